Context: an optimization exercise on an open-source flow, tuned for small area. The choices shown serve that exercise and are no tape-out recipe.
Where RTL was checked, it was by simulation tests only, not by an equivalence proof against the original.
Order is by start time. A run may have started before the one above it ended, and the first run may already hold edits.
Not every run is shown, and edits may drop behaviour that the tests do not exercise.
For run 2, only the layout was checked, not whether the RTL still works.

[flow/run.sh]
#!/bin/bash
# synth_recipe.tcl (not shown) runs the flow's synth.tcl, then flattens the netlist and writes it again
# the make line also repeats each setting of config.mk as NAME=value (left out here)
make -C /OpenROAD-flow-scripts/flow DESIGN_CONFIG=/design/flow/config.mk WORK_HOME=/design/flow/orfs CLKGATE_MAP_FILE= SYNTH_SCRIPT=/design/flow/synth_recipe.tcl finish
[flow/config.mk]
export PLATFORM = sky130hd
export DESIGN_NAME = nau_ctrl
export DESIGN_NICKNAME = nau_ctrl
export VERILOG_FILES = /design/flow/design.v
export SDC_FILE = /design/flow/constraint.sdc
export NUM_CORES = 4
export LEC_CHECK = 0
export CAP_MARGIN = 20
export CORE_MARGIN = 2
export CORE_UTILIZATION = 40
export PLACE_DENSITY = 0.6
export SLEW_MARGIN = 20
[flow/constraint.sdc]
create_clock -name core_clock -period 5.0 [get_ports {clk}]
set_input_delay 1.0000 -clock core_clock [delete_from_list [all_inputs] [get_ports {clk}]]
set_output_delay 1.0000 -clock core_clock [all_outputs]
set_load 0.01 [all_outputs]
[flow/design.v]
module nau_ctrl (
    input  wire        clk,
    input  wire        rst,
    input  wire        cmd_valid,
    input  wire [15:0] cmd,
    output wire        cmd_ready,
    output reg         rsp_valid,
    output reg  [2:0]  rsp_status,
    output reg  [31:0] rsp_data,
    output wire        bus_req_valid,
    output wire [27:0] bus_req,
    input  wire        bus_rsp_valid,
    input  wire        bus_rsp_ok,
    input  wire [1:0]  bus_rsp_errk,
    input  wire [7:0]  bus_rsp_rb0,
    input  wire [7:0]  bus_rsp_rb1,
    input  wire [7:0]  bus_rsp_rb2,
    output wire        dly_req_valid,
    output wire [9:0]  dly_ms,
    input  wire        dly_done
);
    localparam [3:0] OP_NEW     = 4'h1, OP_RESET   = 4'h2, OP_ENABLE   = 4'h3,
                     OP_AVAIL   = 4'h4, OP_READ    = 4'h5, OP_SET_LDO  = 4'h6,
                     OP_GET_LDO = 4'h7, OP_SET_GAIN= 4'h8, OP_GET_GAIN = 4'h9,
                     OP_SET_RATE= 4'hA, OP_GET_RATE= 4'hB, OP_CAL      = 4'hC;
    localparam [2:0] ST_OK = 3'd0, ST_TRANSPORT = 3'd1, ST_NOT_READY = 3'd2,
                     ST_INVALID = 3'd3, ST_CAL_ERR = 3'd4, ST_REV = 3'd5,
                     ST_REFUSED = 3'd7;
    localparam [1:0] A_RD = 2'd0, A_WR = 2'd1, A_RD3 = 2'd2, A_DLY = 2'd3;
    reg        busy;       
    reg [3:0]  op;         
    reg [4:0]  step;       
    reg [7:0]  t;          
    reg [3:0]  a_ldo;
    reg [2:0]  a_gain;
    reg [2:0]  a_rate;
    reg [1:0]  a_mode;
    reg        a_pwr;
    reg        hvalid;
    wire [3:0] opc      = cmd[15:12];
    wire [3:0] c_ldo_n  = cmd[3:0];
    wire [2:0] c_gain_n = cmd[6:4];
    wire [2:0] c_rate_n = cmd[9:7];
    wire [2:0] c_rate_s = cmd[2:0];
    function rate_ok(input [2:0] r);
        rate_ok = (r <= 3'd3) || (r == 3'd7);
    endfunction
    reg cmd_legal;
    always @* begin
        case (opc)
            OP_NEW:      cmd_legal = (cmd[11:10] == 2'b00) && (c_ldo_n <= 4'd8) && rate_ok(c_rate_n);
            OP_RESET,
            OP_AVAIL,
            OP_READ,
            OP_GET_LDO,
            OP_GET_GAIN,
            OP_GET_RATE: cmd_legal = (cmd[11:0] == 12'd0);
            OP_ENABLE:   cmd_legal = (cmd[11:1] == 11'd0);
            OP_SET_LDO:  cmd_legal = (cmd[11:4] == 8'd0) && (cmd[3:0] <= 4'd8);
            OP_SET_GAIN: cmd_legal = (cmd[11:3] == 9'd0);
            OP_SET_RATE: cmd_legal = (cmd[11:3] == 9'd0) && rate_ok(c_rate_s);
            OP_CAL:      cmd_legal = (cmd[11:2] == 10'd0) && (cmd[1:0] != 2'd1);
            default:     cmd_legal = 1'b0;
        endcase
    end
    assign cmd_ready = !busy;
    wire accept = cmd_valid && !busy;
    reg [1:0] act;
    reg [7:0] act_addr;
    reg [9:0] act_ms;
    always @* begin
        act      = A_RD;
        act_addr = 8'h00;
        act_ms   = 10'd0;
        case (op)
            OP_NEW: begin
                case (step)
                    5'd0:  begin act = A_RD;  act_addr = 8'h00; end
                    5'd1:  begin act = A_WR;  act_addr = 8'h00; end
                    5'd2:  begin act = A_DLY; act_ms = 10'd10;  end
                    5'd3:  begin act = A_RD;  act_addr = 8'h00; end
                    5'd4:  begin act = A_WR;  act_addr = 8'h00; end
                    5'd5:  begin act = A_DLY; act_ms = 10'd1;   end
                    5'd6:  begin act = A_RD;  act_addr = 8'h00; end
                    5'd7:  begin act = A_RD;  act_addr = 8'h00; end
                    5'd8:  begin act = A_WR;  act_addr = 8'h00; end
                    5'd9:  begin act = A_DLY; act_ms = 10'd600; end
                    5'd10: begin act = A_RD;  act_addr = 8'h00; end
                    5'd11: begin act = A_WR;  act_addr = 8'h00; end
                    5'd12: begin act = A_RD;  act_addr = 8'h00; end
                    5'd13: begin act = A_RD;  act_addr = 8'h1F; end
                    5'd14: begin act = A_RD;  act_addr = 8'h00; end
                    5'd15: begin act = A_WR;  act_addr = 8'h00; end
                    5'd16: begin act = A_RD;  act_addr = 8'h01; end
                    5'd17: begin act = A_WR;  act_addr = 8'h01; end
                    5'd18: begin act = A_RD;  act_addr = 8'h01; end
                    5'd19: begin act = A_WR;  act_addr = 8'h01; end
                    5'd20: begin act = A_RD;  act_addr = 8'h02; end
                    5'd21: begin act = A_WR;  act_addr = 8'h02; end
                    5'd22: begin act = A_RD;  act_addr = 8'h15; end
                    5'd23: begin act = A_WR;  act_addr = 8'h15; end
                    5'd24: begin act = A_RD;  act_addr = 8'h1B; end
                    5'd25: begin act = A_WR;  act_addr = 8'h1B; end
                    5'd26: begin act = A_RD;  act_addr = 8'h1C; end
                    default: begin act = A_WR; act_addr = 8'h1C; end
                endcase
            end
            OP_RESET: begin
                case (step)
                    5'd0:    begin act = A_RD;  act_addr = 8'h00; end
                    5'd1:    begin act = A_WR;  act_addr = 8'h00; end
                    5'd2:    begin act = A_DLY; act_ms = 10'd10;  end
                    5'd3:    begin act = A_RD;  act_addr = 8'h00; end
                    5'd4:    begin act = A_WR;  act_addr = 8'h00; end
                    5'd5:    begin act = A_DLY; act_ms = 10'd1;   end
                    default: begin act = A_RD;  act_addr = 8'h00; end
                endcase
            end
            OP_ENABLE: begin
                case (step)
                    5'd0:    begin act = A_RD;  act_addr = 8'h00; end
                    5'd1:    begin act = A_WR;  act_addr = 8'h00; end
                    5'd2:    begin act = A_DLY; act_ms = 10'd600; end
                    5'd3:    begin act = A_RD;  act_addr = 8'h00; end
                    5'd4:    begin act = A_WR;  act_addr = 8'h00; end
                    default: begin act = A_RD;  act_addr = 8'h00; end
                endcase
            end
            OP_AVAIL: begin
                act = A_RD; act_addr = 8'h00;
            end
            OP_READ: begin
                act = A_RD3; act_addr = 8'h12;
            end
            OP_SET_LDO: begin
                case (step)
                    5'd0:    begin act = A_RD; act_addr = 8'h00; end
                    5'd1:    begin act = A_WR; act_addr = 8'h00; end
                    5'd2:    begin act = A_RD; act_addr = 8'h01; end
                    default: begin act = A_WR; act_addr = 8'h01; end
                endcase
            end
            OP_GET_LDO: begin
                case (step)
                    5'd0:    begin act = A_RD; act_addr = 8'h00; end
                    default: begin act = A_RD; act_addr = 8'h01; end
                endcase
            end
            OP_SET_GAIN: begin
                case (step)
                    5'd0:    begin act = A_RD; act_addr = 8'h01; end
                    default: begin act = A_WR; act_addr = 8'h01; end
                endcase
            end
            OP_GET_GAIN: begin
                act = A_RD; act_addr = 8'h01;
            end
            OP_SET_RATE: begin
                case (step)
                    5'd0:    begin act = A_RD; act_addr = 8'h02; end
                    default: begin act = A_WR; act_addr = 8'h02; end
                endcase
            end
            OP_GET_RATE: begin
                act = A_RD; act_addr = 8'h02;
            end
            OP_CAL: begin
                case (step)
                    5'd0:    begin act = A_RD;  act_addr = 8'h02; end
                    5'd1:    begin act = A_WR;  act_addr = 8'h02; end
                    5'd2:    begin act = A_RD;  act_addr = 8'h02; end
                    default: begin act = A_DLY; act_ms = 10'd10;  end
                endcase
            end
            default: begin act = A_RD; act_addr = 8'h00; end
        endcase
    end
    localparam [6:0] DEV = 7'h2A;
    reg [27:0] req_word;
    always @* begin
        case (act)
            A_WR:    req_word = {1'b0, DEV, 2'd2, act_addr, t,     2'd0};
            A_RD3:   req_word = {1'b1, DEV, 2'd1, act_addr, 8'h00, 2'd3};
            default: req_word = {1'b1, DEV, 2'd1, act_addr, 8'h00, 2'd1};
        endcase
    end
    assign bus_req_valid = busy && (act != A_DLY);
    assign bus_req       = req_word;
    assign dly_req_valid = busy && (act == A_DLY);
    assign dly_ms        = act_ms;
    wire [7:0] rb = bus_rsp_rb0;
    wire answered = busy && ((act == A_DLY) ? dly_done : bus_rsp_valid);
    wire bus_err  = (act != A_DLY) && !bus_rsp_ok;
    reg        n_end;      
    reg [2:0]  n_status;
    reg [31:0] n_data;
    reg [4:0]  n_step;
    reg [7:0]  n_t;
    reg        n_hvalid;
    always @* begin
        n_end    = 1'b0;
        n_status = ST_OK;
        n_data   = 32'd0;
        n_step   = step + 5'd1;
        n_t      = t;
        n_hvalid = hvalid;
        if (bus_err) begin
            n_end    = 1'b1;
            n_status = ST_TRANSPORT;
            n_data   = {30'd0, bus_rsp_errk};
        end else begin
            if (act == A_RD)
                n_t = rb;
            case (op)
                OP_NEW: begin
                    case (step)
                        5'd0:  n_t = rb | 8'h01;                        
                        5'd3:  n_t = (rb & 8'hFE) | 8'h02;              
                        5'd6:  if (!rb[3]) begin n_end = 1'b1; n_status = ST_NOT_READY; end
                        5'd7:  n_t = rb | 8'h06;                        
                        5'd10: n_t = rb | 8'h10;                        
                        5'd12: if (!rb[3]) begin n_end = 1'b1; n_status = ST_NOT_READY; end
                        5'd13: if (rb[3:0] != 4'hF) begin
                                   n_end    = 1'b1;
                                   n_status = ST_REV;
                                   n_data   = {28'd0, rb[3:0]};
                               end
                        5'd14: n_t = {(a_ldo != 4'd8), rb[6:0]};        
                        5'd15: if (a_ldo == 4'd8) n_step = 5'd18;
                        5'd16: n_t = {rb[7:6], a_ldo[2:0], rb[2:0]};    
                        5'd18: n_t = {rb[7:3], a_gain};                 
                        5'd20: n_t = {rb[7], a_rate, rb[3:0]};          
                        5'd22: n_t = rb | 8'h30;                        
                        5'd24: n_t = rb & 8'hBF;                        
                        5'd26: n_t = rb | 8'h80;                        
                        5'd27: begin n_end = 1'b1; n_hvalid = 1'b1; end
                        default: ;
                    endcase
                end
                OP_RESET: begin
                    case (step)
                        5'd0: n_t = rb | 8'h01;
                        5'd3: n_t = (rb & 8'hFE) | 8'h02;
                        5'd6: begin
                            n_end = 1'b1;
                            if (!rb[3]) n_status = ST_NOT_READY;
                        end
                        default: ;
                    endcase
                end
                OP_ENABLE: begin
                    case (step)
                        5'd0: n_t = a_pwr ? (rb | 8'h06) : (rb & 8'hF9);
                        5'd1: if (!a_pwr) n_end = 1'b1;
                        5'd3: n_t = rb | 8'h10;
                        5'd5: begin
                            n_end = 1'b1;
                            if (!rb[3]) n_status = ST_NOT_READY;
                        end
                        default: ;
                    endcase
                end
                OP_AVAIL: begin
                    n_end  = 1'b1;
                    n_data = {31'd0, rb[5]};
                end
                OP_READ: begin
                    n_end  = 1'b1;
                    n_data = {{8{bus_rsp_rb0[7]}}, bus_rsp_rb0, bus_rsp_rb1, bus_rsp_rb2};
                end
                OP_SET_LDO: begin
                    case (step)
                        5'd0: n_t = {(a_ldo != 4'd8), rb[6:0]};
                        5'd1: if (a_ldo == 4'd8) n_end = 1'b1;
                        5'd2: n_t = {rb[7:6], a_ldo[2:0], rb[2:0]};
                        5'd3: n_end = 1'b1;
                        default: ;
                    endcase
                end
                OP_GET_LDO: begin
                    case (step)
                        5'd0: if (!rb[7]) begin n_end = 1'b1; n_data = 32'd8; end
                        default: begin n_end = 1'b1; n_data = {29'd0, rb[5:3]}; end
                    endcase
                end
                OP_SET_GAIN: begin
                    case (step)
                        5'd0:    n_t = {rb[7:3], a_gain};
                        default: n_end = 1'b1;
                    endcase
                end
                OP_GET_GAIN: begin
                    n_end  = 1'b1;
                    n_data = {29'd0, rb[2:0]};
                end
                OP_SET_RATE: begin
                    case (step)
                        5'd0:    n_t = {rb[7], a_rate, rb[3:0]};
                        default: n_end = 1'b1;
                    endcase
                end
                OP_GET_RATE: begin
                    n_end = 1'b1;
                    if (rb[6:4] >= 3'd4 && rb[6:4] <= 3'd6)
                        n_status = ST_INVALID;
                    else
                        n_data = {29'd0, rb[6:4]};
                end
                OP_CAL: begin
                    case (step)
                        5'd0: n_t = {rb[7:3], 1'b1, a_mode};            
                        5'd2: begin
                            if (!rb[2]) begin
                                n_end = 1'b1;
                                if (rb[3]) n_status = ST_CAL_ERR;
                            end
                        end
                        5'd3: n_step = 5'd2;                            
                        default: ;
                    endcase
                end
                default: n_end = 1'b1;
            endcase
        end
    end
    always @(posedge clk) begin
        if (rst) begin
            busy       <= 1'b0;
            hvalid     <= 1'b0;
            rsp_valid  <= 1'b0;
        end else begin
            rsp_valid <= 1'b0;
            if (accept) begin
                if (!cmd_legal || (!hvalid && opc != OP_NEW)) begin
                    rsp_valid  <= 1'b1;
                    rsp_status <= ST_REFUSED;
                    rsp_data   <= 32'd0;
                end else begin
                    busy <= 1'b1;
                    op   <= opc;
                    step <= 5'd0;
                    case (opc)
                        OP_NEW: begin
                            hvalid <= 1'b0;
                            a_ldo  <= c_ldo_n;
                            a_gain <= c_gain_n;
                            a_rate <= c_rate_n;
                        end
                        OP_ENABLE:   a_pwr  <= cmd[0];
                        OP_SET_LDO:  a_ldo  <= cmd[3:0];
                        OP_SET_GAIN: a_gain <= cmd[2:0];
                        OP_SET_RATE: a_rate <= cmd[2:0];
                        OP_CAL:      a_mode <= cmd[1:0];
                        default: ;
                    endcase
                end
            end else if (answered) begin
                t      <= n_t;
                step   <= n_step;
                hvalid <= n_hvalid;
                if (n_end) begin
                    busy       <= 1'b0;
                    rsp_valid  <= 1'b1;
                    rsp_status <= n_status;
                    rsp_data   <= n_data;
                end
            end
        end
    end
endmodule
==> qor.txt, run 1 <==
Crit Path Max Fanout -> 27
Non-Filler Instances -> 913
Critical path type -> register to primary output
Drt pass-1 iters -> 6
Max-slew violations -> 0
Main synth FF type -> edfxtp_1
Row cnt -> 42
Maximum number of pins on one net before global-route repair -> 28
Skew final -> 0.00757 ns
YS warnings -> 1
# diodes -> 0
Worst-margin pin slew -> 1.01 ns
Via count -> 5498
Seq/Total Area, Yosys -> 36.0%
WP data required -> 4.00 ns
DP HPWL -> 13600 um
Setup crit start kind -> register
Largest delay contributor family on the critical path -> simple AND/OR/NAND/NOR gates
Crit path depth -> 8
Post_cts resized -> 0
Setup crit end kind -> primary output
Largest stage delay, worst path -> 0.79 ns
Post-CTS setup buffers -> 0
Dpl ws -> 0.688 ns
EDFF count, synth -> 57
Gpl congestion -> 0.987
Maxcap violations -> 0
RSZ-0062 raised after global routing -> false
Worst-Skew Late Latency -> 0.34 ns
Worst path bufs/invs -> 3
Top Ports -> 125
Routed len/inst -> 19.9 um
Final setup violation count -> 0
Clock tree sinks -> 71
Cell chain of the critical path -> nor4b_4 -> buf_4 -> o31ai_1 -> a211oi_1 -> nand3_1 -> and2_1 -> inv_1 -> clkdlybuf4s50_1
Clk root buf -> clkbuf_16
Core Footprint -> 13400 um^2
Tcrit/Tclk final -> 89.5%
Netlist cell types -> 84
Clock buffer count from CTS -> 9
R2r worst-path depth -> 10
Routed WL -> 18200 um
Worst hold-check path type -> register to register
# hold bufs at CTS -> 0
Worst Hold Path Cells -> 2
Overall Global Routing Usage -> 24.5%
Post-DRT Antenna Nets -> 0
Nets -> 787
Vias per inst -> 6.02
IO buf count -> 110
Peak Freq -> 0.224 GHz
Final min period -> 4.47 ns
Vias in the first global route -> 5083
Final Hold Vio Count -> 0
Die height -> 122 um
Critical Path AT -> 3.47 ns
Yosys reg bits -> 71
Die width -> 122 um
Clock Pin Slew Worst Setup and Hold Paths -> 0.06 ns
Cells after Synth -> 647
Headroom to the max-slew limit -> 32.4%
CTS H-tree lvls -> 3
Starting Density -> 41.3%
DRC -> 0
Syn avg cell area -> 8.56 um^2
Fraction of layout cells with a size suffix above 1 -> 10.2%
Fin util -> 52.4%
Setup ws final -> 0.526 ns
CTS tree -> done
Initial antenna violation count -> 0
Die footprint -> 14800 um^2
Post-synth ARST share -> 0%
Starting DRT DRC Count -> 512
First-pass GRT wire length -> 27900 um
Setup TNS -> 0 ns
Crit path max-delay cell type -> edfxtp_1
Mapped cell area -> 5540 um^2
Synth-to-Final Area Change -> 26.9%
Outcome -> complete, no violations
Placed cells -> 897
Clk buf depth -> 2
Remaining Overflow, GRT -> 0
==> routing by layer <==
metal	vias up	wire length [um]	share of wire, %	GRT usage (%)
li1	2563	-	-	-
met1	2570	7920	44	32.2
met2	325	8300	46	39.7
met3	40	1360	7.5	3.65
met4	0	613	3.4	11.8
met5	-	0	0	0
==> tightest hold or removal path, delay by kind of cell, from the launching register on <==
family           cells  cell delay (ns)
AO/OA/AOI/OAI        1             0.14
AND/OR/NAND/NOR      1             0.06
flip-flops           1             0.31
==> synthesized netlist by cell type, types with 3 or more instances <==
master	count	area share, %
a22oi_1	9	1.2
a21oi_2	3	0.47
a32oi_1	3	0.47
nor3b_1	4	0.54
o22ai_1	8	0.90
a21oi_1	56	5.1
nand3_1	15	1.4
a21o_1	4	0.54
buf_2	10	0.90
edfxtp_1	57	31
ha_1	7	1.6
a21boi_0	3	0.41
nor2b_1	6	0.68
o21ai_1	4	0.36
nor4bb_1	3	0.54
o221ai_1	6	0.95
o31ai_1	5	0.68
or2_2	3	0.34
nor4_1	10	1.1
o32ai_1	3	0.47
clkbuf_1	27	1.8
a31oi_1	11	1.2
and2_1	25	2.8
nand2_1	57	3.9
o211ai_1	4	0.54
a211oi_1	9	1.2
buf_4	26	3.5
buf_1	6	0.41
inv_1	20	1.4
and3_1	10	1.1
mux2i_1	15	2.7
dfxtp_1	14	5.1
nand4_1	3	0.34
nor3_1	14	1.3
a221oi_1	6	0.95
o21ai_0	36	3.3
nor2_1	60	4.1
mux2_2	9	1.8
nand2b_1	11	1.2
==> cells in the final DEF (no fill, tap or decap), types with 4 or more instances in the layout <==
cell / instances
nand2_1: 57
mux2_2: 9
dfxtp_1: 14
conb_1: 14
mux2i_1: 15
a22oi_1: 9
a221oi_1: 6
buf_4: 22
nor2b_1: 6
o31ai_1: 5
clkdlybuf4s50_1: 110
o221ai_1: 6
nor3b_1: 4
o211ai_1: 4
and2_1: 25
o22ai_1: 8
clkbuf_16: 11
nand3_1: 15
o21ai_1: 4
nand2b_1: 11
o21ai_0: 36
ha_1: 7
nor4_1: 10
a21o_1: 4
edfxtp_1: 57
nor3_1: 14
a211oi_1: 9
inv_1: 20
a31oi_1: 11
and3_1: 10
a21oi_1: 55
nor2_1: 60
a21oi_2: 4
==> cell families (layout without fill, tap and decap cells) <==
family / after synthesis / count (layout) / share of synthesized area (%)
compound gates: 202 / 202 / 25.0
xor+xnor: 3 / 3 / 0.475
fa+ha+maj: 8 / 8 / 1.79
buf+inv: 94 / 172 / 8.50
flops: 71 / 71 / 36.0
mux: 26 / 26 / 5.08
other cells: 2 / 14 / 0.136
simple gates: 241 / 241 / 23.0
==> stage by stage <==
stage               instance area, um^2  hold WS, ns
global placement                   6690        0.552
finish                             7020        0.558
detailed placement                 6700        0.543
floorplan                          5580        0.521
global route                       7020        0.603
CTS                                7020        0.557
==> area by class of cell <==
class	count	area [um^2]
clock buffers	15	320
repair buffers	132	1270
well taps	176	220
inverters	24	90.1
fillers	1259	6380
flip-flops and latches	71	1990
multi-input cells	494	3130
clock inverters	1	5.00
==> path summary, 6_finish.rpt <==
check                           startpoint           to  slack (ns)
worst max register to register     step[3]     register        0.93
worst min register to register      hvalid       hvalid        0.56
worst max-delay path               step[4]  bus_req[18]        0.53
worst min-delay path                hvalid       hvalid        0.56
Power of run 1 is not shown: the default activity estimate is doubtful for this run.
==> run 2, diff against run 1 <==
==> flow/design.v (replaced) <==
module nau_ctrl (
    input  wire        clk,
    input  wire        rst,
    input  wire        cmd_valid,
    input  wire [15:0] cmd,
    output wire        cmd_ready,
    output reg         rsp_valid,
    output reg  [2:0]  rsp_status,
    output reg  [31:0] rsp_data,
    output wire        bus_req_valid,
    output wire [27:0] bus_req,
    input  wire        bus_rsp_valid,
    input  wire        bus_rsp_ok,
    input  wire [1:0]  bus_rsp_errk,
    input  wire [7:0]  bus_rsp_rb0,
    input  wire [7:0]  bus_rsp_rb1,
    input  wire [7:0]  bus_rsp_rb2,
    output wire        dly_req_valid,
    output wire [9:0]  dly_ms,
    input  wire        dly_done
);
    localparam [3:0] OP_NEW     = 4'h1, OP_RESET   = 4'h2, OP_ENABLE   = 4'h3,
                     OP_AVAIL   = 4'h4, OP_READ    = 4'h5, OP_SET_LDO  = 4'h6,
                     OP_GET_LDO = 4'h7, OP_SET_GAIN= 4'h8, OP_GET_GAIN = 4'h9,
                     OP_SET_RATE= 4'hA, OP_GET_RATE= 4'hB, OP_CAL      = 4'hC;
    localparam [2:0] ST_OK = 3'd0, ST_TRANSPORT = 3'd1, ST_NOT_READY = 3'd2,
                     ST_INVALID = 3'd3, ST_CAL_ERR = 3'd4, ST_REV = 3'd5,
                     ST_REFUSED = 3'd7;
    localparam [4:0]
        S_IDLE = 5'd0,
        S_RR1  = 5'd1,    
        S_D10  = 5'd2,    
        S_RR0  = 5'd3,    
        S_D1   = 5'd4,    
        S_PUR1 = 5'd5,    
        S_PWR  = 5'd6,    
        S_D600 = 5'd7,    
        S_CS   = 5'd8,    
        S_PUR2 = 5'd9,    
        S_REV  = 5'd10,   
        S_AVDD = 5'd11,   
        S_VLDO = 5'd12,   
        S_GAIN = 5'd13,   
        S_CRS  = 5'd14,   
        S_CHPS = 5'd15,   
        S_LDOM = 5'd16,   
        S_PGA  = 5'd17,   
        S_AVL  = 5'd18,   
        S_RD3  = 5'd19,   
        S_GL0  = 5'd20,   
        S_GL1  = 5'd21,   
        S_GG   = 5'd22,   
        S_GR   = 5'd23,   
        S_CAL  = 5'd24,   
        S_POLL = 5'd25,   
        S_CD10 = 5'd26,   
        S_REF  = 5'd27;   
    reg [4:0]  sl;         
    reg        w;          
    reg        isnew;      
    reg [9:0]  p;          
    reg [7:0]  t;          
    reg        hvalid;     
    wire idle = (sl == S_IDLE);
    assign cmd_ready = idle;
    wire       ldo8 = p[3];
    wire [2:0] gain = isnew ? p[6:4] : p[2:0];
    wire [2:0] rate = isnew ? p[9:7] : p[2:0];
    wire       pwr  = isnew | p[0];
    wire [3:0] opc = cmd[15:12];
    function rate_ok(input [2:0] r);
        rate_ok = (r <= 3'd3) || (r == 3'd7);
    endfunction
    reg cmd_legal;
    always @* begin
        case (opc)
            OP_NEW:      cmd_legal = (cmd[11:10] == 2'b00) && (cmd[3:0] <= 4'd8) && rate_ok(cmd[9:7]);
            OP_RESET,
            OP_AVAIL,
            OP_READ,
            OP_GET_LDO,
            OP_GET_GAIN,
            OP_GET_RATE: cmd_legal = (cmd[11:0] == 12'd0);
            OP_ENABLE:   cmd_legal = (cmd[11:1] == 11'd0);
            OP_SET_LDO:  cmd_legal = (cmd[11:4] == 8'd0) && (cmd[3:0] <= 4'd8);
            OP_SET_GAIN: cmd_legal = (cmd[11:3] == 9'd0);
            OP_SET_RATE: cmd_legal = (cmd[11:3] == 9'd0) && rate_ok(cmd[2:0]);
            OP_CAL:      cmd_legal = (cmd[11:2] == 10'd0) && (cmd[1:0] != 2'd1);
            default:     cmd_legal = 1'b0;
        endcase
    end
    reg [4:0] entry;
    always @* begin
        case (opc)
            OP_NEW, OP_RESET: entry = S_RR1;
            OP_ENABLE:        entry = S_PWR;
            OP_AVAIL:         entry = S_AVL;
            OP_READ:          entry = S_RD3;
            OP_SET_LDO:       entry = S_AVDD;
            OP_GET_LDO:       entry = S_GL0;
            OP_SET_GAIN:      entry = S_GAIN;
            OP_GET_GAIN:      entry = S_GG;
            OP_SET_RATE:      entry = S_CRS;
            OP_GET_RATE:      entry = S_GR;
            default:          entry = S_CAL;
        endcase
        if (!cmd_legal || (!hvalid && opc != OP_NEW))
            entry = S_REF;
    end
    wire at_d10  = (sl == S_D10),  at_d1   = (sl == S_D1),   at_d600 = (sl == S_D600),
         at_cd10 = (sl == S_CD10), at_rd3  = (sl == S_RD3),  at_rev  = (sl == S_REV),
         at_vldo = (sl == S_VLDO), at_gain = (sl == S_GAIN), at_gl1  = (sl == S_GL1),
         at_gg   = (sl == S_GG),   at_crs  = (sl == S_CRS),  at_gr   = (sl == S_GR),
         at_cal  = (sl == S_CAL),  at_poll = (sl == S_POLL), at_chps = (sl == S_CHPS),
         at_ldom = (sl == S_LDOM), at_pga  = (sl == S_PGA);
    wire is_dly = at_d10 | at_d1 | at_d600 | at_cd10;
    wire is_rd3 = at_rd3;
    wire a01    = at_vldo | at_gain | at_gl1 | at_gg;
    wire a02    = at_crs | at_gr | at_cal | at_poll;
    wire [7:0] addr = {3'b000,
                       at_rd3 | at_chps | at_ldom | at_pga | at_rev,
                       at_ldom | at_pga | at_rev,
                       at_chps | at_pga | at_rev,
                       a02 | at_rd3 | at_ldom | at_rev,
                       a01 | at_chps | at_ldom | at_rev};
    reg [7:0] wdata;
    always @* begin
        wdata = t;
        case (sl)
            S_RR1:  wdata = t | 8'h01;
            S_RR0:  wdata = (t & 8'hFE) | 8'h02;
            S_PWR:  wdata = pwr ? (t | 8'h06) : (t & 8'hF9);
            S_CS:   wdata = t | 8'h10;
            S_AVDD: wdata = {!ldo8, t[6:0]};
            S_VLDO: wdata = {t[7:6], p[2:0], t[2:0]};
            S_GAIN: wdata = {t[7:3], gain};
            S_CRS:  wdata = {t[7], rate, t[3:0]};
            S_CHPS: wdata = t | 8'h30;
            S_LDOM: wdata = t & 8'hBF;
            S_PGA:  wdata = t | 8'h80;
            S_CAL:  wdata = {t[7:3], 1'b1, p[1:0]};
            default: ;
        endcase
    end
    localparam [6:0] DEV = 7'h2A;
    assign bus_req_valid = !idle && !is_dly && sl != S_REF;
    assign bus_req       = w ? {1'b0, DEV, 2'd2, addr, wdata, 2'd0}
                             : {1'b1, DEV, 2'd1, addr, 8'h00, is_rd3, 1'b1};
    assign dly_req_valid = is_dly;
    assign dly_ms        = (sl == S_D600) ? 10'd600 : (sl == S_D1) ? 10'd1 : 10'd10;
    wire [7:0] rb       = bus_rsp_rb0;
    wire       answered = is_dly ? dly_done : bus_rsp_valid;
    wire       bus_err  = !is_dly && !bus_rsp_ok;
    reg        n_end;      
    reg [4:0]  n_sl;
    reg        n_w;
    reg [2:0]  n_status;
    reg [31:0] n_data;
    always @* begin
        n_end    = 1'b0;
        n_sl     = sl;
        n_w      = 1'b0;
        n_status = ST_OK;
        n_data   = 32'd0;
        case (sl)
            S_RR1:  if (!w) n_w = 1'b1; else n_sl = S_D10;
            S_D10:  n_sl = S_RR0;
            S_RR0:  if (!w) n_w = 1'b1; else n_sl = S_D1;
            S_D1:   n_sl = S_PUR1;
            S_PUR1: if (!rb[3]) begin n_end = 1'b1; n_status = ST_NOT_READY; end
                    else if (!isnew) n_end = 1'b1;
                    else n_sl = S_PWR;
            S_PWR:  if (!w) n_w = 1'b1;
                    else if (!pwr) n_end = 1'b1;
                    else n_sl = S_D600;
            S_D600: n_sl = S_CS;
            S_CS:   if (!w) n_w = 1'b1; else n_sl = S_PUR2;
            S_PUR2: if (!rb[3]) begin n_end = 1'b1; n_status = ST_NOT_READY; end
                    else if (!isnew) n_end = 1'b1;
                    else n_sl = S_REV;
            S_REV:  if (rb[3:0] != 4'hF) begin
                        n_end    = 1'b1;
                        n_status = ST_REV;
                        n_data   = {28'd0, rb[3:0]};
                    end else n_sl = S_AVDD;
            S_AVDD: if (!w) n_w = 1'b1;
                    else if (!ldo8) n_sl = S_VLDO;
                    else if (!isnew) n_end = 1'b1;
                    else n_sl = S_GAIN;
            S_VLDO: if (!w) n_w = 1'b1;
                    else if (!isnew) n_end = 1'b1;
                    else n_sl = S_GAIN;
            S_GAIN: if (!w) n_w = 1'b1;
                    else if (!isnew) n_end = 1'b1;
                    else n_sl = S_CRS;
            S_CRS:  if (!w) n_w = 1'b1;
                    else if (!isnew) n_end = 1'b1;
                    else n_sl = S_CHPS;
            S_CHPS: if (!w) n_w = 1'b1; else n_sl = S_LDOM;
            S_LDOM: if (!w) n_w = 1'b1; else n_sl = S_PGA;
            S_PGA:  if (!w) n_w = 1'b1; else n_end = 1'b1;
            S_AVL:  begin n_end = 1'b1; n_data = {31'd0, rb[5]}; end
            S_RD3:  begin
                        n_end  = 1'b1;
                        n_data = {{8{bus_rsp_rb0[7]}}, bus_rsp_rb0, bus_rsp_rb1, bus_rsp_rb2};
                    end
            S_GL0:  if (!rb[7]) begin n_end = 1'b1; n_data = 32'd8; end
                    else n_sl = S_GL1;
            S_GL1:  begin n_end = 1'b1; n_data = {29'd0, rb[5:3]}; end
            S_GG:   begin n_end = 1'b1; n_data = {29'd0, rb[2:0]}; end
            S_GR:   begin
                        n_end = 1'b1;
                        if (rb[6:4] >= 3'd4 && rb[6:4] <= 3'd6)
                            n_status = ST_INVALID;
                        else
                            n_data = {29'd0, rb[6:4]};
                    end
            S_CAL:  if (!w) n_w = 1'b1; else n_sl = S_POLL;
            S_POLL: if (!rb[2]) begin
                        n_end = 1'b1;
                        if (rb[3]) n_status = ST_CAL_ERR;
                    end else n_sl = S_CD10;
            S_CD10: n_sl = S_POLL;
            default: ;
        endcase
        if (bus_err) begin
            n_end    = 1'b1;
            n_status = ST_TRANSPORT;
            n_data   = {30'd0, bus_rsp_errk};
        end
        if (n_end) begin
            n_sl = S_IDLE;
            n_w  = 1'b0;
        end
    end
    always @* begin
        if (sl == S_REF) begin
            rsp_valid  = 1'b1;
            rsp_status = ST_REFUSED;
            rsp_data   = 32'd0;
        end else begin
            rsp_valid  = !idle && answered && n_end;
            rsp_status = n_status;
            rsp_data   = n_data;
        end
    end
    always @(posedge clk) begin
        if (!w)
            t <= rb;
        if (idle) begin
            p     <= cmd[9:0];
            isnew <= (opc == OP_NEW);
        end
        if (rst) begin
            sl     <= S_IDLE;
            w      <= 1'b0;
            hvalid <= 1'b0;
        end else if (idle) begin
            if (cmd_valid) begin
                sl <= entry;
                w  <= 1'b0;
                if (opc == OP_NEW && cmd_legal)
                    hvalid <= 1'b0;
            end
        end else if (sl == S_REF) begin
            sl <= S_IDLE;
            w  <= 1'b0;
        end else if (answered) begin
            sl <= n_sl;
            w  <= n_w;
            if (sl == S_PGA && w && !bus_err)
                hvalid <= 1'b1;
        end
    end
endmodule
==> run 2 against run 1 <==
Synthesized cell count decreased by 33%. Critical path type unchanged. Via count fell by 36%. Area after synthesis is 42% lower. Still clean. Clock skew fell by 0.0024 ns. Setup slack better by 0.16 ns. Clock-buffer cell count down 12.
==> qor.txt, run 2 <==
Outcome -> complete, no violations
Post_cts resized -> 0 (unchanged)
Worst path bufs/invs -> 2 (-1)
Nets -> 567 (-28%)
Post-synth ARST share -> 0% (unchanged)
Crit path max-delay cell type -> dfxtp_1
DP HPWL -> 8280 um (-39%)
Setup crit end kind -> primary output
Clock buffer count from CTS -> 3 (-6)
Worst-margin pin slew -> 0.858 ns (-0.157 ns)
R2r worst-path depth -> 6 (-4)
Top post-synthesis cells by area -> edfxtp_1 18%, buf_4 6.8%, nor2_1 6.1%
Netlist cell types -> 69 (-18%)
Worst-Skew Late Latency -> 0.28 ns (-0.06 ns)
Worst Hold Path Cells -> 2 (unchanged)
WP data required -> 4.00 ns (about the same)
Mapped cell area -> 3190 um^2 (-42%)
Starting Density -> 41.2% (-0.076 points)
Hold_sp -> hvalid
IO buf count -> 110 (unchanged)
Drt pass-1 iters -> 5 (-1)
Commonest non-fill, non-tap cell in the layout -> clkdlybuf4s50_1
Synth cell count leaders -> 52 x nor2_1, 35 x nand2_1, 35 x o21ai_0
Worst hold-check path type -> register to register
EDFF count, synth -> 19 (-67%)
Max reg flops -> 10
Final setup violation count -> 0 (unchanged)
Reg-to-Reg Start -> sl[2]
Clk root buf -> clkbuf_8
# hold bufs at CTS -> 0 (unchanged)
Remaining Overflow, GRT -> 0 (unchanged)
Peak Freq -> 0.232 GHz (+3.6%)
Yosys reg bits -> 26 (-63%)
Die footprint -> 8700 um^2 (-41%)
CTS tree -> done
Non-Filler Instances -> 615 (-33%)
Main synth FF type -> edfxtp_1
Regs by FF count -> p: 10 flops, t: 8 flops, sl: 5 flops
Maxcap violations -> 0 (unchanged)
Final Hold Vio Count -> 0 (unchanged)
Fraction of layout cells with a size suffix above 1 -> 6.24% (-3.9 points)
Most flops, register -> p
Top cell type's share of synthesized area -> 17.9% (-13 points)
CTS H-tree lvls -> 1 (-2)
Top Ports -> 125 (unchanged)
Setup TNS -> 0 ns (unchanged)
Clock tree sinks -> 26 (-63%)
Post-CTS setup buffers -> 0 (unchanged)
Syn avg cell area -> 7.34 um^2 (-14%)
Overall Global Routing Usage -> 24.1% (-0.41 points)
Maximum number of pins on one net before global-route repair -> 36 (+29%)
DRC -> 0 (unchanged)
Final min period -> 4.32 ns (-0.156 ns)
Min Hold Slack -> 0.515 ns (-0.0427 ns)
YS warnings -> 1 (unchanged)
Routed len/inst -> 17.9 um (-10%)
Setup crit start kind -> register
Synth-to-Final Area Change -> 33.7%
Row cnt -> 32 (-24%)
Worst Hold Endpoint -> hvalid
Crit Path Max Fanout -> 22 (-19%)
Seq/Total Area, Yosys -> 22.3% (-14 points)
Initial antenna violation count -> 0 (unchanged)
Most frequent cells in the layout -> 110 x clkdlybuf4s50_1, 52 x nor2_1, 35 x nand2_1, 35 x o21ai_0, 32 x a21oi_1
Cells after Synth -> 434 (-33%)
Core Footprint -> 7730 um^2 (-42%)
Cell chain of the critical path -> nand2_1 -> nor3_4 -> or3_1 -> nor2_1 -> nor2_1 -> buf_4 -> and2_1 -> clkdlybuf4s50_1
Tcrit/Tclk final -> 86.4% (-3.1 points)
Starting DRT DRC Count -> 275 (-46%)
Critical path type -> register to primary output
Largest stage delay, worst path -> 0.80 ns (about the same)
Skew final -> 0.00517 ns (-0.00240 ns)
Post-DRT Antenna Nets -> 0 (unchanged)
Die height -> 93.3 um (-23%)
Reg2Reg Setup Slack -> 1.86 ns (+0.93 ns)
Via count -> 3525 (-36%)
Most frequent CP cell -> nor2_1
Clock Pin Slew Worst Setup and Hold Paths -> 0.11 ns (+0.05 ns)
Critical Path AT -> 3.32 ns (-0.15 ns)
Top-count cell post-synth -> nor2_1
Vias in the first global route -> 3247 (-36%)
RSZ-0062 raised after global routing -> false
Vias per inst -> 5.73 (-4.8%)
Dpl ws -> 0.798 ns (+0.110 ns)
RR Endpoint -> w
Setup ws final -> 0.682 ns (+0.156 ns)
Max-slew violations -> 0 (unchanged)
Gpl congestion -> 0.906 (-8.1%)
Placed cells -> 611 (-32%)
# diodes -> 0 (unchanged)
Headroom to the max-slew limit -> 42.7% (+10 points)
Routed WL -> 11000 um (-40%)
Synth area leader -> edfxtp_1
Die width -> 93.3 um (-23%)
First-pass GRT wire length -> 16700 um (-40%)
Largest delay contributor family on the critical path -> simple AND/OR/NAND/NOR gates
Clk buf depth -> 2 (unchanged)
## run 2: cell count changes in the layout (fill, tap and decap cells not counted), moves of 8 or more
cell,before,now
a21oi_1,55,32
and3_1,10,1
buf_4,22,12
clkbuf_16,11,0
edfxtp_1,57,19
mux2i_1,15,7
nand2_1,57,35
nor2_1,60,52
nor3_1,14,5
## run 2: layout make-up
type,count,area (um^2)
clock inverters,1,30.0
flip-flops and latches,26,711
fillers,740,3470
well taps,102,128
inverters,13,48.8
clock buffers,3,41.3
multi-input cells,348,2110
repair buffers,122,1190
## run 2: worst max-delay path by stage
stage              startpoint  slack [ns]            to  cells after the start
3_5_place_dp   bus_rsp_rb0[3]        0.80     rsp_valid                      7
4_1_cts                 sl[2]        0.70  rsp_data[27]                      8
2_1_floorplan           sl[1]        1.92  rsp_data[24]                      9
5_1_grt                 sl[2]        0.46  rsp_data[23]                      8
3_3_place_gp   bus_rsp_rb0[3]        0.79     rsp_valid                      7
6_report                sl[2]        0.68  rsp_data[27]                      8
## run 2: routing by layer
layer | up-vias | wire (um) | global-route usage [%]
li1 | 1692 | - | -
met3 | 20 | 800 | 3.22
met4 | 0 | 288 | 8.21
met2 | 182 | 5190 | 41.5
met1 | 1631 | 4720 | 30.9
met5 | - | 0 | 0
## run 2: kinds of logic (layout without fill, tap and decap cells)
logic type / after synthesis / after routing / synth area share [%]
AOI/OAI and AO/OA: 138 / 138 / 28.3
xor gates and xnor gates: 1 / 1 / 0.275
adders and majority gates: 5 / 5 / 1.96
buffers and inverters: 72 / 139 / 12.8
DFF: 26 / 26 / 22.3
muxes: 10 / 10 / 3.26
other: 2 / 14 / 0.236
and+or+nand+nor: 180 / 180 / 30.9
## run 2: worst min-delay path: stages (launching register included)
cell and delay [ns]:
dfxtp_1 0.34, o21ai_0 0.07, a21oi_1 0.07
## run 2: through the flow
| stage | instance area [um^2] | util, % |
|---|---|---|
| 2_1_floorplan | 3230 | - |
| 3_3_place_gp | 4190 | 54.2 |
| 3_5_place_dp | 4190 | 54.2 |
| 4_1_cts | 4260 | 55.1 |
| 5_1_grt | 4260 | 55.1 |
| 6_report | 4260 | 55.1 |
Power of run 2 is not shown: the default activity estimate is doubtful for this run.
==> run 3, diff against run 2 <==
==> flow/design.v (replaced) <==
module nau_ctrl (
    input  wire        clk,
    input  wire        rst,
    input  wire        cmd_valid,
    input  wire [15:0] cmd,
    output wire        cmd_ready,
    output wire        rsp_valid,
    output wire [2:0]  rsp_status,
    output wire [31:0] rsp_data,
    output wire        bus_req_valid,
    output wire [27:0] bus_req,
    input  wire        bus_rsp_valid,
    input  wire        bus_rsp_ok,
    input  wire [1:0]  bus_rsp_errk,
    input  wire [7:0]  bus_rsp_rb0,
    input  wire [7:0]  bus_rsp_rb1,
    input  wire [7:0]  bus_rsp_rb2,
    output wire        dly_req_valid,
    output wire [9:0]  dly_ms,
    input  wire        dly_done
);
    localparam [3:0] OP_NEW     = 4'h1, OP_RESET   = 4'h2, OP_ENABLE   = 4'h3,
                     OP_AVAIL   = 4'h4, OP_READ    = 4'h5, OP_SET_LDO  = 4'h6,
                     OP_GET_LDO = 4'h7, OP_SET_GAIN= 4'h8, OP_GET_GAIN = 4'h9,
                     OP_SET_RATE= 4'hA, OP_GET_RATE= 4'hB, OP_CAL      = 4'hC;
    localparam [4:0]
        S_IDLE = 5'd0,
        S_RR1  = 5'd1,    
        S_RR1R = 5'd2,    
        S_PWR  = 5'd3,    
        S_AVL  = 5'd4,    
        S_RD3  = 5'd5,    
        S_AVDD = 5'd6,    
        S_GL0  = 5'd7,    
        S_GAIN = 5'd8,    
        S_GG   = 5'd9,    
        S_CRS  = 5'd10,   
        S_GR   = 5'd11,   
        S_CAL  = 5'd12,   
        S_REF  = 5'd13,   
        S_D10  = 5'd14,   
        S_RR0  = 5'd15,   
        S_D1   = 5'd16,   
        S_PUR1 = 5'd17,   
        S_D600 = 5'd18,   
        S_CS   = 5'd19,   
        S_PUR2 = 5'd20,   
        S_REV  = 5'd21,   
        S_VLDO = 5'd22,   
        S_CHPS = 5'd23,   
        S_LDOM = 5'd24,   
        S_PGA  = 5'd25,   
        S_GL1  = 5'd26,   
        S_POLL = 5'd27,   
        S_CD10 = 5'd28;   
    reg [4:0]  sl;         
    reg        w;          
    reg        isnew;      
    reg [9:0]  p;          
    reg [7:0]  t;          
    reg        hvalid;     
    wire idle = (sl == S_IDLE);
    assign cmd_ready = idle;
    wire       ldo8 = p[3];
    wire [2:0] gain = isnew ? p[6:4] : p[2:0];
    wire [2:0] rate = isnew ? p[9:7] : p[2:0];
    wire       pwr  = isnew | p[0];
    wire [3:0] opc = cmd[15:12];
    function rate_ok(input [2:0] r);
        rate_ok = (r <= 3'd3) || (r == 3'd7);
    endfunction
    reg cmd_legal;
    always @* begin
        case (opc)
            OP_NEW:      cmd_legal = (cmd[11:10] == 2'b00) && (cmd[3:0] <= 4'd8) && rate_ok(cmd[9:7]);
            OP_RESET,
            OP_AVAIL,
            OP_READ,
            OP_GET_LDO,
            OP_GET_GAIN,
            OP_GET_RATE: cmd_legal = (cmd[11:0] == 12'd0);
            OP_ENABLE:   cmd_legal = (cmd[11:1] == 11'd0);
            OP_SET_LDO:  cmd_legal = (cmd[11:4] == 8'd0) && (cmd[3:0] <= 4'd8);
            OP_SET_GAIN: cmd_legal = (cmd[11:3] == 9'd0);
            OP_SET_RATE: cmd_legal = (cmd[11:3] == 9'd0) && rate_ok(cmd[2:0]);
            OP_CAL:      cmd_legal = (cmd[11:2] == 10'd0) && (cmd[1:0] != 2'd1);
            default:     cmd_legal = 1'b0;
        endcase
    end
    wire       cmd_new = (opc == OP_NEW);
    wire [4:0] entry   = (cmd_legal && (hvalid || cmd_new)) ? {1'b0, opc} : S_REF;
    wire at_d10  = (sl == S_D10),  at_d1   = (sl == S_D1),   at_d600 = (sl == S_D600),
         at_cd10 = (sl == S_CD10), at_rd3  = (sl == S_RD3),  at_rev  = (sl == S_REV),
         at_vldo = (sl == S_VLDO), at_gain = (sl == S_GAIN), at_gl1  = (sl == S_GL1),
         at_gg   = (sl == S_GG),   at_crs  = (sl == S_CRS),  at_gr   = (sl == S_GR),
         at_cal  = (sl == S_CAL),  at_poll = (sl == S_POLL), at_chps = (sl == S_CHPS),
         at_ldom = (sl == S_LDOM), at_pga  = (sl == S_PGA),  at_ref  = (sl == S_REF),
         at_rr1  = (sl == S_RR1) | (sl == S_RR1R),
         at_rr0  = (sl == S_RR0),  at_pwr  = (sl == S_PWR),  at_cs   = (sl == S_CS),
         at_avdd = (sl == S_AVDD), at_avl  = (sl == S_AVL),  at_gl0  = (sl == S_GL0),
         at_pur  = (sl == S_PUR1) | (sl == S_PUR2);
    wire is_dly = at_d10 | at_d1 | at_d600 | at_cd10;
    wire a01    = at_vldo | at_gain | at_gl1 | at_gg;
    wire a02    = at_crs | at_gr | at_cal | at_poll;
    wire [4:0] addr = {at_rd3 | at_chps | at_ldom | at_pga | at_rev,
                       at_ldom | at_pga | at_rev,
                       at_chps | at_pga | at_rev,
                       a02 | at_rd3 | at_ldom | at_rev,
                       a01 | at_chps | at_ldom | at_rev};
    reg [7:0] wdata;
    always @* begin
        wdata = t;
        if (at_rr1)  wdata = t | 8'h01;
        if (at_rr0)  wdata = (t & 8'hFE) | 8'h02;
        if (at_pwr)  wdata = pwr ? (t | 8'h06) : (t & 8'hF9);
        if (at_cs)   wdata = t | 8'h10;
        if (at_avdd) wdata = {!ldo8, t[6:0]};
        if (at_vldo) wdata = {t[7:6], p[2:0], t[2:0]};
        if (at_gain) wdata = {t[7:3], gain};
        if (at_crs)  wdata = {t[7], rate, t[3:0]};
        if (at_chps) wdata = t | 8'h30;
        if (at_ldom) wdata = t & 8'hBF;
        if (at_pga)  wdata = t | 8'h80;
        if (at_cal)  wdata = {t[7:3], 1'b1, p[1:0]};
    end
    localparam [6:0] DEV = 7'h2A;
    assign bus_req_valid = !idle && !is_dly && !at_ref;
    assign bus_req       = {!w, DEV, w, !w, 3'b000, addr, wdata & {8{w}}, at_rd3 & !w, !w};
    assign dly_req_valid = is_dly;
    assign dly_ms        = {at_d600, 2'b00, at_d600, 1'b0, at_d600, at_d600 | !at_d1, 1'b0, !at_d600 & !at_d1, at_d1};
    wire [7:0] rb       = bus_rsp_rb0;
    wire       answered = is_dly ? dly_done : bus_rsp_valid;
    wire       bus_err  = !is_dly && !bus_rsp_ok;
    reg       n_end;
    reg [4:0] n_sl;
    reg       n_w;
    always @* begin
        n_end = 1'b0;
        n_sl  = sl;
        n_w   = 1'b0;
        case (sl)
            S_RR1, S_RR1R:
                    if (!w) n_w = 1'b1; else n_sl = S_D10;
            S_D10:  n_sl = S_RR0;
            S_RR0:  if (!w) n_w = 1'b1; else n_sl = S_D1;
            S_D1:   n_sl = S_PUR1;
            S_PUR1: if (!rb[3] || !isnew) n_end = 1'b1;
                    else n_sl = S_PWR;
            S_PWR:  if (!w) n_w = 1'b1;
                    else if (!pwr) n_end = 1'b1;
                    else n_sl = S_D600;
            S_D600: n_sl = S_CS;
            S_CS:   if (!w) n_w = 1'b1; else n_sl = S_PUR2;
            S_PUR2: if (!rb[3] || !isnew) n_end = 1'b1;
                    else n_sl = S_REV;
            S_REV:  if (rb[3:0] != 4'hF) n_end = 1'b1;
                    else n_sl = S_AVDD;
            S_AVDD: if (!w) n_w = 1'b1;
                    else if (!ldo8) n_sl = S_VLDO;
                    else if (!isnew) n_end = 1'b1;
                    else n_sl = S_GAIN;
            S_VLDO: if (!w) n_w = 1'b1;
                    else if (!isnew) n_end = 1'b1;
                    else n_sl = S_GAIN;
            S_GAIN: if (!w) n_w = 1'b1;
                    else if (!isnew) n_end = 1'b1;
                    else n_sl = S_CRS;
            S_CRS:  if (!w) n_w = 1'b1;
                    else if (!isnew) n_end = 1'b1;
                    else n_sl = S_CHPS;
            S_CHPS: if (!w) n_w = 1'b1; else n_sl = S_LDOM;
            S_LDOM: if (!w) n_w = 1'b1; else n_sl = S_PGA;
            S_PGA:  if (!w) n_w = 1'b1; else n_end = 1'b1;
            S_GL0:  if (!rb[7]) n_end = 1'b1; else n_sl = S_GL1;
            S_CAL:  if (!w) n_w = 1'b1; else n_sl = S_POLL;
            S_POLL: if (!rb[2]) n_end = 1'b1; else n_sl = S_CD10;
            S_CD10: n_sl = S_POLL;
            default: n_end = 1'b1;    
        endcase
    end
    wire fin = bus_err | n_end;
    assign rsp_valid = at_ref | (!idle & answered & fin);
    wire gr_bad = rb[6] & !(rb[5] & rb[4]);     
    assign rsp_status[2] = at_ref | (!bus_err & (at_rev | (at_poll & rb[3])));
    assign rsp_status[1] = at_ref | (!bus_err & ((at_pur & !rb[3]) | (at_gr & gr_bad)));
    assign rsp_status[0] = at_ref | bus_err | at_rev | (at_gr & gr_bad);
    wire g = at_rd3 & bus_rsp_ok;
    wire [23:0] rd24 = {bus_rsp_rb0, bus_rsp_rb1, bus_rsp_rb2};
    reg  [3:0] d_lo;
    always @* begin
        d_lo = 4'd0;
        if (at_rd3)  d_lo = rd24[3:0];
        if (at_avl)  d_lo = {3'd0, rb[5]};
        if (at_gl0)  d_lo = 4'd8;
        if (at_gl1)  d_lo = {1'b0, rb[5:3]};
        if (at_gg)   d_lo = {1'b0, rb[2:0]};
        if (at_gr)   d_lo = {1'b0, rb[6:4] & {3{!gr_bad}}};
        if (at_rev)  d_lo = rb[3:0];
        if (bus_err) d_lo = {2'b00, bus_rsp_errk};
        if (at_ref)  d_lo = 4'd0;
    end
    assign rsp_data = {{8{g & rd24[23]}}, rd24[23:4] & {20{g}}, d_lo};
    always @(posedge clk) begin
        if (!w)
            t <= rb;
        if (idle) begin
            p     <= cmd[9:0];
            isnew <= cmd_new;
        end
        if (rst) begin
            sl     <= S_IDLE;
            w      <= 1'b0;
            hvalid <= 1'b0;
        end else if (idle) begin
            if (cmd_valid) begin
                sl <= entry;
                if (cmd_new && cmd_legal)
                    hvalid <= 1'b0;
            end
        end else if (at_ref) begin
            sl <= S_IDLE;
        end else if (answered) begin
            sl <= fin ? S_IDLE : n_sl;
            w  <= !fin & n_w;
            if (at_pga && w && !bus_err)
                hvalid <= 1'b1;
        end
    end
endmodule
==> flow/flow/run.sh (new file) <==
#!/bin/bash
# Standard layout, with the ports buffered by the smallest buffer cell.
set -euo pipefail
bash standard.sh "BUFFER_PORTS_ARGS=-buffer_cell sky130_fd_sc_hd__buf_1" finish > standard.log 2>&1
==> flow/standard.sh (new file) <==
#!/bin/bash
# synth_recipe.tcl (not shown) runs the flow's synth.tcl, then flattens the netlist and writes it again
# the make line also repeats each setting of config.mk as NAME=value (left out here)
make -C /OpenROAD-flow-scripts/flow DESIGN_CONFIG=/design/flow/config.mk WORK_HOME=/design/flow/orfs CLKGATE_MAP_FILE= SYNTH_SCRIPT=/design/flow/synth_recipe.tcl "${@:-finish}"
removed: flow/run.sh
==> run 3 against run 2 <==
Still clean on timing, DRC and antenna. Hold slack improved by 0.086 ns. Global-route usage decreased by 1.4 points. Synthesized cell count decreased by 13%. Setup slack improved by 0.38 ns. Sequential share of layout area increased by 5.9 points. Critical path depth decreased by 1. Wire length decreased by 18%. Critical path type unchanged.
==> qor.txt, run 3 <==
R2r worst-path depth -> 7 (+1)
Final min period -> 3.93 ns (-0.385 ns)
Max reg flops -> 10 (unchanged)
Drt pass-1 iters -> 5 (unchanged)
Via count -> 3175 (-9.9%)
Main synth FF type -> edfxtp_1
Top Ports -> 125 (unchanged)
RSZ-0062 raised after global routing -> false
Post-synth ARST share -> 0% (unchanged)
Clk root buf -> clkbuf_8
Die height -> 88.1 um (-5.6%)
Post-CTS setup buffers -> 0 (unchanged)
Crit Path Max Fanout -> 33 (+50%)
Top cell type's share of synthesized area -> 20.2% (+2.3 points)
Gpl congestion -> 0.912 (+0.63%)
Tcrit/Tclk final -> 78.7% (-7.7 points)
Maximum number of pins on one net before global-route repair -> 35 (-2.8%)
Setup crit end kind -> primary output
CTS H-tree lvls -> 1 (unchanged)
Cells after Synth -> 379 (-13%)
Outcome -> complete, no violations
Critical Path AT -> 2.93 ns (-0.39 ns)
Post-DRT Antenna Nets -> 0 (unchanged)
Routed WL -> 8980 um (-18%)
Yosys reg bits -> 26 (unchanged)
Syn avg cell area -> 7.46 um^2 (+1.6%)
Post_cts resized -> 0 (unchanged)
Critical path type -> register to primary output
Register Area -> 711 um^2 (unchanged)
Starting Density -> 41.4% (+0.13 points)
Headroom to the max-slew limit -> 27.4% (-15 points)
Remaining Overflow, GRT -> 0 (unchanged)
Routed len/inst -> 16.4 um (-8.3%)
Clock Pin Slew Worst Setup and Hold Paths -> 0.10 ns (about the same)
EDFF count, synth -> 19 (unchanged)
IO buf count -> 110 (unchanged)
First-pass GRT wire length -> 13900 um (-17%)
Die footprint -> 7750 um^2 (-11%)
Die width -> 88.1 um (-5.6%)
Skew final -> 0.00421 ns (-0.000963 ns)
Max-slew violations -> 0 (unchanged)
YS warnings -> 1 (unchanged)
Row cnt -> 30 (-6.3%)
Fraction of layout cells with a size suffix above 1 -> 4.87% (-1.4 points)
Mapped cell area -> 2830 um^2 (-11%)
Netlist cell types -> 62 (-10%)
RR Endpoint -> sl[2]
Starting DRT DRC Count -> 311 (+13%)
Worst-Skew Late Latency -> 0.27 ns (about the same)
Clock tree sinks -> 26 (unchanged)
Setup crit start kind -> register
Critical Path Source -> sl[3]
Worst setup path endpoint -> rsp_valid
Final Hold Vio Count -> 0 (unchanged)
Synth area leader -> edfxtp_1
Regs by FF count -> p: 10 flops, t: 8 flops, sl: 5 flops
Top-count cell post-synth -> nor2_1
Most flops, register -> p
DP HPWL -> 6830 um (-17%)
# diodes -> 0 (unchanged)
Vias in the first global route -> 2712 (-16%)
Setup TNS -> 0 ns (unchanged)
Reg-to-Reg Start -> sl[3]
Initial antenna violation count -> 0 (unchanged)
Synth cell count leaders -> 41 x nor2_1, 34 x buf_4, 29 x nand2_1
Maxcap violations -> 0 (unchanged)
Final setup violation count -> 0 (unchanged)
Clk buf depth -> 2 (unchanged)
Peak Freq -> 0.254 GHz (+9.8%)
Worst hold-check path type -> register to register
CTS tree -> done
Worst-margin pin slew -> 1.09 ns (+0.230 ns)
WP data required -> 4.00 ns (about the same)
Nets -> 501 (-12%)
Seq/Total Area, Yosys -> 25.1% (+2.8 points)
Vias per inst -> 5.79 (+1.1%)
Top post-synthesis cells by area -> edfxtp_1 20%, buf_4 9.0%, nor2_1 5.4%
Commonest non-fill, non-tap cell in the layout -> buf_1
Area of the multi-input gates -> 1770 um^2 (-16%)
DRC -> 0 (unchanged)
# hold bufs at CTS -> 0 (unchanged)
Clock buffer count from CTS -> 3 (unchanged)
Core Footprint -> 6830 um^2 (-12%)
Most frequent cells in the layout -> 110 x buf_1, 41 x nor2_1, 29 x nand2_1
Synth-to-Final Area Change -> 11.3%
Reg2Reg Setup Slack -> 1.97 ns (+0.11 ns)
# fillers -> 723 (-2.3%)
Overall Global Routing Usage -> 22.7% (-1.4 points)
run 3: kinds of logic (layout without fill, tap and decap cells):
| group | Yosys count | after routing | synth area share, % |
|---|---|---|---|
| other | 2 | 14 | 0.266 |
| buffers and inverters | 67 | 128 | 14.0 |
| xor gates and xnor gates | 4 | 4 | 1.24 |
| DFF | 26 | 26 | 25.1 |
| and+or+nand+nor | 167 | 167 | 30.4 |
| muxes | 7 | 7 | 2.61 |
| AOI/OAI and AO/OA | 106 | 106 | 26.4 |
run 3: layer usage:
| layer | vias up | GRT usage, % | wire, um |
|---|---|---|---|
| met5 | - | 0 | 0 |
| met4 | 0 | 5.92 | 186 |
| met3 | 16 | 3.30 | 655 |
| met2 | 162 | 36.2 | 4130 |
| met1 | 1479 | 32.3 | 4010 |
| li1 | 1518 | - | - |
run 3: stage by stage:
step / utilization, % / area, um^2 / setup WS (ns) / cells / hold WS [ns]
floorplan: - / 2870 / 2.02 / 391 / 0.518
global placement: 45.1 / 3080 / 1.56 / 544 / 0.570
detailed placement: 45.1 / 3080 / 1.45 / 544 / 0.585
CTS: 46.1 / 3150 / 1.13 / 548 / 0.599
global route: 46.1 / 3150 / 0.814 / 548 / 0.624
finish: 46.1 / 3150 / 1.07 / 548 / 0.602
run 3: critical path, cell delays in order (launching register included):
cell     delay [ns]
dfxtp_1        1.05
nand2_1        0.29
o31ai_4        0.37
or2_1          0.18
nand4_1        0.18
nor2_1         0.32
o31ai_1        0.12
buf_1          0.16
run 3: final cells by class:
cell class                 count  share of cell area, %
clock buffer                   4                   2.11
tap                           96                   3.82
multi-input combinational    298                   56.1
sequential                    26                   22.6
inverter                       9                   1.07
timing repair buffer         115                   14.3
run 3: worst min-delay path by stage:
stage / from / end / slack (ns) / depth (start not counted)
finish: hvalid / sl[1] / 0.60 / 2
global route: hvalid / sl[1] / 0.62 / 2
CTS: hvalid / sl[1] / 0.60 / 2
detailed placement: hvalid / sl[1] / 0.58 / 2
global placement: hvalid / sl[1] / 0.57 / 2
floorplan: hvalid / sl[1] / 0.52 / 2
Power of run 3 is not shown: the default activity estimate is doubtful for this run.
==> run 4, diff against run 3 <==
==> flow/run.sh (new file) <==
#!/bin/bash
# synth_recipe.tcl (not shown) runs the flow's synth.tcl, then flattens the netlist and writes it again
# the make line also repeats each setting of config.mk as NAME=value (left out here)
make -C /OpenROAD-flow-scripts/flow DESIGN_CONFIG=/design/flow/config.mk WORK_HOME=/design/flow/orfs CLKGATE_MAP_FILE= SYNTH_SCRIPT=/design/flow/synth_recipe.tcl finish
removed: flow/flow/run.sh
removed: flow/standard.sh
==> run 4 against run 3 <==
Still clean. Die area did not move. Area after synthesis is the same. First-iteration DRC count fell by 10%. Design area grew 23%. Synthesized cell count unchanged. Hold slack improved by 0.022 ns. Clock skew up 0.0027 ns. Flip-flop and latch count did not move. Largest cell class unchanged.
==> qor.txt, run 4 <==
Outcome -> complete, no violations
Yosys reg bits -> 26 (unchanged)
Most frequent cells in the layout -> 110 x clkdlybuf4s50_1, 41 x nor2_1, 29 x nand2_1
WP data required -> 4.00 ns (about the same)
Register Area -> 711 um^2 (unchanged)
EDFF count, synth -> 19 (unchanged)
Clock tree sinks -> 26 (unchanged)
Post-synth ARST share -> 0% (unchanged)
Core Footprint -> 6830 um^2 (unchanged)
Starting DRT DRC Count -> 280 (-10%)
Critical path type -> register to primary output
Die width -> 88.1 um (unchanged)
Commonest non-fill, non-tap cell in the layout -> clkdlybuf4s50_1
YS warnings -> 1 (unchanged)
Maximum number of pins on one net before global-route repair -> 29 (-17%)
Max reg flops -> 10 (unchanged)
Top-count cell post-synth -> nor2_1
Dpl ws -> 0.886 ns (-0.568 ns)
Worst-margin pin slew -> 0.799 ns (-0.289 ns)
Headroom to the max-slew limit -> 46.7% (+19 points)
Area of the multi-input gates -> 1770 um^2 (unchanged)
Setup ws final -> 0.820 ns (-0.246 ns)
Crit Path Max Fanout -> 18 (-45%)
Synth cell count leaders -> 41 x nor2_1, 34 x buf_4, 29 x nand2_1
Skew final -> 0.00695 ns (+0.00274 ns)
Gpl congestion -> 1.01 (+11%)
Final min period -> 4.18 ns (+0.246 ns)
Netlist cell types -> 62 (unchanged)
Clock Pin Slew Worst Setup and Hold Paths -> 0.10 ns (about the same)
DRC -> 0 (unchanged)
Seq/Total Area, Yosys -> 25.1% (unchanged)
Post-DRT Antenna Nets -> 0 (unchanged)
Worst-Skew Late Latency -> 0.28 ns (about the same)
First-pass GRT wire length -> 15300 um (+9.8%)
Cells after Synth -> 379 (unchanged)
Drt pass-1 iters -> 5 (unchanged)
Max-slew violations -> 0 (unchanged)
Regs by FF count -> p: 10 flops, t: 8 flops, sl: 5 flops
Starting Density -> 41.4% (unchanged)
Routed WL -> 9900 um (+10%)
Critical Path Source -> sl[1]
Largest stage delay, worst path -> 0.82 ns (-0.23 ns)
Tcrit/Tclk final -> 83.6% (+4.9 points)
Mapped cell area -> 2830 um^2 (unchanged)
Final Hold Vio Count -> 0 (unchanged)
Worst hold-check path type -> register to register
Clock buffer count from CTS -> 3 (unchanged)
Met3 WL -> 557 um (-15%)
Nets -> 509 (+1.6%)
# hold bufs at CTS -> 0 (unchanged)
# diodes -> 0 (unchanged)
Peak Freq -> 0.239 GHz (-5.9%)
Setup crit end kind -> primary output
Via count -> 3220 (+1.4%)
RSZ-0062 raised after global routing -> false
Syn avg cell area -> 7.46 um^2 (unchanged)
Post-CTS setup buffers -> 0 (unchanged)
Fraction of layout cells with a size suffix above 1 -> 6.52% (+1.7 points)
Routed len/inst -> 17.8 um (+8.6%)
Post_cts resized -> 0 (unchanged)
Final setup violation count -> 0 (unchanged)
Reg-to-Reg Start -> sl[2]
Critical Path AT -> 3.18 ns (+0.25 ns)
Top Ports -> 125 (unchanged)
Highest Signal Layer -> met4
RR Endpoint -> sl[1]
Row cnt -> 30 (unchanged)
Setup crit start kind -> register
R2r worst-path depth -> 7 (unchanged)
Clk buf depth -> 2 (unchanged)
Met2 WL post-DR -> 4580 um (+11%)
Cell chain of the critical path -> buf_4 -> nand2b_1 -> o22ai_1 -> a211oi_1 -> nand4_1 -> nor2_1 -> o31ai_1 -> clkdlybuf4s50_1
Crit path max-delay cell type -> dfxtp_1
Maxcap violations -> 0 (unchanged)
Main synth FF type -> edfxtp_1
IO buf count -> 110 (unchanged)
Most flops, register -> p
CTS tree -> done
Vias in the first global route -> 2875 (+6.0%)
Die footprint -> 7750 um^2 (unchanged)
DP HPWL -> 7610 um (+11%)
Synth-to-Final Area Change -> 37.4%
Setup TNS -> 0 ns (unchanged)
Top cell type's share of synthesized area -> 20.2% (unchanged)
Vias per inst -> 5.79 (about the same)
Remaining Overflow, GRT -> 0 (unchanged)
Top post-synthesis cells by area -> edfxtp_1 20%, buf_4 9.0%, nor2_1 5.4%
Wl on met1 -> 4480 um (+12%)
Overall Global Routing Usage -> 25.3% (+2.6 points)
# fillers -> 653 (-9.7%)
Reg2Reg Setup Slack -> 2.07 ns (+0.10 ns)
Die height -> 88.1 um (unchanged)
Synth area leader -> edfxtp_1
Worst Hold Path Cells -> 2 (unchanged)
Worst setup path endpoint -> rsp_valid
Clk root buf -> clkbuf_8
Initial antenna violation count -> 0 (unchanged)
CTS H-tree lvls -> 1 (unchanged)
## run 4: cell counts after synthesis
No cell type changed its count.
## run 4: critical path, delay by kind of cell, from the launching register on
family / cells / cell delay, ns
AO/OA/AOI/OAI: 3 / 0.46
AND/OR/NAND/NOR: 3 / 0.77
flip-flops: 1 / 0.82
buffers and inverters: 2 / 0.85
## run 4: per-layer routing
metal  global-route usage, %  vias to the layer above
met5                       0                        -
met4                    7.71                        0
met3                    2.36                       23
met2                    41.1                      148
met1                    35.8                     1512
li1                        -                     1537
## run 4: stage by stage
stage	cells	hold WS (ns)	utilization (%)	instance area, um^2
CTS	556	0.620	56.8	3880
global route	556	0.646	56.8	3880
detailed placement	552	0.600	56.0	3830
finish	556	0.623	56.8	3880
floorplan	391	0.518	-	2870
global placement	552	0.600	56.0	3830
## run 4: kinds of logic after synthesis
group | after synthesis | synth area share (%)
AOI/OAI and AO/OA | 106 | 26.4
xor gates and xnor gates | 4 | 1.24
buffers and inverters | 67 | 14.0
DFF | 26 | 25.1
muxes | 7 | 2.61
other | 2 | 0.266
and+or+nand+nor | 167 | 30.4
## run 4: worst min-delay path by stage
stage | start | endpoint | slack (ns)
finish | hvalid | sl[1] | 0.62
detailed placement | hvalid | sl[1] | 0.60
global route | hvalid | sl[1] | 0.65
floorplan | hvalid | sl[1] | 0.52
CTS | hvalid | sl[1] | 0.62
global placement | hvalid | sl[1] | 0.60
## run 4: layout make-up
cell class,instances,area share (%)
repair buffers,123,30.9
multi-input cells,298,45.5
well taps,96,3.09
clock buffers,4,1.42
flip-flops and latches,26,18.3
inverters,9,0.870
Power of run 4 is not shown: the default activity estimate is doubtful for this run.
==> run 5, diff against run 4 <==
==> flow/flow/run.sh (new file) <==
#!/bin/bash
# Standard layout (standard.sh), except that:
#  - synthesis maps the logic with an area-oriented ABC script (flow/synth.tcl,
#    flow/area.abc); the flip-flops are mapped before ABC, as in the standard synthesis;
#  - the ports are buffered by the smallest buffer cell.
# Each tool's output is in standard.log (make's), and ORFS's own logs under orfs/logs.
set -euo pipefail
export FLOW_WORK=$PWD
export FLOW_ABC_SCRIPT=$PWD/flow/area.abc
sed "s#SYNTH_SCRIPT=[^ ]*#SYNTH_SCRIPT=$PWD/flow/synth.tcl#" standard.sh > flow_standard.sh
grep -q "SYNTH_SCRIPT=$PWD/flow/synth.tcl" flow_standard.sh
bash flow_standard.sh "BUFFER_PORTS_ARGS=-buffer_cell sky130_fd_sc_hd__buf_1" finish > standard.log 2>&1
==> flow/flow/area.abc (new file) <==
strash
dc2
strash
dch -f
map -a
strash
dch -f
map -a
topo
dnsize
==> flow/flow/synth.tcl (new file) <==
# The standard synthesis (synth_recipe.tcl), with ABC mapping the logic by
# the area-oriented script flow/area.abc instead of ORFS's speed script. The
# flip-flops are mapped before ABC runs, so they are the standard synthesis's.
proc abc {args} {
  set a {}
  set skip 0
  foreach x $args {
    if {$skip} { set skip 0; continue }
    if {$x eq "-script" || $x eq "-D"} { set skip 1; continue }
    lappend a $x
  }
  yosys abc -script $::env(FLOW_ABC_SCRIPT) {*}$a
}
source $::env(FLOW_WORK)/synth_recipe.tcl
==> flow/standard.sh (new file) <==
#!/bin/bash
# synth_recipe.tcl (not shown) runs the flow's synth.tcl, then flattens the netlist and writes it again
# the make line also repeats each setting of config.mk as NAME=value (left out here)
make -C /OpenROAD-flow-scripts/flow DESIGN_CONFIG=/design/flow/config.mk WORK_HOME=/design/flow/orfs CLKGATE_MAP_FILE= SYNTH_SCRIPT=/design/flow/synth_recipe.tcl "${@:-finish}"
removed: flow/run.sh
==> run 5 against run 4 <==
Hold slack worse by 0.063 ns. Die area down 14%. Area after synthesis down 14%. Global-route usage down 0.62 points. Register-to-register slack worse by 0.44 ns. Maximum frequency up 2.0%. Clock skew down 0.0039 ns. Wire length down 17%. Core utilization down 8.1 points. Clock-buffer cell count down 1.
==> qor.txt, run 5 <==
Netlist cell types -> 31 (-50%)
Most flops, register -> p
Outcome -> complete, no violations
Hold_sp -> hvalid
Clk root buf -> clkbuf_8
Drt pass-1 iters -> 5 (unchanged)
Synth area leader -> edfxtp_1
Critical Path AT -> 3.10 ns (-0.08 ns)
Main combinational cell family by area after synthesis -> simple AND/OR/NAND/NOR gates
# hold bufs at CTS -> 0 (unchanged)
Overall Global Routing Usage -> 24.7% (-0.62 points)
Clock Pin Slew Worst Setup and Hold Paths -> 0.09 ns (about the same)
CTS H-tree lvls -> 1 (unchanged)
Die footprint -> 6700 um^2 (-14%)
Met3 track utilization from global routing -> 3.30% (+0.94 points)
Skew final -> 0.00300 ns (-0.00395 ns)
Top Ports -> 125 (unchanged)
Routed len/inst -> 14.8 um (-17%)
Final setup violation count -> 0 (unchanged)
# diodes -> 0 (unchanged)
RSZ-0062 raised after global routing -> false
Critical Path Source -> sl[2]
Final min period -> 4.10 ns (-0.0831 ns)
Gpl congestion -> 0.962 (-4.8%)
Headroom to the max-slew limit -> 57.0% (+10 points)
Max reg flops -> 10 (unchanged)
Core Footprint -> 5890 um^2 (-14%)
Die width -> 81.9 um (-7.0%)
Post-synthesis simple-gate area fraction -> 27.8% (-2.5 points)
Regs by FF count -> p: 10 flops, t: 8 flops, sl: 5 flops
Remaining Overflow, GRT -> 0 (unchanged)
Vias per inst -> 5.28 (-8.8%)
Worst hold-check path type -> register to register
Setup TNS -> 0 ns (unchanged)
Most frequent CP cell -> clkinv_1
Post-synth ARST share -> 0% (unchanged)
Die height -> 81.9 um (-7.0%)
Final Hold Vio Count -> 0 (unchanged)
Maxcap violations -> 0 (unchanged)
IO buf count -> 110 (unchanged)
CTS tree -> done
Row cnt -> 28 (-6.7%)
Met1 GRT Util -> 35.3% (-0.48 points)
Fraction of layout cells with a size suffix above 1 -> 2.07% (-4.5 points)
Crit path max-delay cell type -> a41oi_1
Commonest non-fill, non-tap cell in the layout -> buf_1
WP data required -> 4.00 ns (about the same)
Dpl ws -> 1.25 ns (+0.365 ns)
Setup crit start kind -> register
Crit Path Max Fanout -> 7 (-11)
Worst path bufs/invs -> 4 (+2)
Top-count cell post-synth -> nor2_1
Setup ws final -> 0.903 ns (+0.0831 ns)
YS warnings -> 1 (unchanged)
Main synth FF type -> edfxtp_1
Mux contribution to synthesized area -> 0% (-2.6 points)
Met2 Usage GRT -> 39.0% (-2.1 points)
Top cell type's share of synthesized area -> 23.5% (+3.3 points)
Maximum number of pins on one net before global-route repair -> 20 (-31%)
Cell chain of the critical path -> clkinv_1 -> nor3_1 -> clkinv_1 -> nor2_1 -> clkinv_1 -> nand3_1 -> nor2_1 -> nor4_1 -> nand3_1 -> a41oi_1 -> o31ai_1 -> buf_1
DRC -> 0 (unchanged)
Post-DRT Antenna Nets -> 0 (unchanged)
Worst-Skew Late Latency -> 0.27 ns (about the same)
Largest stage delay, worst path -> 0.52 ns (-0.30 ns)
Starting Density -> 41.2% (-0.15 points)
Reg-to-Reg Start -> sl[2]
Layer with the highest usage -> met2
Post-CTS setup buffers -> 0 (unchanged)
Vias in the first global route -> 2469 (-14%)
Clock buffer count from CTS -> 3 (unchanged)
Post-synthesis xor/xnor area fraction -> 0% (-1.2 points)
Adder-Cell Fraction of Synth Area -> 0% (unchanged)
Top post-synthesis cells by area -> edfxtp_1 24%, nor2_1 14%, clkinv_1 11%
Critical path type -> register to primary output
Seq/Total Area, Yosys -> 29.3% (+4.1 points)
EDFF count, synth -> 19 (unchanged)
Nets -> 533 (+4.7%)
Syn avg cell area -> 6.35 um^2 (-15%)
Largest delay contributor family on the critical path -> simple AND/OR/NAND/NOR gates
Setup crit end kind -> primary output
# fillers -> 623 (-4.6%)
Cells after Synth -> 382 (+0.79%)
DP HPWL -> 6830 um (-10%)
Post_cts resized -> 0 (unchanged)
Yosys reg bits -> 26 (unchanged)
Post-synthesis compound-gate area fraction -> 22.3% (-4.1 points)
Peak Freq -> 0.244 GHz (+2.0%)
Clock tree sinks -> 26 (unchanged)
Min Hold Slack -> 0.560 ns (-0.0632 ns)
First-pass GRT wire length -> 12500 um (-18%)
Most frequent cells in the layout -> 110 x buf_1, 88 x nor2_1, 73 x clkinv_1
Tcrit/Tclk final -> 81.9% (-1.7 points)
Clk buf depth -> 2 (unchanged)
Worst-margin pin slew -> 0.636 ns (-0.163 ns)
Synth-to-Final Area Change -> 18.3%
Routed WL -> 8260 um (-17%)
Starting DRT DRC Count -> 167 (-40%)
Initial antenna violation count -> 0 (unchanged)
Synth cell count leaders -> 88 x nor2_1, 73 x clkinv_1, 41 x nand2_1
Mapped cell area -> 2430 um^2 (-14%)
Max-slew violations -> 0 (unchanged)
Via count -> 2951 (-8.4%)
==> run 5: cell types whose count changed in the layout (fill, tap and decap cells not counted), sizes merged, moves of 9 or more <==
| cell | delta |
|---|---|
| clkdlybuf4s50 | -110 |
| buf | +102 |
| clkinv | +73 |
| nor2 | +43 |
| and3 | -23 |
| nand2 | +12 |
| nand2b | -11 |
| inv | -9 |
==> run 5: area by class of cell <==
class / count / area (um^2) / share of cell area, %
clock buffers: 3 / 41.3 / 1.44
clock inverters: 1 / 30.0 / 1.05
inverters: 73 / 274 / 9.55
multi-input cells: 266 / 1270 / 44.2
flip-flops and latches: 26 / 711 / 24.8
well taps: 75 / 93.8 / 3.27
repair buffers: 115 / 450 / 15.7
==> run 5: kinds of logic after synthesis <==
kind of cell	Yosys count
compound gates	88
buf+inv	102
flops	26
other cells	2
simple gates	164
==> run 5: final timing paths <==
path          endpoint  slack, ns  cells past startpoint
max reg2reg      sl[1]       1.63                     14
min reg2reg     hvalid       0.56                      2
min             hvalid       0.56                      2
max          rsp_valid       0.90                     12
==> run 5: worst reg2reg max path, delay by kind of cell (launching register included) <==
kind                   cells  cell delay (ns)
buffers and inverters      3             0.41
and+or+nand+nor            7             1.46
AOI/OAI and AO/OA          4             1.01
DFF                        1             0.39
==> run 5: stage by stage <==
| stage | std cells | utilization [%] | instance area [um^2] |
|---|---|---|---|
| after detailed placement | 555 | 47.5 | 2800 |
| after global routing | 559 | 48.7 | 2870 |
| after CTS | 559 | 48.7 | 2870 |
| final | 559 | 48.7 | 2870 |
| after floorplan | 394 | - | 2470 |
| after global placement | 555 | 47.5 | 2800 |
==> run 5: routing by layer <==
metal,wire (um),vias up,share of wire (%)
li1,-,1453,-
met1,3600,1357,44
met2,3930,133,48
met3,606,8,7.3
met4,112,0,1.4
met5,0,-,0
Power of run 5 is not shown: the default activity estimate is doubtful for this run.
==> run 6, diff against run 5 <==
==> flow/flow/run.sh (replaced) <==
#!/bin/bash
# Standard layout (standard.sh), except that:
#  - synthesis maps the logic with an area-oriented ABC script (flow/synth.tcl,
#    flow/area.abc); the flip-flops are mapped before ABC, as in the standard synthesis;
#  - the ports are buffered by the smallest buffer cell;
#  - the clock tree is built from one clock buffer type, without dummy loads;
#  - constant outputs share tie cells;
#  - synthesis buffers are removed at floorplan, placement is not timing-driven,
#    and the core is 60% full.
# make's output is in standard.log, and ORFS's own logs under orfs/logs.
set -euo pipefail
export FLOW_WORK=$PWD
export FLOW_ABC_SCRIPT=$PWD/flow/area.abc
sed "s#SYNTH_SCRIPT=[^ ]*#SYNTH_SCRIPT=$PWD/flow/synth.tcl#" standard.sh > flow_standard.sh
grep -q "SYNTH_SCRIPT=$PWD/flow/synth.tcl" flow_standard.sh
bash flow_standard.sh \
  "BUFFER_PORTS_ARGS=-buffer_cell sky130_fd_sc_hd__buf_1" \
  "CTS_ARGS=-repair_clock_nets -dont_use_dummy_load -buf_list sky130_fd_sc_hd__clkbuf_8" \
  SKIP_REPAIR_TIE_FANOUT=1 REMOVE_ABC_BUFFERS=1 GPL_TIMING_DRIVEN=0 CORE_UTILIZATION=60 \
  finish > standard.log 2>&1
==> flow/flow/area.abc (replaced) <==
strash
dc2
strash
&get -n
&dch -f
&nf -a -R 1000
&put
strash
&get -n
&dch -f
&nf -a -R 1000
&put
==> run 6 against run 5 <==
Clock skew rose by 0.0062 ns. Highest routed layer unchanged. Via count fell by 2.2%. First-iteration DRC count rose by 100%. Design area fell by 6.5%. Area after synthesis fell by 1.9%. Die area fell by 33%. Critical path depth fell by 4. Synthesized cell count fell by 16%. Setup slack improved by 0.027 ns. Sequential share of layout area rose by 1.7 points. Non-clock buffer count fell by 5. Clock-buffer cell count did not move.
==> qor.txt, run 6 <==
DP HPWL -> 5800 um (-15%)
Headroom to the max-slew limit -> 41.5% (-16 points)
Regs by FF count -> p: 10 flops, t: 8 flops, sl: 5 flops
Worst Hold Path Cells -> 2 (unchanged)
Post-CTS setup buffers -> 0 (unchanged)
Die width -> 67.0 um (-18%)
Non-Filler Instances -> 454 (-19%)
Netlist cell types -> 37 (+19%)
CTS tree -> done
Worst hold-check path type -> register to register
Synth area leader -> edfxtp_1
Overall Global Routing Usage -> 34.0% (+9.3 points)
Seq/Total Area, Yosys -> 29.9% (+0.57 points)
Crit path max-delay cell type -> dfxtp_1
Max reg flops -> 10 (unchanged)
Critical path type -> register to primary output
Final Hold Vio Count -> 0 (unchanged)
Top Ports -> 125 (unchanged)
Post-DRT Antenna Nets -> 0 (unchanged)
Maximum number of pins on one net before global-route repair -> 28 (+40%)
Area of the multi-input gates -> 1440 um^2 (+13%)
Crit Path Max Fanout -> 27 (+20)
R2r worst-path depth -> 10 (-4)
Clk buf depth -> 2 (unchanged)
Clock Pin Slew Worst Setup and Hold Paths -> 0.09 ns (about the same)
Clock buffer count from CTS -> 3 (unchanged)
Vias per inst -> 6.35 (+20%)
Setup crit start kind -> register
Setup TNS -> 0 ns (unchanged)
Routed len/inst -> 16.7 um (+13%)
Register Area -> 711 um^2 (unchanged)
Post_cts resized -> 0 (unchanged)
Yosys reg bits -> 26 (unchanged)
Nets -> 456 (-14%)
Row cnt -> 22 (-21%)
Core Footprint -> 3740 um^2 (-36%)
Peak Freq -> 0.246 GHz (+0.66%)
Cells after Synth -> 322 (-16%)
Routed WL -> 7580 um (-8.1%)
Top post-synthesis cells by area -> edfxtp_1 24%, buf_4 9.1%, nor2_1 7.1%
Syn avg cell area -> 7.39 um^2 (+16%)
Largest stage delay, worst path -> 0.90 ns (+0.38 ns)
Most flops, register -> p
Via count -> 2885 (-2.2%)
Maxcap violations -> 0 (unchanged)
Final min period -> 4.07 ns (-0.0267 ns)
Starting Density -> 63.6% (+22 points)
Drt pass-1 iters -> 5 (unchanged)
First-pass GRT wire length -> 11600 um (-7.8%)
WP data required -> 4.00 ns (about the same)
Main synth FF type -> edfxtp_1
Top cell type's share of synthesized area -> 24.0% (+0.46 points)
YS warnings -> 1 (unchanged)
Gpl congestion -> 0.973 (+1.1%)
Mapped cell area -> 2380 um^2 (-1.9%)
DRC -> 0 (unchanged)
Final setup violation count -> 0 (unchanged)
Synth-to-Final Area Change -> 12.8%
CTS H-tree lvls -> 1 (unchanged)
EDFF count, synth -> 19 (unchanged)
RSZ-0062 raised after global routing -> false
Worst-margin pin slew -> 0.877 ns (+0.241 ns)
Worst-Skew Late Latency -> 0.27 ns (about the same)
Die footprint -> 4490 um^2 (-33%)
Post-synth ARST share -> 0% (unchanged)
Cell chain of the critical path -> nand2_1 -> or2_0 -> nand3_1 -> or2_0 -> nand4_1 -> nand3_1 -> nand2_1 -> buf_1
Vias in the first global route -> 2371 (-4.0%)
Initial antenna violation count -> 0 (unchanged)
Remaining Overflow, GRT -> 0 (unchanged)
# diodes -> 0 (unchanged)
Top-count cell post-synth -> nor2_1
Placed cells -> 451 (-19%)
Tcrit/Tclk final -> 81.4% (-0.53 points)
Starting DRT DRC Count -> 342 (+100%)
Critical Path AT -> 3.07 ns (-0.03 ns)
IO buf count -> 110 (unchanged)
# hold bufs at CTS -> 0 (unchanged)
# fillers -> 341 (-45%)
Clk root buf -> clkbuf_8
Outcome -> complete, no violations
Skew final -> 0.00922 ns (+0.00622 ns)
Synth cell count leaders -> 45 x nor2_1, 39 x nand2_1, 29 x buf_4
Most frequent cells in the layout -> 110 x buf_1, 44 x nor2_1, 39 x nand2_1
Die height -> 67.0 um (-18%)
Fraction of layout cells with a size suffix above 1 -> 1.23% (-0.83 points)
Max-slew violations -> 0 (unchanged)
Commonest non-fill, non-tap cell in the layout -> buf_1
Setup crit end kind -> primary output
Clock tree sinks -> 26 (unchanged)
[run 6: changes by cell type after synthesis, sizes merged, moves of 4 or more]
cell and change:
and3 +23, clkinv -67, mux2i +6, nand2b +6
nor2 -43, nor3 +8, o211ai -5, o21ai -12
or2 +4
[run 6: final timing paths]
| kind | startpoint | endpoint | slack [ns] |
|---|---|---|---|
| hold reg to reg | hvalid | hvalid | 0.50 |
| setup reg to reg | sl[4] | sl[2] | 1.50 |
| setup / recovery | sl[4] | rsp_valid | 0.93 |
| hold / removal | hvalid | hvalid | 0.50 |
[run 6: cell families (layout without fill, tap and decap cells)]
group | Yosys count | after routing | synth area share (%)
muxes | 9 | 9 | 3.94
DFF | 26 | 26 | 29.9
and+or+nand+nor | 171 | 171 | 34.6
buffers and inverters | 35 | 119 | 10.1
AOI/OAI and AO/OA | 79 | 79 | 21.1
other | 2 | 2 | 0.316
[run 6: final cells by class]
cell class | instances | area share [%]
Multi-Input combinational cell | 261 | 53.5
Sequential cell | 26 | 26.5
Timing Repair Buffer | 110 | 15.4
Tap cell | 48 | 2.24
Clock buffer | 3 | 1.54
Inverter | 6 | 0.839
[run 6: through the flow]
stage	cell area, um^2	hold WS (ns)	utilization, %	setup slack, ns
final	2680	0.497	71.7	0.930
after global routing	2680	0.540	71.7	0.634
after CTS	2680	0.494	71.5	0.896
after detailed placement	2640	0.471	70.4	1.22
after global placement	2640	0.474	70.4	1.32
after floorplan	2160	0.452	-	1.68
[run 6: routing by layer]
layer / up-vias / wire length [um] / GRT usage (%)
li1: 1360 / - / -
met1: 1304 / 3030 / 47.8
met2: 204 / 3650 / 55.3
met3: 17 / 774 / 3.04
met4: 0 / 136 / 10.5
met5: - / 0 / 0
[run 6: critical path: cells and delay by family (launching register included)]
family                 cells  cell delay (ns)
buffers and inverters      1             0.13
DFF                        1             0.90
and+or+nand+nor            7             1.75
Power of run 6 is not shown: the default activity estimate is doubtful for this run.
==> run 7, diff against run 6 <==
--- a/flow/flow/run.sh
+++ b/flow/flow/run.sh
@@ -17,3 +17,3 @@
   "BUFFER_PORTS_ARGS=-buffer_cell sky130_fd_sc_hd__buf_1" \
-  "CTS_ARGS=-repair_clock_nets -dont_use_dummy_load -buf_list sky130_fd_sc_hd__clkbuf_8" \
+  "CTS_ARGS=-sink_clustering_enable -repair_clock_nets -dont_use_dummy_load -buf_list sky130_fd_sc_hd__clkbuf_8" \
   SKIP_REPAIR_TIE_FANOUT=1 REMOVE_ABC_BUFFERS=1 GPL_TIMING_DRIVEN=0 CORE_UTILIZATION=60 \
==> run 7 against run 6 <==
Via count stayed put. Global-route usage stayed put. Critical path depth is the same. Design area unchanged. First-iteration DRC count did not move. Largest cell class unchanged. Highest routed layer unchanged.
==> qor.txt, run 7 <==
Outcome -> complete, no violations
Peak Freq -> 0.246 GHz (unchanged)
Worst hold-check path type -> register to register
Maxcap violations -> 0 (unchanged)
Headroom to the max-slew limit -> 41.5% (unchanged)
Final min period -> 4.07 ns (unchanged)
Routed len/inst -> 16.7 um (unchanged)
Overall Global Routing Usage -> 34.0% (unchanged)
Remaining Overflow, GRT -> 0 (unchanged)
Reg2Reg Setup Slack -> 1.50 ns (about the same)
Final setup violation count -> 0 (unchanged)
Starting Density -> 63.6% (unchanged)
DRC -> 0 (unchanged)
Post-synthesis compound-gate area fraction -> 21.1% (unchanged)
Setup crit end kind -> primary output
Synth-to-Final Area Change -> 12.8% (unchanged)
Syn avg cell area -> 7.39 um^2 (unchanged)
Most frequent cells in the layout -> 110 x buf_1, 44 x nor2_1, 39 x nand2_1
Main synth FF type -> edfxtp_1
Top Ports -> 125 (unchanged)
Routed WL -> 7580 um (unchanged)
Post-synthesis xor/xnor area fraction -> 0% (unchanged)
Top post-synthesis cells by area -> edfxtp_1 24%, buf_4 9.1%, nor2_1 7.1%
Row cnt -> 22 (unchanged)
Critical Path AT -> 3.07 ns (about the same)
CTS tree -> done
Yosys reg bits -> 26 (unchanged)
Setup crit start kind -> register
Top cell type's share of synthesized area -> 24.0% (unchanged)
Die footprint -> 4490 um^2 (unchanged)
Non-Filler Instances -> 454 (unchanged)
Die width -> 67.0 um (unchanged)
Gpl congestion -> 0.973 (unchanged)
Tcrit/Tclk final -> 81.4% (unchanged)
Regs by FF count -> p: 10 flops, t: 8 flops, sl: 5 flops
First-pass GRT wire length -> 11600 um (unchanged)
Met2 WL post-DR -> 3650 um (unchanged)
Critical path type -> register to primary output
Clock Pin Slew Worst Setup and Hold Paths -> 0.09 ns (about the same)
Die height -> 67.0 um (unchanged)
Wl on met1 -> 3030 um (unchanged)
Seq/Total Area, Yosys -> 29.9% (unchanged)
Netlist cell types -> 37 (unchanged)
Vias in the first global route -> 2371 (unchanged)
Met3 WL -> 774 um (unchanged)
Crit Path Max Fanout -> 27 (unchanged)
Max reg flops -> 10 (unchanged)
Post-synth ARST share -> 0% (unchanged)
Post-synthesis simple-gate area fraction -> 34.6% (unchanged)
Drt pass-1 iters -> 5 (unchanged)
Maximum number of pins on one net before global-route repair -> 28 (unchanged)
Worst-margin pin slew -> 0.877 ns (unchanged)
Most flops, register -> p
Initial antenna violation count -> 0 (unchanged)
Mapped cell area -> 2380 um^2 (unchanged)
Skew final -> 0.00922 ns (unchanged)
Adder-Cell Fraction of Synth Area -> 0% (unchanged)
Nets -> 456 (unchanged)
CTS H-tree lvls -> 1 (unchanged)
Via count -> 2885 (unchanged)
Placed cells -> 451 (unchanged)
Setup TNS -> 0 ns (unchanged)
Post_cts resized -> 0 (unchanged)
Vias per inst -> 6.35 (unchanged)
DP HPWL -> 5800 um (unchanged)
YS warnings -> 1 (unchanged)
Clock buffer count from CTS -> 3 (unchanged)
IO buf count -> 110 (unchanged)
Max-slew violations -> 0 (unchanged)
Clock tree sinks -> 26 (unchanged)
Top-count cell post-synth -> nor2_1
Fraction of layout cells with a size suffix above 1 -> 1.23% (unchanged)
Core Footprint -> 3740 um^2 (unchanged)
EDFF count, synth -> 19 (unchanged)
# hold bufs at CTS -> 0 (unchanged)
Post-DRT Antenna Nets -> 0 (unchanged)
Main combinational cell family by area after synthesis -> simple AND/OR/NAND/NOR gates
RSZ-0062 raised after global routing -> false
Clk buf depth -> 2 (unchanged)
# diodes -> 0 (unchanged)
Synth cell count leaders -> 45 x nor2_1, 39 x nand2_1, 29 x buf_4
Final Hold Vio Count -> 0 (unchanged)
Synth area leader -> edfxtp_1
Clk root buf -> clkbuf_8
Commonest non-fill, non-tap cell in the layout -> buf_1
WP data required -> 4.00 ns (about the same)
Starting DRT DRC Count -> 342 (unchanged)
Highest Signal Layer -> met4
Post-CTS setup buffers -> 0 (unchanged)
Cells after Synth -> 322 (unchanged)
Mux contribution to synthesized area -> 3.94% (unchanged)
Worst-Skew Late Latency -> 0.27 ns (about the same)
==> run 7: path summary, 6_finish.rpt <==
path,startpoint,endpoint,cells past startpoint
max,sl[4],rsp_valid,8
min,hvalid,hvalid,2
max reg2reg,sl[4],sl[2],10
min reg2reg,hvalid,hvalid,2
==> run 7: per-stage QoR <==
| step | cell area [um^2] | hold slack, ns | util [%] | worst slack (ns) |
|---|---|---|---|---|
| after floorplan | 2160 | 0.452 | - | 1.68 |
| after global placement | 2640 | 0.474 | 70.4 | 1.32 |
| after detailed placement | 2640 | 0.471 | 70.4 | 1.22 |
| after CTS | 2680 | 0.494 | 71.5 | 0.896 |
| after global routing | 2680 | 0.540 | 71.7 | 0.634 |
| final | 2680 | 0.497 | 71.7 | 0.930 |
==> run 7: metal layers <==
| layer | vias to the layer above | global-route usage, % |
|---|---|---|
| met3 | 17 | 3.04 |
| met4 | 0 | 10.5 |
| li1 | 1360 | - |
| met5 | - | 0 |
| met1 | 1304 | 47.8 |
| met2 | 204 | 55.3 |
==> run 7: logic make-up after synthesis <==
family,count (synthesis)
multiplexers,9
flip-flops,26
AND/OR/NAND/NOR,171
buffers and inverters,35
other,2
AO/OA/AOI/OAI,79
==> run 7: layout make-up <==
| class | count | area, um^2 |
|---|---|---|
| Multi-Input combinational cell | 261 | 1440 |
| Clock buffer | 3 | 41.3 |
| Timing Repair Buffer | 110 | 413 |
| Tap cell | 48 | 60.1 |
| Fill cell | 341 | 1060 |
| Sequential cell | 26 | 711 |
| Inverter | 6 | 22.5 |
==> run 7: worst max-delay path, cell delays in order (launching register included) <==
cell	delay, ns
dfxtp_1	0.90
nand2_1	0.25
or2_0	0.31
nand3_1	0.26
or2_0	0.33
nand4_1	0.34
nand3_1	0.19
nand2_1	0.07
buf_1	0.13
Power of run 7 is not shown: the default activity estimate is doubtful for this run.
==> run 8, diff against run 7 <==
--- a/flow/flow/run.sh
+++ b/flow/flow/run.sh
@@ -17,3 +17,3 @@
   "BUFFER_PORTS_ARGS=-buffer_cell sky130_fd_sc_hd__buf_1" \
-  "CTS_ARGS=-sink_clustering_enable -repair_clock_nets -dont_use_dummy_load -buf_list sky130_fd_sc_hd__clkbuf_8" \
+  "CTS_ARGS=-repair_clock_nets -dont_use_dummy_load -buf_list sky130_fd_sc_hd__clkbuf_16" \
   SKIP_REPAIR_TIE_FANOUT=1 REMOVE_ABC_BUFFERS=1 GPL_TIMING_DRIVEN=0 CORE_UTILIZATION=60 \
==> run 8 against run 7 <==
Hold slack worse by 0.0070 ns. Critical endpoint unchanged. First-iteration DRC count shrank 14%. Critical path depth did not move. Global-route usage about the same. Largest cell class unchanged. Synthesized cell count stayed put.
==> qor.txt, run 8 <==
Outcome -> complete, no violations
Cells after Synth -> 322 (unchanged)
Post_cts resized -> 0 (unchanged)
Most frequent cells in the layout -> 110 x buf_1, 44 x nor2_1, 39 x nand2_1
IO buf count -> 110 (unchanged)
Synth-to-Final Area Change -> 14.2%
EDFF count, synth -> 19 (unchanged)
Tcrit/Tclk final -> 81.6% (+0.17 points)
Worst-margin pin slew -> 0.883 ns (+0.00635 ns)
Setup ws final -> 0.921 ns (-0.00870 ns)
Clock tree sinks -> 26 (unchanged)
Crit path max-delay cell type -> dfxtp_1
Drt pass-1 iters -> 5 (unchanged)
WP data required -> 4.00 ns (about the same)
Netlist cell types -> 37 (unchanged)
Starting Density -> 63.6% (unchanged)
# diodes -> 0 (unchanged)
Worst Hold Path Cells -> 2 (unchanged)
Dpl ws -> 1.22 ns (unchanged)
Placed cell area -> 2640 um^2 (unchanged)
Top-count cell post-synth -> nor2_1
Final setup violation count -> 0 (unchanged)
DP HPWL -> 5800 um (unchanged)
Synth area leader -> edfxtp_1
YS warnings -> 1 (unchanged)
Core Footprint -> 3740 um^2 (unchanged)
Seq/Total Area, Yosys -> 29.9% (unchanged)
R2r worst-path depth -> 10 (unchanged)
Syn avg cell area -> 7.39 um^2 (unchanged)
Most flops, register -> p
Final Hold Vio Count -> 0 (unchanged)
Critical Path AT -> 3.08 ns (about the same)
Max-slew violations -> 0 (unchanged)
Die height -> 67.0 um (unchanged)
Maximum number of pins on one net before global-route repair -> 28 (unchanged)
Top Ports -> 125 (unchanged)
Row cnt -> 22 (unchanged)
Clock buffer count from CTS -> 3 (unchanged)
RSZ-0062 raised after global routing -> false
Overall Global Routing Usage -> 34.0% (+0.036 points)
RR Endpoint -> sl[4]
Clock Pin Slew Worst Setup and Hold Paths -> 0.07 ns (-0.02 ns)
Worst Hold Endpoint -> hvalid
Routed WL -> 7600 um (+0.24%)
Critical path type -> register to primary output
Crit Path Max Fanout -> 27 (unchanged)
Routed len/inst -> 16.7 um (+0.24%)
Final min period -> 4.08 ns (+0.00870 ns)
Skew final -> 0.00739 ns (-0.00184 ns)
Gpl congestion -> 0.973 (unchanged)
Setup TNS -> 0 ns (unchanged)
Post-CTS setup buffers -> 0 (unchanged)
# hold bufs at CTS -> 0 (unchanged)
Headroom to the max-slew limit -> 41.1% (-0.42 points)
Reg2Reg Setup Slack -> 1.49 ns (about the same)
Clk buf depth -> 2 (unchanged)
Vias per inst -> 6.31 (-0.73%)
Peak Freq -> 0.245 GHz (-0.21%)
Worst-Skew Late Latency -> 0.26 ns (about the same)
Setup crit start kind -> register
Maxcap violations -> 0 (unchanged)
Via count -> 2864 (-0.73%)
Starting DRT DRC Count -> 295 (-14%)
DRC -> 0 (unchanged)
Die width -> 67.0 um (unchanged)
Max reg flops -> 10 (unchanged)
Fraction of layout cells with a size suffix above 1 -> 1.23% (unchanged)
Setup crit end kind -> primary output
Clk root buf -> clkbuf_16
Top post-synthesis cells by area -> edfxtp_1 24%, buf_4 9.1%, nor2_1 7.1%
Commonest non-fill, non-tap cell in the layout -> buf_1
CTS H-tree lvls -> 1 (unchanged)
Nets -> 456 (unchanged)
Top cell type's share of synthesized area -> 24.0% (unchanged)
Initial antenna violation count -> 0 (unchanged)
Vias in the first global route -> 2374 (+0.13%)
Regs by FF count -> p: 10 flops, t: 8 flops, sl: 5 flops
Fin util -> 72.6% (+0.90 points)
Largest stage delay, worst path -> 0.90 ns (about the same)
Synth cell count leaders -> 45 x nor2_1, 39 x nand2_1, 29 x buf_4
Final instance area -> 2720 um^2 (+1.3%)
Yosys reg bits -> 26 (unchanged)
Reg-to-Reg Start -> sl[4]
Post-synth ARST share -> 0% (unchanged)
Remaining Overflow, GRT -> 0 (unchanged)
Cell chain of the critical path -> nand2_1 -> or2_0 -> nand3_1 -> or2_0 -> nand4_1 -> nand3_1 -> nand2_1 -> buf_1
Post-DRT Antenna Nets -> 0 (unchanged)
CTS tree -> done
Die footprint -> 4490 um^2 (unchanged)
Hold_sp -> hvalid
Worst hold-check path type -> register to register
Main synth FF type -> edfxtp_1
Mapped cell area -> 2380 um^2 (unchanged)
First-pass GRT wire length -> 11600 um (about the same)
-- run 8: critical path: cells and delay by family, from the launching register on --
| kind | cells | cell delay [ns] |
|---|---|---|
| simple gates | 7 | 1.78 |
| flops | 1 | 0.90 |
| buf+inv | 1 | 0.13 |
-- run 8: kinds of logic after synthesis --
group | synth area share (%)
AND/OR/NAND/NOR | 34.6
AO/OA/AOI/OAI | 21.1
buffers and inverters | 10.1
flip-flops | 29.9
multiplexers | 3.94
other | 0.316
-- run 8: metrics by stage --
stage,std cells,hold slack [ns]
finish,454,0.490
global route,454,0.532
CTS,454,0.487
detailed placement,451,0.471
global placement,451,0.474
floorplan,293,0.452
-- run 8: final cells by class --
class / count / area (um^2)
Clock buffer: 3 / 75.1
Timing Repair Buffer: 110 / 413
Sequential cell: 26 / 711
Inverter: 6 / 22.5
Multi-Input combinational cell: 261 / 1440
Fill cell: 342 / 1030
Tap cell: 48 / 60.1
-- run 8: worst max path at each step --
stage / slack, ns / from / endpoint / cells past startpoint
5_1_grt: 0.66 / sl[4] / rsp_valid / 8
3_5_place_dp: 1.22 / sl[2] / rsp_data[1] / 8
3_3_place_gp: 1.32 / sl[4] / rsp_valid / 8
2_1_floorplan: 1.68 / sl[2] / rsp_data[23] / 4
6_report: 0.92 / sl[4] / rsp_valid / 8
4_1_cts: 0.91 / sl[2] / rsp_data[1] / 8
-- run 8: layer usage --
metal	routed length, um	vias up	track usage, %	part of all wire, %
met4	125	0	9.69	1.6
met2	3630	199	55.8	48
met1	3060	1286	47.5	40
li1	-	1360	-	-
met3	782	19	3.55	10
met5	0	-	0	0
Power of run 8 is not shown: the default activity estimate is doubtful for this run.
==> run 9, diff against run 8 <==
--- a/flow/flow/run.sh
+++ b/flow/flow/run.sh
@@ -17,3 +17,3 @@
   "BUFFER_PORTS_ARGS=-buffer_cell sky130_fd_sc_hd__buf_1" \
-  "CTS_ARGS=-repair_clock_nets -dont_use_dummy_load -buf_list sky130_fd_sc_hd__clkbuf_16" \
+  "CTS_ARGS=-sink_clustering_enable -sink_clustering_size 50 -sink_clustering_max_diameter 500 -repair_clock_nets -dont_use_dummy_load -buf_list sky130_fd_sc_hd__clkbuf_8" \
   SKIP_REPAIR_TIE_FANOUT=1 REMOVE_ABC_BUFFERS=1 GPL_TIMING_DRIVEN=0 CORE_UTILIZATION=60 \
==> run 9 against run 8 <==
Wire length fell by 0.24%. Register-to-register slack barely moved. Final cell count did not move. Core utilization fell by 0.90 points. Design area fell by 1.2%. Critical path depth did not move. Sequential share of layout area rose by 0.33 points. First-iteration DRC count rose by 16%. Critical path type unchanged. Hold slack improved by 0.0070 ns. Clock skew rose by 0.0018 ns. Global-route usage barely moved. Setup slack improved by 0.0087 ns.
==> qor.txt, run 9 <==
Cell chain of the critical path -> nand2_1 -> or2_0 -> nand3_1 -> or2_0 -> nand4_1 -> nand3_1 -> nand2_1 -> buf_1
Met2 WL post-DR -> 3650 um (+0.36%)
Worst-margin pin slew -> 0.877 ns (-0.00635 ns)
Syn avg cell area -> 7.39 um^2 (unchanged)
Seq/Total Area, Yosys -> 29.9% (unchanged)
Clock buffer count from CTS -> 3 (unchanged)
Initial antenna violation count -> 0 (unchanged)
Top-count cell post-synth -> nor2_1
Top Ports -> 125 (unchanged)
Commonest non-fill, non-tap cell in the layout -> buf_1
Maxcap violations -> 0 (unchanged)
# hold bufs at CTS -> 0 (unchanged)
Max reg flops -> 10 (unchanged)
Most frequent cells in the layout -> 110 x buf_1, 44 x nor2_1, 39 x nand2_1
Wl on met1 -> 3030 um (-1.1%)
Regs by FF count -> p: 10 flops, t: 8 flops, sl: 5 flops
Via count -> 2885 (+0.73%)
Clock Pin Slew Worst Setup and Hold Paths -> 0.09 ns (+0.02 ns)
First-pass GRT wire length -> 11600 um (about the same)
Starting DRT DRC Count -> 342 (+16%)
RSZ-0062 raised after global routing -> false
Crit Path Max Fanout -> 27 (unchanged)
Routed len/inst -> 16.7 um (-0.24%)
WP data required -> 4.00 ns (about the same)
Die footprint -> 4490 um^2 (unchanged)
Crit path max-delay cell type -> dfxtp_1
Setup crit end kind -> primary output
Maximum number of pins on one net before global-route repair -> 28 (unchanged)
Skew final -> 0.00922 ns (+0.00184 ns)
Clk root buf -> clkbuf_8
Routed WL -> 7580 um (-0.24%)
Post_cts resized -> 0 (unchanged)
Most flops, register -> p
Drt pass-1 iters -> 5 (unchanged)
Fraction of layout cells with a size suffix above 1 -> 1.23% (unchanged)
Tcrit/Tclk final -> 81.4% (-0.17 points)
Starting Density -> 63.6% (unchanged)
Post-synth ARST share -> 0% (unchanged)
IO buf count -> 110 (unchanged)
Netlist cell types -> 37 (unchanged)
Die height -> 67.0 um (unchanged)
DRC -> 0 (unchanged)
EDFF count, synth -> 19 (unchanged)
Cells after Synth -> 322 (unchanged)
Critical Path AT -> 3.07 ns (about the same)
Main synth FF type -> edfxtp_1
Yosys reg bits -> 26 (unchanged)
Nets -> 456 (unchanged)
Final min period -> 4.07 ns (-0.00870 ns)
Vias in the first global route -> 2371 (-0.13%)
YS warnings -> 1 (unchanged)
CTS tree -> done
Largest stage delay, worst path -> 0.90 ns (about the same)
Vias per inst -> 6.35 (+0.73%)
Core Footprint -> 3740 um^2 (unchanged)
Final setup violation count -> 0 (unchanged)
Outcome -> complete, no violations
Top post-synthesis cells by area -> edfxtp_1 24%, buf_4 9.1%, nor2_1 7.1%
Setup crit start kind -> register
Setup TNS -> 0 ns (unchanged)
Synth cell count leaders -> 45 x nor2_1, 39 x nand2_1, 29 x buf_4
Overall Global Routing Usage -> 34.0% (-0.036 points)
Setup ws final -> 0.930 ns (+0.00870 ns)
Clock tree sinks -> 26 (unchanged)
Top cell type's share of synthesized area -> 24.0% (unchanged)
DP HPWL -> 5800 um (unchanged)
Critical path type -> register to primary output
Fin util -> 71.7% (-0.90 points)
Row cnt -> 22 (unchanged)
Post-DRT Antenna Nets -> 0 (unchanged)
Headroom to the max-slew limit -> 41.5% (+0.42 points)
CTS H-tree lvls -> 1 (unchanged)
Worst hold-check path type -> register to register
Final Hold Vio Count -> 0 (unchanged)
Synth-to-Final Area Change -> 12.8%
Mapped cell area -> 2380 um^2 (unchanged)
Met3 WL -> 774 um (-1.0%)
Peak Freq -> 0.246 GHz (+0.21%)
Worst-Skew Late Latency -> 0.27 ns (about the same)
Clk buf depth -> 2 (unchanged)
Highest Signal Layer -> met4
Dpl ws -> 1.22 ns (unchanged)
Remaining Overflow, GRT -> 0 (unchanged)
Synth area leader -> edfxtp_1
Max-slew violations -> 0 (unchanged)
# diodes -> 0 (unchanged)
Post-CTS setup buffers -> 0 (unchanged)
Die width -> 67.0 um (unchanged)
Gpl congestion -> 0.973 (unchanged)
run 9: cell counts after synthesis:
Identical to the previous run, type by type.
run 9: metal layers:
metal | global-route usage, % | up-vias
met1 | 47.8 | 1304
met5 | 0 | -
li1 | - | 1360
met3 | 3.04 | 17
met2 | 55.3 | 204
met4 | 10.5 | 0
run 9: worst max-delay path: cells and delay by family (launching register included):
| family | cells | cell delay, ns |
|---|---|---|
| DFF | 1 | 0.90 |
| and+or+nand+nor | 7 | 1.75 |
| buffers and inverters | 1 | 0.13 |
run 9: area by class of cell:
| cell class | count | area (um^2) |
|---|---|---|
| Multi-Input combinational cell | 261 | 1440 |
| Fill cell | 341 | 1060 |
| Inverter | 6 | 22.5 |
| Timing Repair Buffer | 110 | 413 |
| Tap cell | 48 | 60.1 |
| Sequential cell | 26 | 711 |
| Clock buffer | 3 | 41.3 |
run 9: through the flow:
stage,hold WS [ns],cells,area [um^2]
2_1_floorplan,0.452,293,2160
3_3_place_gp,0.474,451,2640
3_5_place_dp,0.471,451,2640
4_1_cts,0.494,454,2680
5_1_grt,0.540,454,2680
6_report,0.497,454,2680
run 9: cells by family (layout without fill, tap and decap cells):
| kind of cell | count (synthesis) | after routing | share of synthesized area, % |
|---|---|---|---|
| buffers and inverters | 35 | 119 | 10.1 |
| muxes | 9 | 9 | 3.94 |
| other | 2 | 2 | 0.316 |
| AOI/OAI and AO/OA | 79 | 79 | 21.1 |
| and+or+nand+nor | 171 | 171 | 34.6 |
| DFF | 26 | 26 | 29.9 |
run 9: final timing paths:
path	end	from	cells after the start	slack (ns)
worst min-delay path	hvalid	hvalid	2	0.50
worst max register to register	sl[2]	sl[4]	10	1.50
worst min register to register	hvalid	hvalid	2	0.50
worst max-delay path	rsp_valid	sl[4]	8	0.93
Power of run 9 is not shown: the default activity estimate is doubtful for this run.
==> run 10, diff against run 9 <==
==> flow/flow/run.sh (replaced) <==
#!/bin/bash
# Standard layout (standard.sh), except that:
#  - synthesis maps the logic with area-oriented ABC scripts (flow/synth.tcl,
#    flow/area_*.abc), keeping the smallest result; the flip-flops are mapped
#    before ABC, as in the standard synthesis;
#  - the ports are buffered by the smallest buffer cell;
#  - the clock tree is built from one clock buffer type, without dummy loads;
#  - constant outputs share tie cells;
#  - synthesis buffers are removed at floorplan, placement is not timing-driven,
#    and the core is 60% full.
# make's output is in standard.log, and ORFS's own logs under orfs/logs.
set -euo pipefail
export FLOW_WORK=$PWD
export FLOW_ABC_SCRIPTS="$(ls $PWD/flow/area_*.abc | tr '\n' ' ')"
sed "s#SYNTH_SCRIPT=[^ ]*#SYNTH_SCRIPT=$PWD/flow/synth.tcl#" standard.sh > flow_standard.sh
grep -q "SYNTH_SCRIPT=$PWD/flow/synth.tcl" flow_standard.sh
bash flow_standard.sh \
  "BUFFER_PORTS_ARGS=-buffer_cell sky130_fd_sc_hd__buf_1" \
  "CTS_ARGS=-sink_clustering_enable -repair_clock_nets -dont_use_dummy_load -buf_list sky130_fd_sc_hd__clkbuf_8" \
  SKIP_REPAIR_TIE_FANOUT=1 REMOVE_ABC_BUFFERS=1 GPL_TIMING_DRIVEN=0 CORE_UTILIZATION=60 \
  finish > standard.log 2>&1
==> flow/flow/area_b2.abc (new file) <==
strash
dc2
strash
&get -n
&dch -f
&nf -a -R 1000
&put
strash
&get -n
&dch -f
&nf -a -R 1000
&put
==> flow/flow/area_d5.abc (new file) <==
strash
dc2
strash
&get -n
&dch -f
&nf -a -R 1000
&put
strash
dch -f
map -a
strash
&get -n
&dch -f
&nf -a -R 1000
&put
==> flow/flow/area_e1.abc (new file) <==
strash
dc2
strash
&get -n
&dch -f
&nf -a -R 1000
&put
strash
dch -f
map -a
strash
&get -n
&dch -f
&nf -a -R 1000
&put
strash
dch -f
map -a
strash
&get -n
&dch -f
&nf -a -R 1000
&put
==> flow/flow/area_e3.abc (new file) <==
strash
dc2
strash
&get -n
&dch -f
&nf -a -R 1000
&put
strash
dch -f
map -a
strash
dch -f
map -a
strash
&get -n
&dch -f
&nf -a -R 1000
&put
==> flow/flow/area_e4.abc (new file) <==
strash
dc2
strash
&get -n
&dch -f
&nf -a -R 1000
&put
strash
dch -f
map -a
strash
&get -n
&dch -f
&nf -a -R 1000
&put
strash
&get -n
&dch -f
&nf -a -R 1000
&put
==> flow/flow/synth.tcl (replaced) <==
# The standard synthesis (synth_recipe.tcl), with ABC mapping the logic by
# area-oriented scripts instead of ORFS's speed script: each script in
# FLOW_ABC_SCRIPTS maps the same netlist, and the smallest result is kept.
# The flip-flops are mapped before ABC runs, so they are the standard synthesis's.
proc abc {args} {
  set a {}
  set lib {}
  set skip 0
  set prev {}
  foreach x $args {
    if {$prev eq "-liberty"} { set lib $x }
    set prev $x
    if {$skip} { set skip 0; continue }
    if {$x eq "-script" || $x eq "-D"} { set skip 1; continue }
    lappend a $x
  }
  yosys design -save my_pre_abc
  set best {}
  set best_area 1e30
  foreach s $::env(FLOW_ABC_SCRIPTS) {
    yosys design -load my_pre_abc
    yosys abc -script $s {*}$a
    yosys tee -q -o $::env(OBJECTS_DIR)/abc_area.txt stat -liberty $lib
    set f [open $::env(OBJECTS_DIR)/abc_area.txt r]
    set txt [read $f]
    close $f
    if {[regexp {Chip area for module[^:]*:\s*([0-9.]+)} $txt -> area]} {
      puts "ABC script [file tail $s]: area $area"
      if {$area < $best_area} { set best_area $area; set best $s }
    }
  }
  puts "ABC script kept: [file tail $best] ($best_area)"
  yosys design -load my_pre_abc
  yosys abc -script $best {*}$a
}
source $::env(FLOW_WORK)/synth_recipe.tcl
removed: flow/flow/area.abc
==> run 10 against run 9 <==
Still clean. Setup slack gained 0.030 ns. Critical path depth grew 2. Final cell count shrank 0.44%. Synthesized cell count shrank 0.62%. Critical endpoint unchanged. Largest cell class unchanged.
==> qor.txt, run 10 <==
Headroom to the max-slew limit -> 30.2% (-11 points)
Top Ports -> 125 (unchanged)
Core Footprint -> 3690 um^2 (-1.5%)
Setup TNS -> 0 ns (unchanged)
Row cnt -> 22 (unchanged)
Synth cell count leaders -> 47 x nand2_1, 45 x nor2_1, 29 x buf_4
YS warnings -> 1 (unchanged)
Starting DRT DRC Count -> 298 (-13%)
Worst-Skew Late Latency -> 0.28 ns (about the same)
# diodes -> 0 (unchanged)
Min Hold Slack -> 0.529 ns (+0.0312 ns)
Vias in the first global route -> 2437 (+2.8%)
R2r worst-path depth -> 12 (+2)
Gpl congestion -> 1.00 (+2.9%)
Main synth FF type -> edfxtp_1
Skew final -> 0.0128 ns (+0.00359 ns)
WP data required -> 4.00 ns (about the same)
Vias per inst -> 6.13 (-3.6%)
Routed WL -> 7270 um (-4.2%)
Most frequent cells in the layout -> 110 x buf_1, 47 x nand2_1, 44 x nor2_1
Commonest non-fill, non-tap cell in the layout -> buf_1
Post-CTS setup buffers -> 0 (unchanged)
Clk buf depth -> 2 (unchanged)
Yosys reg bits -> 26 (unchanged)
Outcome -> complete, no violations
Seq/Total Area, Yosys -> 30.6% (+0.71 points)
Max reg flops -> 10 (unchanged)
RR Endpoint -> sl[4]
Starting Density -> 63.0% (-0.54 points)
Critical Path Source -> sl[4]
Drt pass-1 iters -> 5 (unchanged)
Fraction of layout cells with a size suffix above 1 -> 0.990% (-0.24 points)
Synth-to-Final Area Change -> 12.9% (about the same)
Cells after Synth -> 320 (-0.62%)
IO buf count -> 110 (unchanged)
CTS H-tree lvls -> 1 (unchanged)
Nets -> 454 (-0.44%)
Post-synth ARST share -> 0% (unchanged)
CTS tree -> done
Worst-margin pin slew -> 1.04 ns (+0.163 ns)
Final Hold Vio Count -> 0 (unchanged)
Reg-to-Reg Start -> sl[4]
Peak Freq -> 0.248 GHz (+0.75%)
EDFF count, synth -> 19 (unchanged)
DRC -> 0 (unchanged)
Final setup violation count -> 0 (unchanged)
Routed len/inst -> 16.1 um (-3.7%)
Netlist cell types -> 41 (+11%)
Worst hold-check path type -> register to register
Top cell type's share of synthesized area -> 24.5% (+0.57 points)
Die width -> 66.2 um (-1.1%)
Syn avg cell area -> 7.26 um^2 (-1.7%)
# hold bufs at CTS -> 0 (unchanged)
First-pass GRT wire length -> 11400 um (-1.3%)
Final min period -> 4.04 ns (-0.0301 ns)
Initial antenna violation count -> 0 (unchanged)
Max-slew violations -> 0 (unchanged)
Top post-synthesis cells by area -> edfxtp_1 25%, buf_4 9.4%, nand2_1 7.6%
Maximum number of pins on one net before global-route repair -> 25 (-11%)
Clock Pin Slew Worst Setup and Hold Paths -> 0.10 ns (about the same)
Setup crit start kind -> register
Post_cts resized -> 0 (unchanged)
Crit Path Max Fanout -> 17 (-37%)
Critical Path AT -> 3.04 ns (-0.03 ns)
Clock buffer count from CTS -> 3 (unchanged)
Remaining Overflow, GRT -> 0 (unchanged)
Mapped cell area -> 2320 um^2 (-2.3%)
Via count -> 2769 (-4.0%)
Regs by FF count -> p: 10 flops, t: 8 flops, sl: 5 flops
DP HPWL -> 5610 um (-3.3%)
Clock tree sinks -> 26 (unchanged)
Die footprint -> 4390 um^2 (-2.2%)
Top-count cell post-synth -> nand2_1
Critical path type -> register to primary output
Post-DRT Antenna Nets -> 0 (unchanged)
RSZ-0062 raised after global routing -> false
Reg2Reg Setup Slack -> 1.10 ns (-0.40 ns)
Synth area leader -> edfxtp_1
Most flops, register -> p
Tcrit/Tclk final -> 80.8% (-0.60 points)
Fin util -> 71.1% (-0.56 points)
Clk root buf -> clkbuf_8
Die height -> 66.2 um (-1.1%)
Worst setup path endpoint -> rsp_valid
Setup crit end kind -> primary output
Overall Global Routing Usage -> 33.8% (-0.19 points)
Maxcap violations -> 0 (unchanged)
run 10: cell types whose count changed after synthesis, sizes merged, moves of 3 or more:
cell,change
nand3,-7
nand2,+8
o21ai,+12
nor2b,+4
nor3,-6
nand4b,-3
a31oi,-4
mux2,-3
run 10: metal layers:
metal	track usage [%]	share of wire (%)	up-vias
met5	0	0	-
met4	10.5	2.1	0
met3	4.60	11	20
met2	56.0	47	182
met1	45.6	41	1236
li1	-	-	1331
run 10: worst min-delay path by stage:
stage,from,end,cells after the start
after floorplan,hvalid,hvalid,2
after global placement,hvalid,hvalid,2
after detailed placement,hvalid,hvalid,2
after CTS,hvalid,hvalid,2
after global routing,hvalid,hvalid,2
final,hvalid,hvalid,2
run 10: kinds of logic after synthesis:
group                  synth area share [%]
AO/OA/AOI/OAI                          22.0
buffers and inverters                  10.7
flip-flops                             30.6
multiplexers                           1.72
other                                 0.323
AND/OR/NAND/NOR                        34.7
run 10: layout make-up:
class / instances / area, um^2
multi-input combinational: 257 / 1370
fill: 337 / 1060
sequential: 26 / 711
timing repair buffer: 110 / 413
clock buffer: 3 / 41.3
tap: 48 / 60.1
inverter: 8 / 30.0
run 10: through the flow:
stage          setup slack [ns]  area (um^2)  cells
2_1_floorplan              1.78         2110    291
3_3_place_gp               1.17         2580    449
3_5_place_dp               1.27         2580    449
4_1_cts                    1.07         2620    452
5_1_grt                   0.688         2620    452
6_report                  0.960         2620    452
run 10: worst max-delay path: stages, from the launching register on:
cell and delay, ns:
dfxtp_1 0.74, clkinv_1 0.42, and3_1 0.35, nand2_1 0.21, nand4_1 0.11, nor3_1 0.32
nand2_1 0.09, nand3_1 0.21, nand2_1 0.08, nand2_1 0.07, buf_1 0.15
Power of run 10 is not shown: the default activity estimate is doubtful for this run.
==> run 11, diff against run 10 <==
==> flow/run.sh (new file) <==
#!/bin/bash
# synth_recipe.tcl (not shown) runs the flow's synth.tcl, then flattens the netlist and writes it again
# the make line also repeats each setting of config.mk as NAME=value (left out here)
make -C /OpenROAD-flow-scripts/flow DESIGN_CONFIG=/design/flow/config.mk WORK_HOME=/design/flow/orfs CLKGATE_MAP_FILE= SYNTH_SCRIPT=/design/flow/synth_recipe.tcl finish
--- a/flow/config.mk
+++ b/flow/config.mk
@@ -7,5 +7,7 @@
 export LEC_CHECK = 0
+export ABC_AREA = 1
 export CAP_MARGIN = 20
 export CORE_MARGIN = 2
-export CORE_UTILIZATION = 40
+export CORE_UTILIZATION = 60
+export CTS_BUF_LIST = sky130_fd_sc_hd__clkbuf_8
 export PLACE_DENSITY = 0.6
removed: flow/flow/run.sh
removed: flow/flow/area_b2.abc
removed: flow/flow/area_d5.abc
removed: flow/flow/area_e1.abc
removed: flow/flow/area_e3.abc
removed: flow/flow/area_e4.abc
removed: flow/flow/synth.tcl
removed: flow/standard.sh
==> run 11 against run 10 <==
Setup slack worse by 0.39 ns. Still clean. Register-to-register slack gained 1.1 ns. Design area grew 55%.
==> qor.txt, run 11 <==
Outcome -> complete, no violations
Critical Path AT -> 3.43 ns (+0.39 ns)
Setup TNS -> 0 ns (unchanged)
Main synth FF type -> edfxtp_1
Final setup violation count -> 0 (unchanged)
Netlist cell types -> 39 (-4.9%)
RR Endpoint -> sl[3]
IO buf count -> 110 (unchanged)
Clock buffer count from CTS -> 3 (unchanged)
Via count -> 3625 (+31%)
First-pass GRT wire length -> 15200 um (+33%)
Vias in the first global route -> 3283 (+35%)
Synth area leader -> edfxtp_1
Setup crit end kind -> primary output
CTS H-tree lvls -> 1 (unchanged)
Layer with the highest usage -> met2
Setup crit start kind -> register
Clk buf depth -> 2 (unchanged)
Peak Freq -> 0.226 GHz (-8.7%)
Final min period -> 4.43 ns (+0.385 ns)
Reg-to-Reg Start -> sl[4]
Top Ports -> 125 (unchanged)
Seq/Total Area, Yosys -> 23.3% (-7.3 points)
Critical path type -> register to primary output
Commonest non-fill, non-tap cell in the layout -> clkdlybuf4s50_1
Maximum number of pins on one net before global-route repair -> 22 (-12%)
# diodes -> 0 (unchanged)
Met1 GRT Util -> 44.0% (-1.6 points)
Fraction of layout cells with a size suffix above 1 -> 11.2% (+10 points)
Overall Global Routing Usage -> 35.3% (+1.5 points)
Post-CTS setup buffers -> 0 (unchanged)
Starting Density -> 63.3% (+0.25 points)
Worst Hold Path Cells -> 2 (unchanged)
Post-synth ARST share -> 0% (unchanged)
Post_cts resized -> 0 (unchanged)
DRC -> 0 (unchanged)
Met3 track utilization from global routing -> 5.35% (+0.76 points)
Regs by FF count -> p: 10 flops, t: 8 flops, sl: 5 flops
Starting DRT DRC Count -> 536 (+80%)
Routed len/inst -> 16.2 um (+0.77%)
Max reg flops -> 10 (unchanged)
Worst-Skew Late Latency -> 0.28 ns (about the same)
Clock tree sinks -> 26 (unchanged)
CTS tree -> done
Die height -> 75.3 um (+14%)
Top cell type's share of synthesized area -> 18.7% (-5.8 points)
Die footprint -> 5670 um^2 (+29%)
Row cnt -> 25 (+14%)
Most flops, register -> p
Synth cell count leaders -> 105 x nand2_1, 75 x nor2_1, 66 x inv_1
Die width -> 75.3 um (+14%)
DP HPWL -> 8240 um (+47%)
Vias per inst -> 5.70 (-7.0%)
RSZ-0062 raised after global routing -> false
EDFF count, synth -> 19 (unchanged)
Worst hold-check path type -> register to register
Worst-margin pin slew -> 1.07 ns (+0.0348 ns)
Reg2Reg Setup Slack -> 2.18 ns (+1.08 ns)
Max-slew violations -> 0 (unchanged)
YS warnings -> 1 (unchanged)
Clock Pin Slew Worst Setup and Hold Paths -> 0.10 ns (about the same)
# hold bufs at CTS -> 0 (unchanged)
Worst Hold Endpoint -> hvalid
Met2 Usage GRT -> 63.3% (+7.3 points)
Yosys reg bits -> 26 (unchanged)
Hold_sp -> hvalid
Skew final -> 0.00474 ns (-0.00807 ns)
Maxcap violations -> 0 (unchanged)
Most frequent cells in the layout -> 110 x clkdlybuf4s50_1, 105 x nand2_1, 75 x nor2_1
Top-count cell post-synth -> nand2_1
Core Footprint -> 4820 um^2 (+31%)
Crit Path Max Fanout -> 21 (+4)
Cells after Synth -> 480 (+50%)
Drt pass-1 iters -> 6 (+1)
Clk root buf -> clkbuf_8
Gpl congestion -> 1.10 (+10%)
Nets -> 618 (+36%)
Remaining Overflow, GRT -> 0 (unchanged)
Syn avg cell area -> 6.35 um^2 (-13%)
Post-DRT Antenna Nets -> 0 (unchanged)
Tcrit/Tclk final -> 88.5% (+7.7 points)
Fin util -> 84.3% (+13 points)
R2r worst-path depth -> 11 (-1)
Headroom to the max-slew limit -> 28.3% (-2.0 points)
Initial antenna violation count -> 0 (unchanged)
Top post-synthesis cells by area -> edfxtp_1 19%, nand2_1 13%, nor2_1 9.2%
Mapped cell area -> 3050 um^2 (+31%)
Routed WL -> 10300 um (+42%)
Synth-to-Final Area Change -> 33.3%
WP data required -> 4.00 ns (about the same)
Final Hold Vio Count -> 0 (unchanged)
-- run 11: cell types whose count changed in the layout (fill, tap and decap cells not counted), sizes merged, moves of 8 or more --
cell	change
nand2	+76
conb	+12
clkdlybuf4s50	+110
nand3	+31
inv	+72
nor2	+52
clkinv	-8
and3	-23
buf	-110
-- run 11: layer usage --
metal	wire (um)	share of wire, %
met5	0	0
met4	332	3.2
met3	972	9.4
met2	5160	50
met1	3840	37
-- run 11: kinds of logic after synthesis --
kind of cell           synth area share, %
DFF                                   23.3
buffers and inverters                 18.5
AOI/OAI and AO/OA                     11.0
other                                0.246
and+or+nand+nor                       47.0
-- run 11: worst max-delay path by stage --
stage,to,slack (ns),start,cells after the start
2_1_floorplan,rsp_data[24],2.11,bus_rsp_ok,4
3_3_place_gp,rsp_data[28],1.08,bus_rsp_ok,4
3_5_place_dp,rsp_data[25],0.98,bus_rsp_ok,4
4_1_cts,rsp_valid,0.69,sl[4],11
5_1_grt,rsp_data[30],0.49,sl[0],7
6_report,rsp_valid,0.57,sl[4],11
-- run 11: area by class of cell --
class                   count  area (um^2)
flip-flops and latches     26          711
fillers                   347          756
clock buffers               3         41.3
repair buffers            110         1100
well taps                  67         83.8
clock inverters             1         30.0
multi-input cells         357         1820
inverters                  72          275
-- run 11: per-stage QoR --
stage	hold WS, ns	cells	worst slack (ns)	area, um^2
floorplan	0.429	492	2.11	3090
global placement	0.475	632	1.08	3990
finish	0.501	636	0.575	4060
detailed placement	0.489	632	0.977	3990
global route	0.521	636	0.492	4060
CTS	0.503	636	0.688	4060
-- run 11: worst max-delay path, stage by stage (launching register included) --
cell and delay, ns:
dfxtp_1 1.05, inv_4 0.22, nand2_1 0.40, nand2_2 0.14, nor2_4 0.14, nand2_2 0.08
nor2_2 0.15, nand2_2 0.13, nand2_1 0.12, nand2_1 0.07, nand2_1 0.09, clkdlybuf4s50_1 0.54
Power of run 11 is not shown: the default activity estimate is doubtful for this run.
==> run 12, diff against run 11 <==
--- a/flow/design.v
+++ b/flow/design.v
@@ -57,3 +57,2 @@
     reg        w;          
-    reg        isnew;      
     reg [9:0]  p;          
@@ -61,2 +60,3 @@
     reg        hvalid;     
+    wire       isnew = !hvalid;
     wire idle = (sl == S_IDLE);
@@ -64,4 +64,4 @@
     wire       ldo8 = p[3];
-    wire [2:0] gain = isnew ? p[6:4] : p[2:0];
-    wire [2:0] rate = isnew ? p[9:7] : p[2:0];
+    wire [2:0] gain = p[6:4] | (p[2:0] & {3{!isnew}});
+    wire [2:0] rate = p[9:7] | (p[2:0] & {3{!isnew}});
     wire       pwr  = isnew | p[0];
@@ -205,6 +205,4 @@
             t <= rb;
-        if (idle) begin
-            p     <= cmd[9:0];
-            isnew <= cmd_new;
-        end
+        if (idle)
+            p <= cmd[9:0];
         if (rst) begin
==> flow/flow/run.sh (new file) <==
#!/bin/bash
# Standard layout (standard.sh), except that:
#  - synthesis maps the logic with area-oriented ABC scripts (flow/synth.tcl;
#    the scripts are in flow/abc_scripts.txt, each after a "#script NAME" line)
#    and keeps the smallest result; the flip-flops are mapped before ABC, as in
#    the standard synthesis;
#  - the ports are buffered by the smallest buffer cell;
#  - the clock tree is built from one clock buffer type, without dummy loads;
#  - constant outputs share tie cells;
#  - synthesis buffers are removed at floorplan, placement is not timing-driven,
#    and the core is 60% full.
# make's output is in standard.log, and ORFS's own logs under orfs/logs.
set -euo pipefail
export FLOW_WORK=$PWD
mkdir -p abc_scripts
awk '/^#script / {f = "abc_scripts/" $2; next} {print > f}' flow/abc_scripts.txt
export FLOW_ABC_SCRIPTS="$(ls $PWD/abc_scripts/*.abc | sort | tr '\n' ' ')"
sed "s#SYNTH_SCRIPT=[^ ]*#SYNTH_SCRIPT=$PWD/flow/synth.tcl#" standard.sh > flow_standard.sh
grep -q "SYNTH_SCRIPT=$PWD/flow/synth.tcl" flow_standard.sh
bash flow_standard.sh \
  "BUFFER_PORTS_ARGS=-buffer_cell sky130_fd_sc_hd__buf_1" \
  "CTS_ARGS=-sink_clustering_enable -repair_clock_nets -dont_use_dummy_load -buf_list sky130_fd_sc_hd__clkbuf_8" \
  SKIP_REPAIR_TIE_FANOUT=1 REMOVE_ABC_BUFFERS=1 GPL_TIMING_DRIVEN=0 CORE_UTILIZATION=60 \
  finish > standard.log 2>&1
==> flow/flow/abc_scripts.txt (new file) <==
#script p00_n_NF.abc
strash
strash
&get -n
&dch -f
&nf -a -R 1000
&put
#script p01_n_NF-NF.abc
strash
strash
&get -n
&dch -f
&nf -a -R 1000
&put
strash
&get -n
&dch -f
&nf -a -R 1000
&put
#script p02_n_NF-MA-NF.abc
strash
strash
&get -n
&dch -f
&nf -a -R 1000
&put
strash
dch -f
map -a
strash
&get -n
&dch -f
&nf -a -R 1000
&put
#script p03_n_MA-NF.abc
strash
strash
dch -f
map -a
strash
&get -n
&dch -f
&nf -a -R 1000
&put
#script p04_n_NF-MA-NF-MA-NF.abc
strash
strash
&get -n
&dch -f
&nf -a -R 1000
&put
strash
dch -f
map -a
strash
&get -n
&dch -f
&nf -a -R 1000
&put
strash
dch -f
map -a
strash
&get -n
&dch -f
&nf -a -R 1000
&put
#script p05_n_NF2-NF.abc
strash
strash
&get -n
&dch
&nf -a -R 100
&put
strash
&get -n
&dch -f
&nf -a -R 1000
&put
#script p06_n_NF-AM-NF.abc
strash
strash
&get -n
&dch -f
&nf -a -R 1000
&put
strash
dch -f
amap
strash
&get -n
&dch -f
&nf -a -R 1000
&put
#script p07_n_AM-NF.abc
strash
strash
dch -f
amap
strash
&get -n
&dch -f
&nf -a -R 1000
&put
#script p08_n_NF-NF2-NF.abc
strash
strash
&get -n
&dch -f
&nf -a -R 1000
&put
strash
&get -n
&dch
&nf -a -R 100
&put
strash
&get -n
&dch -f
&nf -a -R 1000
&put
#script p09_n_MA-MA-NF.abc
strash
strash
dch -f
map -a
strash
dch -f
map -a
strash
&get -n
&dch -f
&nf -a -R 1000
&put
#script p10_dc2_NF.abc
strash
dc2
strash
&get -n
&dch -f
&nf -a -R 1000
&put
#script p11_dc2_NF-NF.abc
strash
dc2
strash
&get -n
&dch -f
&nf -a -R 1000
&put
strash
&get -n
&dch -f
&nf -a -R 1000
&put
#script p12_dc2_NF-MA-NF.abc
strash
dc2
strash
&get -n
&dch -f
&nf -a -R 1000
&put
strash
dch -f
map -a
strash
&get -n
&dch -f
&nf -a -R 1000
&put
#script p13_dc2_MA-NF.abc
strash
dc2
strash
dch -f
map -a
strash
&get -n
&dch -f
&nf -a -R 1000
&put
#script p14_dc2_NF-MA-NF-MA-NF.abc
strash
dc2
strash
&get -n
&dch -f
&nf -a -R 1000
&put
strash
dch -f
map -a
strash
&get -n
&dch -f
&nf -a -R 1000
&put
strash
dch -f
map -a
strash
&get -n
&dch -f
&nf -a -R 1000
&put
#script p15_dc2_NF2-NF.abc
strash
dc2
strash
&get -n
&dch
&nf -a -R 100
&put
strash
&get -n
&dch -f
&nf -a -R 1000
&put
#script p16_dc2_NF-AM-NF.abc
strash
dc2
strash
&get -n
&dch -f
&nf -a -R 1000
&put
strash
dch -f
amap
strash
&get -n
&dch -f
&nf -a -R 1000
&put
#script p17_dc2_AM-NF.abc
strash
dc2
strash
dch -f
amap
strash
&get -n
&dch -f
&nf -a -R 1000
&put
#script p18_dc2_NF-NF2-NF.abc
strash
dc2
strash
&get -n
&dch -f
&nf -a -R 1000
&put
strash
&get -n
&dch
&nf -a -R 100
&put
strash
&get -n
&dch -f
&nf -a -R 1000
&put
#script p19_dc2_MA-MA-NF.abc
strash
dc2
strash
dch -f
map -a
strash
dch -f
map -a
strash
&get -n
&dch -f
&nf -a -R 1000
&put
#script p20_rs_NF.abc
strash
balance
rewrite
refactor
balance
rewrite
rewrite -z
balance
refactor -z
rewrite -z
balance
strash
&get -n
&dch -f
&nf -a -R 1000
&put
#script p21_rs_NF-NF.abc
strash
balance
rewrite
refactor
balance
rewrite
rewrite -z
balance
refactor -z
rewrite -z
balance
strash
&get -n
&dch -f
&nf -a -R 1000
&put
strash
&get -n
&dch -f
&nf -a -R 1000
&put
#script p22_rs_NF-MA-NF.abc
strash
balance
rewrite
refactor
balance
rewrite
rewrite -z
balance
refactor -z
rewrite -z
balance
strash
&get -n
&dch -f
&nf -a -R 1000
&put
strash
dch -f
map -a
strash
&get -n
&dch -f
&nf -a -R 1000
&put
#script p23_rs_MA-NF.abc
strash
balance
rewrite
refactor
balance
rewrite
rewrite -z
balance
refactor -z
rewrite -z
balance
strash
dch -f
map -a
strash
&get -n
&dch -f
&nf -a -R 1000
&put
#script p24_rs_NF-MA-NF-MA-NF.abc
strash
balance
rewrite
refactor
balance
rewrite
rewrite -z
balance
refactor -z
rewrite -z
balance
strash
&get -n
&dch -f
&nf -a -R 1000
&put
strash
dch -f
map -a
strash
&get -n
&dch -f
&nf -a -R 1000
&put
strash
dch -f
map -a
strash
&get -n
&dch -f
&nf -a -R 1000
&put
#script p25_rs_NF2-NF.abc
strash
balance
rewrite
refactor
balance
rewrite
rewrite -z
balance
refactor -z
rewrite -z
balance
strash
&get -n
&dch
&nf -a -R 100
&put
strash
&get -n
&dch -f
&nf -a -R 1000
&put
#script p26_rs_NF-AM-NF.abc
strash
balance
rewrite
refactor
balance
rewrite
rewrite -z
balance
refactor -z
rewrite -z
balance
strash
&get -n
&dch -f
&nf -a -R 1000
&put
strash
dch -f
amap
strash
&get -n
&dch -f
&nf -a -R 1000
&put
#script p27_rs_AM-NF.abc
strash
balance
rewrite
refactor
balance
rewrite
rewrite -z
balance
refactor -z
rewrite -z
balance
strash
dch -f
amap
strash
&get -n
&dch -f
&nf -a -R 1000
&put
#script p28_rs_NF-NF2-NF.abc
strash
balance
rewrite
refactor
balance
rewrite
rewrite -z
balance
refactor -z
rewrite -z
balance
strash
&get -n
&dch -f
&nf -a -R 1000
&put
strash
&get -n
&dch
&nf -a -R 100
&put
strash
&get -n
&dch -f
&nf -a -R 1000
&put
#script p29_rs_MA-MA-NF.abc
strash
balance
rewrite
refactor
balance
rewrite
rewrite -z
balance
refactor -z
rewrite -z
balance
strash
dch -f
map -a
strash
dch -f
map -a
strash
&get -n
&dch -f
&nf -a -R 1000
&put
#script p30_c2_NF.abc
strash
balance -l
resub -K 6 -l
rewrite -l
resub -K 6 -N 2 -l
refactor -l
resub -K 8 -l
balance -l
resub -K 8 -N 2 -l
rewrite -l
resub -K 10 -l
rewrite -z -l
resub -K 10 -N 2 -l
balance -l
resub -K 12 -l
refactor -z -l
resub -K 12 -N 2 -l
rewrite -z -l
balance -l
strash
&get -n
&dch -f
&nf -a -R 1000
&put
#script p31_c2_NF-NF.abc
strash
balance -l
resub -K 6 -l
rewrite -l
resub -K 6 -N 2 -l
refactor -l
resub -K 8 -l
balance -l
resub -K 8 -N 2 -l
rewrite -l
resub -K 10 -l
rewrite -z -l
resub -K 10 -N 2 -l
balance -l
resub -K 12 -l
refactor -z -l
resub -K 12 -N 2 -l
rewrite -z -l
balance -l
strash
&get -n
&dch -f
&nf -a -R 1000
&put
strash
&get -n
&dch -f
&nf -a -R 1000
&put
#script p32_c2_NF-MA-NF.abc
strash
balance -l
resub -K 6 -l
rewrite -l
resub -K 6 -N 2 -l
refactor -l
resub -K 8 -l
balance -l
resub -K 8 -N 2 -l
rewrite -l
resub -K 10 -l
rewrite -z -l
resub -K 10 -N 2 -l
balance -l
resub -K 12 -l
refactor -z -l
resub -K 12 -N 2 -l
rewrite -z -l
balance -l
strash
&get -n
&dch -f
&nf -a -R 1000
&put
strash
dch -f
map -a
strash
&get -n
&dch -f
&nf -a -R 1000
&put
#script p33_c2_MA-NF.abc
strash
balance -l
resub -K 6 -l
rewrite -l
resub -K 6 -N 2 -l
refactor -l
resub -K 8 -l
balance -l
resub -K 8 -N 2 -l
rewrite -l
resub -K 10 -l
rewrite -z -l
resub -K 10 -N 2 -l
balance -l
resub -K 12 -l
refactor -z -l
resub -K 12 -N 2 -l
rewrite -z -l
balance -l
strash
dch -f
map -a
strash
&get -n
&dch -f
&nf -a -R 1000
&put
#script p34_c2_NF-MA-NF-MA-NF.abc
strash
balance -l
resub -K 6 -l
rewrite -l
resub -K 6 -N 2 -l
refactor -l
resub -K 8 -l
balance -l
resub -K 8 -N 2 -l
rewrite -l
resub -K 10 -l
rewrite -z -l
resub -K 10 -N 2 -l
balance -l
resub -K 12 -l
refactor -z -l
resub -K 12 -N 2 -l
rewrite -z -l
balance -l
strash
&get -n
&dch -f
&nf -a -R 1000
&put
strash
dch -f
map -a
strash
&get -n
&dch -f
&nf -a -R 1000
&put
strash
dch -f
map -a
strash
&get -n
&dch -f
&nf -a -R 1000
&put
#script p35_c2_NF2-NF.abc
strash
balance -l
resub -K 6 -l
rewrite -l
resub -K 6 -N 2 -l
refactor -l
resub -K 8 -l
balance -l
resub -K 8 -N 2 -l
rewrite -l
resub -K 10 -l
rewrite -z -l
resub -K 10 -N 2 -l
balance -l
resub -K 12 -l
refactor -z -l
resub -K 12 -N 2 -l
rewrite -z -l
balance -l
strash
&get -n
&dch
&nf -a -R 100
&put
strash
&get -n
&dch -f
&nf -a -R 1000
&put
#script p36_c2_NF-AM-NF.abc
strash
balance -l
resub -K 6 -l
rewrite -l
resub -K 6 -N 2 -l
refactor -l
resub -K 8 -l
balance -l
resub -K 8 -N 2 -l
rewrite -l
resub -K 10 -l
rewrite -z -l
resub -K 10 -N 2 -l
balance -l
resub -K 12 -l
refactor -z -l
resub -K 12 -N 2 -l
rewrite -z -l
balance -l
strash
&get -n
&dch -f
&nf -a -R 1000
&put
strash
dch -f
amap
strash
&get -n
&dch -f
&nf -a -R 1000
&put
#script p37_c2_AM-NF.abc
strash
balance -l
resub -K 6 -l
rewrite -l
resub -K 6 -N 2 -l
refactor -l
resub -K 8 -l
balance -l
resub -K 8 -N 2 -l
rewrite -l
resub -K 10 -l
rewrite -z -l
resub -K 10 -N 2 -l
balance -l
resub -K 12 -l
refactor -z -l
resub -K 12 -N 2 -l
rewrite -z -l
balance -l
strash
dch -f
amap
strash
&get -n
&dch -f
&nf -a -R 1000
&put
#script p38_c2_NF-NF2-NF.abc
strash
balance -l
resub -K 6 -l
rewrite -l
resub -K 6 -N 2 -l
refactor -l
resub -K 8 -l
balance -l
resub -K 8 -N 2 -l
rewrite -l
resub -K 10 -l
rewrite -z -l
resub -K 10 -N 2 -l
balance -l
resub -K 12 -l
refactor -z -l
resub -K 12 -N 2 -l
rewrite -z -l
balance -l
strash
&get -n
&dch -f
&nf -a -R 1000
&put
strash
&get -n
&dch
&nf -a -R 100
&put
strash
&get -n
&dch -f
&nf -a -R 1000
&put
#script p39_c2_MA-MA-NF.abc
strash
balance -l
resub -K 6 -l
rewrite -l
resub -K 6 -N 2 -l
refactor -l
resub -K 8 -l
balance -l
resub -K 8 -N 2 -l
rewrite -l
resub -K 10 -l
rewrite -z -l
resub -K 10 -N 2 -l
balance -l
resub -K 12 -l
refactor -z -l
resub -K 12 -N 2 -l
rewrite -z -l
balance -l
strash
dch -f
map -a
strash
dch -f
map -a
strash
&get -n
&dch -f
&nf -a -R 1000
&put
==> flow/flow/synth.tcl (new file) <==
# The standard synthesis (synth_recipe.tcl), with ABC mapping the logic by
# area-oriented scripts instead of ORFS's speed script: each script in
# FLOW_ABC_SCRIPTS maps the same netlist, and the smallest result is kept.
# The flip-flops are mapped before ABC runs, so they are the standard synthesis's.
proc abc {args} {
  set a {}
  set lib {}
  set skip 0
  set prev {}
  foreach x $args {
    if {$prev eq "-liberty"} { set lib $x }
    set prev $x
    if {$skip} { set skip 0; continue }
    if {$x eq "-script" || $x eq "-D"} { set skip 1; continue }
    lappend a $x
  }
  yosys design -save my_pre_abc
  set best {}
  set best_area 1e30
  foreach s $::env(FLOW_ABC_SCRIPTS) {
    yosys design -load my_pre_abc
    yosys abc -script $s {*}$a
    yosys tee -q -o $::env(OBJECTS_DIR)/abc_area.txt stat -liberty $lib
    set f [open $::env(OBJECTS_DIR)/abc_area.txt r]
    set txt [read $f]
    close $f
    if {[regexp {Chip area for module[^:]*:\s*([0-9.]+)} $txt -> area]} {
      puts "ABC script [file tail $s]: area $area"
      if {$area < $best_area} { set best_area $area; set best $s }
    }
  }
  puts "ABC script kept: [file tail $best] ($best_area)"
  yosys design -load my_pre_abc
  yosys abc -script $best {*}$a
}
source $::env(FLOW_WORK)/synth_recipe.tcl
==> flow/standard.sh (new file) <==
#!/bin/bash
# synth_recipe.tcl (not shown) runs the flow's synth.tcl, then flattens the netlist and writes it again
# the make line also repeats each setting of config.mk as NAME=value (left out here)
make -C /OpenROAD-flow-scripts/flow DESIGN_CONFIG=/design/flow/config.mk WORK_HOME=/design/flow/orfs CLKGATE_MAP_FILE= SYNTH_SCRIPT=/design/flow/synth_recipe.tcl "${@:-finish}"
--- a/flow/config.mk
+++ b/flow/config.mk
@@ -7,7 +7,5 @@
 export LEC_CHECK = 0
-export ABC_AREA = 1
 export CAP_MARGIN = 20
 export CORE_MARGIN = 2
-export CORE_UTILIZATION = 60
-export CTS_BUF_LIST = sky130_fd_sc_hd__clkbuf_8
+export CORE_UTILIZATION = 40
 export PLACE_DENSITY = 0.6
removed: flow/run.sh
==> run 12 against run 11 <==
Die area is 24% lower. Design area decreased by 36%. Register-to-register slack worse by 0.88 ns. Critical path type unchanged. Critical endpoint unchanged. Highest routed layer unchanged.
==> qor.txt, run 12 <==
Clk root buf -> clkbuf_8
Overall Global Routing Usage -> 34.0% (-1.3 points)
Initial antenna violation count -> 0 (unchanged)
Setup ws final -> 0.603 ns (+0.0281 ns)
Die footprint -> 4330 um^2 (-24%)
Cells after Synth -> 316 (-34%)
Starting DRT DRC Count -> 254 (-53%)
Worst-Skew Late Latency -> 0.27 ns (about the same)
Setup crit end kind -> primary output
Mapped cell area -> 2290 um^2 (-25%)
Maxcap violations -> 0 (unchanged)
IO buf count -> 110 (unchanged)
Synth-to-Final Area Change -> 13.3%
Die height -> 65.8 um (-13%)
Netlist cell types -> 41 (+5.1%)
Most flops, register -> p
Post_cts resized -> 0 (unchanged)
Final min period -> 4.40 ns (-0.0281 ns)
First-pass GRT wire length -> 11400 um (-25%)
Worst hold-check path type -> register to register
Commonest non-fill, non-tap cell in the layout -> buf_1
Seq/Total Area, Yosys -> 29.7% (+6.4 points)
Post-synth ARST share -> 0% (unchanged)
Setup TNS -> 0 ns (unchanged)
Clock Pin Slew Worst Setup and Hold Paths -> 0.08 ns (-0.02 ns)
Maximum number of pins on one net before global-route repair -> 25 (+14%)
YS warnings -> 1 (unchanged)
Nets -> 451 (-27%)
Top-count cell post-synth -> nand2_1
Clock tree sinks -> 25 (-3.8%)
Clock buffer count from CTS -> 3 (unchanged)
Routed len/inst -> 16.2 um (-0.18%)
Most frequent cells in the layout -> 110 x buf_1, 51 x nand2_1, 40 x nor2_1
Syn avg cell area -> 7.26 um^2 (+14%)
Dpl ws -> 1.02 ns (+0.0392 ns)
Row cnt -> 22 (-12%)
Worst-margin pin slew -> 1.04 ns (-0.0333 ns)
Final instance area -> 2600 um^2 (-36%)
Post-DRT Antenna Nets -> 0 (unchanged)
Tcrit/Tclk final -> 87.9% (-0.56 points)
# diodes -> 0 (unchanged)
Top post-synthesis cells by area -> edfxtp_1 24%, buf_4 9.5%, nand2_1 8.3%
Critical path type -> register to primary output
Vias per inst -> 6.29 (+10%)
Drt pass-1 iters -> 5 (-1)
# fillers -> 323 (-6.9%)
RSZ-0062 raised after global routing -> false
Crit Path Max Fanout -> 22 (+4.8%)
Max reg flops -> 10 (unchanged)
Top Ports -> 125 (unchanged)
Remaining Overflow, GRT -> 0 (unchanged)
Setup crit start kind -> register
Gpl congestion -> 1.02 (-7.3%)
Routed WL -> 7260 um (-30%)
DP HPWL -> 5620 um (-32%)
Final Hold Vio Count -> 0 (unchanged)
Outcome -> complete, no violations
Placed cell area -> 2550 um^2 (-36%)
Regs by FF count -> p: 10 flops, t: 8 flops, sl: 5 flops
EDFF count, synth -> 18 (-1)
# hold bufs at CTS -> 0 (unchanged)
Clk buf depth -> 2 (unchanged)
Post-CTS setup buffers -> 0 (unchanged)
Via count -> 2823 (-22%)
Final setup violation count -> 0 (unchanged)
Peak Freq -> 0.227 GHz (+0.64%)
Fraction of layout cells with a size suffix above 1 -> 0.998% (-10 points)
Synth area leader -> edfxtp_1
Critical Path AT -> 3.40 ns (-0.03 ns)
CTS tree -> done
Core Footprint -> 3660 um^2 (-24%)
Top cell type's share of synthesized area -> 23.6% (+4.8 points)
Die width -> 65.8 um (-13%)
Max-slew violations -> 0 (unchanged)
Starting Density -> 62.6% (-0.63 points)
Main synth FF type -> edfxtp_1
Yosys reg bits -> 25 (-3.8%)
DRC -> 0 (unchanged)
Skew final -> 0.00520 ns (+0.000460 ns)
WP data required -> 4.00 ns (about the same)
Vias in the first global route -> 2380 (-28%)
CTS H-tree lvls -> 1 (unchanged)
Synth cell count leaders -> 51 x nand2_1, 40 x nor2_1, 29 x buf_4
Headroom to the max-slew limit -> 30.5% (+2.3 points)
run 12: path summary, 6_finish.rpt:
path         startpoint         to  slack, ns  depth (start not counted)
max reg2reg       sl[4]      sl[3]       1.30                         11
max               sl[4]  rsp_valid       0.60                         11
min reg2reg       sl[2]      sl[2]       0.62                          2
min               sl[2]      sl[2]       0.62                          2
run 12: area by class of cell:
class,count,area (um^2),share of cell area [%]
clock buffer,3,41.3,1.59
inverter,6,22.5,0.867
multi-input combinational,256,1370,52.8
sequential,25,681,26.2
tap,48,60.1,2.31
timing repair buffer,111,420,16.2
run 12: layer usage:
layer	up-vias	part of all wire (%)	GRT usage, %
met5	-	0	0
met3	19	11	4.43
met1	1280	41	46.8
li1	1339	-	-
met2	185	46	55.7
met4	0	2.0	10.2
run 12: cells by family after synthesis:
kind of cell / after synthesis / synth area share [%]
AND/OR/NAND/NOR: 172 / 35.7
AO/OA/AOI/OAI: 81 / 23.4
multiplexers: 1 / 0.436
flip-flops: 25 / 29.7
buffers and inverters: 35 / 10.5
other: 2 / 0.327
run 12: per-stage QoR:
step	hold WS, ns	util, %	cells
final	0.616	71.0	449
after global routing	0.650	71.0	449
after CTS	0.610	70.7	448
after detailed placement	0.599	69.6	445
after global placement	0.582	69.6	445
after floorplan	0.534	-	287
run 12: critical path: stages (launching register included):
cell	delay, ns
dfxtp_1	0.80
and2_0	0.27
nand2_1	0.10
clkinv_1	0.09
nor2_1	0.07
nand2_1	0.12
a41o_1	0.28
or2_0	0.40
nand4_1	0.17
a31oi_1	0.56
nor2_1	0.11
buf_1	0.15
Power of run 12 is not shown: the default activity estimate is doubtful for this run.
==> run 13, diff against run 12 <==
==> flow/design.v (replaced) <==
module nau_ctrl (
    input  wire        clk,
    input  wire        rst,
    input  wire        cmd_valid,
    input  wire [15:0] cmd,
    output wire        cmd_ready,
    output wire        rsp_valid,
    output wire [2:0]  rsp_status,
    output wire [31:0] rsp_data,
    output wire        bus_req_valid,
    output wire [27:0] bus_req,
    input  wire        bus_rsp_valid,
    input  wire        bus_rsp_ok,
    input  wire [1:0]  bus_rsp_errk,
    input  wire [7:0]  bus_rsp_rb0,
    input  wire [7:0]  bus_rsp_rb1,
    input  wire [7:0]  bus_rsp_rb2,
    output wire        dly_req_valid,
    output wire [9:0]  dly_ms,
    input  wire        dly_done
);
    localparam [3:0] OP_NEW     = 4'h1, OP_RESET   = 4'h2, OP_ENABLE   = 4'h3,
                     OP_AVAIL   = 4'h4, OP_READ    = 4'h5, OP_SET_LDO  = 4'h6,
                     OP_GET_LDO = 4'h7, OP_SET_GAIN= 4'h8, OP_GET_GAIN = 4'h9,
                     OP_SET_RATE= 4'hA, OP_GET_RATE= 4'hB, OP_CAL      = 4'hC;
    localparam [4:0]
        S_IDLE = 5'd0,
        S_RR1  = 5'd1,
        S_RR1R = 5'd2,
        S_PWR  = 5'd3,
        S_AVL  = 5'd4,
        S_RD3  = 5'd5,
        S_AVDD = 5'd6,
        S_GL0  = 5'd7,
        S_GAIN = 5'd8,
        S_GG   = 5'd9,
        S_CRS  = 5'd10,
        S_GR   = 5'd11,
        S_CAL  = 5'd12,
        S_REF  = 5'd13,
        S_D10  = 5'd14,
        S_RR0  = 5'd15,
        S_D1   = 5'd16,
        S_PUR1 = 5'd17,
        S_D600 = 5'd18,
        S_CS   = 5'd19,
        S_PUR2 = 5'd20,
        S_REV  = 5'd21,
        S_VLDO = 5'd22,
        S_CHPS = 5'd23,
        S_LDOM = 5'd24,
        S_PGA  = 5'd25,
        S_GL1  = 5'd26,
        S_POLL = 5'd27,
        S_CD10 = 5'd28;
    reg [4:0]  sl;         
    reg        w;          
    reg [9:0]  p;          
    reg [7:0]  t;          
    reg        hvalid;     
    wire       isnew = !hvalid;
    wire idle   = !sl[4] & !sl[3] & !sl[2] & !sl[1] & !sl[0];
    wire at_ref = sl[3] & sl[2] & !sl[1] & sl[0];
    assign cmd_ready = idle;
    wire       ldo8  = p[3];
    wire       avdds = !ldo8;
    wire [2:0] gain  = p[6:4] | (p[2:0] & {3{!isnew}});
    wire [2:0] rate  = p[9:7] | (p[2:0] & {3{!isnew}});
    wire       pwr   = isnew | p[0];
    wire [3:0] opc = cmd[15:12];
    function rate_ok(input [2:0] r);
        rate_ok = (r <= 3'd3) || (r == 3'd7);
    endfunction
    reg cmd_legal;
    always @* begin
        case (opc)
            OP_NEW:      cmd_legal = (cmd[11:10] == 2'b00) && (cmd[3:0] <= 4'd8) && rate_ok(cmd[9:7]);
            OP_RESET,
            OP_AVAIL,
            OP_READ,
            OP_GET_LDO,
            OP_GET_GAIN,
            OP_GET_RATE: cmd_legal = (cmd[11:0] == 12'd0);
            OP_ENABLE:   cmd_legal = (cmd[11:1] == 11'd0);
            OP_SET_LDO:  cmd_legal = (cmd[11:4] == 8'd0) && (cmd[3:0] <= 4'd8);
            OP_SET_GAIN: cmd_legal = (cmd[11:3] == 9'd0);
            OP_SET_RATE: cmd_legal = (cmd[11:3] == 9'd0) && rate_ok(cmd[2:0]);
            OP_CAL:      cmd_legal = (cmd[11:2] == 10'd0) && (cmd[1:0] != 2'd1);
            default:     cmd_legal = 1'b0;
        endcase
    end
    wire       cmd_new = (opc == OP_NEW);
    wire [4:0] entry   = (cmd_legal && (hvalid || cmd_new)) ? {1'b0, opc} : S_REF;
    wire is_dly = (sl[3] & sl[2] & sl[1] & !sl[0]) | (sl[4] & !sl[3] & !sl[2] & !sl[0]) | (sl[4] & sl[3] & sl[2]);
    wire is_bus = (!sl[2] & sl[0]) | (!sl[4] & !sl[3] & sl[1]) | (!sl[3] & sl[2]) | (sl[3] & !sl[2]) | (!sl[4] & sl[2] & !sl[1] & !sl[0]) | (sl[1] & sl[0]);
    wire is_rmw = (!sl[4] & !sl[3] & !sl[2]) | (!sl[3] & sl[2] & sl[1] & !sl[0]) | (!sl[4] & !sl[2] & !sl[0]) | (!sl[4] & sl[3] & !sl[1] & !sl[0]) | (sl[3] & sl[2] & sl[0]) | (sl[4] & !sl[3] & sl[1] & sl[0]) | (sl[4] & sl[3] & !sl[2] & !sl[1]);
    wire is_rd3 = !sl[4] & sl[2] & !sl[1] & sl[0];
    wire [4:0] addr;
    assign addr[4] = (sl[2] & !sl[1] & sl[0]) | (sl[4] & sl[2] & sl[0]) | (sl[4] & sl[3] & !sl[1]);
    assign addr[3] = (sl[4] & sl[2] & !sl[1] & sl[0]) | (sl[4] & sl[3] & !sl[1]);
    assign addr[2] = (sl[4] & sl[2] & sl[0]) | (sl[4] & sl[3] & !sl[1] & sl[0]);
    assign addr[1] = (sl[2] & !sl[1] & sl[0]) | (!sl[4] & sl[3] & !sl[2] & sl[1]) | (sl[3] & sl[2] & !sl[0]) | (sl[4] & !sl[2] & !sl[1] & !sl[0]) | (sl[3] & !sl[2] & sl[1] & sl[0]);
    assign addr[0] = !((!sl[4] & !sl[3]) | (!sl[4] & sl[1]) | (sl[2] & !sl[1] & !sl[0]) | (sl[4] & !sl[2] & sl[0]));
    wire [7:0] wdata;
    assign wdata[0] = ((!sl[3] & !sl[1]) | (!sl[3] & !sl[2] & !sl[0])) |
                       (!sl[3] | (sl[1] & !sl[0]) | sl[4]) & t[0] |
                       (!sl[4] & !sl[2] & !sl[1]) & gain[0] |
                       (sl[2] & !sl[1]) & p[0];
    assign wdata[1] = (sl[3] & sl[1] & sl[0]) |
                       ((!sl[1] & sl[0]) | (sl[1] & !sl[0]) | sl[4]) & t[1] |
                       (!sl[4] & !sl[2] & !sl[1] & !sl[0]) & gain[1] |
                       (sl[2] & !sl[1]) & p[1] |
                       (!sl[4] & sl[1] & sl[0]) & pwr;
    assign wdata[2] = (sl[2] & !sl[1]) |
                       ((!sl[1] & sl[0]) | (sl[1] & !sl[0]) | sl[2] | sl[4]) & t[2] |
                       (!sl[4] & !sl[1] & !sl[0]) & gain[2] |
                       (!sl[4] & !sl[2] & sl[1] & sl[0]) & pwr;
    assign wdata[3] = (!sl[2] | !sl[4] | sl[0]) & t[3] |
                       (sl[4] & sl[1] & !sl[0]) & p[0];
    assign wdata[4] = (sl[4] & sl[1] & sl[0]) |
                       (!sl[1] | (!sl[4] & !sl[3]) | sl[0]) & t[4] |
                       (sl[4] & sl[1]) & p[1] |
                       (sl[3] & sl[1] & !sl[0]) & rate[0];
    assign wdata[5] = (!sl[3] & sl[2] & sl[0]) |
                       (sl[0] | (!sl[4] & !sl[3]) | !sl[1]) & t[5] |
                       (sl[4] & sl[2]) & p[2] |
                       (sl[3] & sl[1] & !sl[0]) & rate[1];
    assign wdata[6] = (!sl[3] | (!sl[4] & !sl[1]) | sl[0]) & t[6] |
                       (sl[3] & sl[1] & !sl[0]) & rate[2];
    assign wdata[7] = (sl[3] & !sl[1] & sl[0]) |
                       (!sl[2] | sl[3] | sl[4]) & t[7] |
                       (!sl[4] & !sl[3] & sl[2]) & avdds;
    localparam [6:0] DEV = 7'h2A;
    assign bus_req_valid = is_bus;
    assign bus_req       = {!w, DEV, w, !w, 3'b000, addr, wdata & {8{w}}, is_rd3, !w};
    assign dly_req_valid = is_dly;
    wire d600 = !sl[2] & sl[1];
    wire d1   = !sl[2] & !sl[1];
    assign dly_ms = {d600, 2'b00, d600, 1'b0, d600, d600 | !d1, 1'b0, !d600 & !d1, d1};
    wire [7:0] rb       = bus_rsp_rb0;
    wire       answered = is_dly ? dly_done : bus_rsp_valid;
    wire       bus_err  = is_bus && !bus_rsp_ok;
    wire       rev_bad  = (rb[3:0] != 4'hF);
    wire n_end = ((!sl[4] & !sl[3] & sl[2] & !sl[1]) | (!sl[4] & sl[3] & !sl[2] & sl[0]) | (sl[4] & sl[3] & sl[1] & !sl[0])) |
                 (((sl[4] & !sl[3] & !sl[2] & !sl[1] & sl[0]) | (!sl[3] & sl[2] & !sl[1] & !sl[0])) & (!rb[3] | !isnew)) |
                 ((sl[2] & !sl[1] & sl[0]) & rev_bad) |
                 ((!sl[4] & !sl[3] & sl[2] & sl[0]) & !rb[7]) |
                 ((sl[4] & sl[3] & sl[1]) & !rb[2]) |
                 (w & ((sl[3] & !sl[1] & sl[0]) |
                       ((!sl[4] & !sl[2] & sl[1] & sl[0]) & !pwr) |
                       (((!sl[4] & sl[3] & !sl[2]) | (sl[4] & sl[1] & !sl[0])) & !isnew) |
                       ((sl[2] & sl[1] & !sl[0]) & ldo8 & !isnew)));
    wire fin = bus_err | n_end;
    wire       n_w = is_rmw & !w;
    wire [4:0] succ;
    assign succ[0] = (sl[3] & sl[1] & !sl[0]) | (sl[2] & !sl[1] & !sl[0]) | (sl[4] & !sl[2] & !sl[0]) | (sl[4] & !sl[2] & !sl[1]);
    assign succ[1] = (!((!sl[3] & sl[2] & !sl[0]) | (sl[3] & sl[0]) | (sl[4] & !sl[2] & !sl[1] & !sl[0]) | (sl[4] & sl[1] & sl[0]))) | ((!sl[4] & !sl[3] & sl[2] & !sl[0]) & !ldo8);
    assign succ[2] = (!((!sl[4] & sl[1] & sl[0]) | (!sl[3] & sl[2] & sl[1]) | (sl[3] & !sl[1]) | (sl[4] & !sl[2] & !sl[0]) | (sl[4] & !sl[2] & !sl[1]))) | ((!sl[4] & !sl[3] & sl[2] & !sl[0]) & !ldo8);
    assign succ[3] = ((!sl[4] & !sl[1]) | (!sl[4] & !sl[3] & !sl[2] & !sl[0]) | (!sl[3] & sl[2] & sl[1] & sl[0]) | (sl[3] & sl[2] & !sl[0]) | (sl[4] & sl[2] & sl[1]) | (sl[4] & sl[3])) | ((!sl[4] & !sl[3] & sl[2] & !sl[0]) & ldo8);
    assign succ[4] = ((sl[1] & sl[0]) | (sl[3] & !sl[2] & sl[1]) | (sl[2] & !sl[1] & !sl[0]) | (sl[4] & !sl[2] & !sl[0])) | ((!sl[4] & !sl[3] & sl[2] & !sl[0]) & !ldo8);
    wire [4:0] n_sl = n_w ? sl : succ;
    assign rsp_valid = at_ref | (!idle & answered & fin);
    wire gr_bad = rb[6] & !(rb[5] & rb[4]);     
    wire [2:0] gr_d = rb[6:4] & {3{!gr_bad}};
    wire sel_pur = (!sl[3] & !sl[2] & !sl[1]) | (sl[4] & !sl[1] & !sl[0]);
    wire sel_rev = sl[4] & sl[2] & sl[0];
    wire sel_gr  = !sl[4] & sl[3] & sl[1] & sl[0];
    wire sel_poll = sl[4] & sl[1] & sl[0];
    wire [2:0] okst = {sel_rev | (sel_poll & rb[3]),
                       (sel_pur & !rb[3]) | (sel_gr & gr_bad),
                       sel_rev | (sel_gr & gr_bad)};
    assign rsp_status = at_ref ? 3'd7 : bus_err ? 3'd1 : okst;
    wire [3:0] okd;
    assign okd[0] = (!sl[4] & !sl[3] & !sl[1] & sl[0]) & bus_rsp_rb2[0] |
                     (!sl[4] & sl[3] & sl[1] & sl[0]) & gr_d[0] |
                     ((!sl[4] & !sl[2] & !sl[1] & sl[0]) | (sl[4] & sl[2] & sl[0])) & rb[0] |
                     (sl[4] & !sl[2] & !sl[0]) & rb[3] |
                     (!sl[4] & sl[2] & !sl[1] & !sl[0]) & rb[5];
    assign okd[1] = (!sl[4] & !sl[3] & !sl[1] & sl[0]) & bus_rsp_rb2[1] |
                     (!sl[4] & sl[3] & sl[1] & sl[0]) & gr_d[1] |
                     ((!sl[4] & !sl[2] & !sl[1] & sl[0]) | (sl[4] & sl[2] & sl[0])) & rb[1] |
                     (sl[4] & !sl[2] & !sl[0]) & rb[4];
    assign okd[2] = (!sl[4] & !sl[3] & !sl[1] & sl[0]) & bus_rsp_rb2[2] |
                     (!sl[4] & sl[3] & sl[1] & sl[0]) & gr_d[2] |
                     ((!sl[4] & !sl[2] & !sl[1] & sl[0]) | (sl[4] & sl[2] & sl[0])) & rb[2] |
                     (sl[4] & !sl[2] & !sl[0]) & rb[5];
    assign okd[3] = (sl[2] & sl[1] & sl[0]) |
                     (!sl[4] & !sl[3] & !sl[1] & sl[0]) & bus_rsp_rb2[3] |
                     (sl[4] & sl[2] & sl[0]) & rb[3];
    wire g = (!sl[4] & !sl[3] & !sl[1] & sl[0]) & bus_rsp_ok;
    wire [23:0] rd24 = {bus_rsp_rb0, bus_rsp_rb1, bus_rsp_rb2};
    assign rsp_data = {{8{g & rd24[23]}}, rd24[23:4] & {20{g}},
                       bus_err ? {2'b00, bus_rsp_errk} : okd};
    always @(posedge clk) begin
        if (!w)
            t <= rb;
        if (idle)
            p <= cmd[9:0];
        if (rst) begin
            sl     <= S_IDLE;
            w      <= 1'b0;
            hvalid <= 1'b0;
        end else if (idle) begin
            if (cmd_valid) begin
                sl <= entry;
                if (cmd_new && cmd_legal)
                    hvalid <= 1'b0;
            end
        end else if (at_ref) begin
            sl <= S_IDLE;
        end else if (answered) begin
            sl <= fin ? S_IDLE : n_sl;
            w  <= !fin & n_w;
            if (w && (sl[3] & !sl[1] & sl[0]) && !bus_err)
                hvalid <= 1'b1;
        end
    end
endmodule
==> run 13 against run 12 <==
Still clean. Die area is 2.5% lower. Critical path depth down 3. Wire length is 3.8% lower. Register-to-register slack worse by 0.35 ns.
==> qor.txt, run 13 <==
Outcome -> complete, no violations
Max reg flops -> 10 (unchanged)
Post_cts resized -> 0 (unchanged)
Final setup violation count -> 0 (unchanged)
Synth area leader -> edfxtp_1
Worst-margin pin slew -> 0.885 ns (-0.156 ns)
Final min period -> 4.46 ns (+0.0599 ns)
Yosys reg bits -> 25 (unchanged)
Mapped cell area -> 2230 um^2 (-2.7%)
First-pass GRT wire length -> 10600 um (-7.2%)
Post-synthesis xor/xnor area fraction -> 0% (unchanged)
Clock Pin Slew Worst Setup and Hold Paths -> 0.10 ns (+0.02 ns)
Fraction of layout cells with a size suffix above 1 -> 1.31% (+0.31 points)
Row cnt -> 22 (unchanged)
Gpl congestion -> 0.922 (-9.6%)
YS warnings -> 1 (unchanged)
Setup crit end kind -> primary output
Clock buffer count from CTS -> 3 (unchanged)
Top cell type's share of synthesized area -> 24.2% (+0.65 points)
Post-CTS setup buffers -> 0 (unchanged)
Final Hold Vio Count -> 0 (unchanged)
Syn avg cell area -> 7.49 um^2 (+3.2%)
Critical path type -> register to primary output
Worst hold-check path type -> register to register
Mux contribution to synthesized area -> 0.953% (+0.52 points)
Nets -> 433 (-4.0%)
Most frequent cells in the layout -> 110 x buf_1, 34 x nand2_1, 28 x nor2_1, 28 x a21oi_1, 24 x o21ai_0
Maxcap violations -> 0 (unchanged)
Starting Density -> 61.9% (-0.74 points)
Post-synthesis compound-gate area fraction -> 28.5% (+5.2 points)
Seq/Total Area, Yosys -> 30.5% (+0.82 points)
Clock tree sinks -> 25 (unchanged)
Regs by FF count -> p: 10 flops, t: 8 flops, sl: 5 flops
Post-synth ARST share -> 0% (unchanged)
Cells after Synth -> 298 (-5.7%)
Initial antenna violation count -> 0 (unchanged)
Clk root buf -> clkbuf_8
Main synth FF type -> edfxtp_1
Die width -> 65.0 um (-1.3%)
Remaining Overflow, GRT -> 0 (unchanged)
Die height -> 65.0 um (-1.3%)
EDFF count, synth -> 18 (unchanged)
Commonest non-fill, non-tap cell in the layout -> buf_1
CTS tree -> done
Critical Path AT -> 3.46 ns (+0.06 ns)
CTS H-tree lvls -> 1 (unchanged)
Tcrit/Tclk final -> 89.1% (+1.2 points)
Via count -> 2695 (-4.5%)
Overall Global Routing Usage -> 32.1% (-1.9 points)
Maximum number of pins on one net before global-route repair -> 25 (unchanged)
Post-DRT Antenna Nets -> 0 (unchanged)
Vias per inst -> 6.28 (about the same)
DP HPWL -> 5200 um (-7.5%)
IO buf count -> 110 (unchanged)
Max-slew violations -> 0 (unchanged)
DRC -> 0 (unchanged)
Peak Freq -> 0.224 GHz (-1.3%)
Core Footprint -> 3610 um^2 (-1.5%)
Crit Path Max Fanout -> 23 (+4.5%)
RSZ-0062 raised after global routing -> false
Die footprint -> 4220 um^2 (-2.5%)
Starting DRT DRC Count -> 331 (+30%)
Setup crit start kind -> register
Top-count cell post-synth -> nand2_1
Headroom to the max-slew limit -> 40.9% (+10 points)
Netlist cell types -> 41 (unchanged)
Most flops, register -> p
# diodes -> 0 (unchanged)
Drt pass-1 iters -> 5 (unchanged)
Main combinational cell family by area after synthesis -> compound AO/OA/AOI/OAI gates
Synth-to-Final Area Change -> 13.3% (about the same)
WP data required -> 4.00 ns (about the same)
Fin util -> 70.2% (-0.79 points)
Adder-Cell Fraction of Synth Area -> 1.12% (+1.1 points)
Synth cell count leaders -> 34 x nand2_1, 30 x buf_4, 28 x a21oi_1, 28 x nor2_1, 24 x o21ai_0
Post-synthesis simple-gate area fraction -> 26.5% (-9.3 points)
Top post-synthesis cells by area -> edfxtp_1 24%, buf_4 10%, a21oi_1 6.3%
Worst-Skew Late Latency -> 0.27 ns (about the same)
Routed len/inst -> 16.3 um (+0.73%)
# hold bufs at CTS -> 0 (unchanged)
Clk buf depth -> 2 (unchanged)
Routed WL -> 6990 um (-3.8%)
Vias in the first global route -> 2257 (-5.2%)
Top Ports -> 125 (unchanged)
# fillers -> 344 (+6.5%)
Setup TNS -> 0 ns (unchanged)
Skew final -> 0.0126 ns (+0.00740 ns)
## run 13: cell types whose count changed in the layout (fill, tap and decap cells not counted), moves of 4 or more
cell      delta
nand2_1     -17
a211oi_1     -4
a21oi_1     +14
nand3_1      +6
o22ai_1      +4
nor2b_1      -5
nor2_1      -12
clkinv_1     +5
nand2b_1     -4
o31ai_1      +4
and2_0       -4
nand4_1      -9
## run 13: cells by family (layout without fill, tap and decap cells)
kind of cell / after synthesis / after routing
simple gates: 125 / 125
compound gates: 100 / 100
buf+inv: 42 / 125
flops: 25 / 25
fa+ha+maj: 2 / 2
other cells: 2 / 2
mux: 2 / 2
## run 13: area by class of cell
cell class | count | area, um^2 | share of cell area, %
well taps | 48 | 60.1 | 2.37
multi-input cells | 231 | 1290 | 50.8
clock buffers | 3 | 41.3 | 1.63
repair buffers | 111 | 420 | 16.6
flip-flops and latches | 25 | 681 | 26.9
inverters | 11 | 41.3 | 1.63
## run 13: through the flow
stage | worst slack [ns] | cell area, um^2 | hold slack [ns] | std cells
final | 0.543 | 2530 | 0.680 | 429
after global routing | 0.336 | 2530 | 0.741 | 429
after CTS | 0.745 | 2530 | 0.676 | 429
after detailed placement | 1.06 | 2490 | 0.663 | 426
after global placement | 0.843 | 2480 | 0.654 | 425
after floorplan | 1.42 | 2000 | 0.566 | 267
## run 13: final timing paths
check                                  to  depth (start not counted)    from  slack [ns]
worst max-delay path            rsp_valid                          8   sl[2]        0.54
worst min-delay path               hvalid                          2  hvalid        0.68
worst max register to register      sl[0]                         10   sl[0]        0.95
worst min register to register     hvalid                          2  hvalid        0.68
## run 13: per-layer routing
| metal | track usage, % | up-vias | wire, um |
|---|---|---|---|
| met5 | 0 | - | 0 |
| met4 | 10.4 | 0 | 121 |
| met3 | 3.30 | 16 | 765 |
| met2 | 51.7 | 211 | 3280 |
| met1 | 45.2 | 1193 | 2820 |
| li1 | - | 1275 | - |
## run 13: worst max-delay path, cell delays in order (launching register included)
cell	delay (ns)
dfxtp_1	0.91
clkinv_1	0.51
o21ai_0	0.37
nor2b_1	0.71
a41oi_1	0.16
nand3_1	0.18
nand3_1	0.09
nand2_1	0.08
buf_1	0.16
Power of run 13 is not shown: the default activity estimate is doubtful for this run.
==> run 14, diff against run 13 <==
==> flow/design.v (replaced) <==
module nau_ctrl (
    input  wire        clk,
    input  wire        rst,
    input  wire        cmd_valid,
    input  wire [15:0] cmd,
    output wire        cmd_ready,
    output wire        rsp_valid,
    output wire [2:0]  rsp_status,
    output wire [31:0] rsp_data,
    output wire        bus_req_valid,
    output wire [27:0] bus_req,
    input  wire        bus_rsp_valid,
    input  wire        bus_rsp_ok,
    input  wire [1:0]  bus_rsp_errk,
    input  wire [7:0]  bus_rsp_rb0,
    input  wire [7:0]  bus_rsp_rb1,
    input  wire [7:0]  bus_rsp_rb2,
    output wire        dly_req_valid,
    output wire [9:0]  dly_ms,
    input  wire        dly_done
);
    localparam [3:0] OP_NEW     = 4'h1, OP_RESET   = 4'h2, OP_ENABLE   = 4'h3,
                     OP_AVAIL   = 4'h4, OP_READ    = 4'h5, OP_SET_LDO  = 4'h6,
                     OP_GET_LDO = 4'h7, OP_SET_GAIN= 4'h8, OP_GET_GAIN = 4'h9,
                     OP_SET_RATE= 4'hA, OP_GET_RATE= 4'hB, OP_CAL      = 4'hC;
    localparam [4:0]
        S_IDLE = 5'd0,
        S_RR1  = 5'd1,
        S_RR1R = 5'd2,
        S_PWR  = 5'd3,
        S_AVL  = 5'd4,
        S_RD3  = 5'd5,
        S_AVDD = 5'd6,
        S_GL0  = 5'd7,
        S_GAIN = 5'd8,
        S_GG   = 5'd9,
        S_CRS  = 5'd10,
        S_GR   = 5'd11,
        S_CAL  = 5'd12,
        S_REF  = 5'd13,
        S_VLDO = 5'd14,
        S_CD10 = 5'd15,
        S_LDOM = 5'd17,
        S_RR0  = 5'd18,
        S_CS   = 5'd19,
        S_GL1  = 5'd20,
        S_D600 = 5'd22,
        S_D1   = 5'd23,
        S_POLL = 5'd24,
        S_REV  = 5'd25,
        S_CHPS = 5'd27,
        S_PUR2 = 5'd28,
        S_PGA  = 5'd29,
        S_PUR1 = 5'd30,
        S_D10  = 5'd31;
    reg [4:0]  sl;         
    reg        w;          
    reg [9:0]  p;          
    reg [7:0]  t;          
    reg        hvalid;     
    wire       isnew = !hvalid;
    wire idle   = !sl[3] & !sl[2] & !sl[1] & !sl[0];
    wire at_ref = !sl[4] & sl[3] & sl[2] & !sl[1] & sl[0];
    assign cmd_ready = idle;
    wire       ldo8  = p[3];
    wire       avdds = !ldo8;
    wire [2:0] gain  = p[6:4] | (p[2:0] & {3{!isnew}});
    wire [2:0] rate  = p[9:7] | (p[2:0] & {3{!isnew}});
    wire       pwr   = isnew | p[0];
    wire [3:0] opc = cmd[15:12];
    function rate_ok(input [2:0] r);
        rate_ok = (r <= 3'd3) || (r == 3'd7);
    endfunction
    reg cmd_legal;
    always @* begin
        case (opc)
            OP_NEW:      cmd_legal = (cmd[11:10] == 2'b00) && (cmd[3:0] <= 4'd8) && rate_ok(cmd[9:7]);
            OP_RESET,
            OP_AVAIL,
            OP_READ,
            OP_GET_LDO,
            OP_GET_GAIN,
            OP_GET_RATE: cmd_legal = (cmd[11:0] == 12'd0);
            OP_ENABLE:   cmd_legal = (cmd[11:1] == 11'd0);
            OP_SET_LDO:  cmd_legal = (cmd[11:4] == 8'd0) && (cmd[3:0] <= 4'd8);
            OP_SET_GAIN: cmd_legal = (cmd[11:3] == 9'd0);
            OP_SET_RATE: cmd_legal = (cmd[11:3] == 9'd0) && rate_ok(cmd[2:0]);
            OP_CAL:      cmd_legal = (cmd[11:2] == 10'd0) && (cmd[1:0] != 2'd1);
            default:     cmd_legal = 1'b0;
        endcase
    end
    wire       cmd_new = (opc == OP_NEW);
    wire [4:0] entry   = (cmd_legal && (hvalid || cmd_new)) ? {1'b0, opc} : S_REF;
    wire is_dly = (sl[3] & sl[2] & sl[1] & sl[0]) | (sl[4] & !sl[3] & sl[2] & sl[1]);
    wire is_bus = (!sl[2] & sl[0]) | (!sl[2] & sl[1]) | (!sl[4] & !sl[3] & sl[2]) | (sl[3] & !sl[0]) | (sl[4] & !sl[1]);
    wire is_rmw = (!sl[3] & !sl[2]) | (!sl[4] & sl[1] & !sl[0]) | (!sl[4] & sl[3] & !sl[0]) | (sl[4] & !sl[2] & sl[1]) | (sl[3] & sl[2] & !sl[1] & sl[0]);
    wire is_rd3 = !sl[3] & sl[2] & !sl[1] & sl[0];
    wire [4:0] addr;
    assign addr[4] = !((!sl[4] & !sl[2]) | !sl[0] | (!sl[3] & sl[1]));
    assign addr[3] = sl[4] & !sl[1] & sl[0];
    assign addr[2] = sl[4] & sl[3] & sl[0];
    assign addr[1] = (!sl[3] & sl[2] & !sl[1] & sl[0]) | (!sl[4] & sl[3] & !sl[2] & sl[1]) | (!sl[4] & sl[3] & sl[2] & !sl[1]) | (sl[4] & !sl[2] & !sl[1]);
    assign addr[0] = (!sl[4] & sl[3] & !sl[2] & !sl[1]) | (!sl[4] & sl[3] & sl[2] & sl[1]) | (sl[4] & !sl[3] & !sl[1]) | (sl[4] & sl[3] & !sl[2] & sl[0]);
    wire [7:0] wdata;
    assign wdata[0] = ((!sl[4] & !sl[1] & sl[0]) | (!sl[4] & !sl[3] & !sl[2] & !sl[0])) |
                       (sl[0] | (!sl[4] & sl[1])) & t[0] |
                       (!sl[2] & !sl[1] & !sl[0]) & gain[0] |
                       (sl[2] & !sl[1] & !sl[0]) & p[0];
    assign wdata[1] = (sl[4] & !sl[0]) |
                       ((!sl[1] & sl[0]) | (sl[1] & !sl[0]) | sl[4]) & t[1] |
                       (!sl[2] & !sl[1] & !sl[0]) & gain[1] |
                       (sl[2] & !sl[1] & !sl[0]) & p[1] |
                       (!sl[4] & sl[1] & sl[0]) & pwr;
    assign wdata[2] = (sl[2] & !sl[1] & !sl[0]) |
                       ((!sl[1] & sl[0]) | (sl[1] & !sl[0]) | sl[4]) & t[2] |
                       (!sl[1] & !sl[0]) & gain[2] |
                       (!sl[4] & sl[1] & sl[0]) & pwr;
    assign wdata[3] = (!sl[2] | !sl[3] | !sl[1]) & t[3] |
                       (sl[3] & sl[2] & sl[1]) & p[0];
    assign wdata[4] = (sl[4] & sl[1] & sl[0]) |
                       (!sl[3] | !sl[1]) & t[4] |
                       (sl[3] & sl[2] & sl[1]) & p[1] |
                       (sl[3] & !sl[2] & sl[1]) & rate[0];
    assign wdata[5] = (sl[3] & sl[1] & sl[0]) |
                       (!sl[3] | !sl[1]) & t[5] |
                       (sl[3] & sl[2] & sl[1]) & p[2] |
                       (sl[3] & !sl[2] & sl[1]) & rate[1];
    assign wdata[6] = (!((sl[3] & !sl[2] & sl[1] & !sl[0]) | (sl[4] & !sl[2] & !sl[1]))) & t[6] |
                       (sl[3] & !sl[2] & sl[1] & !sl[0]) & rate[2];
    assign wdata[7] = (sl[2] & sl[0]) |
                       (!sl[2] | sl[3]) & t[7] |
                       (!sl[3] & sl[2]) & avdds;
    localparam [6:0] DEV = 7'h2A;
    assign bus_req_valid = is_bus;
    assign bus_req       = {!w, DEV, w, !w, 3'b000, addr, wdata & {8{w}}, is_rd3, !w};
    assign dly_req_valid = is_dly;
    wire d600 = !sl[0];
    wire d1   = !sl[3] & sl[0];
    assign dly_ms = {d600, 2'b00, d600, 1'b0, d600, d600 | !d1, 1'b0, !d600 & !d1, d1};
    wire [7:0] rb       = bus_rsp_rb0;
    wire       answered = is_dly ? dly_done : bus_rsp_valid;
    wire       bus_err  = is_bus && !bus_rsp_ok;
    wire       rev_bad  = (rb[3:0] != 4'hF);
    wire n_end = ((!sl[3] & sl[2] & !sl[1]) | (!sl[4] & sl[3] & !sl[2] & sl[0])) |
                 ((sl[4] & sl[3] & sl[2] & !sl[0]) & (!rb[3] | !isnew)) |
                 ((sl[3] & !sl[2] & !sl[1] & sl[0]) & rev_bad) |
                 ((!sl[4] & !sl[3] & sl[2] & sl[0]) & !rb[7]) |
                 ((sl[4] & !sl[2] & !sl[1] & !sl[0]) & !rb[2]) |
                 (w & ((sl[2] & sl[0]) |
                       ((!sl[4] & sl[1] & sl[0]) & !pwr) |
                       ((!(!sl[3] | (sl[2] & !sl[1]) | sl[0])) & !isnew) |
                       ((sl[2] & sl[1]) & ldo8 & !isnew)));
    wire fin = bus_err | n_end;
    wire       n_w = is_rmw & !w;
    wire [4:0] succ;
    assign succ[0] = (!sl[3] & !sl[1]) | (!sl[2] & sl[1] & !sl[0]) | (sl[4] & !sl[0]) | (sl[3] & !sl[2] & sl[1]);
    assign succ[1] = ((!sl[4] & !sl[2]) | (!sl[2] & !sl[0]) | (sl[4] & sl[2] & sl[1]) | (sl[3] & !sl[1] & sl[0])) | ((!sl[4] & !sl[3] & sl[2] & !sl[0]) & !ldo8);
    assign succ[2] = ((!sl[3] & sl[0]) | (!sl[3] & !sl[2]) | (sl[4] & !sl[2] & !sl[1])) | ((!sl[4] & !sl[3] & sl[2] & !sl[0]) & !ldo8);
    assign succ[3] = !((!sl[4] & !sl[3] & sl[1] & sl[0]) | (sl[4] & sl[1] & !sl[0]) | (sl[4] & sl[3] & sl[0]));
    assign succ[4] = !((!sl[4] & sl[2] & sl[1] & !sl[0]) | (sl[3] & !sl[2] & !sl[1]) | (sl[3] & sl[2] & sl[1] & !sl[0]));
    wire [4:0] n_sl = n_w ? sl : succ;
    assign rsp_valid = at_ref | (!idle & answered & fin);
    wire gr_bad = rb[6] & !(rb[5] & rb[4]);     
    wire [2:0] gr_d = rb[6:4] & {3{!gr_bad}};
    wire sel_pur = sl[4] & sl[3] & sl[2] & !sl[0];
    wire sel_rev = sl[4] & !sl[2] & sl[0];
    wire sel_gr  = sl[3] & sl[1] & sl[0];
    wire sel_poll = sl[4] & !sl[2] & !sl[0];
    wire [2:0] okst = {sel_rev | (sel_poll & rb[3]),
                       (sel_pur & !rb[3]) | (sel_gr & gr_bad),
                       sel_rev | (sel_gr & gr_bad)};
    assign rsp_status = at_ref ? 3'd7 : bus_err ? 3'd1 : okst;
    wire [3:0] okd;
    assign okd[0] = (!sl[3] & !sl[1] & sl[0]) & bus_rsp_rb2[0] |
                     (sl[3] & sl[1] & sl[0]) & gr_d[0] |
                     (!sl[2] & !sl[1] & sl[0]) & rb[0] |
                     (sl[4] & !sl[3]) & rb[3] |
                     (!sl[4] & sl[2] & !sl[1] & !sl[0]) & rb[5];
    assign okd[1] = (!sl[3] & !sl[1] & sl[0]) & bus_rsp_rb2[1] |
                     (sl[3] & sl[1] & sl[0]) & gr_d[1] |
                     (!sl[2] & !sl[1] & sl[0]) & rb[1] |
                     (sl[4] & !sl[3]) & rb[4];
    assign okd[2] = (!sl[3] & !sl[1] & sl[0]) & bus_rsp_rb2[2] |
                     (sl[3] & sl[1] & sl[0]) & gr_d[2] |
                     (!sl[2] & !sl[1] & sl[0]) & rb[2] |
                     (sl[4] & !sl[3]) & rb[5];
    assign okd[3] = (sl[2] & sl[1] & sl[0]) |
                     (!sl[3] & !sl[1] & sl[0]) & bus_rsp_rb2[3] |
                     (sl[4] & !sl[2] & sl[0]) & rb[3];
    wire g = (!sl[3] & !sl[1] & sl[0]) & bus_rsp_ok;
    wire [23:0] rd24 = {bus_rsp_rb0, bus_rsp_rb1, bus_rsp_rb2};
    assign rsp_data = {{8{g & rd24[23]}}, rd24[23:4] & {20{g}},
                       bus_err ? {2'b00, bus_rsp_errk} : okd};
    always @(posedge clk) begin
        if (!w)
            t <= rb;
        if (idle)
            p <= cmd[9:0];
        if (rst) begin
            sl     <= S_IDLE;
            w      <= 1'b0;
            hvalid <= 1'b0;
        end else if (idle) begin
            if (cmd_valid) begin
                sl <= entry;
                if (cmd_new && cmd_legal)
                    hvalid <= 1'b0;
            end
        end else if (at_ref) begin
            sl <= S_IDLE;
        end else if (answered) begin
            sl <= fin ? S_IDLE : n_sl;
            w  <= !fin & n_w;
            if (w && (sl[2] & sl[0]) && !bus_err)
                hvalid <= 1'b1;
        end
    end
endmodule
==> run 14 against run 13 <==
Still clean. Highest routed layer unchanged. Die area shrank 3.9%. Area after synthesis shrank 4.1%. Clock-buffer cell count is the same. Design area shrank 3.9%. Sequential share of layout area grew 1.1 points. Register-to-register slack gained 0.02 ns.
==> qor.txt, run 14 <==
Die footprint -> 4060 um^2 (-3.9%)
Min Hold Slack -> 0.744 ns (+0.0639 ns)
Critical Path AT -> 3.50 ns (+0.04 ns)
Routed len/inst -> 15.1 um (-7.1%)
Most frequent cells in the layout -> 110 x buf_1, 36 x nor2_1, 34 x nand2_1
Vias in the first global route -> 2203 (-2.4%)
Routed WL -> 6340 um (-9.3%)
Max reg flops -> 10 (unchanged)
DRC -> 0 (unchanged)
Synth area leader -> edfxtp_1
DP HPWL -> 4720 um (-9.3%)
Regs by FF count -> p: 10 flops, t: 8 flops, sl: 5 flops
Die width -> 63.7 um (-2.0%)
Overall Global Routing Usage -> 30.1% (-2.0 points)
EDFF count, synth -> 18 (unchanged)
CTS tree -> done
Post-synth ARST share -> 0% (unchanged)
Top post-synthesis cells by area -> edfxtp_1 25%, buf_4 11%, a21oi_1 7.3%
Initial antenna violation count -> 0 (unchanged)
Most frequent CP cell -> nand2_1
Via count -> 2514 (-6.7%)
Row cnt -> 21 (-4.5%)
Synth-to-Final Area Change -> 13.6%
Final instance area -> 2430 um^2 (-3.9%)
Most flops, register -> p
Maxcap violations -> 0 (unchanged)
Largest stage delay, worst path -> 0.89 ns (-0.02 ns)
Clock Pin Slew Worst Setup and Hold Paths -> 0.09 ns (about the same)
Yosys reg bits -> 25 (unchanged)
# fillers -> 309 (-10%)
Top cell type's share of synthesized area -> 25.3% (+1.0 points)
Maximum number of pins on one net before global-route repair -> 26 (+4.0%)
Top-count cell post-synth -> nor2_1
Top Ports -> 125 (unchanged)
Vias per inst -> 6.00 (-4.5%)
# hold bufs at CTS -> 0 (unchanged)
Critical path type -> register to primary output
Reg2Reg Setup Slack -> 0.97 ns (+0.02 ns)
Final Hold Vio Count -> 0 (unchanged)
First-pass GRT wire length -> 9900 um (-6.6%)
Clock buffer count from CTS -> 3 (unchanged)
Gpl congestion -> 0.859 (-6.9%)
Clk root buf -> clkbuf_8
Hold_sp -> hvalid
Synth cell count leaders -> 38 x nor2_1, 34 x nand2_1, 31 x a21oi_1
Nets -> 424 (-2.1%)
Syn avg cell area -> 7.38 um^2 (-1.5%)
Die height -> 63.7 um (-2.0%)
Mapped cell area -> 2140 um^2 (-4.1%)
Setup TNS -> 0 ns (unchanged)
# diodes -> 0 (unchanged)
Skew final -> 0.0159 ns (+0.00332 ns)
Setup crit end kind -> primary output
Commonest non-fill, non-tap cell in the layout -> buf_1
Post-DRT Antenna Nets -> 0 (unchanged)
Crit path max-delay cell type -> dfxtp_1
Placed cell area -> 2390 um^2 (-4.1%)
Critical Path Source -> sl[0]
Final setup violation count -> 0 (unchanged)
WP data required -> 4.00 ns (about the same)
Seq/Total Area, Yosys -> 31.8% (+1.3 points)
Remaining Overflow, GRT -> 0 (unchanged)
Max-slew violations -> 0 (unchanged)
Outcome -> complete, no violations
Clock tree sinks -> 25 (unchanged)
Crit Path Max Fanout -> 25 (+8.7%)
Post_cts resized -> 0 (unchanged)
Drt pass-1 iters -> 5 (unchanged)
Cell chain of the critical path -> clkinv_1 -> nand2_1 -> o21ai_0 -> nor3_1 -> nor2_1 -> or4_1 -> nand2_1 -> nand2_1 -> buf_1
Fin util -> 71.7% (+1.6 points)
Worst-Skew Late Latency -> 0.26 ns (about the same)
IO buf count -> 110 (unchanged)
Starting Density -> 63.1% (+1.2 points)
Starting DRT DRC Count -> 283 (-15%)
Setup crit start kind -> register
Final min period -> 4.50 ns (+0.0409 ns)
RSZ-0062 raised after global routing -> false
Cells after Synth -> 290 (-2.7%)
CTS H-tree lvls -> 1 (unchanged)
Fraction of layout cells with a size suffix above 1 -> 1.34% (+0.028 points)
Core Footprint -> 3390 um^2 (-6.0%)
Main synth FF type -> edfxtp_1
Worst-margin pin slew -> 0.855 ns (-0.0299 ns)
Reg-to-Reg Start -> sl[0]
Netlist cell types -> 37 (-9.8%)
Headroom to the max-slew limit -> 42.9% (+2.0 points)
Worst hold-check path type -> register to register
Peak Freq -> 0.222 GHz (-0.91%)
Tcrit/Tclk final -> 90.0% (+0.82 points)
Clk buf depth -> 2 (unchanged)
Post-CTS setup buffers -> 0 (unchanged)
YS warnings -> 1 (unchanged)
## run 14: cell count changes after synthesis, moves of 4 or more
cell	previous run	this run
nor2_1	28	38
nand3_1	18	6
a211oi_1	8	4
nor3_1	13	6
o21ai_0	24	30
a22oi_1	2	6
o22ai_1	5	0
o31ai_1	4	0
## run 14: final timing paths
path | to | depth (start not counted)
min reg2reg | hvalid | 2
max reg2reg | sl[1] | 11
min | hvalid | 2
max | rsp_valid | 9
## run 14: layout make-up
| class | count | area (um^2) | share of cell area [%] |
|---|---|---|---|
| clock buffer | 3 | 41.3 | 1.70 |
| sequential | 25 | 681 | 28.0 |
| tap | 46 | 57.6 | 2.37 |
| timing repair buffer | 110 | 413 | 17.0 |
| multi-input combinational | 225 | 1200 | 49.4 |
| inverter | 10 | 37.5 | 1.54 |
## run 14: cell families after synthesis
logic type      after synthesis  synth area share (%)
flops                        25                  31.8
buf+inv                      40                  12.3
fa+ha+maj                     1                 0.585
compound gates               94                  26.1
other cells                   2                 0.351
mux                           1                 0.468
simple gates                127                  28.4
## run 14: routing by layer
layer	vias up	track usage [%]	wire length [um]
met1	1148	42.5	2620
met2	145	50.4	3120
met5	-	0	0
li1	1213	-	-
met3	8	4.11	530
met4	0	3.80	68
## run 14: worst max-delay path, delay by kind of cell, from the launching register on
| family | cells | cell delay [ns] |
|---|---|---|
| AOI/OAI and AO/OA | 1 | 0.10 |
| buffers and inverters | 2 | 0.72 |
| and+or+nand+nor | 6 | 1.51 |
| DFF | 1 | 0.89 |
## run 14: stage by stage
step                      std cells  setup slack [ns]
after CTS                       419             0.585
final                           419             0.502
after global routing            419             0.271
after global placement          416             0.951
after floorplan                 260              1.43
after detailed placement        416             0.896
Power of run 14 is not shown: the default activity estimate is doubtful for this run.
==> run 15, diff against run 14 <==
==> flow/run.sh (new file) <==
#!/bin/bash
# synth_recipe.tcl (not shown) runs the flow's synth.tcl, then flattens the netlist and writes it again
# the make line also repeats each setting of config.mk as NAME=value (left out here)
make -C /OpenROAD-flow-scripts/flow DESIGN_CONFIG=/design/flow/config.mk WORK_HOME=/design/flow/orfs CLKGATE_MAP_FILE= SYNTH_SCRIPT=/design/flow/synth_recipe.tcl finish
removed: flow/flow/run.sh
removed: flow/flow/abc_scripts.txt
removed: flow/flow/synth.tcl
removed: flow/standard.sh
==> run 15 against run 14 <==
Register-to-register slack improved by 1.3 ns. Setup slack improved by 0.33 ns. Area after synthesis increased by 18%. Highest routed layer unchanged. Synthesized cell count increased by 16%. Maximum frequency increased by 7.9%. Wire length increased by 32%. Sequential share of layout area decreased by 8.9 points. Core utilization decreased by 13 points. Largest cell class unchanged. Design area increased by 46%. Final cell count increased by 18%. Critical path depth decreased by 2. Still clean on timing, DRC and antenna.
==> qor.txt, run 15 <==
Outcome -> complete, no violations
Syn avg cell area -> 7.52 um^2 (+1.9%)
Clock tree sinks -> 25 (unchanged)
Row cnt -> 28 (+33%)
Headroom to the max-slew limit -> 54.9% (+12 points)
Clk root buf -> clkbuf_8
First-pass GRT wire length -> 13100 um (+32%)
Adder-Cell Fraction of Synth Area -> 0.494% (-0.091 points)
# fillers -> 549 (+78%)
Routed WL -> 8380 um (+32%)
Drt pass-1 iters -> 6 (+1)
DP HPWL -> 6480 um (+37%)
Placed cell area -> 3510 um^2 (+47%)
Cells after Synth -> 337 (+16%)
EDFF count, synth -> 18 (unchanged)
CTS tree -> done
Max reg flops -> 10 (unchanged)
Worst-margin pin slew -> 0.676 ns (-0.179 ns)
Post_cts resized -> 0 (unchanged)
Setup TNS -> 0 ns (unchanged)
Post-CTS setup buffers -> 0 (unchanged)
Synth area leader -> edfxtp_1
Most frequent cells in the layout -> 110 x clkdlybuf4s50_1, 36 x nor2_1, 28 x nand2_1
IO buf count -> 110 (unchanged)
Worst-Skew Late Latency -> 0.28 ns (+0.02 ns)
# diodes -> 0 (unchanged)
Mux contribution to synthesized area -> 2.07% (+1.6 points)
Clk buf depth -> 2 (unchanged)
Tcrit/Tclk final -> 83.4% (-6.6 points)
Initial antenna violation count -> 0 (unchanged)
Final min period -> 4.17 ns (-0.329 ns)
Post-synth ARST share -> 0% (unchanged)
Yosys reg bits -> 25 (unchanged)
DRC -> 0 (unchanged)
Vias per inst -> 5.66 (-5.6%)
WP data required -> 4.00 ns (about the same)
Worst Hold Endpoint -> w
Seq/Total Area, Yosys -> 26.9% (-4.9 points)
Reg-to-Reg Start -> sl[0]
Top Ports -> 125 (unchanged)
Post-synthesis simple-gate area fraction -> 29.9% (+1.5 points)
# hold bufs at CTS -> 0 (unchanged)
Fraction of layout cells with a size suffix above 1 -> 5.01% (+3.7 points)
R2r worst-path depth -> 8 (-3)
Setup crit end kind -> primary output
Overall Global Routing Usage -> 22.7% (-7.4 points)
Hold_sp -> w
Clock Pin Slew Worst Setup and Hold Paths -> 0.09 ns (about the same)
Non-Filler Instances -> 494 (+18%)
Gpl congestion -> 0.890 (+3.6%)
Post-synthesis xor/xnor area fraction -> 0% (unchanged)
Core Footprint -> 6030 um^2 (+78%)
Routed len/inst -> 17.0 um (+12%)
Setup ws final -> 0.831 ns (+0.329 ns)
Die height -> 83.6 um (+31%)
Placed cells -> 490 (+18%)
Final setup violation count -> 0 (unchanged)
Main combinational cell family by area after synthesis -> simple AND/OR/NAND/NOR gates
Die footprint -> 6990 um^2 (+72%)
Starting Density -> 42.0% (-21 points)
Remaining Overflow, GRT -> 0 (unchanged)
Worst Hold Path Cells -> 2 (unchanged)
Top post-synthesis cells by area -> edfxtp_1 21%, buf_4 8.9%, dfxtp_1 5.5%
Main synth FF type -> edfxtp_1
Setup crit start kind -> input port
Post-synthesis compound-gate area fraction -> 26.0% (-0.12 points)
Via count -> 2798 (+11%)
Nets -> 469 (+11%)
Critical path type -> input port to primary output
Netlist cell types -> 63 (+70%)
Starting DRT DRC Count -> 309 (+9.2%)
Synth-to-Final Area Change -> 40.5%
Max-slew violations -> 0 (unchanged)
Critical Path AT -> 3.17 ns (-0.33 ns)
RSZ-0062 raised after global routing -> false
Maximum number of pins on one net before global-route repair -> 32 (+23%)
Peak Freq -> 0.240 GHz (+7.9%)
Commonest non-fill, non-tap cell in the layout -> clkdlybuf4s50_1
Top cell type's share of synthesized area -> 21.3% (-3.9 points)
CTS H-tree lvls -> 1 (unchanged)
Regs by FF count -> p: 10 flops, t: 8 flops, sl: 5 flops
Most flops, register -> p
Post-DRT Antenna Nets -> 0 (unchanged)
Dpl ws -> 0.890 ns (-0.00617 ns)
Mapped cell area -> 2530 um^2 (+18%)
Synth cell count leaders -> 36 x nor2_1, 30 x buf_4, 28 x nand2_1
Top-count cell post-synth -> nor2_1
RR Endpoint -> sl[4]
YS warnings -> 1 (unchanged)
Final instance area -> 3560 um^2 (+46%)
Vias in the first global route -> 2464 (+12%)
Worst hold-check path type -> register to register
Maxcap violations -> 0 (unchanged)
Clock buffer count from CTS -> 3 (unchanged)
Skew final -> 0.00439 ns (-0.0115 ns)
Die width -> 83.6 um (+31%)
Reg2Reg Setup Slack -> 2.22 ns (+1.25 ns)
Final Hold Vio Count -> 0 (unchanged)
Crit Path Max Fanout -> 8 (-68%)
run 15: cell types whose count changed after synthesis, moves of 5 or more:
cell	previous run	this run
nand2_1	34	28
nor2b_1	2	9
buf_2	0	6
inv_1	0	13
nand2b_1	3	8
clkbuf_1	0	10
o21ai_0	30	20
clkinv_1	10	1
and2_1	0	22
a21oi_1	31	20
and3_1	23	2
run 15: worst max-delay path by stage:
stage	from	end	depth (start not counted)
floorplan	bus_rsp_rb0[7]	rsp_valid	6
global placement	bus_rsp_rb0[3]	rsp_valid	7
detailed placement	bus_rsp_rb0[3]	rsp_valid	7
CTS	bus_rsp_rb0[3]	rsp_valid	7
global route	bus_rsp_rb0[3]	rsp_valid	7
finish	bus_rsp_rb0[3]	rsp_valid	7
run 15: layout make-up:
type	instances	area [um^2]	area share [%]
inverters	15	56.3	1.58
clock inverters	1	8.76	0.246
multi-input cells	259	1530	43.1
well taps	75	93.8	2.64
flip-flops and latches	25	681	19.1
clock buffers	3	41.3	1.16
repair buffers	116	1150	32.2
run 15: cells by family (layout without fill, tap and decap cells):
kind of cell,Yosys count,after routing
AND/OR/NAND/NOR,145,145
AO/OA/AOI/OAI,94,94
buffers and inverters,65,135
flip-flops,25,25
multiplexers,5,5
other,2,14
adder cells (fa/ha/maj),1,1
run 15: critical path, stage by stage:
cell and delay, ns:
clkdlybuf4s50_1 0.58, nor2b_1 0.22, o211ai_1 0.25, nand2b_1 0.21, nor2_1 0.07, o31ai_1 0.25, clkdlybuf4s50_1 0.59
run 15: metal layers:
metal | share of wire, % | GRT usage [%]
met2 | 47 | 38.0
met3 | 8.3 | 3.96
met4 | 1.5 | 4.99
met1 | 43 | 30.7
met5 | 0 | 0
run 15: metrics by stage:
| stage | utilization, % | hold WS, ns |
|---|---|---|
| after floorplan | - | 0.509 |
| after global placement | 58.3 | 0.603 |
| after detailed placement | 58.3 | 0.590 |
| after CTS | 59.1 | 0.612 |
| after global routing | 59.1 | 0.650 |
| final | 59.1 | 0.617 |
Power of run 15 is not shown: the default activity estimate is doubtful for this run.
==> run 16, diff against run 15 <==
--- a/flow/design.v
+++ b/flow/design.v
@@ -39,18 +39,18 @@
         S_CAL  = 5'd12,
-        S_REF  = 5'd13,
-        S_VLDO = 5'd14,
-        S_CD10 = 5'd15,
-        S_LDOM = 5'd17,
-        S_RR0  = 5'd18,
+        S_REV  = 5'd13,
+        S_LDOM = 5'd14,
+        S_REF  = 5'd16,
+        S_RR0  = 5'd17,
+        S_POLL = 5'd18,
         S_CS   = 5'd19,
         S_GL1  = 5'd20,
-        S_D600 = 5'd22,
-        S_D1   = 5'd23,
-        S_POLL = 5'd24,
-        S_REV  = 5'd25,
-        S_CHPS = 5'd27,
-        S_PUR2 = 5'd28,
+        S_PUR1 = 5'd22,
+        S_PUR2 = 5'd23,
+        S_VLDO = 5'd24,
+        S_CHPS = 5'd25,
+        S_D10  = 5'd26,
+        S_CD10 = 5'd27,
         S_PGA  = 5'd29,
-        S_PUR1 = 5'd30,
-        S_D10  = 5'd31;
+        S_D600 = 5'd30,
+        S_D1   = 5'd31;
     reg [4:0]  sl;         
@@ -61,4 +61,4 @@
     wire       isnew = !hvalid;
-    wire idle   = !sl[3] & !sl[2] & !sl[1] & !sl[0];
-    wire at_ref = !sl[4] & sl[3] & sl[2] & !sl[1] & sl[0];
+    wire idle   = !sl[4] & !sl[3] & !sl[2] & !sl[1] & !sl[0];
+    wire at_ref = sl[4] & !sl[3] & !sl[2] & !sl[1] & !sl[0];
     assign cmd_ready = idle;
@@ -93,20 +93,20 @@
     wire [4:0] entry   = (cmd_legal && (hvalid || cmd_new)) ? {1'b0, opc} : S_REF;
-    wire is_dly = (sl[3] & sl[2] & sl[1] & sl[0]) | (sl[4] & !sl[3] & sl[2] & sl[1]);
-    wire is_bus = (!sl[2] & sl[0]) | (!sl[2] & sl[1]) | (!sl[4] & !sl[3] & sl[2]) | (sl[3] & !sl[0]) | (sl[4] & !sl[1]);
-    wire is_rmw = (!sl[3] & !sl[2]) | (!sl[4] & sl[1] & !sl[0]) | (!sl[4] & sl[3] & !sl[0]) | (sl[4] & !sl[2] & sl[1]) | (sl[3] & sl[2] & !sl[1] & sl[0]);
+    wire is_dly = sl[4] & sl[3] & sl[1];
+    wire is_bus = !((!sl[3] & !sl[2] & !sl[1] & !sl[0]) | (sl[4] & sl[3] & sl[1]));
+    wire is_rmw = (!sl[3] & !sl[2] & sl[0]) | (!sl[4] & sl[1] & !sl[0]) | (sl[3] & !sl[1] & !sl[0]) | (sl[4] & !sl[1] & sl[0]);
     wire is_rd3 = !sl[3] & sl[2] & !sl[1] & sl[0];
     wire [4:0] addr;
-    assign addr[4] = !((!sl[4] & !sl[2]) | !sl[0] | (!sl[3] & sl[1]));
-    assign addr[3] = sl[4] & !sl[1] & sl[0];
-    assign addr[2] = sl[4] & sl[3] & sl[0];
-    assign addr[1] = (!sl[3] & sl[2] & !sl[1] & sl[0]) | (!sl[4] & sl[3] & !sl[2] & sl[1]) | (!sl[4] & sl[3] & sl[2] & !sl[1]) | (sl[4] & !sl[2] & !sl[1]);
-    assign addr[0] = (!sl[4] & sl[3] & !sl[2] & !sl[1]) | (!sl[4] & sl[3] & sl[2] & sl[1]) | (sl[4] & !sl[3] & !sl[1]) | (sl[4] & sl[3] & !sl[2] & sl[0]);
+    assign addr[4] = (sl[2] & !sl[1] & sl[0]) | (sl[3] & sl[2] & sl[1]) | (sl[4] & sl[3] & sl[0]);
+    assign addr[3] = !(!sl[3] | !sl[2] | (!sl[1] & !sl[0]));
+    assign addr[2] = !(!sl[3] | !sl[0] | (!sl[4] & !sl[2]));
+    assign addr[1] = !((!sl[2] & !sl[1]) | (!sl[4] & !sl[3] & sl[1]) | (!sl[3] & sl[2] & !sl[0]) | (sl[4] & sl[0]));
+    assign addr[0] = (sl[3] & !sl[2] & !sl[1]) | (!sl[4] & sl[3] & !sl[1] & sl[0]) | (sl[3] & sl[2] & sl[1]) | (sl[4] & !sl[1] & !sl[0]);
     wire [7:0] wdata;
-    assign wdata[0] = ((!sl[4] & !sl[1] & sl[0]) | (!sl[4] & !sl[3] & !sl[2] & !sl[0])) |
-                       (sl[0] | (!sl[4] & sl[1])) & t[0] |
-                       (!sl[2] & !sl[1] & !sl[0]) & gain[0] |
+    assign wdata[0] = ((!sl[4] & !sl[1] & sl[0]) | (!sl[3] & !sl[2] & !sl[0])) |
+                       (sl[1] | (sl[4] & sl[3])) & t[0] |
+                       (!sl[4] & !sl[2] & !sl[1]) & gain[0] |
                        (sl[2] & !sl[1] & !sl[0]) & p[0];
-    assign wdata[1] = (sl[4] & !sl[0]) |
+    assign wdata[1] = (sl[4] & !sl[3] & !sl[1]) |
                        ((!sl[1] & sl[0]) | (sl[1] & !sl[0]) | sl[4]) & t[1] |
-                       (!sl[2] & !sl[1] & !sl[0]) & gain[1] |
+                       (!sl[4] & !sl[2] & !sl[1] & !sl[0]) & gain[1] |
                        (sl[2] & !sl[1] & !sl[0]) & p[1] |
@@ -115,16 +115,16 @@
                        ((!sl[1] & sl[0]) | (sl[1] & !sl[0]) | sl[4]) & t[2] |
-                       (!sl[1] & !sl[0]) & gain[2] |
+                       (!sl[4] & !sl[1] & !sl[0]) & gain[2] |
                        (!sl[4] & sl[1] & sl[0]) & pwr;
-    assign wdata[3] = (!sl[2] | !sl[3] | !sl[1]) & t[3] |
-                       (sl[3] & sl[2] & sl[1]) & p[0];
-    assign wdata[4] = (sl[4] & sl[1] & sl[0]) |
-                       (!sl[3] | !sl[1]) & t[4] |
-                       (sl[3] & sl[2] & sl[1]) & p[1] |
+    assign wdata[3] = (!sl[4] | sl[0]) & t[3] |
+                       (sl[4] & !sl[0]) & p[0];
+    assign wdata[4] = ((sl[4] & sl[1]) | (sl[3] & !sl[2] & sl[0])) |
+                       (!sl[3] | (!sl[4] & !sl[1]) | sl[2]) & t[4] |
+                       (sl[4] & !sl[0]) & p[1] |
                        (sl[3] & !sl[2] & sl[1]) & rate[0];
-    assign wdata[5] = (sl[3] & sl[1] & sl[0]) |
-                       (!sl[3] | !sl[1]) & t[5] |
-                       (sl[3] & sl[2] & sl[1]) & p[2] |
+    assign wdata[5] = (sl[3] & !sl[2] & sl[0]) |
+                       (!sl[3] | (!sl[4] & !sl[1]) | sl[2]) & t[5] |
+                       (sl[4] & !sl[0]) & p[2] |
                        (sl[3] & !sl[2] & sl[1]) & rate[1];
-    assign wdata[6] = (!((sl[3] & !sl[2] & sl[1] & !sl[0]) | (sl[4] & !sl[2] & !sl[1]))) & t[6] |
-                       (sl[3] & !sl[2] & sl[1] & !sl[0]) & rate[2];
+    assign wdata[6] = (!sl[1] | !sl[3]) & t[6] |
+                       (sl[3] & !sl[2] & sl[1]) & rate[2];
     assign wdata[7] = (sl[2] & sl[0]) |
@@ -136,4 +136,4 @@
     assign dly_req_valid = is_dly;
-    wire d600 = !sl[0];
-    wire d1   = !sl[3] & sl[0];
+    wire d600 = sl[2] & !sl[0];
+    wire d1   = sl[2] & sl[0];
     assign dly_ms = {d600, 2'b00, d600, 1'b0, d600, d600 | !d1, 1'b0, !d600 & !d1, d1};
@@ -144,10 +144,10 @@
     wire n_end = ((!sl[3] & sl[2] & !sl[1]) | (!sl[4] & sl[3] & !sl[2] & sl[0])) |
-                 ((sl[4] & sl[3] & sl[2] & !sl[0]) & (!rb[3] | !isnew)) |
-                 ((sl[3] & !sl[2] & !sl[1] & sl[0]) & rev_bad) |
-                 ((!sl[4] & !sl[3] & sl[2] & sl[0]) & !rb[7]) |
-                 ((sl[4] & !sl[2] & !sl[1] & !sl[0]) & !rb[2]) |
+                 ((sl[4] & !sl[3] & sl[2]) & (!rb[3] | !isnew)) |
+                 ((!sl[4] & sl[3] & sl[0]) & rev_bad) |
+                 ((!sl[4] & sl[2] & sl[1] & sl[0]) & !rb[7]) |
+                 ((sl[4] & !sl[3] & !sl[2] & !sl[0]) & !rb[2]) |
                  (w & ((sl[2] & sl[0]) |
                        ((!sl[4] & sl[1] & sl[0]) & !pwr) |
-                       ((!(!sl[3] | (sl[2] & !sl[1]) | sl[0])) & !isnew) |
-                       ((sl[2] & sl[1]) & ldo8 & !isnew)));
+                       ((sl[3] & !sl[2] & !sl[0]) & !isnew) |
+                       ((!sl[3] & sl[2]) & ldo8 & !isnew)));
     wire fin = bus_err | n_end;
@@ -155,7 +155,7 @@
     wire [4:0] succ;
-    assign succ[0] = (!sl[3] & !sl[1]) | (!sl[2] & sl[1] & !sl[0]) | (sl[4] & !sl[0]) | (sl[3] & !sl[2] & sl[1]);
-    assign succ[1] = ((!sl[4] & !sl[2]) | (!sl[2] & !sl[0]) | (sl[4] & sl[2] & sl[1]) | (sl[3] & !sl[1] & sl[0])) | ((!sl[4] & !sl[3] & sl[2] & !sl[0]) & !ldo8);
-    assign succ[2] = ((!sl[3] & sl[0]) | (!sl[3] & !sl[2]) | (sl[4] & !sl[2] & !sl[1])) | ((!sl[4] & !sl[3] & sl[2] & !sl[0]) & !ldo8);
-    assign succ[3] = !((!sl[4] & !sl[3] & sl[1] & sl[0]) | (sl[4] & sl[1] & !sl[0]) | (sl[4] & sl[3] & sl[0]));
-    assign succ[4] = !((!sl[4] & sl[2] & sl[1] & !sl[0]) | (sl[3] & !sl[2] & !sl[1]) | (sl[3] & sl[2] & sl[1] & !sl[0]));
+    assign succ[0] = (sl[3] & sl[1] & !sl[0]) | (sl[4] & !sl[3]);
+    assign succ[1] = (!sl[3] & !sl[2]) | (!sl[4] & !sl[1]) | (sl[4] & sl[2] & !sl[0]) | (sl[3] & sl[0]);
+    assign succ[2] = (!sl[3] & sl[1] & sl[0]) | (sl[2] & sl[0]) | (!sl[4] & sl[3] & sl[2] & sl[1]) | (sl[4] & !sl[1] & sl[0]);
+    assign succ[3] = (!sl[2] & !sl[1]) | (!sl[4] & sl[1] & !sl[0]) | (!sl[4] & !sl[2]) | (!sl[3] & !sl[2] & !sl[0]) | (sl[4] & !sl[3] & sl[2] & sl[0]);
+    assign succ[4] = ((!sl[3] & !sl[2]) | (!sl[4] & sl[1] & sl[0]) | (sl[3] & sl[1]) | (sl[2] & !sl[1] & !sl[0])) | ((!sl[4] & !sl[3] & sl[2] & !sl[0]) & !ldo8);
     wire [4:0] n_sl = n_w ? sl : succ;
@@ -164,6 +164,6 @@
     wire [2:0] gr_d = rb[6:4] & {3{!gr_bad}};
-    wire sel_pur = sl[4] & sl[3] & sl[2] & !sl[0];
-    wire sel_rev = sl[4] & !sl[2] & sl[0];
+    wire sel_pur = sl[4] & sl[2] & sl[1];
+    wire sel_rev = !sl[4] & sl[3] & sl[2];
     wire sel_gr  = sl[3] & sl[1] & sl[0];
-    wire sel_poll = sl[4] & !sl[2] & !sl[0];
+    wire sel_poll = sl[4] & !sl[2] & sl[1];
     wire [2:0] okst = {sel_rev | (sel_poll & rb[3]),
@@ -175,4 +175,4 @@
                      (sl[3] & sl[1] & sl[0]) & gr_d[0] |
-                     (!sl[2] & !sl[1] & sl[0]) & rb[0] |
-                     (sl[4] & !sl[3]) & rb[3] |
+                     (!sl[4] & sl[3] & !sl[1] & sl[0]) & rb[0] |
+                     (sl[4] & sl[2] & !sl[1] & !sl[0]) & rb[3] |
                      (!sl[4] & sl[2] & !sl[1] & !sl[0]) & rb[5];
@@ -180,11 +180,11 @@
                      (sl[3] & sl[1] & sl[0]) & gr_d[1] |
-                     (!sl[2] & !sl[1] & sl[0]) & rb[1] |
-                     (sl[4] & !sl[3]) & rb[4];
+                     (!sl[4] & sl[3] & !sl[1] & sl[0]) & rb[1] |
+                     (sl[4] & sl[2] & !sl[1] & !sl[0]) & rb[4];
     assign okd[2] = (!sl[3] & !sl[1] & sl[0]) & bus_rsp_rb2[2] |
                      (sl[3] & sl[1] & sl[0]) & gr_d[2] |
-                     (!sl[2] & !sl[1] & sl[0]) & rb[2] |
-                     (sl[4] & !sl[3]) & rb[5];
-    assign okd[3] = (sl[2] & sl[1] & sl[0]) |
+                     (!sl[4] & sl[3] & !sl[1] & sl[0]) & rb[2] |
+                     (sl[4] & sl[2] & !sl[1] & !sl[0]) & rb[5];
+    assign okd[3] = (!sl[4] & sl[2] & sl[1] & sl[0]) |
                      (!sl[3] & !sl[1] & sl[0]) & bus_rsp_rb2[3] |
-                     (sl[4] & !sl[2] & sl[0]) & rb[3];
+                     (!sl[4] & sl[3] & sl[2]) & rb[3];
     wire g = (!sl[3] & !sl[1] & sl[0]) & bus_rsp_ok;
==> flow/flow/run.sh (new file) <==
#!/bin/bash
# Standard layout (standard.sh), except that:
#  - synthesis maps the logic with area-oriented ABC scripts (flow/synth.tcl;
#    the scripts are in flow/abc_scripts.txt, each after a "#script NAME" line)
#    and keeps the smallest result; the flip-flops are mapped before ABC, as in
#    the standard synthesis;
#  - the ports are buffered by the smallest buffer cell;
#  - the clock tree is built from one clock buffer type, without dummy loads;
#  - constant outputs share tie cells;
#  - synthesis buffers are removed at floorplan, placement is not timing-driven,
#    and the core is 60% full.
# make's output is in standard.log, and ORFS's own logs under orfs/logs.
set -euo pipefail
export FLOW_WORK=$PWD
mkdir -p abc_scripts
awk '/^#script / {f = "abc_scripts/" $2; next} {print > f}' flow/abc_scripts.txt
export FLOW_ABC_SCRIPTS="$(ls $PWD/abc_scripts/*.abc | sort | tr '\n' ' ')"
sed "s#SYNTH_SCRIPT=[^ ]*#SYNTH_SCRIPT=$PWD/flow/synth.tcl#" standard.sh > flow_standard.sh
grep -q "SYNTH_SCRIPT=$PWD/flow/synth.tcl" flow_standard.sh
bash flow_standard.sh \
  "BUFFER_PORTS_ARGS=-buffer_cell sky130_fd_sc_hd__buf_1" \
  "CTS_ARGS=-sink_clustering_enable -repair_clock_nets -dont_use_dummy_load -buf_list sky130_fd_sc_hd__clkbuf_8" \
  SKIP_REPAIR_TIE_FANOUT=1 REMOVE_ABC_BUFFERS=1 GPL_TIMING_DRIVEN=0 CORE_UTILIZATION=60 \
  finish > standard.log 2>&1
==> flow/flow/abc_scripts.txt: back to that of run 12 <==
==> flow/flow/synth.tcl (new file) <==
# The standard synthesis (synth_recipe.tcl), with ABC mapping the logic by
# area-oriented scripts instead of ORFS's speed script: each script in
# FLOW_ABC_SCRIPTS maps the same netlist, and the smallest result is kept.
# The flip-flops are mapped before ABC runs, so they are the standard synthesis's.
proc abc {args} {
  set a {}
  set lib {}
  set skip 0
  set prev {}
  foreach x $args {
    if {$prev eq "-liberty"} { set lib $x }
    set prev $x
    if {$skip} { set skip 0; continue }
    if {$x eq "-script" || $x eq "-D"} { set skip 1; continue }
    lappend a $x
  }
  yosys design -save my_pre_abc
  set best {}
  set best_area 1e30
  foreach s $::env(FLOW_ABC_SCRIPTS) {
    yosys design -load my_pre_abc
    yosys abc -script $s {*}$a
    yosys tee -q -o $::env(OBJECTS_DIR)/abc_area.txt stat -liberty $lib
    set f [open $::env(OBJECTS_DIR)/abc_area.txt r]
    set txt [read $f]
    close $f
    if {[regexp {Chip area for module[^:]*:\s*([0-9.]+)} $txt -> area]} {
      puts "ABC script [file tail $s]: area $area"
      if {$area < $best_area} { set best_area $area; set best $s }
    }
  }
  puts "ABC script kept: [file tail $best] ($best_area)"
  yosys design -load my_pre_abc
  yosys abc -script $best {*}$a
}
source $::env(FLOW_WORK)/synth_recipe.tcl
==> flow/standard.sh (new file) <==
#!/bin/bash
# synth_recipe.tcl (not shown) runs the flow's synth.tcl, then flattens the netlist and writes it again
# the make line also repeats each setting of config.mk as NAME=value (left out here)
make -C /OpenROAD-flow-scripts/flow DESIGN_CONFIG=/design/flow/config.mk WORK_HOME=/design/flow/orfs CLKGATE_MAP_FILE= SYNTH_SCRIPT=/design/flow/synth_recipe.tcl "${@:-finish}"
removed: flow/run.sh
==> run 16 against run 15 <==
Still clean. Clock-buffer cell count did not move. Die area shrank 43%. Setup slack improved by 0.23 ns. Critical path depth unchanged. Critical endpoint unchanged. Largest cell class unchanged. Highest routed layer unchanged.
==> qor.txt, run 16 <==
Synth-to-Final Area Change -> 14.4%
Final setup violation count -> 0 (unchanged)
RSZ-0062 raised after global routing -> false
Final min period -> 3.94 ns (-0.233 ns)
Maxcap violations -> 0 (unchanged)
First-pass GRT wire length -> 9490 um (-27%)
Setup TNS -> 0 ns (unchanged)
Netlist cell types -> 37 (-41%)
Reg-to-Reg Start -> sl[3]
Dpl ws -> 1.07 ns (+0.179 ns)
Yosys reg bits -> 25 (unchanged)
Crit Path Max Fanout -> 18 (+10)
Nets -> 417 (-11%)
DP HPWL -> 4630 um (-29%)
Tcrit/Tclk final -> 78.7% (-4.7 points)
Routed WL -> 6100 um (-27%)
Regs by FF count -> p: 10 flops, t: 8 flops, sl: 5 flops
Synth cell count leaders -> 33 x nor2_1, 31 x a21oi_1, 30 x buf_4
Vias in the first global route -> 1944 (-21%)
WP data required -> 4.00 ns (about the same)
Hold_sp -> hvalid
Vias per inst -> 5.95 (+5.0%)
Starting DRT DRC Count -> 180 (-42%)
Post-DRT Antenna Nets -> 0 (unchanged)
EDFF count, synth -> 18 (unchanged)
CTS tree -> done
Die width -> 63.3 um (-24%)
Clock tree sinks -> 25 (unchanged)
Main synth FF type -> edfxtp_1
Critical Path Source -> sl[3]
Clk buf depth -> 2 (unchanged)
Syn avg cell area -> 7.48 um^2 (-0.50%)
Most frequent cells in the layout -> 110 x buf_1, 33 x nor2_1, 31 x a21oi_1
Post-CTS setup buffers -> 0 (unchanged)
Top Ports -> 125 (unchanged)
Drt pass-1 iters -> 5 (-1)
CTS H-tree lvls -> 1 (unchanged)
Gpl congestion -> 0.957 (+7.5%)
Max reg flops -> 10 (unchanged)
Synth area leader -> edfxtp_1
Most flops, register -> p
Critical path type -> register to primary output
Mapped cell area -> 2110 um^2 (-17%)
Setup crit start kind -> register
Starting Density -> 62.7% (+21 points)
Top-count cell post-synth -> nor2_1
Setup crit end kind -> primary output
# hold bufs at CTS -> 0 (unchanged)
Setup ws final -> 1.06 ns (+0.233 ns)
Clk root buf -> clkbuf_8
Peak Freq -> 0.254 GHz (+5.9%)
Clock Pin Slew Worst Setup and Hold Paths -> 0.07 ns (-0.02 ns)
Critical Path AT -> 2.94 ns (-0.23 ns)
Outcome -> complete, no violations
Post_cts resized -> 0 (unchanged)
Clock buffer count from CTS -> 3 (unchanged)
Die height -> 63.3 um (-24%)
YS warnings -> 1 (unchanged)
Remaining Overflow, GRT -> 0 (unchanged)
Core Footprint -> 3360 um^2 (-44%)
Fraction of layout cells with a size suffix above 1 -> 1.64% (-3.4 points)
Maximum number of pins on one net before global-route repair -> 22 (-31%)
Die footprint -> 4010 um^2 (-43%)
# diodes -> 0 (unchanged)
Top cell type's share of synthesized area -> 25.6% (+4.3 points)
Worst hold-check path type -> register to register
Row cnt -> 21 (-25%)
Final Hold Vio Count -> 0 (unchanged)
Skew final -> 0.0142 ns (+0.00979 ns)
Cells after Synth -> 282 (-16%)
Max-slew violations -> 0 (unchanged)
Headroom to the max-slew limit -> 39.7% (-15 points)
Overall Global Routing Usage -> 29.3% (+6.6 points)
DRC -> 0 (unchanged)
Post-synth ARST share -> 0% (unchanged)
Worst-Skew Late Latency -> 0.27 ns (about the same)
Commonest non-fill, non-tap cell in the layout -> buf_1
Seq/Total Area, Yosys -> 32.3% (+5.4 points)
Worst-margin pin slew -> 0.896 ns (+0.219 ns)
Via count -> 2450 (-12%)
Routed len/inst -> 14.8 um (-13%)
Initial antenna violation count -> 0 (unchanged)
IO buf count -> 110 (unchanged)
Top post-synthesis cells by area -> edfxtp_1 26%, buf_4 11%, a21oi_1 7.4%
[run 16: cell count changes after synthesis, sizes merged, moves of 8 or more]
cell,change
inv,-14
and2,-20
clkbuf,-10
and3,+19
clkinv,+10
nor3,+8
a21oi,+11
buf,-10
[run 16: layout make-up]
cell class | count | area [um^2]
clock buffers | 3 | 41.3
fillers | 313 | 950
inverters | 11 | 41.3
multi-input cells | 216 | 1170
flip-flops and latches | 25 | 681
well taps | 46 | 57.6
repair buffers | 111 | 420
[run 16: cell families after synthesis]
family	share of synthesized area [%]
other cells	0.356
buf+inv	12.6
flops	32.3
simple gates	28.6
fa+ha+maj	0.593
compound gates	25.6
[run 16: metal layers]
layer / GRT usage, % / part of all wire, % / routed length [um]
met1: 42.4 / 42 / 2550
met2: 48.5 / 48 / 2940
met3: 3.93 / 9.5 / 578
met4: 3.26 / 0.52 / 32
met5: 0 / 0 / 0
[run 16: critical path, cell delays in order, from the launching register on]
cell and delay [ns]:
dfxtp_1 0.51, nor4_1 0.86, nor3_2 0.26, a211oi_1 0.24, nand3_1 0.15, a311oi_1 0.35, o21ai_0 0.16, buf_1 0.15
[run 16: metrics by stage]
stage | std cells | util [%] | hold slack (ns) | cell area (um^2)
5_1_grt | 412 | 71.8 | 0.746 | 2410
2_1_floorplan | 252 | - | 0.576 | 1880
4_1_cts | 412 | 71.6 | 0.698 | 2410
3_5_place_dp | 409 | 70.4 | 0.691 | 2370
6_report | 412 | 71.8 | 0.696 | 2410
3_3_place_gp | 408 | 70.0 | 0.675 | 2350
[run 16: final timing paths]
| kind | to | slack, ns | cells after the start |
|---|---|---|---|
| worst max-delay path | rsp_valid | 1.06 | 7 |
| worst min-delay path | hvalid | 0.70 | 2 |
| worst max register to register | sl[1] | 1.95 | 9 |
| worst min register to register | hvalid | 0.70 | 2 |
Power of run 16 is not shown: the default activity estimate is doubtful for this run.
==> run 17, diff against run 16 <==
--- a/flow/flow/run.sh
+++ b/flow/flow/run.sh
@@ -21,3 +21,3 @@
   "BUFFER_PORTS_ARGS=-buffer_cell sky130_fd_sc_hd__buf_1" \
-  "CTS_ARGS=-sink_clustering_enable -repair_clock_nets -dont_use_dummy_load -buf_list sky130_fd_sc_hd__clkbuf_8" \
+  "CTS_ARGS=-sink_clustering_enable -repair_clock_nets -dont_use_dummy_load -buf_list sky130_fd_sc_hd__clkbuf_8 -root_buf sky130_fd_sc_hd__clkbuf_16" \
   SKIP_REPAIR_TIE_FANOUT=1 REMOVE_ABC_BUFFERS=1 GPL_TIMING_DRIVEN=0 CORE_UTILIZATION=60 \
==> run 17 against run 16 <==
Hold slack improved by 0.0028 ns. Sequential share of layout area fell by 0.39 points. Global-route usage rose by 0.21 points. Final cell count did not move. Critical path type unchanged. Largest cell class unchanged.
==> qor.txt, run 17 <==
Post-CTS setup buffers -> 0 (unchanged)
Row cnt -> 21 (unchanged)
Via count -> 2471 (+0.86%)
Clk buf depth -> 2 (unchanged)
Clock Pin Slew Worst Setup and Hold Paths -> 0.05 ns (-0.02 ns)
IO buf count -> 110 (unchanged)
Routed WL -> 6140 um (+0.74%)
RR Endpoint -> sl[3]
Top cell type's share of synthesized area -> 25.6% (unchanged)
Yosys reg bits -> 25 (unchanged)
R2r worst-path depth -> 9 (unchanged)
Die footprint -> 4010 um^2 (unchanged)
Seq/Total Area, Yosys -> 32.3% (unchanged)
Crit path max-delay cell type -> nor4_1
Maxcap violations -> 0 (unchanged)
# fillers -> 306 (-2.2%)
Reg-to-Reg Start -> sl[3]
Tcrit/Tclk final -> 78.4% (-0.28 points)
Cell chain of the critical path -> nor4_1 -> nor3_2 -> a211oi_1 -> nand3_1 -> a311oi_1 -> o21ai_0 -> buf_1
WP data required -> 4.00 ns (about the same)
Gpl congestion -> 0.957 (unchanged)
Critical path type -> register to primary output
Final setup violation count -> 0 (unchanged)
Clock buffer count from CTS -> 3 (unchanged)
Cells after Synth -> 282 (unchanged)
YS warnings -> 1 (unchanged)
Crit Path Max Fanout -> 18 (unchanged)
Netlist cell types -> 37 (unchanged)
Synth-to-Final Area Change -> 16.0%
Headroom to the max-slew limit -> 40.5% (+0.73 points)
Maximum number of pins on one net before global-route repair -> 22 (unchanged)
Post-DRT Antenna Nets -> 0 (unchanged)
Die height -> 63.3 um (unchanged)
Largest stage delay, worst path -> 0.86 ns (about the same)
# diodes -> 0 (unchanged)
Worst Hold Endpoint -> hvalid
Worst hold-check path type -> register to register
DRC -> 0 (unchanged)
Routed len/inst -> 14.9 um (+0.74%)
Critical Path AT -> 2.92 ns (-0.02 ns)
Top post-synthesis cells by area -> edfxtp_1 26%, buf_4 11%, a21oi_1 7.4%
Final Hold Vio Count -> 0 (unchanged)
Largest delay contributor family on the critical path -> simple AND/OR/NAND/NOR gates
Nets -> 417 (unchanged)
Die width -> 63.3 um (unchanged)
Main synth FF type -> edfxtp_1
Most flops, register -> p
Starting Density -> 62.7% (unchanged)
Setup crit end kind -> primary output
DP HPWL -> 4630 um (unchanged)
Crit path depth -> 7 (unchanged)
Worst path bufs/invs -> 1 (unchanged)
Max reg flops -> 10 (unchanged)
Fraction of layout cells with a size suffix above 1 -> 1.64% (unchanged)
Starting DRT DRC Count -> 190 (+5.6%)
Syn avg cell area -> 7.48 um^2 (unchanged)
Top-count cell post-synth -> nor2_1
Outcome -> complete, no violations
Post_cts resized -> 0 (unchanged)
Max-slew violations -> 0 (unchanged)
Synth area leader -> edfxtp_1
Initial antenna violation count -> 0 (unchanged)
Vias in the first global route -> 1969 (+1.3%)
Hold_sp -> hvalid
Worst Hold Path Cells -> 2 (unchanged)
Skew final -> 0.00956 ns (-0.00462 ns)
Mapped cell area -> 2110 um^2 (unchanged)
Clock tree sinks -> 25 (unchanged)
CTS H-tree lvls -> 1 (unchanged)
# hold bufs at CTS -> 0 (unchanged)
Vias per inst -> 6.00 (+0.86%)
EDFF count, synth -> 18 (unchanged)
Reg2Reg Setup Slack -> 1.90 ns (-0.05 ns)
Regs by FF count -> p: 10 flops, t: 8 flops, sl: 5 flops
Setup TNS -> 0 ns (unchanged)
Peak Freq -> 0.255 GHz (+0.36%)
Synth cell count leaders -> 33 x nor2_1, 31 x a21oi_1, 30 x buf_4
CTS tree -> done
Remaining Overflow, GRT -> 0 (unchanged)
Setup crit start kind -> register
Post-synth ARST share -> 0% (unchanged)
Final min period -> 3.92 ns (-0.0140 ns)
Clk root buf -> clkbuf_16
First-pass GRT wire length -> 9540 um (+0.51%)
Worst-margin pin slew -> 0.885 ns (-0.0108 ns)
Worst-Skew Late Latency -> 0.26 ns (about the same)
RSZ-0062 raised after global routing -> false
Most frequent cells in the layout -> 110 x buf_1, 33 x nor2_1, 31 x a21oi_1
Drt pass-1 iters -> 6 (+1)
Overall Global Routing Usage -> 29.5% (+0.21 points)
Core Footprint -> 3360 um^2 (unchanged)
Top Ports -> 125 (unchanged)
Commonest non-fill, non-tap cell in the layout -> buf_1
## run 17: how the worst max path moves through the flow
| stage | from | to | slack [ns] |
|---|---|---|---|
| floorplan | sl[0] | rsp_data[23] | 1.38 |
| global placement | sl[0] | rsp_data[29] | 0.94 |
| detailed placement | bus_rsp_ok | rsp_valid | 1.07 |
| CTS | sl[3] | rsp_valid | 1.01 |
| global route | sl[3] | rsp_valid | 0.87 |
| finish | sl[3] | rsp_valid | 1.08 |
## run 17: kinds of logic after synthesis
| kind of cell | after synthesis | synth area share, % |
|---|---|---|
| fa+ha+maj | 1 | 0.593 |
| buf+inv | 41 | 12.6 |
| flops | 25 | 32.3 |
| compound gates | 89 | 25.6 |
| simple gates | 124 | 28.6 |
| other cells | 2 | 0.356 |
## run 17: final cells by class
cell class,instances,area (um^2),share of cell area (%)
multi-input combinational,216,1170,47.9
sequential,25,681,27.8
timing repair buffer,111,420,17.2
clock buffer,3,75.1,3.07
tap,46,57.6,2.35
inverter,11,41.3,1.69
## run 17: tightest hold or removal path, stage by stage, from the launching register on
cell	delay (ns)
dfxtp_1	0.45
nor2_1	0.16
a211oi_1	0.05
## run 17: per-stage QoR
stage / utilization (%) / hold WS, ns / setup WS, ns / instance area (um^2) / cells
3_5_place_dp: 70.4 / 0.691 / 1.07 / 2370 / 409
2_1_floorplan: - / 0.576 / 1.38 / 1880 / 252
5_1_grt: 72.8 / 0.746 / 0.873 / 2450 / 412
3_3_place_gp: 70.0 / 0.675 / 0.938 / 2350 / 408
6_report: 72.8 / 0.699 / 1.08 / 2450 / 412
4_1_cts: 72.6 / 0.694 / 1.01 / 2440 / 412
## run 17: routing by layer
layer	GRT usage (%)	part of all wire [%]
met2	48.5	49
met3	5.00	7.9
met1	42.1	43
met4	3.80	0.62
met5	0	0
Power of run 17 is not shown: the default activity estimate is doubtful for this run.
==> run 18, diff against run 17 <==
--- a/flow/flow/run.sh
+++ b/flow/flow/run.sh
@@ -21,3 +21,3 @@
   "BUFFER_PORTS_ARGS=-buffer_cell sky130_fd_sc_hd__buf_1" \
-  "CTS_ARGS=-sink_clustering_enable -repair_clock_nets -dont_use_dummy_load -buf_list sky130_fd_sc_hd__clkbuf_8 -root_buf sky130_fd_sc_hd__clkbuf_16" \
+  "CTS_ARGS=-sink_clustering_enable -repair_clock_nets -dont_use_dummy_load -buf_list sky130_fd_sc_hd__clkbuf_8 -root_buf sky130_fd_sc_hd__clkbuf_8" \
   SKIP_REPAIR_TIE_FANOUT=1 REMOVE_ABC_BUFFERS=1 GPL_TIMING_DRIVEN=0 CORE_UTILIZATION=60 \
==> run 18 against run 17 <==
Largest cell class unchanged. Non-clock buffer count did not move. Core utilization fell by 1.0 points. Highest routed layer unchanged. Area after synthesis did not move. Wire length fell by 0.73%. Sequential share of layout area rose by 0.39 points.
==> qor.txt, run 18 <==
Outcome -> complete, no violations
Starting DRT DRC Count -> 180 (-5.3%)
Overall Global Routing Usage -> 29.3% (-0.21 points)
Reg-to-Reg Start -> sl[3]
Clock buffer count from CTS -> 3 (unchanged)
Headroom to the max-slew limit -> 39.7% (-0.73 points)
Core Footprint -> 3360 um^2 (unchanged)
Final setup violation count -> 0 (unchanged)
Max-slew violations -> 0 (unchanged)
Commonest non-fill, non-tap cell in the layout -> buf_1
Row cnt -> 21 (unchanged)
Peak Freq -> 0.254 GHz (-0.36%)
RSZ-0062 raised after global routing -> false
Setup TNS -> 0 ns (unchanged)
# fillers -> 313 (+2.3%)
Regs by FF count -> p: 10 flops, t: 8 flops, sl: 5 flops
Routed WL -> 6100 um (-0.73%)
Maxcap violations -> 0 (unchanged)
Die footprint -> 4010 um^2 (unchanged)
Top Ports -> 125 (unchanged)
Via count -> 2450 (-0.85%)
Synth area leader -> edfxtp_1
Top cell type's share of synthesized area -> 25.6% (unchanged)
Initial antenna violation count -> 0 (unchanged)
Clock Pin Slew Worst Setup and Hold Paths -> 0.07 ns (+0.02 ns)
Clock tree sinks -> 25 (unchanged)
Nets -> 417 (unchanged)
Vias in the first global route -> 1944 (-1.3%)
Remaining Overflow, GRT -> 0 (unchanged)
Post_cts resized -> 0 (unchanged)
CTS tree -> done
Skew final -> 0.0142 ns (+0.00462 ns)
Clk root buf -> clkbuf_8
Post-DRT Antenna Nets -> 0 (unchanged)
Final Hold Vio Count -> 0 (unchanged)
Top-count cell post-synth -> nor2_1
CTS H-tree lvls -> 1 (unchanged)
Vias per inst -> 5.95 (-0.85%)
Die height -> 63.3 um (unchanged)
Main synth FF type -> edfxtp_1
Starting Density -> 62.7% (unchanged)
Worst-margin pin slew -> 0.896 ns (+0.0108 ns)
Gpl congestion -> 0.957 (unchanged)
Synth-to-Final Area Change -> 14.4%
R2r worst-path depth -> 9 (unchanged)
Routed len/inst -> 14.8 um (-0.73%)
Yosys reg bits -> 25 (unchanged)
Final min period -> 3.94 ns (+0.0140 ns)
# hold bufs at CTS -> 0 (unchanged)
Drt pass-1 iters -> 5 (-1)
EDFF count, synth -> 18 (unchanged)
Max reg flops -> 10 (unchanged)
RR Endpoint -> sl[1]
Synth cell count leaders -> 33 x nor2_1, 31 x a21oi_1, 30 x buf_4
Maximum number of pins on one net before global-route repair -> 22 (unchanged)
First-pass GRT wire length -> 9490 um (-0.50%)
DRC -> 0 (unchanged)
Die width -> 63.3 um (unchanged)
Post-synth ARST share -> 0% (unchanged)
Setup crit end kind -> primary output
Worst hold-check path type -> register to register
Setup crit start kind -> register
Critical Path AT -> 2.94 ns (+0.02 ns)
Top post-synthesis cells by area -> edfxtp_1 26%, buf_4 11%, a21oi_1 7.4%
Critical path type -> register to primary output
DP HPWL -> 4630 um (unchanged)
Worst Hold Endpoint -> hvalid
Post-CTS setup buffers -> 0 (unchanged)
Fraction of layout cells with a size suffix above 1 -> 1.64% (unchanged)
Cells after Synth -> 282 (unchanged)
# diodes -> 0 (unchanged)
YS warnings -> 1 (unchanged)
Clk buf depth -> 2 (unchanged)
Netlist cell types -> 37 (unchanged)
Seq/Total Area, Yosys -> 32.3% (unchanged)
WP data required -> 4.00 ns (about the same)
Tcrit/Tclk final -> 78.7% (+0.28 points)
Worst-Skew Late Latency -> 0.27 ns (about the same)
Worst Hold Path Cells -> 2 (unchanged)
Syn avg cell area -> 7.48 um^2 (unchanged)
Most frequent cells in the layout -> 110 x buf_1, 33 x nor2_1, 31 x a21oi_1
Crit Path Max Fanout -> 18 (unchanged)
Reg2Reg Setup Slack -> 1.95 ns (+0.05 ns)
IO buf count -> 110 (unchanged)
Hold_sp -> hvalid
Most flops, register -> p
Mapped cell area -> 2110 um^2 (unchanged)
## run 18: metal layers
metal	global-route usage (%)	vias up	wire, um
met1	42.4	1108	2550
met5	0	-	0
li1	-	1198	-
met3	3.93	6	578
met2	48.5	138	2940
met4	3.26	0	32
## run 18: area by class of cell
class	instances	area, um^2	share of cell area [%]
inverter	11	41.3	1.71
tap	46	57.6	2.38
clock buffer	3	41.3	1.71
multi-input combinational	216	1170	48.6
sequential	25	681	28.2
timing repair buffer	111	420	17.4
## run 18: logic make-up after synthesis
| logic type | Yosys count | share of synthesized area, % |
|---|---|---|
| buffers and inverters | 41 | 12.6 |
| DFF | 25 | 32.3 |
| and+or+nand+nor | 124 | 28.6 |
| adders and majority gates | 1 | 0.593 |
| other | 2 | 0.356 |
| AOI/OAI and AO/OA | 89 | 25.6 |
## run 18: worst max path at each step
stage / cells past startpoint / startpoint / endpoint
global placement: 4 / sl[0] / rsp_data[29]
floorplan: 3 / sl[0] / rsp_data[23]
global route: 7 / sl[3] / rsp_valid
detailed placement: 7 / bus_rsp_ok / rsp_valid
CTS: 7 / sl[3] / rsp_valid
finish: 7 / sl[3] / rsp_valid
## run 18: critical path, stage by stage, from the launching register on
cell and delay [ns]:
dfxtp_1 0.51, nor4_1 0.86, nor3_2 0.26, a211oi_1 0.24, nand3_1 0.15, a311oi_1 0.35, o21ai_0 0.16, buf_1 0.15
## run 18: through the flow
step	setup WS [ns]	util, %	hold slack, ns	instances	instance area (um^2)
after global routing	0.861	71.8	0.746	412	2410
after global placement	0.938	70.0	0.675	408	2350
after detailed placement	1.07	70.4	0.691	409	2370
after floorplan	1.38	-	0.576	252	1880
after CTS	1.01	71.6	0.698	412	2410
final	1.06	71.8	0.696	412	2410
Power of run 18 is not shown: the default activity estimate is doubtful for this run.
==> run 19, diff against run 18 <==
--- a/flow/design.v
+++ b/flow/design.v
@@ -39,4 +39,3 @@
         S_CAL  = 5'd12,
-        S_REV  = 5'd13,
-        S_LDOM = 5'd14,
+        S_PGA  = 5'd14,
         S_REF  = 5'd16,
@@ -46,3 +45,3 @@
         S_GL1  = 5'd20,
-        S_PUR1 = 5'd22,
+        S_PUR1 = 5'd21,
         S_PUR2 = 5'd23,
@@ -52,3 +51,4 @@
         S_CD10 = 5'd27,
-        S_PGA  = 5'd29,
+        S_LDOM = 5'd28,
+        S_REV  = 5'd29,
         S_D600 = 5'd30,
@@ -95,10 +95,10 @@
     wire is_bus = !((!sl[3] & !sl[2] & !sl[1] & !sl[0]) | (sl[4] & sl[3] & sl[1]));
-    wire is_rmw = (!sl[3] & !sl[2] & sl[0]) | (!sl[4] & sl[1] & !sl[0]) | (sl[3] & !sl[1] & !sl[0]) | (sl[4] & !sl[1] & sl[0]);
-    wire is_rd3 = !sl[3] & sl[2] & !sl[1] & sl[0];
+    wire is_rmw = (!sl[3] & !sl[2] & sl[0]) | (!sl[4] & sl[1] & !sl[0]) | (sl[3] & !sl[1] & !sl[0]) | (sl[4] & !sl[2] & !sl[1]);
+    wire is_rd3 = !sl[4] & sl[2] & !sl[1] & sl[0];
     wire [4:0] addr;
-    assign addr[4] = (sl[2] & !sl[1] & sl[0]) | (sl[3] & sl[2] & sl[1]) | (sl[4] & sl[3] & sl[0]);
-    assign addr[3] = !(!sl[3] | !sl[2] | (!sl[1] & !sl[0]));
-    assign addr[2] = !(!sl[3] | !sl[0] | (!sl[4] & !sl[2]));
-    assign addr[1] = !((!sl[2] & !sl[1]) | (!sl[4] & !sl[3] & sl[1]) | (!sl[3] & sl[2] & !sl[0]) | (sl[4] & sl[0]));
-    assign addr[0] = (sl[3] & !sl[2] & !sl[1]) | (!sl[4] & sl[3] & !sl[1] & sl[0]) | (sl[3] & sl[2] & sl[1]) | (sl[4] & !sl[1] & !sl[0]);
+    assign addr[4] = (!sl[4] & sl[2] & !sl[1] & sl[0]) | (sl[3] & sl[2] & sl[1]) | (sl[4] & sl[3] & sl[0]) | (sl[4] & sl[3] & sl[2]);
+    assign addr[3] = !(!sl[3] | !sl[2] | (!sl[4] & !sl[1]));
+    assign addr[2] = (sl[3] & sl[2] & sl[1]) | (sl[4] & sl[3] & sl[0]);
+    assign addr[1] = (!sl[4] & sl[2] & !sl[1] & sl[0]) | (sl[3] & !sl[2] & sl[1]) | (sl[3] & sl[2] & !sl[1]) | (sl[4] & sl[1] & !sl[0]);
+    assign addr[0] = !((!sl[3] & sl[0]) | sl[1] | (!sl[4] & sl[2]));
     wire [7:0] wdata;
@@ -107,3 +107,3 @@
                        (!sl[4] & !sl[2] & !sl[1]) & gain[0] |
-                       (sl[2] & !sl[1] & !sl[0]) & p[0];
+                       (!sl[4] & sl[2] & !sl[1]) & p[0];
     assign wdata[1] = (sl[4] & !sl[3] & !sl[1]) |
@@ -111,5 +111,5 @@
                        (!sl[4] & !sl[2] & !sl[1] & !sl[0]) & gain[1] |
-                       (sl[2] & !sl[1] & !sl[0]) & p[1] |
+                       (!sl[4] & sl[2] & !sl[1]) & p[1] |
                        (!sl[4] & sl[1] & sl[0]) & pwr;
-    assign wdata[2] = (sl[2] & !sl[1] & !sl[0]) |
+    assign wdata[2] = (!sl[4] & sl[2] & !sl[1]) |
                        ((!sl[1] & sl[0]) | (sl[1] & !sl[0]) | sl[4]) & t[2] |
@@ -117,17 +117,17 @@
                        (!sl[4] & sl[1] & sl[0]) & pwr;
-    assign wdata[3] = (!sl[4] | sl[0]) & t[3] |
-                       (sl[4] & !sl[0]) & p[0];
-    assign wdata[4] = ((sl[4] & sl[1]) | (sl[3] & !sl[2] & sl[0])) |
+    assign wdata[3] = (!sl[4] | sl[0] | sl[2]) & t[3] |
+                       (sl[4] & !sl[2] & !sl[0]) & p[0];
+    assign wdata[4] = ((sl[4] & sl[1]) | (sl[3] & sl[0])) |
                        (!sl[3] | (!sl[4] & !sl[1]) | sl[2]) & t[4] |
-                       (sl[4] & !sl[0]) & p[1] |
+                       (sl[4] & !sl[2] & !sl[0]) & p[1] |
                        (sl[3] & !sl[2] & sl[1]) & rate[0];
-    assign wdata[5] = (sl[3] & !sl[2] & sl[0]) |
+    assign wdata[5] = (sl[3] & sl[0]) |
                        (!sl[3] | (!sl[4] & !sl[1]) | sl[2]) & t[5] |
-                       (sl[4] & !sl[0]) & p[2] |
+                       (sl[4] & !sl[2] & !sl[0]) & p[2] |
                        (sl[3] & !sl[2] & sl[1]) & rate[1];
-    assign wdata[6] = (!sl[1] | !sl[3]) & t[6] |
+    assign wdata[6] = (!sl[3] | (!sl[2] & !sl[1]) | (!sl[4] & sl[2])) & t[6] |
                        (sl[3] & !sl[2] & sl[1]) & rate[2];
-    assign wdata[7] = (sl[2] & sl[0]) |
-                       (!sl[2] | sl[3]) & t[7] |
-                       (!sl[3] & sl[2]) & avdds;
+    assign wdata[7] = (sl[3] & sl[2] & sl[1]) |
+                       (!sl[2] | !sl[1]) & t[7] |
+                       (sl[2] & sl[1]) & avdds;
     localparam [6:0] DEV = 7'h2A;
@@ -143,11 +143,11 @@
     wire       rev_bad  = (rb[3:0] != 4'hF);
-    wire n_end = ((!sl[3] & sl[2] & !sl[1]) | (!sl[4] & sl[3] & !sl[2] & sl[0])) |
+    wire n_end = ((!sl[3] & !sl[1] & !sl[0]) | (!sl[4] & sl[2] & !sl[1] & sl[0]) | (!sl[4] & sl[3] & sl[0])) |
                  ((sl[4] & !sl[3] & sl[2]) & (!rb[3] | !isnew)) |
-                 ((!sl[4] & sl[3] & sl[0]) & rev_bad) |
-                 ((!sl[4] & sl[2] & sl[1] & sl[0]) & !rb[7]) |
-                 ((sl[4] & !sl[3] & !sl[2] & !sl[0]) & !rb[2]) |
-                 (w & ((sl[2] & sl[0]) |
+                 ((sl[3] & sl[2] & !sl[1] & sl[0]) & rev_bad) |
+                 ((!sl[4] & sl[2] & sl[0]) & !rb[7]) |
+                 ((sl[4] & !sl[3] & !sl[0]) & !rb[2]) |
+                 (w & ((sl[3] & sl[2] & sl[1]) |
                        ((!sl[4] & sl[1] & sl[0]) & !pwr) |
                        ((sl[3] & !sl[2] & !sl[0]) & !isnew) |
-                       ((!sl[3] & sl[2]) & ldo8 & !isnew)));
+                       ((sl[2] & sl[1]) & ldo8 & !isnew)));
     wire fin = bus_err | n_end;
@@ -155,7 +155,7 @@
     wire [4:0] succ;
-    assign succ[0] = (sl[3] & sl[1] & !sl[0]) | (sl[4] & !sl[3]);
-    assign succ[1] = (!sl[3] & !sl[2]) | (!sl[4] & !sl[1]) | (sl[4] & sl[2] & !sl[0]) | (sl[3] & sl[0]);
-    assign succ[2] = (!sl[3] & sl[1] & sl[0]) | (sl[2] & sl[0]) | (!sl[4] & sl[3] & sl[2] & sl[1]) | (sl[4] & !sl[1] & sl[0]);
-    assign succ[3] = (!sl[2] & !sl[1]) | (!sl[4] & sl[1] & !sl[0]) | (!sl[4] & !sl[2]) | (!sl[3] & !sl[2] & !sl[0]) | (sl[4] & !sl[3] & sl[2] & sl[0]);
-    assign succ[4] = ((!sl[3] & !sl[2]) | (!sl[4] & sl[1] & sl[0]) | (sl[3] & sl[1]) | (sl[2] & !sl[1] & !sl[0])) | ((!sl[4] & !sl[3] & sl[2] & !sl[0]) & !ldo8);
+    assign succ[0] = (sl[3] & sl[1] & !sl[0]) | (sl[4] & !sl[3]) | (sl[3] & sl[2] & sl[1]);
+    assign succ[1] = (!sl[3] & !sl[2]) | (!sl[4] & !sl[1]) | (sl[2] & !sl[1]) | (!sl[2] & sl[1] & sl[0]) | (sl[3] & sl[2] & !sl[0]);
+    assign succ[2] = (!sl[3] & sl[1] & sl[0]) | (sl[4] & !sl[2] & !sl[1] & sl[0]) | (sl[4] & sl[3] & sl[2] & !sl[1]) | (sl[2] & sl[1] & sl[0]);
+    assign succ[3] = (!sl[2] & !sl[1]) | (!sl[3] & !sl[0]) | (!sl[4] & !sl[2]) | (sl[4] & !sl[3] & sl[2] & sl[1]) | (sl[4] & !sl[1] & !sl[0]);
+    assign succ[4] = (!((!sl[3] & sl[2] & !sl[0]) | (!sl[2] & !sl[1] & !sl[0]) | (sl[4] & sl[2] & !sl[1]))) | ((!sl[3] & sl[2] & !sl[0]) & !ldo8);
     wire [4:0] n_sl = n_w ? sl : succ;
@@ -164,6 +164,6 @@
     wire [2:0] gr_d = rb[6:4] & {3{!gr_bad}};
-    wire sel_pur = sl[4] & sl[2] & sl[1];
-    wire sel_rev = !sl[4] & sl[3] & sl[2];
+    wire sel_pur = sl[4] & !sl[3] & sl[0];
+    wire sel_rev = sl[3] & sl[2] & sl[0];
     wire sel_gr  = sl[3] & sl[1] & sl[0];
-    wire sel_poll = sl[4] & !sl[2] & sl[1];
+    wire sel_poll = sl[4] & sl[1] & !sl[0];
     wire [2:0] okst = {sel_rev | (sel_poll & rb[3]),
@@ -173,19 +173,19 @@
     wire [3:0] okd;
-    assign okd[0] = (!sl[3] & !sl[1] & sl[0]) & bus_rsp_rb2[0] |
+    assign okd[0] = (!sl[4] & sl[2] & !sl[1] & sl[0]) & bus_rsp_rb2[0] |
                      (sl[3] & sl[1] & sl[0]) & gr_d[0] |
-                     (!sl[4] & sl[3] & !sl[1] & sl[0]) & rb[0] |
-                     (sl[4] & sl[2] & !sl[1] & !sl[0]) & rb[3] |
+                     (sl[3] & !sl[1] & sl[0]) & rb[0] |
+                     (sl[4] & sl[2] & !sl[0]) & rb[3] |
                      (!sl[4] & sl[2] & !sl[1] & !sl[0]) & rb[5];
-    assign okd[1] = (!sl[3] & !sl[1] & sl[0]) & bus_rsp_rb2[1] |
+    assign okd[1] = (!sl[4] & sl[2] & !sl[1] & sl[0]) & bus_rsp_rb2[1] |
                      (sl[3] & sl[1] & sl[0]) & gr_d[1] |
-                     (!sl[4] & sl[3] & !sl[1] & sl[0]) & rb[1] |
-                     (sl[4] & sl[2] & !sl[1] & !sl[0]) & rb[4];
-    assign okd[2] = (!sl[3] & !sl[1] & sl[0]) & bus_rsp_rb2[2] |
+                     (sl[3] & !sl[1] & sl[0]) & rb[1] |
+                     (sl[4] & sl[2] & !sl[0]) & rb[4];
+    assign okd[2] = (!sl[4] & sl[2] & !sl[1] & sl[0]) & bus_rsp_rb2[2] |
                      (sl[3] & sl[1] & sl[0]) & gr_d[2] |
-                     (!sl[4] & sl[3] & !sl[1] & sl[0]) & rb[2] |
-                     (sl[4] & sl[2] & !sl[1] & !sl[0]) & rb[5];
+                     (sl[3] & !sl[1] & sl[0]) & rb[2] |
+                     (sl[4] & sl[2] & !sl[0]) & rb[5];
     assign okd[3] = (!sl[4] & sl[2] & sl[1] & sl[0]) |
-                     (!sl[3] & !sl[1] & sl[0]) & bus_rsp_rb2[3] |
-                     (!sl[4] & sl[3] & sl[2]) & rb[3];
-    wire g = (!sl[3] & !sl[1] & sl[0]) & bus_rsp_ok;
+                     (!sl[4] & sl[2] & !sl[1] & sl[0]) & bus_rsp_rb2[3] |
+                     (sl[3] & sl[2] & sl[0]) & rb[3];
+    wire g = (!sl[4] & sl[2] & !sl[1] & sl[0]) & bus_rsp_ok;
     wire [23:0] rd24 = {bus_rsp_rb0, bus_rsp_rb1, bus_rsp_rb2};
@@ -213,3 +213,3 @@
             w  <= !fin & n_w;
-            if (w && (sl[2] & sl[0]) && !bus_err)
+            if (w && (sl[3] & sl[2] & sl[1]) && !bus_err)
                 hvalid <= 1'b1;
--- a/flow/flow/run.sh
+++ b/flow/flow/run.sh
@@ -21,3 +21,3 @@
   "BUFFER_PORTS_ARGS=-buffer_cell sky130_fd_sc_hd__buf_1" \
-  "CTS_ARGS=-sink_clustering_enable -repair_clock_nets -dont_use_dummy_load -buf_list sky130_fd_sc_hd__clkbuf_8 -root_buf sky130_fd_sc_hd__clkbuf_8" \
+  "CTS_ARGS=-sink_clustering_enable -repair_clock_nets -dont_use_dummy_load -buf_list sky130_fd_sc_hd__clkbuf_8" \
   SKIP_REPAIR_TIE_FANOUT=1 REMOVE_ABC_BUFFERS=1 GPL_TIMING_DRIVEN=0 CORE_UTILIZATION=60 \
==> run 19 against run 18 <==
First-iteration DRC count is 53% higher. Wire length is 0.87% lower. Via count is 0.29% higher. Critical endpoint unchanged. Core utilization is 0.30 points lower. Hold slack worse by 0.086 ns. Global-route usage is 0.055 points lower. Final cell count is 1.5% lower.
==> qor.txt, run 19 <==
Initial antenna violation count -> 0 (unchanged)
Maximum number of pins on one net before global-route repair -> 30 (+36%)
Most frequent cells in the layout -> 110 x buf_1, 35 x nor2_1, 34 x nand2_1
Non-Filler Instances -> 406 (-1.5%)
Final instance area -> 2380 um^2 (-1.2%)
Largest stage delay, worst path -> 0.95 ns (+0.09 ns)
Starting Density -> 62.4% (-0.33 points)
Clock tree sinks -> 25 (unchanged)
Crit Path Max Fanout -> 29 (+11)
Die height -> 62.9 um (-0.62%)
Commonest non-fill, non-tap cell in the layout -> buf_1
Die footprint -> 3960 um^2 (-1.2%)
CTS tree -> done
Final Hold Vio Count -> 0 (unchanged)
DRC -> 0 (unchanged)
Syn avg cell area -> 7.54 um^2 (+0.84%)
# fillers -> 302 (-3.5%)
Largest delay contributor family on the critical path -> simple AND/OR/NAND/NOR gates
RSZ-0062 raised after global routing -> false
EDFF count, synth -> 18 (unchanged)
Cell chain of the critical path -> nor4_1 -> nor3_1 -> nor3_1 -> o21ai_0 -> nand2_1 -> nand2_1 -> buf_1
Post-DRT Antenna Nets -> 0 (unchanged)
Yosys reg bits -> 25 (unchanged)
Critical Path AT -> 3.26 ns (+0.32 ns)
Final setup violation count -> 0 (unchanged)
IO buf count -> 110 (unchanged)
Vias in the first global route -> 1979 (+1.8%)
Routed len/inst -> 14.9 um (+0.60%)
Area of the multi-input gates -> 1150 um^2 (-1.8%)
Final min period -> 4.26 ns (+0.324 ns)
Routed WL -> 6050 um (-0.87%)
Setup crit end kind -> primary output
Worst-margin pin slew -> 1.00 ns (+0.108 ns)
Nets -> 410 (-1.7%)
Clock buffer count from CTS -> 3 (unchanged)
Main synth FF type -> edfxtp_1
Outcome -> complete, no violations
Vias per inst -> 6.05 (+1.8%)
Setup ws final -> 0.740 ns (-0.324 ns)
Maxcap violations -> 0 (unchanged)
Fraction of layout cells with a size suffix above 1 -> 1.39% (-0.25 points)
Regs by FF count -> p: 10 flops, t: 8 flops, sl: 5 flops
Crit path max-delay cell type -> dfxtp_1
CTS H-tree lvls -> 1 (unchanged)
# hold bufs at CTS -> 0 (unchanged)
Post-synth ARST share -> 0% (unchanged)
Post_cts resized -> 0 (unchanged)
Worst hold-check path type -> register to register
Clk buf depth -> 2 (unchanged)
Max reg flops -> 10 (unchanged)
Tcrit/Tclk final -> 85.2% (+6.5 points)
Synth area leader -> edfxtp_1
Dpl ws -> 1.02 ns (-0.0482 ns)
Top-count cell post-synth -> nor2_1
Most flops, register -> p
Mapped cell area -> 2080 um^2 (-1.3%)
Clk root buf -> clkbuf_8
Worst path bufs/invs -> 1 (unchanged)
Netlist cell types -> 39 (+5.4%)
Setup crit start kind -> register
Via count -> 2457 (+0.29%)
Peak Freq -> 0.235 GHz (-7.6%)
Gpl congestion -> 0.895 (-6.5%)
Starting DRT DRC Count -> 276 (+53%)
Headroom to the max-slew limit -> 32.5% (-7.3 points)
Synth-to-Final Area Change -> 14.5%
Seq/Total Area, Yosys -> 32.7% (+0.43 points)
Register Area -> 681 um^2 (unchanged)
Setup TNS -> 0 ns (unchanged)
Max-slew violations -> 0 (unchanged)
Top Ports -> 125 (unchanged)
WP data required -> 4.00 ns (about the same)
First-pass GRT wire length -> 9520 um (+0.30%)
Post-CTS setup buffers -> 0 (unchanged)
Die width -> 62.9 um (-0.62%)
Remaining Overflow, GRT -> 0 (unchanged)
Clock Pin Slew Worst Setup and Hold Paths -> 0.07 ns (about the same)
Critical path type -> register to primary output
Cells after Synth -> 276 (-2.1%)
Skew final -> 0.0162 ns (+0.00207 ns)
Synth cell count leaders -> 35 x nor2_1, 34 x nand2_1, 30 x buf_4
Placed cell area -> 2340 um^2 (-1.0%)
Drt pass-1 iters -> 5 (unchanged)
Overall Global Routing Usage -> 29.2% (-0.055 points)
YS warnings -> 1 (unchanged)
Worst-Skew Late Latency -> 0.26 ns (about the same)
Core Footprint -> 3340 um^2 (-0.78%)
Row cnt -> 21 (unchanged)
Top post-synthesis cells by area -> edfxtp_1 26%, buf_4 11%, dfxtp_1 6.7%
DP HPWL -> 4610 um (-0.52%)
# diodes -> 0 (unchanged)
Top cell type's share of synthesized area -> 26.0% (+0.34 points)
Placed cells -> 403 (-1.5%)
==> run 19: changes by cell type in the layout (fill, tap and decap cells not counted), moves of 3 or more <==
cell | before | now
a21oi_1 | 31 | 21
nand3_1 | 4 | 9
nand2b_1 | 4 | 1
nand2_1 | 27 | 34
clkinv_1 | 11 | 8
a31oi_1 | 5 | 8
o21ai_0 | 22 | 18
==> run 19: routing by layer <==
layer  routed length (um)  GRT usage, %  vias up  part of all wire [%]
met5                    0             0        -                     0
met4                   23          2.78        0                  0.38
met3                  564          3.78        4                   9.3
met2                 2880          46.4      146                    48
met1                 2580          44.0     1128                    43
li1                     -             -     1179                     -
==> run 19: cell type report <==
cell class                 count  area share (%)
clock buffer                   3            1.73
multi-input combinational    213            48.3
tap                           46            2.41
inverter                       8            1.26
timing repair buffer         111            17.8
sequential                    25            28.5
==> run 19: logic make-up after synthesis <==
| kind of cell | after synthesis | share of synthesized area (%) |
|---|---|---|
| and+or+nand+nor | 129 | 29.4 |
| other | 2 | 0.361 |
| AOI/OAI and AO/OA | 81 | 24.8 |
| muxes | 1 | 0.481 |
| DFF | 25 | 32.7 |
| buffers and inverters | 38 | 12.3 |
==> run 19: stage by stage <==
stage               util (%)  hold slack, ns
CTS                     71.5           0.604
finish                  71.5           0.611
detailed placement      70.2           0.591
floorplan                  -           0.552
global route            71.5           0.645
global placement        69.7           0.587
==> run 19: tightest hold or removal path, cell delays in order (launching register included) <==
cell and delay [ns]:
dfxtp_1 0.38, nor2_1 0.13, nor3_1 0.06
==> run 19: worst paths after layout <==
check | to | slack [ns] | startpoint | cells after the start
max | rsp_valid | 0.74 | sl[1] | 7
min | w | 0.61 | w | 2
max reg2reg | sl[1] | 1.65 | sl[1] | 8
min reg2reg | w | 0.61 | w | 2
Power of run 19 is not shown: the default activity estimate is doubtful for this run.
==> run 20, diff against run 19 <==
--- a/flow/design.v
+++ b/flow/design.v
@@ -41,3 +41,2 @@
         S_REF  = 5'd16,
-        S_RR0  = 5'd17,
         S_POLL = 5'd18,
@@ -46,2 +45,3 @@
         S_PUR1 = 5'd21,
+        S_RR0  = 5'd22,
         S_PUR2 = 5'd23,
@@ -62,3 +62,3 @@
     wire idle   = !sl[4] & !sl[3] & !sl[2] & !sl[1] & !sl[0];
-    wire at_ref = sl[4] & !sl[3] & !sl[2] & !sl[1] & !sl[0];
+    wire at_ref = sl[4] & !sl[3] & !sl[2] & !sl[1];
     assign cmd_ready = idle;
@@ -95,3 +95,3 @@
     wire is_bus = !((!sl[3] & !sl[2] & !sl[1] & !sl[0]) | (sl[4] & sl[3] & sl[1]));
-    wire is_rmw = (!sl[3] & !sl[2] & sl[0]) | (!sl[4] & sl[1] & !sl[0]) | (sl[3] & !sl[1] & !sl[0]) | (sl[4] & !sl[2] & !sl[1]);
+    wire is_rmw = (!sl[3] & !sl[2] & sl[0]) | (!sl[4] & sl[1] & !sl[0]) | (sl[3] & !sl[1] & !sl[0]) | (!sl[3] & sl[2] & sl[1] & !sl[0]) | (sl[4] & !sl[2] & !sl[1]);
     wire is_rd3 = !sl[4] & sl[2] & !sl[1] & sl[0];
@@ -101,10 +101,10 @@
     assign addr[2] = (sl[3] & sl[2] & sl[1]) | (sl[4] & sl[3] & sl[0]);
-    assign addr[1] = (!sl[4] & sl[2] & !sl[1] & sl[0]) | (sl[3] & !sl[2] & sl[1]) | (sl[3] & sl[2] & !sl[1]) | (sl[4] & sl[1] & !sl[0]);
+    assign addr[1] = (!sl[4] & sl[2] & !sl[1] & sl[0]) | (sl[3] & !sl[2] & sl[1]) | (sl[3] & sl[2] & !sl[1]) | (sl[4] & !sl[2] & sl[1] & !sl[0]);
     assign addr[0] = !((!sl[3] & sl[0]) | sl[1] | (!sl[4] & sl[2]));
     wire [7:0] wdata;
-    assign wdata[0] = ((!sl[4] & !sl[1] & sl[0]) | (!sl[3] & !sl[2] & !sl[0])) |
-                       (sl[1] | (sl[4] & sl[3])) & t[0] |
+    assign wdata[0] = ((!sl[3] & !sl[1]) | (!sl[3] & !sl[2] & !sl[0])) |
+                       ((!sl[4] & sl[1]) | sl[0] | (sl[4] & !sl[1])) & t[0] |
                        (!sl[4] & !sl[2] & !sl[1]) & gain[0] |
                        (!sl[4] & sl[2] & !sl[1]) & p[0];
-    assign wdata[1] = (sl[4] & !sl[3] & !sl[1]) |
+    assign wdata[1] = (sl[4] & sl[1] & !sl[0]) |
                        ((!sl[1] & sl[0]) | (sl[1] & !sl[0]) | sl[4]) & t[1] |
@@ -119,5 +119,5 @@
                        (sl[4] & !sl[2] & !sl[0]) & p[0];
-    assign wdata[4] = ((sl[4] & sl[1]) | (sl[3] & sl[0])) |
+    assign wdata[4] = (sl[4] & sl[0]) |
                        (!sl[3] | (!sl[4] & !sl[1]) | sl[2]) & t[4] |
-                       (sl[4] & !sl[2] & !sl[0]) & p[1] |
+                       (sl[4] & !sl[2]) & p[1] |
                        (sl[3] & !sl[2] & sl[1]) & rate[0];
@@ -130,4 +130,4 @@
     assign wdata[7] = (sl[3] & sl[2] & sl[1]) |
-                       (!sl[2] | !sl[1]) & t[7] |
-                       (sl[2] & sl[1]) & avdds;
+                       (!sl[2] | !sl[1] | sl[4]) & t[7] |
+                       (!sl[4] & sl[2] & sl[1]) & avdds;
     localparam [6:0] DEV = 7'h2A;
@@ -144,6 +144,6 @@
     wire n_end = ((!sl[3] & !sl[1] & !sl[0]) | (!sl[4] & sl[2] & !sl[1] & sl[0]) | (!sl[4] & sl[3] & sl[0])) |
-                 ((sl[4] & !sl[3] & sl[2]) & (!rb[3] | !isnew)) |
+                 ((sl[4] & !sl[3] & sl[2] & sl[0]) & (!rb[3] | !isnew)) |
                  ((sl[3] & sl[2] & !sl[1] & sl[0]) & rev_bad) |
                  ((!sl[4] & sl[2] & sl[0]) & !rb[7]) |
-                 ((sl[4] & !sl[3] & !sl[0]) & !rb[2]) |
+                 ((sl[4] & !sl[3] & !sl[2] & !sl[0]) & !rb[2]) |
                  (w & ((sl[3] & sl[2] & sl[1]) |
@@ -151,3 +151,3 @@
                        ((sl[3] & !sl[2] & !sl[0]) & !isnew) |
-                       ((sl[2] & sl[1]) & ldo8 & !isnew)));
+                       ((!sl[4] & sl[2] & sl[1]) & ldo8 & !isnew)));
     wire fin = bus_err | n_end;
@@ -155,7 +155,7 @@
     wire [4:0] succ;
-    assign succ[0] = (sl[3] & sl[1] & !sl[0]) | (sl[4] & !sl[3]) | (sl[3] & sl[2] & sl[1]);
-    assign succ[1] = (!sl[3] & !sl[2]) | (!sl[4] & !sl[1]) | (sl[2] & !sl[1]) | (!sl[2] & sl[1] & sl[0]) | (sl[3] & sl[2] & !sl[0]);
-    assign succ[2] = (!sl[3] & sl[1] & sl[0]) | (sl[4] & !sl[2] & !sl[1] & sl[0]) | (sl[4] & sl[3] & sl[2] & !sl[1]) | (sl[2] & sl[1] & sl[0]);
-    assign succ[3] = (!sl[2] & !sl[1]) | (!sl[3] & !sl[0]) | (!sl[4] & !sl[2]) | (sl[4] & !sl[3] & sl[2] & sl[1]) | (sl[4] & !sl[1] & !sl[0]);
-    assign succ[4] = (!((!sl[3] & sl[2] & !sl[0]) | (!sl[2] & !sl[1] & !sl[0]) | (sl[4] & sl[2] & !sl[1]))) | ((!sl[3] & sl[2] & !sl[0]) & !ldo8);
+    assign succ[0] = (!sl[4] & sl[3] & sl[1]) | (sl[4] & !sl[3]) | (sl[3] & sl[2] & sl[1]);
+    assign succ[1] = !((!sl[4] & sl[2] & sl[1]) | (!sl[4] & sl[3] & sl[1]) | (sl[2] & sl[1] & sl[0]) | (sl[4] & !sl[2] & !sl[1]));
+    assign succ[2] = !((!sl[3] & !sl[1]) | (!sl[4] & !sl[0]) | (!sl[3] & !sl[2] & !sl[0]) | (!sl[2] & !sl[1] & !sl[0]) | (sl[3] & !sl[2] & sl[1] & sl[0]) | (sl[3] & sl[2] & sl[1] & !sl[0]));
+    assign succ[3] = (!sl[4] & !sl[2]) | (!sl[3] & !sl[0]) | (sl[4] & !sl[3] & sl[2] & sl[1]) | (!sl[2] & !sl[1]) | (sl[4] & !sl[1] & !sl[0]);
+    assign succ[4] = (!((!sl[4] & sl[2] & sl[1] & !sl[0]) | (!sl[2] & !sl[1] & !sl[0]) | (sl[4] & sl[2] & !sl[1]))) | ((!sl[4] & sl[2] & sl[1] & !sl[0]) & !ldo8);
     wire [4:0] n_sl = n_w ? sl : succ;
==> run 20 against run 19 <==
Still clean on timing, DRC and antenna. Global-route usage rose by 0.11 points. Design area fell by 0.58%. Core utilization fell by 0.41 points. Setup slack improved by 0.30 ns. Critical path type unchanged. Highest routed layer unchanged.
==> qor.txt, run 20 <==
Skew final -> 0.0106 ns (-0.00564 ns)
Syn avg cell area -> 7.60 um^2 (+0.73%)
Clock tree sinks -> 25 (unchanged)
Worst hold-check path type -> register to register
Fin util -> 71.1% (-0.41 points)
Worst-Skew Late Latency -> 0.27 ns (about the same)
Setup crit end kind -> primary output
Top Ports -> 125 (unchanged)
Clock buffer count from CTS -> 3 (unchanged)
Via count -> 2432 (-1.0%)
Cell chain of the critical path -> nand2_1 -> nor2_1 -> a21oi_1 -> nor2b_1 -> a221oi_1 -> nand2_1 -> a21o_1 -> nand2_1 -> nand2_1 -> buf_1
Most flops, register -> p
RSZ-0062 raised after global routing -> false
Final Hold Vio Count -> 0 (unchanged)
Most frequent cells in the layout -> 110 x buf_1, 34 x a21oi_1, 31 x nand2_1
DP HPWL -> 4570 um (-0.77%)
Setup TNS -> 0 ns (unchanged)
Overall Global Routing Usage -> 29.4% (+0.11 points)
First-pass GRT wire length -> 9340 um (-1.9%)
Routed WL -> 6060 um (+0.18%)
Netlist cell types -> 37 (-5.1%)
Max reg flops -> 10 (unchanged)
Crit Path Max Fanout -> 23 (-21%)
Nets -> 407 (-0.73%)
Cells after Synth -> 273 (-1.1%)
DRC -> 0 (unchanged)
Fraction of layout cells with a size suffix above 1 -> 1.40% (+0.012 points)
Post-DRT Antenna Nets -> 0 (unchanged)
Die width -> 62.8 um (-0.17%)
Regs by FF count -> p: 10 flops, t: 8 flops, sl: 5 flops
# fillers -> 318 (+5.3%)
Setup ws final -> 1.04 ns (+0.303 ns)
Clock Pin Slew Worst Setup and Hold Paths -> 0.09 ns (+0.02 ns)
Core Footprint -> 3340 um^2 (unchanged)
Synth area leader -> edfxtp_1
Worst-margin pin slew -> 0.781 ns (-0.223 ns)
Gpl congestion -> 0.927 (+3.6%)
Critical path type -> register to primary output
Row cnt -> 21 (unchanged)
Tcrit/Tclk final -> 79.1% (-6.1 points)
WP data required -> 4.00 ns (about the same)
Largest stage delay, worst path -> 0.79 ns (-0.16 ns)
CTS H-tree lvls -> 1 (unchanged)
EDFF count, synth -> 18 (unchanged)
Critical Path AT -> 2.96 ns (-0.30 ns)
Vias per inst -> 6.03 (-0.28%)
Post-synth ARST share -> 0% (unchanged)
Post_cts resized -> 0 (unchanged)
Mapped cell area -> 2070 um^2 (-0.36%)
Headroom to the max-slew limit -> 47.9% (+15 points)
Maximum number of pins on one net before global-route repair -> 27 (-10%)
Commonest non-fill, non-tap cell in the layout -> buf_1
Post-CTS setup buffers -> 0 (unchanged)
Peak Freq -> 0.253 GHz (+7.6%)
Starting Density -> 62.2% (-0.22 points)
Outcome -> complete, no violations
Drt pass-1 iters -> 6 (+1)
Synth cell count leaders -> 34 x a21oi_1, 31 x nand2_1, 31 x nor2_1
Yosys reg bits -> 25 (unchanged)
Final min period -> 3.96 ns (-0.303 ns)
Die footprint -> 3940 um^2 (-0.33%)
Routed len/inst -> 15.0 um (+0.93%)
Setup crit start kind -> register
Final setup violation count -> 0 (unchanged)
YS warnings -> 1 (unchanged)
# hold bufs at CTS -> 0 (unchanged)
Clk buf depth -> 2 (unchanged)
Vias in the first global route -> 1946 (-1.7%)
# diodes -> 0 (unchanged)
Die height -> 62.8 um (-0.17%)
Most frequent CP cell -> nand2_1
IO buf count -> 110 (unchanged)
Maxcap violations -> 0 (unchanged)
Dpl ws -> 1.44 ns (+0.418 ns)
Main synth FF type -> edfxtp_1
Clk root buf -> clkbuf_8
CTS tree -> done
Max-slew violations -> 0 (unchanged)
Remaining Overflow, GRT -> 0 (unchanged)
Starting DRT DRC Count -> 238 (-14%)
Top cell type's share of synthesized area -> 26.1% (+0.094 points)
Top-count cell post-synth -> a21oi_1
Crit path max-delay cell type -> dfxtp_1
Seq/Total Area, Yosys -> 32.8% (+0.12 points)
Top post-synthesis cells by area -> edfxtp_1 26%, buf_4 11%, a21oi_1 8.2%
Synth-to-Final Area Change -> 14.3%
Initial antenna violation count -> 0 (unchanged)
## run 20: cell count changes in the layout (fill, tap and decap cells not counted), sizes merged, moves of 3 or more
| cell | change |
|---|---|
| o221ai | -3 |
| nand2 | -3 |
| nor2 | -4 |
| nor3 | -6 |
| or3 | +3 |
| a21oi | +13 |
| a211oi | +4 |
| a32oi | -3 |
## run 20: layer usage
layer	GRT usage (%)	vias up	wire [um]
li1	-	1180	-
met1	43.3	1089	2600
met2	46.2	154	2760
met3	3.24	9	618
met4	6.67	0	73
met5	0	-	0
## run 20: logic make-up after synthesis
logic type | share of synthesized area [%]
AO/OA/AOI/OAI | 27.4
buffers and inverters | 12.5
flip-flops | 32.8
multiplexers | 0.965
other | 0.362
AND/OR/NAND/NOR | 26.0
## run 20: through the flow
step,area [um^2],hold slack (ns),std cells
finish,2370,0.579,403
floorplan,1850,0.556,243
global placement,2320,0.554,399
detailed placement,2320,0.555,399
global route,2370,0.675,403
CTS,2360,0.577,402
## run 20: layout make-up
class	instances	area, um^2	share of cell area (%)
multi-input cells	209	1140	48.0
flip-flops and latches	25	681	28.7
repair buffers	111	420	17.7
well taps	46	57.6	2.43
clock buffers	3	41.3	1.74
inverters	9	33.8	1.42
## run 20: path summary, 6_finish.rpt
| kind | start | to | slack (ns) | cells past startpoint |
|---|---|---|---|---|
| worst max-delay path | sl[1] | rsp_valid | 1.04 | 10 |
| worst min-delay path | w | w | 0.58 | 2 |
| worst max register to register | sl[1] | sl[4] | 1.43 | 10 |
| worst min register to register | w | w | 0.58 | 2 |
## run 20: worst max-delay path, delay by kind of cell, from the launching register on
| kind | cells | cell delay, ns |
|---|---|---|
| flops | 1 | 0.79 |
| simple gates | 6 | 1.15 |
| compound gates | 3 | 0.61 |
| buf+inv | 1 | 0.13 |
Power of run 20 is not shown: the default activity estimate is doubtful for this run.
==> run 21, diff against run 20 <==
--- a/flow/design.v
+++ b/flow/design.v
@@ -41,2 +41,3 @@
         S_REF  = 5'd16,
+        S_PUR2 = 5'd17,
         S_POLL = 5'd18,
@@ -46,3 +47,2 @@
         S_RR0  = 5'd22,
-        S_PUR2 = 5'd23,
         S_VLDO = 5'd24,
@@ -62,3 +62,3 @@
     wire idle   = !sl[4] & !sl[3] & !sl[2] & !sl[1] & !sl[0];
-    wire at_ref = sl[4] & !sl[3] & !sl[2] & !sl[1];
+    wire at_ref = sl[4] & !sl[3] & !sl[2] & !sl[1] & !sl[0];
     assign cmd_ready = idle;
@@ -95,3 +95,3 @@
     wire is_bus = !((!sl[3] & !sl[2] & !sl[1] & !sl[0]) | (sl[4] & sl[3] & sl[1]));
-    wire is_rmw = (!sl[3] & !sl[2] & sl[0]) | (!sl[4] & sl[1] & !sl[0]) | (sl[3] & !sl[1] & !sl[0]) | (!sl[3] & sl[2] & sl[1] & !sl[0]) | (sl[4] & !sl[2] & !sl[1]);
+    wire is_rmw = !((!sl[3] & sl[2] & !sl[1]) | (sl[2] & sl[0]) | (!sl[4] & sl[3] & sl[0]) | (sl[4] & !sl[3] & !sl[1]) | (sl[4] & !sl[2] & sl[1] & !sl[0]) | (sl[4] & sl[3] & sl[1]));
     wire is_rd3 = !sl[4] & sl[2] & !sl[1] & sl[0];
@@ -144,3 +144,3 @@
     wire n_end = ((!sl[3] & !sl[1] & !sl[0]) | (!sl[4] & sl[2] & !sl[1] & sl[0]) | (!sl[4] & sl[3] & sl[0])) |
-                 ((sl[4] & !sl[3] & sl[2] & sl[0]) & (!rb[3] | !isnew)) |
+                 ((sl[4] & !sl[3] & !sl[1]) & (!rb[3] | !isnew)) |
                  ((sl[3] & sl[2] & !sl[1] & sl[0]) & rev_bad) |
@@ -156,5 +156,5 @@
     assign succ[0] = (!sl[4] & sl[3] & sl[1]) | (sl[4] & !sl[3]) | (sl[3] & sl[2] & sl[1]);
-    assign succ[1] = !((!sl[4] & sl[2] & sl[1]) | (!sl[4] & sl[3] & sl[1]) | (sl[2] & sl[1] & sl[0]) | (sl[4] & !sl[2] & !sl[1]));
-    assign succ[2] = !((!sl[3] & !sl[1]) | (!sl[4] & !sl[0]) | (!sl[3] & !sl[2] & !sl[0]) | (!sl[2] & !sl[1] & !sl[0]) | (sl[3] & !sl[2] & sl[1] & sl[0]) | (sl[3] & sl[2] & sl[1] & !sl[0]));
-    assign succ[3] = (!sl[4] & !sl[2]) | (!sl[3] & !sl[0]) | (sl[4] & !sl[3] & sl[2] & sl[1]) | (!sl[2] & !sl[1]) | (sl[4] & !sl[1] & !sl[0]);
+    assign succ[1] = (!sl[4] & !sl[1]) | (!sl[4] & !sl[3] & !sl[2]) | (sl[4] & sl[1] & !sl[0]) | (sl[2] & !sl[1]) | (sl[3] & !sl[2] & sl[1] & sl[0]);
+    assign succ[2] = (!sl[4] & sl[1] & sl[0]) | (sl[4] & !sl[2] & !sl[1] & sl[0]) | (sl[4] & !sl[3] & sl[2] & !sl[0]) | (sl[4] & sl[3] & !sl[2] & sl[1] & !sl[0]) | (sl[4] & sl[3] & sl[2] & !sl[1]) | (sl[2] & sl[1] & sl[0]);
+    assign succ[3] = (!sl[2] & !sl[1]) | (!sl[3] & !sl[0]) | (!sl[4] & !sl[2]) | (sl[4] & !sl[1] & !sl[0]);
     assign succ[4] = (!((!sl[4] & sl[2] & sl[1] & !sl[0]) | (!sl[2] & !sl[1] & !sl[0]) | (sl[4] & sl[2] & !sl[1]))) | ((!sl[4] & sl[2] & sl[1] & !sl[0]) & !ldo8);
@@ -167,3 +167,3 @@
     wire sel_gr  = sl[3] & sl[1] & sl[0];
-    wire sel_poll = sl[4] & sl[1] & !sl[0];
+    wire sel_poll = sl[4] & sl[1];
     wire [2:0] okst = {sel_rev | (sel_poll & rb[3]),
@@ -186,3 +186,3 @@
                      (sl[4] & sl[2] & !sl[0]) & rb[5];
-    assign okd[3] = (!sl[4] & sl[2] & sl[1] & sl[0]) |
+    assign okd[3] = (sl[2] & sl[1] & sl[0]) |
                      (!sl[4] & sl[2] & !sl[1] & sl[0]) & bus_rsp_rb2[3] |
==> run 21 against run 20 <==
Sequential share of layout area shrank 0.11 points. Global-route usage shrank 0.25 points. Maximum frequency shrank 7.6%. Critical path depth shrank 3. Clock skew grew 0.0068 ns. Flip-flop and latch count is the same. Synthesized cell count shrank 1.8%. Non-clock buffer count is the same. Setup slack lost 0.32 ns. Critical path type unchanged.
==> qor.txt, run 21 <==
Drt pass-1 iters -> 5 (-1)
Peak Freq -> 0.234 GHz (-7.6%)
Fraction of layout cells with a size suffix above 1 -> 2.27% (+0.87 points)
Cell chain of the critical path -> clkinv_1 -> nor3_1 -> a221oi_1 -> o211ai_1 -> nor4b_2 -> o31ai_1 -> buf_1
Most flops, register -> p
CTS tree -> done
Vias in the first global route -> 2052 (+5.4%)
Synth-to-Final Area Change -> 15.3%
Setup crit end kind -> primary output
# hold bufs at CTS -> 0 (unchanged)
Critical path type -> register to primary output
CTS H-tree lvls -> 1 (unchanged)
Setup TNS -> 0 ns (unchanged)
Max-slew violations -> 0 (unchanged)
Placed cell area -> 2330 um^2 (+0.22%)
Post-CTS setup buffers -> 0 (unchanged)
Setup crit start kind -> register
Final setup violation count -> 0 (unchanged)
Row cnt -> 21 (unchanged)
Crit path max-delay cell type -> nor3_1
Clk root buf -> clkbuf_8
Reg-to-Reg Start -> sl[4]
Maxcap violations -> 0 (unchanged)
Skew final -> 0.0174 ns (+0.00683 ns)
Nets -> 402 (-1.2%)
Clk buf depth -> 2 (unchanged)
First-pass GRT wire length -> 9360 um (+0.22%)
RR Endpoint -> sl[3]
Regs by FF count -> p: 10 flops, t: 8 flops, sl: 5 flops
Tcrit/Tclk final -> 85.6% (+6.5 points)
Post-synth ARST share -> 0% (unchanged)
WP data required -> 4.00 ns (about the same)
Clock buffer count from CTS -> 3 (unchanged)
Commonest non-fill, non-tap cell in the layout -> buf_1
Synth area leader -> edfxtp_1
Clock Pin Slew Worst Setup and Hold Paths -> 0.07 ns (-0.02 ns)
Top post-synthesis cells by area -> edfxtp_1 26%, buf_4 11%, dfxtp_1 6.8%
Mux contribution to synthesized area -> 0.485% (-0.48 points)
Top cell type's share of synthesized area -> 26.2% (+0.14 points)
Top-count cell post-synth -> nor2_1
Critical Path AT -> 3.28 ns (+0.32 ns)
Crit Path Max Fanout -> 16 (-30%)
Worst hold-check path type -> register to register
DP HPWL -> 4430 um (-3.2%)
Worst-Skew Late Latency -> 0.27 ns (about the same)
Clock tree sinks -> 25 (unchanged)
Gpl congestion -> 0.887 (-4.4%)
Via count -> 2349 (-3.4%)
Reg2Reg Setup Slack -> 1.25 ns (-0.18 ns)
Maximum number of pins on one net before global-route repair -> 28 (+3.7%)
IO buf count -> 110 (unchanged)
Routed WL -> 5820 um (-3.9%)
Post-synthesis compound-gate area fraction -> 26.2% (-1.2 points)
Most frequent cells in the layout -> 110 x buf_1, 35 x nor2_1, 27 x nand2_1
Worst-margin pin slew -> 0.904 ns (+0.124 ns)
Worst setup path endpoint -> rsp_valid
Overall Global Routing Usage -> 29.1% (-0.25 points)
Starting DRT DRC Count -> 148 (-38%)
# diodes -> 0 (unchanged)
DRC -> 0 (unchanged)
Post-DRT Antenna Nets -> 0 (unchanged)
Syn avg cell area -> 7.70 um^2 (+1.3%)
Yosys reg bits -> 25 (unchanged)
Main combinational cell family by area after synthesis -> simple AND/OR/NAND/NOR gates
Setup ws final -> 0.719 ns (-0.323 ns)
Cells after Synth -> 268 (-1.8%)
Starting Density -> 62.3% (+0.15 points)
Initial antenna violation count -> 0 (unchanged)
Post-synthesis xor/xnor area fraction -> 0% (unchanged)
Seq/Total Area, Yosys -> 33.0% (+0.18 points)
Max reg flops -> 10 (unchanged)
YS warnings -> 1 (unchanged)
Adder-Cell Fraction of Synth Area -> 0% (unchanged)
Netlist cell types -> 40 (+8.1%)
Headroom to the max-slew limit -> 39.6% (-8.3 points)
Synth cell count leaders -> 35 x nor2_1, 30 x buf_4, 27 x nand2_1
Remaining Overflow, GRT -> 0 (unchanged)
Post-synthesis simple-gate area fraction -> 27.4% (+1.4 points)
Routed len/inst -> 14.6 um (-2.7%)
Die height -> 62.6 um (-0.25%)
R2r worst-path depth -> 9 (-1)
Outcome -> complete, no violations
Largest stage delay, worst path -> 0.72 ns (-0.07 ns)
Dpl ws -> 1.01 ns (-0.427 ns)
EDFF count, synth -> 18 (unchanged)
Die footprint -> 3920 um^2 (-0.51%)
Vias per inst -> 5.90 (-2.2%)
Top Ports -> 125 (unchanged)
Main synth FF type -> edfxtp_1
Core Footprint -> 3310 um^2 (-0.79%)
Final min period -> 4.28 ns (+0.323 ns)
Final Hold Vio Count -> 0 (unchanged)
RSZ-0062 raised after global routing -> false
Mapped cell area -> 2060 um^2 (-0.54%)
Post_cts resized -> 0 (unchanged)
Die width -> 62.6 um (-0.25%)
Critical Path Source -> sl[4]
Final instance area -> 2380 um^2 (+0.37%)
-- run 21: cell types whose count changed after synthesis, sizes merged, moves of 3 or more --
cell	delta
a211oi	-3
a21oi	-14
a221oi	+4
a31oi	-6
nand2	-4
nand3	+3
nor2	+4
nor3	+6
o22ai	+3
or3	-4
-- run 21: per-stage QoR --
step / hold slack, ns / util [%] / cells
2_1_floorplan: 0.578 / - / 238
3_3_place_gp: 0.589 / 69.7 / 394
3_5_place_dp: 0.595 / 70.3 / 395
4_1_cts: 0.612 / 71.5 / 398
5_1_grt: 0.653 / 71.9 / 398
6_report: 0.617 / 71.9 / 398
-- run 21: how the worst min path moves through the flow --
stage	start	end	slack [ns]	cells after the start
after CTS	w	w	0.61	2
after floorplan	w	w	0.58	2
after global placement	w	w	0.59	2
after detailed placement	w	w	0.59	2
after global routing	w	w	0.65	2
final	w	w	0.62	2
-- run 21: critical path: cells and delay by family, from the launching register on --
family | cells | cell delay (ns)
buffers and inverters | 2 | 0.69
flip-flops | 1 | 0.70
AO/OA/AOI/OAI | 3 | 0.78
AND/OR/NAND/NOR | 2 | 0.86
-- run 21: kinds of logic after synthesis --
| family | after synthesis |
|---|---|
| AO/OA/AOI/OAI | 82 |
| buffers and inverters | 39 |
| flip-flops | 25 |
| multiplexers | 1 |
| other | 2 |
| AND/OR/NAND/NOR | 119 |
-- run 21: area by class of cell --
class	count	area [um^2]
Inverter	9	33.8
Tap cell	46	57.6
Timing Repair Buffer	111	420
Fill cell	292	931
Sequential cell	25	681
Clock buffer	3	41.3
Multi-Input combinational cell	204	1150
-- run 21: layer usage --
metal	GRT usage, %	vias to the layer above	wire length (um)	part of all wire (%)
li1	-	1165	-	-
met1	42.1	1053	2490	43
met2	47.3	127	2740	47
met3	4.14	4	562	9.7
met4	4.72	0	30	0.52
met5	0	-	0	0
Power of run 21 is not shown: the default activity estimate is doubtful for this run.

re-timing with driven ports:
The results above use ideal ports. As a check the final layouts listed here were re-extracted and re-timed, cells and wires unchanged. Step 1 assumes that a clkbuf_16 drives the clock port and a buf_2 every other input. Step 2 times the ports against the registers' clock, not the clock port: input delays grow and output delays shrink by t, the midpoint of the rising clock arrivals with the driver on. a / b / c = ideal / step 1 / step 2; a / b = the first two.
run | t, ns | setup slack, ns | worst register clock-pin slew, ns
run 1 | 0.381 | 0.526 / 0.485 / 0.646 | 0.06 / 0.06
run 2 | 0.311 | 0.682 / 0.650 / 0.741 | 0.11 / 0.11
run 3 | 0.299 | 1.066 / 1.038 / 1.337 | 0.10 / 0.10
run 4 | 0.307 | 0.820 / 0.790 / 0.819 | 0.10 / 0.10
run 5 | 0.300 | 0.903 / 0.873 / 1.173 | 0.09 / 0.09
run 6 | 0.293 | 0.930 / 0.905 / 1.198 | 0.09 / 0.09
run 7 | 0.293 | 0.930 / 0.905 / 1.198 | 0.09 / 0.09
run 8 | 0.287 | 0.921 / 0.892 / 1.179 | 0.07 / 0.07
run 9 | 0.293 | 0.930 / 0.905 / 1.198 | 0.09 / 0.09
run 10 | 0.297 | 0.960 / 0.932 / 1.103 | 0.10 / 0.10
run 11 | 0.306 | 0.575 / 0.548 / 0.855 | 0.10 / 0.10
run 12 | 0.295 | 0.603 / 0.577 / 0.872 | 0.08 / 0.08
run 13 | 0.293 | 0.543 / 0.518 / 0.811 | 0.10 / 0.10
run 14 | 0.278 | 0.502 / 0.479 / 0.757 | 0.09 / 0.09
run 15 | 0.302 | 0.831 / 0.805 / 0.805 | 0.10 / 0.10
run 16 | 0.286 | 1.064 / 1.040 / 1.230 | 0.09 / 0.09
run 17 | 0.279 | 1.078 / 1.050 / 1.231 | 0.06 / 0.06
run 18 | 0.286 | 1.064 / 1.040 / 1.230 | 0.09 / 0.09
run 19 | 0.281 | 0.740 / 0.715 / 0.927 | 0.09 / 0.09
run 20 | 0.292 | 1.043 / 1.016 / 1.309 | 0.09 / 0.09
run 21 | 0.289 | 0.719 / 0.694 / 0.983 | 0.09 / 0.09
After both steps every run listed still meets setup and hold. For run 15, which loses most, drivers alone change the setup slack by -0.026 ns; drivers and shift together by -0.026 ns.
